From an optimization exercise on the open Yosys and OpenROAD flow, aimed at small area, a short achievable clock period and few clock cycles; shortcuts taken in it are not production practice. RTL that was checked went through simulation tests only; none was proved equivalent to the original. The runs stand in the order in which they began. Some may have run side by side, so a run need not build on the results above it, and the first need not be the original design. Some runs may be left out. An edit can pass the tests and still lose a function that they never use. Only the layout flow was run in runs 2, 4 to 6, 8 and 9; the RTL was not checked for function there. Power is estimated from default activity; no workload was simulated.

--- flow/design.v ---
module pdk_engine (
    input  wire        clk,
    input  wire        rst,
    output wire [9:0]  imem_addr,
    input  wire [15:0] imem_rdata,
    output reg         io_we,
    output reg  [3:0]  io_waddr,
    output reg  [7:0]  io_wdata,
    output reg         halted,
    output reg  [2:0]  fault_code,
    output reg         fault_write,
    output reg  [15:0] fault_info,
    output wire [15:0] pc_o,
    output wire [15:0] acc_o,
    output wire [7:0]  sp_o,
    output wire [7:0]  flags_o,
    output wire [31:0] cycles_o
);
    localparam IW  = 1024;
    localparam DM  = 64;
    localparam IOM = 16;
    localparam F_INSN  = 3'd1;   
    localparam F_DATA  = 3'd2;   
    localparam F_IO    = 3'd3;   
    localparam F_OPC   = 3'd5;   
    localparam F_STACK = 3'd6;   
    localparam S_FETCH = 1'b0;
    localparam S_EXEC  = 1'b1;
    reg        state;
    reg [15:0] pc;
    reg [15:0] acc;
    reg [31:0] cycles;
    reg [7:0]  dmem  [0:DM-1];
    reg [7:0]  iomem [0:IOM-1];
    integer    i;
    assign imem_addr = pc[9:0];
    assign pc_o      = pc;
    assign acc_o     = acc;
    assign sp_o      = iomem[2];
    assign flags_o   = iomem[0];
    assign cycles_o  = cycles;
    wire [15:0] w    = imem_rdata;
    wire [3:0]  op   = w[15:12];
    wire [7:0]  a    = w[7:0];
    wire        hi0  = (w[11:8] == 4'd0);
    wire        lo0  = (w[7:0] == 8'd0);
    wire [7:0]  sp   = iomem[2];
    wire [15:0] next = pc + 16'd1;
    wire is_nop  = (op == 4'h0) && hi0 && lo0;
    wire is_ldi  = (op == 4'h1) && hi0;
    wire is_sta  = (op == 4'h2) && hi0;
    wire is_lda  = (op == 4'h3) && hi0;
    wire is_out  = (op == 4'h4) && hi0;
    wire is_in   = (op == 4'h5) && hi0;
    wire is_push = (op == 4'h6) && hi0 && lo0;
    wire is_pop  = (op == 4'h7) && hi0 && lo0;
    wire is_jmp  = (op == 4'h8);
    wire is_call = (op == 4'h9);
    wire is_ret  = (op == 4'hA) && hi0 && lo0;
    wire is_dec  = (op == 4'hB) && hi0 && lo0;
    wire is_skz  = (op == 4'hC) && hi0 && lo0;
    wire legal   = is_nop | is_ldi | is_sta | is_lda | is_out | is_in | is_push |
                   is_pop | is_jmp | is_call | is_ret | is_dec | is_skz;
    wire a_in_dm  = (a < DM);
    wire a_in_iom = (a < IOM);
    wire push8_bad  = ({1'b0, sp} + 9'd1 >= DM);
    wire pop8_bad   = (sp == 8'd0) || (sp - 8'd1 >= DM);
    wire push16_bad = ({1'b0, sp} + 9'd2 >= DM);
    wire pop16_bad  = (sp < 8'd2) || (sp - 8'd1 >= DM);
    wire [7:0] sp_m1 = sp - 8'd1;
    wire [7:0] sp_m2 = sp - 8'd2;
    wire [7:0] sp_p1 = sp + 8'd1;
    always @(posedge clk) begin
        io_we <= 1'b0;
        if (rst) begin
            state       <= S_FETCH;
            pc          <= 16'd0;
            acc         <= 16'd0;
            cycles      <= 32'd0;
            halted      <= 1'b0;
            fault_code  <= 3'd0;
            fault_write <= 1'b0;
            fault_info  <= 16'd0;
            io_waddr    <= 4'd0;
            io_wdata    <= 8'd0;
            for (i = 0; i < DM; i = i + 1)
                dmem[i] <= 8'd0;
            for (i = 0; i < IOM; i = i + 1)
                iomem[i] <= 8'd0;
        end else if (!halted) begin
            case (state)
            S_FETCH: begin
                cycles <= cycles + 32'd1;
                if (pc >= IW) begin
                    halted     <= 1'b1;
                    fault_code <= F_INSN;
                    fault_info <= pc;
                end else begin
                    state <= S_EXEC;
                end
            end
            S_EXEC: begin
                state <= S_FETCH;
                if (!legal) begin
                    halted     <= 1'b1;
                    fault_code <= F_OPC;
                    fault_info <= w;
                end else if ((is_sta || is_lda) && !a_in_dm) begin
                    halted      <= 1'b1;
                    fault_code  <= F_DATA;
                    fault_write <= is_sta;
                    fault_info  <= {8'd0, a};
                end else if ((is_out || is_in) && !a_in_iom) begin
                    halted     <= 1'b1;
                    fault_code <= F_IO;
                    fault_info <= {8'd0, a};
                end else if ((is_push && push8_bad) || (is_pop && pop8_bad) ||
                             (is_call && push16_bad) || (is_ret && pop16_bad)) begin
                    halted     <= 1'b1;
                    fault_code <= F_STACK;
                    fault_info <= {8'd0, sp};
                end else begin
                    pc <= next;
                    if (is_ldi)
                        acc <= {8'd0, a};
                    if (is_sta)
                        dmem[a[5:0]] <= acc[7:0];
                    if (is_lda)
                        acc <= {8'd0, dmem[a[5:0]]};
                    if (is_out) begin
                        iomem[a[3:0]] <= acc[7:0];
                        io_we    <= 1'b1;
                        io_waddr <= a[3:0];
                        io_wdata <= acc[7:0];
                    end
                    if (is_in)
                        acc <= {8'd0, iomem[a[3:0]]};
                    if (is_push) begin
                        dmem[sp[5:0]] <= acc[7:0];
                        iomem[2]      <= sp_p1;
                    end
                    if (is_pop) begin
                        acc      <= {8'd0, dmem[sp_m1[5:0]]};
                        iomem[2] <= sp_m1;
                    end
                    if (is_jmp) begin
                        pc     <= {4'd0, w[11:0]};
                        cycles <= cycles + 32'd1;
                    end
                    if (is_call) begin
                        dmem[sp[5:0]]    <= next[7:0];
                        dmem[sp_p1[5:0]] <= next[15:8];
                        iomem[2]         <= sp + 8'd2;
                        pc               <= {4'd0, w[11:0]};
                        cycles           <= cycles + 32'd1;
                    end
                    if (is_ret) begin
                        pc       <= {dmem[sp_m1[5:0]], dmem[sp_m2[5:0]]};
                        iomem[2] <= sp_m2;
                        cycles   <= cycles + 32'd1;
                    end
                    if (is_dec)
                        acc <= acc - 16'd1;
                    if (is_skz && acc == 16'd0) begin
                        pc     <= pc + 16'd2;
                        cycles <= cycles + 32'd1;
                    end
                end
            end
            endcase
        end
    end
endmodule
--- flow/run.sh ---
#!/bin/bash
# synth_recipe.tcl (not shown) runs the flow's synth.tcl, then flattens the netlist and writes it again
# the make line also repeats each setting of config.mk as NAME=value (left out here)
make -C /OpenROAD-flow-scripts/flow DESIGN_CONFIG=/design/flow/config.mk WORK_HOME=/design/flow/orfs CLKGATE_MAP_FILE= SYNTH_SCRIPT=/design/flow/synth_recipe.tcl finish
--- flow/config.mk ---
export PLATFORM = sky130hd
export DESIGN_NAME = pdk_engine
export DESIGN_NICKNAME = pdk_engine
export VERILOG_FILES = /design/flow/design.v
export SDC_FILE = /design/flow/constraint.sdc
export NUM_CORES = 4
export LEC_CHECK = 0
export CAP_MARGIN = 20
export CORE_MARGIN = 2
export CORE_UTILIZATION = 40
export PLACE_DENSITY = 0.6
export SLEW_MARGIN = 20
--- flow/constraint.sdc ---
create_clock -name core_clock -period 8.0 [get_ports {clk}]
set_input_delay 1.6000 -clock core_clock [delete_from_list [all_inputs] [get_ports {clk}]]
set_output_delay 1.6000 -clock core_clock [all_outputs]
set_load 0.01 [all_outputs]
==> results of run 1 <==
layout make-up:
class / instances / area share
multi-input cells: 2779 / 0.463
flip-flops and latches: 739 / 0.394
repair buffers: 311 / 0.0537
clock buffers: 102 / 0.0416
well taps: 1536 / 0.0357
clock inverters: 48 / 0.00942
inverters: 23 / 0.00160
diodes: 15 / 0.000698
report_power, final:
part | internal [mW] | total [mW] | switching, mW
logic | 0.552 | 1.61 | 1.06
clock network | 2.23 | 3.96 | 1.73
registers | 4.31 | 4.43 | 0.118
total | 7.10 | 10.0 | 2.91
per-stage QoR:
stage | util | total power, mW | hold WS, ns | area [µm²]
after floorplan | - | 5.35 | 0.476 | 47600
after global placement | 0.431 | 6.00 | 0.438 | 50900
after detailed placement | 0.431 | 6.02 | 0.443 | 50900
after CTS | 0.455 | 9.90 | 0.452 | 53700
after global routing | 0.455 | 10.2 | 0.470 | 53800
final | 0.456 | 10.0 | 0.450 | 53800
synthesized netlist by cell type (87+ instances only):
cell type and number:
nand3_1 141, o32ai_1 152, and2_1 137, nor2_1 187, dfxtp_1 99, clkbuf_1 259, nor3_1 94, buf_2 104
mux2i_1 87, edfxtp_1 640, nand2_1 350, o22ai_1 345, a21oi_1 97, mux4_2 425
cells by family (layout without fill, tap and decap cells):
family / after synthesis / after routing / share of synthesized area
adder cells (fa/ha/maj): 10 / 10 / 0.00263
AND/OR/NAND/NOR: 1232 / 1232 / 0.133
AO/OA/AOI/OAI: 936 / 936 / 0.141
XOR/XNOR: 67 / 67 / 0.0123
buffers and inverters: 461 / 484 / 0.0412
flip-flops: 739 / 739 / 0.445
other: 0 / 15 / 0
multiplexers: 534 / 534 / 0.225
path summary, 6_finish.rpt:
check,to,depth (start not counted),start,slack [ns]
worst max register to register,dmem[27][6],11,iomem[2][1],1.89
worst min register to register,io_waddr[2],2,io_waddr[2],0.45
worst max-delay path,dmem[27][6],11,imem_rdata[13],1.78
worst min-delay path,io_waddr[2],2,io_waddr[2],0.45
worst max-delay path, delay by kind of cell:
| kind | cells | cell delay (ns) |
|---|---|---|
| simple gates | 5 | 2.15 |
| compound gates | 3 | 1.64 |
| buf+inv | 3 | 1.11 |
per-layer routing:
metal	vias up	wire length, µm	track usage
li1	16200	-	-
met1	20700	74600	0.434
met2	3741	88900	0.489
met3	831	33200	0.143
met4	44	15500	0.189
met5	-	542	0.0148
registers in the layout, indices dropped and copies added, names as in the netlist, 3 cells and up:
| register | count |
|---|---|
| acc | 16 |
| cycles | 32 |
| dmem | 512 |
| fault_code | 3 |
| fault_info | 16 |
| io_waddr | 4 |
| io_wdata | 8 |
| iomem | 128 |
| pc | 16 |
layout by cell type, fill, tap and decap left out, types with 15 or more instances in the layout:
cell type | synthesis | layout
nor2b_1 | 20 | 19
mux2_2 | 21 | 21
nand3_1 | 141 | 141
nor3_1 | 94 | 92
clkdlybuf4s50_1 | 0 | 135
a31oi_1 | 28 | 25
a21oi_1 | 97 | 95
nand4_1 | 57 | 57
mux2i_1 | 87 | 80
clkinv_2 | 0 | 15
o22ai_1 | 345 | 345
or3_1 | 19 | 19
nand2b_1 | 67 | 67
o32ai_1 | 152 | 152
dfxtp_1 | 99 | 99
o211ai_1 | 40 | 40
xnor2_1 | 49 | 37
inv_1 | 20 | 19
nor2_1 | 187 | 182
nand2_1 | 350 | 350
diode_2 | 0 | 15
nor4_1 | 45 | 42
a22oi_1 | 36 | 36
buf_4 | 13 | 152
clkbuf_16 | 0 | 86
edfxtp_1 | 640 | 640
and2_1 | 137 | 137
a211oi_1 | 17 | 17
or2_2 | 26 | 27
mux4_2 | 425 | 425
o21ai_0 | 62 | 60
==> impl_metrics.py, run 1 <==
metrics = {
    "grt": {
        "grt_max_degree": 98,
        "grtUsageTotal": 0.342,
        "grt_pass1_wl_um": 297000,
        "first_global_vias": 38200,
        "overflow": 0,
        "antenna_found_initial": 24,
    },
    "worst_setup_path": {
        "cpMostUsedCell": "buf_4",
        "crit_path_start_kind": "input pin",
        "worstPathArrival_ns": 6.53,
        "required_ns": 8.31,
        "cp_slowest_cell": "o211ai_1",
        "path_class": "input pin to flip-flop",
        "path_cells": "clkdlybuf4s50_1, buf_4, or3b_2, nor2_1, o311a_1, or3_1, nor3_4, buf_4, nand3_1, a21o_1, o211ai_1",
        "cp-end-kind": "flip-flop",
        "cp_max_fo": 20,
        "slowest_delay_ns": 0.86,
    },
    "placed_design": {
        "gp_congestion": 1.09,
        "dp.cells": 5384,
        "dp_hpwl_um": 145000,
        "dp_slack_ns": 1.22,
        "port_buffers": 141,
    },
    "logic_synthesis": {
        "ys_ff_latch": 739,
        "synth_cells": 3979,
        "yosysSeqAreaShare": 0.445,
        "yosys.area.top_type": "edfxtp_1",
        "async_flop_share": 0,
        "synth_nets": 4007,
        "yosysUniqueCellTypes": 103,
        "avgSynthCellArea_um2": 12.0,
        "synth_top_area_frac": 0.404,
        "synth_warnings": 1,
        "syn-cell-area_um2": 47600,
        "synth_edf_count": 640,
        "synth_area_leaders": "edfxtp_1 (40%), mux4_2 (20%), o22ai_1 (4.5%)",
        "synth_ff_type": "edfxtp_1",
    },
    "timing": {
        "setup_ws_ns": 1.78,
        "drv_slew": 0,
        "max_freq_mhz": 161,
        "setup-tns-final_ns": 0,
        "rsz0062_at_grt": "no",
        "finalHoldViolCount": 0,
        "relSlewSlack": 0.0872,
        "fin_skew_ns": 0.0371,
        "fin_crit_ns": 6.22,
        "worst_pin_slew_ns": 1.37,
        "fin_crit_sh": 0.778,
        "setup_violations": 0,
    },
    "cts": {
        "insertion_delay_ns": 0.70,
        "post-cts-setup-buffers": 0,
        "holdBufCountCts": 0,
        "post_cts_resized": 0,
        "clkTransAtPathRegs_ns": 0.06,
        "cts_tree": "built",
        "cts_buffer_depth": 3,
        "clock_sinks": 739,
        "cts_htree_levels": 3,
        "cts-root-buf": "clkbuf_16",
        "numCtsBuffers": 81,
    },
    "route": {
        "drt-total-wl_um": 213000,
        "vias": 41500,
        "ant_nets": 0,
        "initialDrtViolationCount": 7827,
        "routed_via_density": 7.48,
        "drc": 0,
        "drt_pass1_iterations": 10,
        "wl_per_cell_um": 38.3,
    },
    "floorplanning": {
        "start_util": 0.403,
        "num_io_pins": 142,
        "rows": 126,
        "die_area_um2": 122000,
        "die_w_um": 349,
        "fp.dieH_um": 349,
        "core_um2": 118000,
    },
    "layout": {
        "multi_input_area_um2": 24900,
        "layout-drive-gt1-share": 0.223,
        "final_cells": 5553,
        "area_delta_synth_final_pct": 13.0,
        "ff_latch_area_um2": 21200,
        "fillers": 10800,
        "fin_nets": 3963,
    },
    "hold_path": {
        "min-delay-path-class": "flip-flop to flip-flop",
    },
    "power": {
        "ir_worst_vdd_v": 0.000152,
        "power.density_nw_per_um2": 186,
        "p_leak_nw": 16.6,
    },
    "flow_run": {
        "max_cap_violations": 0,
    },
    "run_status": {
        "status": "finished clean",
    },
}
Testbench counts, summed over its fixed seeds: cycles 76,872.
==> run 2: changes to the inputs <==
==> flow/design.v (replaced) <==
module pdk_engine (
    input  wire        clk,
    input  wire        rst,
    output wire [9:0]  imem_addr,
    input  wire [15:0] imem_rdata,
    output reg         io_we,
    output reg  [3:0]  io_waddr,
    output wire [7:0]  io_wdata,
    output reg         halted,
    output reg  [2:0]  fault_code,
    output reg         fault_write,
    output reg  [15:0] fault_info,
    output wire [15:0] pc_o,
    output wire [15:0] acc_o,
    output wire [7:0]  sp_o,
    output wire [7:0]  flags_o,
    output wire [31:0] cycles_o
);
    localparam F_INSN  = 3'd1;
    localparam F_DATA  = 3'd2;
    localparam F_IO    = 3'd3;
    localparam F_OPC   = 3'd5;
    localparam F_STACK = 3'd6;
    reg [15:0]  pc;       
    reg [15:0]  ir;
    reg         irv;      
    reg         irk;      
    reg         uop2;     
    reg [9:0]   fa;       
    reg         rv;       
    reg [15:0]  acc;
    reg [31:0]  ticks;
    reg [7:0]   spm1;     
    reg [5:0]   ra;       
    reg [511:0] dm;       
    reg [127:0] io;       
    reg d_ldi, d_sta, d_lda, d_out, d_in, d_push, d_pop;
    reg d_jmp, d_call, d_ret, d_dec, d_skz, d_ill, d_dbad, d_iobad, d_sfault;
    reg sp_push_bad, sp_pop_bad, sp_call_bad, sp_ret_bad;
    wire [7:0] sp    = io[23:16];
    wire [7:0] flags = io[7:0];
    assign imem_addr = fa;
    assign pc_o      = pc;
    assign acc_o     = acc;
    assign sp_o      = sp;
    assign flags_o   = flags;
    assign cycles_o  = ticks;
    assign io_wdata  = acc[7:0];
    wire [15:0] w    = imem_rdata;
    wire [3:0]  wop  = w[15:12];
    wire        whi0 = (w[11:8] == 4'd0);
    wire        wlo0 = (w[7:0] == 8'd0);
    wire        w_nop  = (wop == 4'h0) && whi0 && wlo0;
    wire        w_ldi  = (wop == 4'h1) && whi0;
    wire        w_sta  = (wop == 4'h2) && whi0;
    wire        w_lda  = (wop == 4'h3) && whi0;
    wire        w_out  = (wop == 4'h4) && whi0;
    wire        w_in   = (wop == 4'h5) && whi0;
    wire        w_push = (wop == 4'h6) && whi0 && wlo0;
    wire        w_pop  = (wop == 4'h7) && whi0 && wlo0;
    wire        w_jmp  = (wop == 4'h8);
    wire        w_call = (wop == 4'h9);
    wire        w_ret  = (wop == 4'hA) && whi0 && wlo0;
    wire        w_dec  = (wop == 4'hB) && whi0 && wlo0;
    wire        w_skz  = (wop == 4'hC) && whi0 && wlo0;
    wire        w_legal = w_nop | w_ldi | w_sta | w_lda | w_out | w_in | w_push |
                          w_pop | w_jmp | w_call | w_ret | w_dec | w_skz;
    wire [7:0] a = ir[7:0];
    wire f_insn  = (pc[15:10] != 6'd0);
    wire f_stack = (d_push && sp_push_bad) || (d_pop && sp_pop_bad) ||
                   (d_call && sp_call_bad) || (d_ret && sp_ret_bad);
    wire fault   = f_insn | d_sfault | f_stack;
    wire ex    = irv && !halted;
    wire exk   = ex && irk;                   
    wire ex2   = ex && !irk && uop2;          
    wire ex1   = ex && !irk && !uop2;         
    wire go1   = ex1 && !fault;               
    wire accz  = (acc == 16'd0);
    wire skip  = go1 && d_skz && accz;
    wire [15:0] next  = pc + 16'd1;
    wire [7:0]  dm_rdata = dm[8*ra +: 8];
    wire        dm_we    = ex1 && (d_sta || d_push || d_call) || ex2 && d_call;
    wire [5:0]  dm_waddr = d_sta ? a[5:0] : sp[5:0];
    wire [7:0]  dm_wdata = d_call ? (uop2 ? next[15:8] : next[7:0]) : acc[7:0];
    wire [7:0]  dm_wd    = rst ? 8'd0 : dm_wdata;
    wire [7:0]  io_rdata = io[8*a[3:0] +: 8];
    wire        io_wr    = go1 && d_out;
    wire        sp_wr    = io_wr && a[3:0] == 4'd2;
    wire        sp_inc   = go1 && (d_push || d_call) || ex2 && d_call;
    wire        sp_dec   = go1 && (d_pop || d_ret) || ex2 && d_ret;
    wire done  = exk || go1 && !(d_jmp || d_call || d_ret) || ex2 && !d_ret;
    wire load  = !halted && (!irv || done);
    wire redir = load && rv && !skip && (wop == 4'h8 || wop == 4'h9);
    genvar g;
    generate
        for (g = 0; g < 64; g = g + 1) begin : g_dm
            always @(posedge clk)
                if (rst || (dm_we && dm_waddr == g))
                    dm[8*g +: 8] <= dm_wd;
        end
        for (g = 0; g < 16; g = g + 1) begin : g_io
            if (g == 2) begin : g_sp
                always @(posedge clk)
                    if (rst)
                        io[8*g +: 8] <= 8'd0;
                    else if (sp_wr)
                        io[8*g +: 8] <= acc[7:0];
                    else if (sp_inc)
                        io[8*g +: 8] <= sp + 8'd1;
                    else if (sp_dec)
                        io[8*g +: 8] <= spm1;
            end else begin : g_b
                always @(posedge clk)
                    if (rst || (io_wr && a[3:0] == g))
                        io[8*g +: 8] <= rst ? 8'd0 : acc[7:0];
            end
        end
    endgenerate
    always @(posedge clk) begin
        io_waddr <= a[3:0];
        if (rst) begin
            pc          <= 16'd0;
            irv         <= 1'b0;
            irk         <= 1'b0;
            uop2        <= 1'b0;
            fa          <= 10'd0;
            rv          <= 1'b0;
            acc         <= 16'd0;
            ticks       <= 32'd0;
            spm1        <= 8'hFF;
            ra          <= 6'h3F;
            sp_push_bad <= 1'b0;
            sp_pop_bad  <= 1'b1;
            sp_call_bad <= 1'b0;
            sp_ret_bad  <= 1'b1;
            halted      <= 1'b0;
            io_we       <= 1'b0;
            fault_code  <= 3'd0;
            fault_write <= 1'b0;
            fault_info  <= 16'd0;
        end else begin
            io_we <= io_wr;
            if (ex)
                ticks <= ticks + 32'd1;
            if (ex1 && fault) begin
                halted      <= 1'b1;
                fault_code  <= f_insn  ? F_INSN :
                               d_ill   ? F_OPC :
                               d_dbad  ? F_DATA :
                               d_iobad ? F_IO : F_STACK;
                fault_write <= !f_insn && d_dbad && d_sta;
                fault_info  <= f_insn ? pc :
                               d_ill  ? ir :
                               f_stack && !d_dbad && !d_iobad ? {8'd0, sp} : {8'd0, a};
            end
            if (load ? w_lda : d_lda)
                ra <= load ? w[5:0] : a[5:0];
            else if (sp_wr)
                ra <= acc[5:0] - 6'd1;
            else if (sp_inc)
                ra <= sp[5:0];
            else if (sp_dec)
                ra <= spm1[5:0] - 6'd1;
            else
                ra <= spm1[5:0];
            if (sp_wr) begin
                spm1        <= acc[7:0] - 8'd1;
                sp_push_bad <= acc[7:0] >= 8'd63;
                sp_pop_bad  <= acc[7:0] == 8'd0 || acc[7:0] >= 8'd65;
                sp_call_bad <= acc[7:0] >= 8'd62;
                sp_ret_bad  <= acc[7:0] < 8'd2 || acc[7:0] >= 8'd65;
            end else if (sp_inc) begin
                spm1        <= sp;
                sp_push_bad <= sp >= 8'd62;
                sp_pop_bad  <= sp >= 8'd64;
                sp_call_bad <= sp >= 8'd61;
                sp_ret_bad  <= sp == 8'd0 || sp >= 8'd64;
            end else if (sp_dec) begin
                spm1        <= spm1 - 8'd1;
                sp_push_bad <= spm1 >= 8'd63;
                sp_pop_bad  <= spm1 == 8'd0 || spm1 >= 8'd65;
                sp_call_bad <= spm1 >= 8'd62;
                sp_ret_bad  <= spm1 < 8'd2 || spm1 >= 8'd65;
            end
            if (exk || go1 && !(d_jmp || d_call || d_ret))
                pc <= next;
            else if (go1 && d_ret)
                pc[15:8] <= dm_rdata;
            else if (ex2 && d_ret)
                pc[7:0] <= dm_rdata;
            else if (ex2)
                pc <= {4'd0, ir[11:0]};
            if (go1) begin
                if (d_ldi)
                    acc <= {8'd0, a};
                if (d_lda || d_pop)
                    acc <= {8'd0, dm_rdata};
                if (d_in)
                    acc <= {8'd0, io_rdata};
                if (d_dec)
                    acc <= acc - 16'd1;
            end
            if (go1 && (d_jmp || d_call || d_ret))
                uop2 <= 1'b1;
            else if (ex2)
                uop2 <= 1'b0;
            if (load) begin
                irv <= rv;
                irk <= skip;
            end else if (ex2 && d_ret) begin
                irv <= 1'b0;
            end
            if (ex2 && d_ret) begin
                fa <= {pc[9:8], dm_rdata};
                rv <= 1'b0;
            end else if (redir) begin
                fa <= w[9:0];
                rv <= 1'b0;
            end else begin
                fa <= fa + 10'd1;
                rv <= 1'b1;
            end
        end
    end
    always @(posedge clk) begin
        if (!rst && load) begin
            ir      <= w;
            d_ldi   <= w_ldi;
            d_sta   <= w_sta;
            d_lda   <= w_lda;
            d_out   <= w_out;
            d_in    <= w_in;
            d_push  <= w_push;
            d_pop   <= w_pop;
            d_jmp   <= w_jmp;
            d_call  <= w_call;
            d_ret   <= w_ret;
            d_dec   <= w_dec;
            d_skz   <= w_skz;
            d_ill   <= !w_legal;
            d_dbad  <= (w_sta || w_lda) && (w[7:6] != 2'd0);
            d_iobad <= (w_out || w_in) && (w[7:4] != 4'd0);
            d_sfault <= !w_legal || (w_sta || w_lda) && (w[7:6] != 2'd0) ||
                        (w_out || w_in) && (w[7:4] != 4'd0);
        end
    end
endmodule
--- a/flow/config.mk
+++ b/flow/config.mk
@@ -9,4 +9,5 @@
 export CORE_MARGIN = 2
-export CORE_UTILIZATION = 40
-export PLACE_DENSITY = 0.6
+export CORE_UTILIZATION = 55
+export PLACE_DENSITY = 0.7
+export SETUP_SLACK_MARGIN = 5
 export SLEW_MARGIN = 20
==> run 2 against run 1 <==
  * Still clean on timing, DRC and antenna
  * Combinational power fell by 46%
  * Sequential power rose by 7.0%
  * Flip-flop and latch count rose by 55
  * Die area fell by 47%
  * Setup slack improved by 3.1 ns
  * Final area fell by 25%
  * Global-route usage fell by 4.2 points
  * Cell count fell by 41%
  * Largest power group unchanged
==> impl_metrics.py, run 2 <==
metrics = {
    "cts": {
        "cts_buffer_depth": 3,
        "cts-root-buf": "clkbuf_16",
        "clock_sinks": 794,
        "holdBufCountCts": 0,
        "cts_htree_levels": 3,
        "insertion_delay_ns": 0.63,
        "clkTransAtPathRegs_ns": 0.06,
        "numCtsBuffers": 82,
        "cts_tree": "built",
    },
    "power": {
        "clkPwrFrac": 0.404,
        "total_power_mw": 9.41,
        "share_comb_of_total_power": 0.093,
        "pwr-share-seq": 0.504,
        "p_sw_frac": 0.234,
        "power.density_nw_per_um2": 234,
        "internal_power_mw": 7.21,
        "p_leak_nw": 14.9,
        "ir_worst_vdd_v": 0.000231,
        "p_switching_mw": 2.21,
    },
    "floorplanning": {
        "die_area_um2": 64000,
        "num_io_pins": 142,
        "die_w_um": 253,
        "rows": 91,
        "core_um2": 61500,
        "start_util": 0.555,
        "fp.dieH_um": 253,
    },
    "layout": {
        "fin_nets": 2476,
        "multi_input_area_um2": 11200,
        "ff_latch_area_um2": 22700,
        "n_antenna_cell": 0,
        "largest_registers": "dm: 512 flops, io: 128 flops, ticks: 32 flops",
        "utilization": 0.654,
        "layout-drive-gt1-share": 0.242,
        "final_common_cell": "edfxtp_1",
        "fillers": 4236,
        "regMostFlops": "dm",
        "layout_common_cells": "edfxtp_1 (664), mux4_2 (186), nand2_1 (172), nor2_1 (163), dlygate4sd2_1 (118)",
        "final_cells": 3299,
        "largest_register_ffs": 512,
        "area_delta_synth_final_pct": 17.9,
    },
    "worst_setup_path": {
        "cp_max_fo": 80,
        "reg2reg_slack_ns": 4.97,
        "r2r_start": "ir[1]",
        "r2r-end": "dm[309]",
        "required_ns": 8.34,
        "crit_path_start_kind": "input pin",
        "worstPathArrival_ns": 3.44,
        "reg2reg_depth": 8,
        "cp-end-kind": "flip-flop",
        "path_class": "input pin to flip-flop",
    },
    "logic_synthesis": {
        "synth_warnings": 1,
        "ys_ff_latch": 794,
        "yosys.area.top_type": "edfxtp_1",
        "async_flop_share": 0,
        "yosysUniqueCellTypes": 83,
        "synth_ff_type": "edfxtp_1",
        "synth_nets": 2290,
        "syn-cell-area_um2": 34100,
        "synth_area_leaders": "edfxtp_1 (58%), mux4_2 (12%), dfxtp_1 (7.6%)",
        "yosys-top-cells-count": "edfxtp_1 (664), mux4_2 (186), nor2_1 (178)",
        "synth_top_area_frac": 0.585,
        "yosysSeqAreaShare": 0.661,
        "avgSynthCellArea_um2": 15.1,
        "synth_edf_count": 664,
        "post-synth-top-count-cell": "edfxtp_1",
        "synth_cells": 2254,
    },
    "timing": {
        "setup-tns-final_ns": 0,
        "setup_ws_ns": 4.90,
        "finalHoldViolCount": 0,
        "worst_pin_slew_ns": 1.09,
        "fin_crit_sh": 0.388,
        "relSlewSlack": 0.268,
        "rsz0062_at_grt": "yes",
        "max_freq_mhz": 322,
        "drv_slew": 0,
        "fin_crit_ns": 3.10,
        "fin_skew_ns": 0.0160,
        "setup_violations": 0,
    },
    "route": {
        "drt-total-wl_um": 95500,
        "drc": 0,
        "drt_pass1_iterations": 7,
        "vias": 22000,
        "ant_nets": 0,
        "wl_per_cell_um": 29.0,
        "routed_via_density": 6.67,
        "initialDrtViolationCount": 3112,
    },
    "grt": {
        "grt_max_degree": 84,
        "grtUsageMet1": 0.423,
        "first_global_vias": 21200,
        "antenna_found_initial": 5,
        "busiest_layer": "met2",
        "grt_pass1_wl_um": 140000,
        "overflow": 0,
        "met3_usage": 0.0592,
        "grtUsageTotal": 0.299,
        "grtUsageMet2": 0.459,
    },
    "placed_design": {
        "dp.cells": 3082,
        "gp_congestion": 0.952,
        "dp_slack_ns": 3.67,
        "port_buffers": 141,
        "dp_hpwl_um": 58800,
    },
    "run_status": {
        "status": "finished clean",
    },
    "hold_path": {
        "min-delay-path-class": "flip-flop to flip-flop",
        "worstHoldStart": "fault_write",
        "hold_end": "fault_write",
        "holdPathStages": 2,
    },
    "flow_run": {
        "max_cap_violations": 0,
    },
}
run 2: critical path: stages:
cell	delay, ns
buf_6	0.40
inv_2	0.34
buf_12	0.30
o21ai_0	0.36
buf_4	0.27
run 2: worst max path at each step:
stage	startpoint	to	slack, ns
after floorplan	pc[11]	io[100]	4.86
after global placement	ra[0]	pc[12]	3.68
after detailed placement	ra[0]	pc[12]	3.67
after CTS	imem_rdata[14]	fa[0]	4.88
after global routing	rst	io[45]	4.86
final	rst	io[45]	4.90
run 2: routing by layer:
layer | wire, µm | up-vias
li1 | - | 9214
met1 | 37200 | 11100
met2 | 44500 | 1379
met3 | 9690 | 268
met4 | 4100 | 8
met5 | 57 | -
run 2: area by class of cell:
cell class	instances	share of cell area
flip-flops and latches	794	0.564
clock buffers	113	0.0559
multi-input cells	1258	0.279
inverters	34	0.00336
well taps	790	0.0246
clock inverters	40	0.0101
repair buffers	270	0.0638
run 2: timing repair:
action,4_1_cts,5_1_grt
setup buffers,45,13
pin swaps,4,8
gates resized for setup,268,64
endpoints found under the setup margin,1140,640
endpoints found under the hold margin,0,0
cloned,4,2
run 2: per-stage QoR:
step / hold slack [ns] / area (µm²)
4_1_cts: 0.448 / 39800
3_3_place_gp: 0.450 / 36300
6_report: 0.450 / 40200
2_1_floorplan: 0.346 / 34200
3_5_place_dp: 0.445 / 36400
5_1_grt: 0.485 / 40200
run 2: logic make-up after synthesis:
group                      Yosys count  share of synthesized area
DFF                                794                      0.661
and+or+nand+nor                    588                     0.0819
AOI/OAI and AO/OA                  360                     0.0714
muxes                              234                      0.137
buffers and inverters              203                     0.0273
xor gates and xnor gates            57                     0.0146
adders and majority gates           18                    0.00660
run 2: power groups by stage:
stage | combinational, mW | clock (mW) | sequential (mW)
4_1_cts | 0.835 | 3.84 | 4.74
5_1_grt | 0.916 | 3.98 | 4.75
6_report | 0.874 | 3.80 | 4.74
3_3_place_gp | 0.740 | 0 | 4.84
2_1_floorplan | 0.507 | 0 | 4.79
3_5_place_dp | 0.753 | 0 | 4.85
==> run 3: changes to the inputs <==
--- a/flow/design.v
+++ b/flow/design.v
@@ -7,3 +7,3 @@
     output reg  [3:0]  io_waddr,
-    output wire [7:0]  io_wdata,
+    output reg  [7:0]  io_wdata,
     output reg         halted,
@@ -33,3 +33,2 @@
     reg [7:0]   spm1;     
-    reg [5:0]   ra;       
     reg [511:0] dm;       
@@ -47,3 +46,2 @@
     assign cycles_o  = ticks;
-    assign io_wdata  = acc[7:0];
     wire [15:0] w    = imem_rdata;
@@ -80,3 +78,4 @@
     wire [15:0] next  = pc + 16'd1;
-    wire [7:0]  dm_rdata = dm[8*ra +: 8];
+    wire [5:0]  dm_raddr = d_lda ? a[5:0] : spm1[5:0];
+    wire [7:0]  dm_rdata = dm[8*dm_raddr +: 8];
     wire        dm_we    = ex1 && (d_sta || d_push || d_call) || ex2 && d_call;
@@ -120,2 +119,3 @@
         io_waddr <= a[3:0];
+        io_wdata <= acc[7:0];
         if (rst) begin
@@ -130,3 +130,2 @@
             spm1        <= 8'hFF;
-            ra          <= 6'h3F;
             sp_push_bad <= 1'b0;
@@ -155,12 +154,2 @@
             end
-            if (load ? w_lda : d_lda)
-                ra <= load ? w[5:0] : a[5:0];
-            else if (sp_wr)
-                ra <= acc[5:0] - 6'd1;
-            else if (sp_inc)
-                ra <= sp[5:0];
-            else if (sp_dec)
-                ra <= spm1[5:0] - 6'd1;
-            else
-                ra <= spm1[5:0];
             if (sp_wr) begin
--- a/flow/config.mk
+++ b/flow/config.mk
@@ -7,6 +7,7 @@
 export LEC_CHECK = 0
+export ABC_CLOCK_PERIOD_IN_PS = 3000
 export CAP_MARGIN = 20
 export CORE_MARGIN = 2
-export CORE_UTILIZATION = 55
-export PLACE_DENSITY = 0.7
+export CORE_UTILIZATION = 40
+export PLACE_DENSITY = 0.6
 export SETUP_SLACK_MARGIN = 5
==> run 3 against run 2 <==
  * Still clean
  * Synthesized area rose by 0.71%
  * Final area rose by 3.4%
  * Fmax fell by 1.5%
  * Critical path depth rose by 8
  * Sequential power barely moved
  * Register-to-register slack got worse by 0.12 ns
  * Non-clock buffer count rose by 13
  * Setup slack got worse by 0.048 ns
  * Global-route usage fell by 5.9 points
  * Largest cell class unchanged
  * Largest power group unchanged
==> impl_metrics.py, run 3 <==
metrics = {
    "run_status": {
        "status": "finished clean",
    },
    "placed_design": {
        "dp.cells": 3807,
        "dp_hpwl_um": 61800,
        "dp_slack_ns": 3.47,
        "port_buffers": 141,
        "gp_congestion": 0.892,
    },
    "hold_path": {
        "hold_end": "fault_write",
        "holdPathStages": 2,
        "worstHoldStart": "fault_write",
        "min-delay-path-class": "flip-flop to flip-flop",
    },
    "worst_setup_path": {
        "critical_path_depth": 13,
        "worstPathArrival_ns": 3.70,
        "reg2reg_depth": 13,
        "r2r-end": "fa[5]",
        "crit_path_start_kind": "flip-flop",
        "path_class": "flip-flop to flip-flop",
        "r2r_start": "d_lda",
        "slowest_delay_ns": 0.44,
        "path_buf_inv": 5,
        "cp_max_fo": 23,
        "cp_slowest_cell": "edfxtp_1",
        "critical-path-top-delay-family": "buffers and inverters",
        "path_cells": "buf_12, buf_4, mux2i_2, buf_8, o21ai_2, a31oi_1, nand4_1, nand4_1, nor4_4, buf_4, buf_12, nand2b_4, a21oi_2",
        "cp-end-kind": "flip-flop",
        "required_ns": 8.55,
        "reg2reg_slack_ns": 4.85,
    },
    "logic_synthesis": {
        "yosys-top-cells-count": "edfxtp_1 (664), nand2_1 (430), nor2_1 (185)",
        "async_flop_share": 0,
        "yosysSeqAreaShare": 0.657,
        "syn-cell-area_um2": 34400,
        "synth_area_leaders": "edfxtp_1 (58%), dfxtp_1 (7.7%), nand2_1 (4.7%)",
        "synth_nets": 2707,
        "synth_top_area_frac": 0.580,
        "synth_ff_type": "edfxtp_1",
        "post-synth-top-count-cell": "edfxtp_1",
        "yosys.area.top_type": "edfxtp_1",
        "synth_warnings": 1,
        "avgSynthCellArea_um2": 12.9,
        "synth_cells": 2671,
        "yosysUniqueCellTypes": 81,
        "synth_edf_count": 664,
        "ys_ff_latch": 796,
    },
    "cts": {
        "cts-root-buf": "clkbuf_16",
        "clkTransAtPathRegs_ns": 0.06,
        "numCtsBuffers": 83,
        "cts_htree_levels": 3,
        "clock_sinks": 796,
        "cts_buffer_depth": 3,
        "insertion_delay_ns": 0.64,
        "cts_tree": "built",
    },
    "timing": {
        "hold_ws_ns": 0.466,
        "fin_crit_ns": 3.15,
        "setup_violations": 0,
        "relSlewSlack": 0.261,
        "setup_ws_ns": 4.85,
        "worst_pin_slew_ns": 1.10,
        "fin_crit_sh": 0.394,
        "fin_skew_ns": 0.0272,
        "setup-tns-final_ns": 0,
        "finalHoldViolCount": 0,
        "max_freq_mhz": 317,
        "rsz0062_at_grt": "yes",
        "drv_slew": 0,
    },
    "route": {
        "drt_pass1_iterations": 6,
        "ant_nets": 0,
        "wl_met1_um": 44400,
        "wl_per_cell_um": 27.0,
        "initialDrtViolationCount": 2886,
        "vias": 24200,
        "wl_met2_um": 50600,
        "routed_via_density": 5.95,
        "drt-total-wl_um": 110000,
        "drc": 0,
        "wl_met3_um": 9860,
        "top_layer": "met4",
    },
    "layout": {
        "final_cells": 4060,
        "area_delta_synth_final_pct": 21.1,
        "final_common_cell": "edfxtp_1",
        "utilization": 0.489,
        "layout-drive-gt1-share": 0.173,
        "layout_common_cells": "edfxtp_1 (664), nand2_1 (425), nor2_1 (170), nand3_1 (143), dlygate4sd2_1 (121)",
        "regMostFlops": "dm",
        "fin_nets": 2888,
        "largest_register_ffs": 512,
        "largest_registers": "dm: 512 flops, io: 128 flops, ticks: 32 flops",
    },
    "floorplanning": {
        "fp.dieH_um": 297,
        "rows": 107,
        "die_w_um": 297,
        "num_io_pins": 142,
        "die_area_um2": 88200,
        "core_um2": 85100,
        "start_util": 0.403,
    },
    "power": {
        "p_sw_frac": 0.250,
        "share_comb_of_total_power": 0.117,
        "internal_power_mw": 7.19,
        "power.density_nw_per_um2": 230,
        "p_switching_mw": 2.40,
        "pwr-share-seq": 0.495,
        "p_leak_nw": 15.7,
        "clkPwrFrac": 0.387,
        "ir_worst_vdd_v": 0.000153,
    },
    "grt": {
        "antenna_found_initial": 0,
        "first_global_vias": 23000,
        "grt_max_degree": 78,
        "grt_pass1_wl_um": 158000,
        "grtUsageTotal": 0.240,
        "overflow": 0,
    },
    "flow_run": {
        "max_cap_violations": 0,
    },
}
## run 3: changes by cell type in the layout (fill, tap and decap cells not counted), moves of 39 or more
cell and delta:
a21o_1 +51, mux4_2 -125, mux2i_1 +57, nand3_1 +103
nand4_1 +39, nand2_1 +253
## run 3: power groups by stage
stage | sequential, mW | combinational, mW | clock, mW
2_1_floorplan | 4.81 | 0.554 | 0
3_3_place_gp | 4.84 | 0.844 | 0
3_5_place_dp | 4.84 | 0.854 | 0
4_1_cts | 4.75 | 1.03 | 3.75
5_1_grt | 4.76 | 1.17 | 3.91
6_report | 4.75 | 1.13 | 3.71
## run 3: metal layers
metal  GRT usage  up-vias
li1            -    10400
met1       0.327    12200
met2       0.373     1261
met3      0.0471      255
met4       0.105        0
met5           0        -
## run 3: what timing repair did
item,4_1_cts,5_1_grt
setup endpoints to repair,1089,575
cloned,21,5
resized for setup,309,109
hold buffers,0,0
setup buffers,51,27
hold endpoints to repair,0,0
pin swaps,17,47
## run 3: worst register-to-register path, cell delays in order (launching register included)
cell and delay (ns):
edfxtp_1 0.44, buf_12 0.18, buf_4 0.18, mux2i_2 0.24, buf_8 0.31, o21ai_2 0.22
a31oi_1 0.19, nand4_1 0.31, nand4_1 0.37, nor4_4 0.05, buf_4 0.18, buf_12 0.14
nand2b_4 0.13, a21oi_2 0.13
## run 3: cells by family (layout without fill, tap and decap cells)
kind of cell               after synthesis  count (layout)  share of synthesized area
buffers and inverters                  210             451                     0.0295
other                                    0               1                          0
AOI/OAI and AO/OA                      422             422                     0.0854
adders and majority gates               18              18                    0.00656
and+or+nand+nor                        996             997                      0.134
muxes                                  163             165                     0.0708
DFF                                    796             796                      0.657
xor gates and xnor gates                66              66                     0.0168
## run 3: how the worst max path moves through the flow
stage	to	start
floorplan	dm[101]	rst
global placement	acc[5]	ir[0]
detailed placement	acc[5]	ir[0]
CTS	sp_ret_bad	d_pop
global route	fa[5]	d_lda
finish	fa[5]	d_lda
## run 3: through the flow
stage	cell area [µm²]	total power, mW
2_1_floorplan	34500	5.36
3_3_place_gp	36700	5.68
4_1_cts	40800	9.53
3_5_place_dp	36700	5.70
6_report	41600	9.59
5_1_grt	41600	9.84
## run 3: final cells by class
cell class              instances  area (µm²)
clock buffers                 109        2240
flip-flops and latches        796       22700
diodes                          1        2.50
repair buffers                283        3270
well taps                    1144        1430
inverters                      20        75.1
clock inverters                39         320
multi-input cells            1668       11600
fillers                      7402       43500
Testbench counts for the RTL of run 3, summed over its fixed seeds: cycles 43,778.
==> run 4: changes to the inputs <==
==> flow/design.v (replaced) <==
module pdk_engine (
    input  wire        clk,
    input  wire        rst,
    output wire [9:0]  imem_addr,
    input  wire [15:0] imem_rdata,
    output reg         io_we,
    output reg  [3:0]  io_waddr,
    output wire [7:0]  io_wdata,
    output reg         halted,
    output reg  [2:0]  fault_code,
    output reg         fault_write,
    output wire [15:0] fault_info,
    output wire [15:0] pc_o,
    output wire [15:0] acc_o,
    output wire [7:0]  sp_o,
    output wire [7:0]  flags_o,
    output wire [31:0] cycles_o
);
    localparam F_INSN  = 3'd1;
    localparam F_DATA  = 3'd2;
    localparam F_IO    = 3'd3;
    localparam F_OPC   = 3'd5;
    localparam F_STACK = 3'd6;
    reg [15:0]  pc;       
    reg [15:0]  ir;       
    reg         irv;      
    reg         irk;      
    reg         uop2;     
    reg [9:0]   fa;       
    reg         rv;       
    reg [15:0]  acc;
    reg [31:0]  ticks;
    reg [7:0]   spm1;     
    reg [5:0]   ra;       
    reg [5:0]   wa;       
    reg         rst_q;    
    reg [511:0] dm;       
    reg [127:0] io;       
    reg d_ill, d_dbad, d_iobad, d_sfault;
    reg sp_push_bad, sp_pop_bad, sp_call_bad, sp_ret_bad;
    wire [7:0] sp    = io[23:16];
    wire [7:0] flags = io[7:0];
    assign imem_addr  = fa;
    assign pc_o       = pc;
    assign acc_o      = acc;
    assign sp_o       = sp;
    assign flags_o    = flags;
    assign cycles_o   = ticks;
    assign fault_info = ir;
    assign io_wdata   = acc[7:0];
    wire [15:0] w    = imem_rdata;
    wire [3:0]  wop  = w[15:12];
    wire        whi0 = (w[11:8] == 4'd0);
    wire        wlo0 = (w[7:0] == 8'd0);
    wire        w_sta = (wop == 4'h2);
    wire        w_lda = (wop == 4'h3);
    wire        w_legal = (wop <= 4'h5) && whi0 && (wop != 4'h0 || wlo0) ||
                          (wop == 4'h8) || (wop == 4'h9) ||
                          (wop >= 4'h6 && wop <= 4'hC) && whi0 && wlo0;
    wire        w_dbad  = (wop == 4'h2 || wop == 4'h3) && whi0 && (w[7:6] != 2'd0);
    wire        w_iobad = (wop == 4'h4 || wop == 4'h5) && whi0 && (w[7:4] != 4'd0);
    wire [3:0] op = ir[15:12];
    wire [7:0] a  = ir[7:0];
    wire is_ldi  = (op == 4'h1);
    wire is_sta  = (op == 4'h2);
    wire is_lda  = (op == 4'h3);
    wire is_out  = (op == 4'h4);
    wire is_in   = (op == 4'h5);
    wire is_push = (op == 4'h6);
    wire is_pop  = (op == 4'h7);
    wire is_jmp  = (op == 4'h8);
    wire is_call = (op == 4'h9);
    wire is_ret  = (op == 4'hA);
    wire is_dec  = (op == 4'hB);
    wire is_skz  = (op == 4'hC);
    wire f_insn  = (pc[15:10] != 6'd0);
    wire f_stack = (is_push && sp_push_bad) || (is_pop && sp_pop_bad) ||
                   (is_call && sp_call_bad) || (is_ret && sp_ret_bad);
    wire fault   = f_insn | d_sfault | f_stack;
    wire ex    = irv && !halted;
    wire exk   = ex && irk;                   
    wire ex2   = ex && !irk && uop2;          
    wire ex1   = ex && !irk && !uop2;         
    wire go1   = ex1 && !fault;               
    wire accz  = (acc == 16'd0);
    wire skip  = go1 && is_skz && accz;
    wire [15:0] next  = pc + 16'd1;
    wire [7:0]  dm_rdata = dm[8*ra +: 8];
    wire        dm_we    = ex1 && (is_sta || is_push || is_call) || ex2 && is_call;
    wire [5:0]  dm_waddr = wa;
    wire [7:0]  dm_wdata = is_call ? (uop2 ? next[15:8] : next[7:0]) : acc[7:0];
    wire [7:0]  dm_wd    = rst_q ? 8'd0 : dm_wdata;
    wire [7:0]  io_rdata = io[8*a[3:0] +: 8];
    wire        io_wr    = go1 && is_out;
    wire        sp_wr    = io_wr && a[3:0] == 4'd2;
    wire        sp_inc   = go1 && (is_push || is_call) || ex2 && is_call;
    wire        sp_dec   = go1 && (is_pop || is_ret) || ex2 && is_ret;
    wire done  = exk || go1 && !(is_jmp || is_call || is_ret) || ex2 && !is_ret;
    wire load  = !halted && (!irv || done);
    wire redir = load && rv && !skip && (wop == 4'h8 || wop == 4'h9);
    genvar g;
    generate
        for (g = 0; g < 64; g = g + 1) begin : g_dm
            always @(posedge clk)
                if (rst_q || (dm_we && dm_waddr == g))
                    dm[8*g +: 8] <= dm_wd;
        end
        for (g = 0; g < 16; g = g + 1) begin : g_io
            if (g == 2) begin : g_sp
                always @(posedge clk)
                    if (rst_q)
                        io[8*g +: 8] <= 8'd0;
                    else if (sp_wr)
                        io[8*g +: 8] <= acc[7:0];
                    else if (sp_inc)
                        io[8*g +: 8] <= sp + 8'd1;
                    else if (sp_dec)
                        io[8*g +: 8] <= spm1;
            end else begin : g_b
                always @(posedge clk)
                    if (rst_q || (io_wr && a[3:0] == g))
                        io[8*g +: 8] <= rst_q ? 8'd0 : acc[7:0];
            end
        end
    endgenerate
    always @(posedge clk) begin
        rst_q    <= rst;
        io_waddr <= a[3:0];
        if (rst) begin
            pc          <= 16'd0;
            irv         <= 1'b0;
            irk         <= 1'b0;
            uop2        <= 1'b0;
            fa          <= 10'd0;
            rv          <= 1'b0;
            acc         <= 16'd0;
            ticks       <= 32'd0;
            spm1        <= 8'hFF;
            ra          <= 6'h3F;
            wa          <= 6'h00;
            sp_push_bad <= 1'b0;
            sp_pop_bad  <= 1'b1;
            sp_call_bad <= 1'b0;
            sp_ret_bad  <= 1'b1;
            halted      <= 1'b0;
            io_we       <= 1'b0;
            fault_code  <= 3'd0;
            fault_write <= 1'b0;
        end else begin
            io_we <= io_wr;
            if (ex)
                ticks <= ticks + 32'd1;
            if (ex1 && fault) begin
                halted      <= 1'b1;
                fault_code  <= f_insn   ? F_INSN :
                               d_ill    ? F_OPC :
                               d_dbad   ? F_DATA :
                               d_iobad  ? F_IO : F_STACK;
                fault_write <= !f_insn && d_dbad && is_sta;
            end
            if (load ? w_lda : is_lda)
                ra <= load ? w[5:0] : a[5:0];
            else if (sp_wr)
                ra <= acc[5:0] - 6'd1;
            else if (sp_inc)
                ra <= sp[5:0];
            else if (sp_dec)
                ra <= spm1[5:0] - 6'd1;
            else
                ra <= spm1[5:0];
            if (load ? w_sta : is_sta)
                wa <= load ? w[5:0] : a[5:0];
            else if (sp_wr)
                wa <= acc[5:0];
            else if (sp_inc)
                wa <= sp[5:0] + 6'd1;
            else if (sp_dec)
                wa <= spm1[5:0];
            else
                wa <= sp[5:0];
            if (sp_wr) begin
                spm1        <= acc[7:0] - 8'd1;
                sp_push_bad <= acc[7:0] >= 8'd63;
                sp_pop_bad  <= acc[7:0] == 8'd0 || acc[7:0] >= 8'd65;
                sp_call_bad <= acc[7:0] >= 8'd62;
                sp_ret_bad  <= acc[7:0] < 8'd2 || acc[7:0] >= 8'd65;
            end else if (sp_inc) begin
                spm1        <= sp;
                sp_push_bad <= sp >= 8'd62;
                sp_pop_bad  <= sp >= 8'd64;
                sp_call_bad <= sp >= 8'd61;
                sp_ret_bad  <= sp == 8'd0 || sp >= 8'd64;
            end else if (sp_dec) begin
                spm1        <= spm1 - 8'd1;
                sp_push_bad <= spm1 >= 8'd63;
                sp_pop_bad  <= spm1 == 8'd0 || spm1 >= 8'd65;
                sp_call_bad <= spm1 >= 8'd62;
                sp_ret_bad  <= spm1 < 8'd2 || spm1 >= 8'd65;
            end
            if (exk || go1 && !(is_jmp || is_call || is_ret))
                pc <= next;
            else if (go1 && is_ret)
                pc[15:8] <= dm_rdata;
            else if (ex2 && is_ret)
                pc[7:0] <= dm_rdata;
            else if (ex2)
                pc <= {4'd0, ir[11:0]};
            if (go1) begin
                if (is_ldi)
                    acc <= {8'd0, a};
                if (is_lda || is_pop)
                    acc <= {8'd0, dm_rdata};
                if (is_in)
                    acc <= {8'd0, io_rdata};
                if (is_dec)
                    acc <= acc - 16'd1;
            end
            if (go1 && (is_jmp || is_call || is_ret))
                uop2 <= 1'b1;
            else if (ex2)
                uop2 <= 1'b0;
            if (load) begin
                irv <= rv;
                irk <= skip;
            end else if (ex2 && is_ret) begin
                irv <= 1'b0;
            end
            if (ex2 && is_ret) begin
                fa <= {pc[9:8], dm_rdata};
                rv <= 1'b0;
            end else if (redir) begin
                fa <= w[9:0];
                rv <= 1'b0;
            end else begin
                fa <= fa + 10'd1;
                rv <= 1'b1;
            end
        end
    end
    always @(posedge clk) begin
        if (!rst && ex1 && fault) begin
            ir <= f_insn  ? pc :
                  d_ill   ? ir :
                  d_dbad || d_iobad ? {8'd0, a} : {8'd0, sp};
        end else if (!rst && load) begin
            ir       <= w;
            d_ill    <= !w_legal;
            d_dbad   <= w_dbad;
            d_iobad  <= w_iobad;
            d_sfault <= !w_legal || w_dbad || w_iobad;
        end
    end
endmodule
--- a/flow/config.mk
+++ b/flow/config.mk
@@ -7,7 +7,8 @@
 export LEC_CHECK = 0
-export ABC_CLOCK_PERIOD_IN_PS = 3000
 export CAP_MARGIN = 20
 export CORE_MARGIN = 2
-export CORE_UTILIZATION = 40
-export PLACE_DENSITY = 0.6
+export CORE_UTILIZATION = 55
+export CTS_CLUSTER_DIAMETER = 100
+export CTS_CLUSTER_SIZE = 30
+export PLACE_DENSITY = 0.7
 export SETUP_SLACK_MARGIN = 5
==> run 4 against run 3 <==
  * Still clean
  * Combinational power is 22% lower
  * Flip-flop and latch count down 23
  * First-iteration DRC count decreased by 13%
  * Synthesized cell count shrank 21%
  * Critical endpoint is now ra[0]
  * Die area is 29% lower
  * Non-clock buffer count grew 19
  * Hold slack improved by 0.0098 ns
==> impl_metrics.py, run 4 <==
metrics = {
    "run_status": {
        "status": "finished clean",
    },
    "worst_setup_path": {
        "critical-path-top-delay-family": "simple AND/OR/NAND/NOR gates",
        "r2r_start": "pc[11]",
        "cpMostUsedCell": "buf_6",
        "crit_path_start_kind": "flip-flop",
        "path_buf_inv": 6,
        "slowest_delay_ns": 0.42,
        "reg2reg_slack_ns": 4.93,
        "worstPathArrival_ns": 3.56,
        "required_ns": 8.50,
        "cp_max_fo": 6,
        "reg2reg_depth": 13,
        "path_cells": "buf_6, nor4_4, o211ai_1, buf_4, o31a_1, or3_4, buf_6, nand3b_1, o31ai_4, buf_12, buf_8, buf_6, o21a_1",
        "path_class": "flip-flop to flip-flop",
        "cp_slowest_cell": "or3_4",
        "cp-end-kind": "flip-flop",
        "r2r-end": "ra[0]",
    },
    "timing": {
        "finalHoldViolCount": 0,
        "fin_crit_sh": 0.383,
        "setup-tns-final_ns": 0,
        "fin_crit_ns": 3.07,
        "hold_ws_ns": 0.476,
        "rsz0062_at_grt": "yes",
        "worst_pin_slew_ns": 1.07,
        "max_freq_mhz": 326,
        "fin_skew_ns": 0.0236,
        "setup_ws_ns": 4.93,
        "relSlewSlack": 0.282,
        "drv_slew": 0,
        "setup_violations": 0,
    },
    "floorplanning": {
        "rows": 90,
        "start_util": 0.553,
        "die_area_um2": 62300,
        "num_io_pins": 142,
        "die_w_um": 250,
        "core_um2": 60000,
        "fp.dieH_um": 250,
    },
    "grt": {
        "grt_max_degree": 95,
        "grt_pass1_wl_um": 133000,
        "overflow": 0,
        "antenna_found_initial": 0,
        "first_global_vias": 19800,
        "grtUsageTotal": 0.291,
    },
    "logic_synthesis": {
        "synth_nets": 2154,
        "yosysSeqAreaShare": 0.663,
        "synth_edf_count": 652,
        "synth_area_leaders": "edfxtp_1 (59%), mux4_2 (13%), dfxtp_1 (7.3%)",
        "post-synth-top-count-cell": "edfxtp_1",
        "yosys.area.top_type": "edfxtp_1",
        "synth_ff_type": "edfxtp_1",
        "yosysUniqueCellTypes": 78,
        "avgSynthCellArea_um2": 15.7,
        "syn-cell-area_um2": 33200,
        "synth_warnings": 1,
        "synth_cells": 2118,
        "synth_top_area_frac": 0.590,
        "ys_ff_latch": 773,
        "yosys-top-cells-count": "edfxtp_1 (652), mux4_2 (194), nor2_1 (187)",
        "async_flop_share": 0,
    },
    "layout": {
        "regMostFlops": "dm",
        "largest_register_ffs": 512,
        "n_antenna_cell": 0,
        "largest_registers": "dm: 512 flops, io: 128 flops, ticks: 32 flops",
        "area_delta_synth_final_pct": 16.5,
        "layout-drive-gt1-share": 0.274,
        "layout_common_cells": "edfxtp_1 (652), mux4_2 (194), nor2_1 (171), dlygate4sd2_1 (115), buf_4 (114)",
        "fin_nets": 2355,
        "final_common_cell": "edfxtp_1",
    },
    "placed_design": {
        "port_buffers": 141,
        "dp_hpwl_um": 53600,
        "gp_congestion": 0.946,
        "dp_slack_ns": 3.80,
    },
    "cts": {
        "numCtsBuffers": 35,
        "cts_tree": "built",
        "cts-root-buf": "clkbuf_16",
        "clock_sinks": 773,
        "insertion_delay_ns": 0.60,
        "cts_htree_levels": 2,
        "clkTransAtPathRegs_ns": 0.11,
        "cts_buffer_depth": 3,
    },
    "flow_run": {
        "max_cap_violations": 0,
    },
    "route": {
        "initialDrtViolationCount": 2523,
        "drt_pass1_iterations": 8,
        "drc": 0,
        "wl_per_cell_um": 29.6,
        "drt-total-wl_um": 92100,
        "routed_via_density": 6.67,
        "vias": 20800,
        "ant_nets": 0,
    },
    "power": {
        "ir_worst_vdd_v": 0.000264,
        "share_comb_of_total_power": 0.116,
        "pwr-share-seq": 0.599,
        "p_sw_frac": 0.242,
        "p_leak_nw": 14.2,
        "internal_power_mw": 5.81,
        "clkPwrFrac": 0.286,
        "power.density_nw_per_um2": 198,
        "p_switching_mw": 1.86,
    },
    "hold_path": {
        "min-delay-path-class": "flip-flop to flip-flop",
        "holdPathStages": 2,
        "hold_end": "irv",
        "worstHoldStart": "rv",
    },
}
[run 4: tightest hold or removal path: cells and delay by family, from the launching register on]
kind,cells,cell delay [ns]
AOI/OAI and AO/OA,1,0.06
DFF,1,0.33
and+or+nand+nor,1,0.07
[run 4: worst max path at each step]
stage / startpoint / endpoint / slack (ns) / cells after the start
2_1_floorplan: pc[0] / dm[106] / 4.96 / 7
3_3_place_gp: ra[0] / acc[5] / 3.84 / 8
3_5_place_dp: rst / ir[1] / 3.80 / 6
4_1_cts: ir[13] / dm[271] / 4.74 / 6
5_1_grt: ir[13] / wa[5] / 4.84 / 11
6_report: pc[11] / ra[0] / 4.93 / 13
[run 4: logic make-up (layout without fill, tap and decap cells)]
group	Yosys count	after routing	share of synthesized area
DFF	773	773	0.663
and+or+nand+nor	520	527	0.0757
AOI/OAI and AO/OA	344	345	0.0714
muxes	219	219	0.140
buffers and inverters	175	384	0.0252
xor gates and xnor gates	69	69	0.0182
adders and majority gates	18	18	0.00679
[run 4: area by class of cell]
| type | instances | area [µm²] |
|---|---|---|
| clock buffers | 43 | 958 |
| fillers | 4279 | 21400 |
| clock inverters | 10 | 150 |
| inverters | 28 | 109 |
| flip-flops and latches | 773 | 22200 |
| multi-input cells | 1178 | 11200 |
| repair buffers | 302 | 3060 |
| well taps | 782 | 978 |
| repair inverters | 1 | 7.51 |
[run 4: routing by layer]
metal  up-vias  part of all wire  GRT usage
met5         -                 0          0
met4         0             0.042      0.102
met3       238             0.087     0.0381
met2      1255              0.49      0.485
met1     10600              0.38      0.398
li1       8717                 -          -
[run 4: repair_timing]
item	in CTS	in global routing
gates cloned	15	5
resized for setup	362	95
hold buffers	0	0
endpoints found under the setup margin	1276	928
pin swaps	11	24
setup buffers	88	41
[run 4: power by group through the flow]
stage | logic (mW) | clock network (mW) | registers [mW]
after detailed placement | 0.677 | 0 | 4.70
after global placement | 0.669 | 0 | 4.69
final | 0.887 | 2.19 | 4.59
after CTS | 0.813 | 2.21 | 4.59
after floorplan | 0.451 | 0 | 4.66
after global routing | 0.919 | 2.34 | 4.60
[run 4: through the flow]
stage | instance area (µm²) | power [mW] | utilization | std cells
after floorplan | 33200 | 5.11 | - | 2118
after global placement | 35100 | 5.36 | 0.585 | 2915
after detailed placement | 35100 | 5.38 | 0.585 | 2915
after CTS | 37900 | 7.61 | 0.631 | 3071
after global routing | 38700 | 7.86 | 0.644 | 3117
final | 38700 | 7.66 | 0.644 | 3117
==> run 5: changes to the inputs <==
--- a/flow/design.v
+++ b/flow/design.v
@@ -85,3 +85,3 @@
     wire accz  = (acc == 16'd0);
-    wire skip  = go1 && is_skz && accz;
+    wire skip  = ex1 && is_skz && accz;
     wire [15:0] next  = pc + 16'd1;
@@ -97,3 +97,6 @@
     wire        sp_dec   = go1 && (is_pop || is_ret) || ex2 && is_ret;
-    wire done  = exk || go1 && !(is_jmp || is_call || is_ret) || ex2 && !is_ret;
+    wire        sp_wr_x  = ex1 && is_out && a[3:0] == 4'd2;
+    wire        sp_inc_x = ex1 && (is_push || is_call) || ex2 && is_call;
+    wire        sp_dec_x = ex1 && (is_pop || is_ret) || ex2 && is_ret;
+    wire done  = exk || ex1 && !(is_jmp || is_call || is_ret) || ex2 && !is_ret;
     wire load  = !halted && (!irv || done);
@@ -162,7 +165,7 @@
                 ra <= load ? w[5:0] : a[5:0];
-            else if (sp_wr)
+            else if (sp_wr_x)
                 ra <= acc[5:0] - 6'd1;
-            else if (sp_inc)
+            else if (sp_inc_x)
                 ra <= sp[5:0];
-            else if (sp_dec)
+            else if (sp_dec_x)
                 ra <= spm1[5:0] - 6'd1;
@@ -172,7 +175,7 @@
                 wa <= load ? w[5:0] : a[5:0];
-            else if (sp_wr)
+            else if (sp_wr_x)
                 wa <= acc[5:0];
-            else if (sp_inc)
+            else if (sp_inc_x)
                 wa <= sp[5:0] + 6'd1;
-            else if (sp_dec)
+            else if (sp_dec_x)
                 wa <= spm1[5:0];
@@ -180,3 +183,3 @@
                 wa <= sp[5:0];
-            if (sp_wr) begin
+            if (sp_wr_x) begin
                 spm1        <= acc[7:0] - 8'd1;
@@ -186,3 +189,3 @@
                 sp_ret_bad  <= acc[7:0] < 8'd2 || acc[7:0] >= 8'd65;
-            end else if (sp_inc) begin
+            end else if (sp_inc_x) begin
                 spm1        <= sp;
@@ -192,3 +195,3 @@
                 sp_ret_bad  <= sp == 8'd0 || sp >= 8'd64;
-            end else if (sp_dec) begin
+            end else if (sp_dec_x) begin
                 spm1        <= spm1 - 8'd1;
@@ -217,3 +220,3 @@
             end
-            if (go1 && (is_jmp || is_call || is_ret))
+            if (ex1 && (is_jmp || is_call || is_ret))
                 uop2 <= 1'b1;
==> run 5 against run 4 <==
  * Cell count increased by 5.5%
  * Via count is 6.0% higher
  * Critical path type unchanged
  * Die area rose by 1.5%
  * Final area increased by 1.1%
  * Setup slack got worse by 0.0064 ns
  * Synthesized cell count is 9.0% higher
  * Synthesized area is 1.5% higher
  * Still clean
  * Largest cell class unchanged
==> impl_metrics.py, run 5 <==
metrics = {
    "run_status": {
        "status": "finished clean",
    },
    "layout": {
        "ff_latch_area_um2": 22200,
        "area_delta_synth_final_pct": 16.0,
        "layout-drive-gt1-share": 0.242,
        "largest_registers": "dm: 512 flops, io: 128 flops, ticks: 32 flops",
        "fin_area_um2": 39100,
        "largest_register_ffs": 512,
        "regMostFlops": "dm",
        "multi_input_area_um2": 11700,
        "layout_common_cells": "edfxtp_1 (652), nand2_1 (179), mux4_2 (145), buf_4 (131), nor2_1 (122)",
        "final_common_cell": "edfxtp_1",
        "fin_nets": 2525,
        "fillers": 4265,
    },
    "logic_synthesis": {
        "post-synth-top-count-cell": "edfxtp_1",
        "synthXorXnorAreaFrac": 0.0174,
        "synthAdderAreaFrac": 0.00669,
        "yosysUniqueCellTypes": 86,
        "synth_warnings": 1,
        "synth_nets": 2345,
        "synth_area_leaders": "edfxtp_1 (58%), mux4_2 (9.7%), dfxtp_1 (7.2%)",
        "synth_edf_count": 652,
        "yosys.area_share.simple": 0.0915,
        "yosysSeqAreaShare": 0.653,
        "synthMuxAreaShare": 0.125,
        "yosys.area.top_type": "edfxtp_1",
        "synth_ff_type": "edfxtp_1",
        "synth-compound-area-share": 0.0781,
        "synth_cells": 2309,
        "synth_comb_area_leader": "multiplexers",
        "avgSynthCellArea_um2": 14.6,
        "synth_top_area_frac": 0.581,
        "async_flop_share": 0,
        "yosys-top-cells-count": "edfxtp_1 (652), nand2_1 (194), mux4_2 (145)",
        "ys_ff_latch": 773,
        "syn-cell-area_um2": 33700,
    },
    "hold_path": {
        "holdPathStages": 2,
        "hold_end": "fault_code[2]",
        "min-delay-path-class": "flip-flop to flip-flop",
        "worstHoldStart": "fault_code[2]",
    },
    "worst_setup_path": {
        "required_ns": 8.37,
        "reg2reg_depth": 8,
        "r2r-end": "ir[4]",
        "cp_max_fo": 9,
        "crit_path_start_kind": "flip-flop",
        "worstPathArrival_ns": 3.44,
        "cp-end-kind": "flip-flop",
        "r2r_start": "ir[12]",
        "reg2reg_slack_ns": 4.93,
        "path_class": "flip-flop to flip-flop",
    },
    "grt": {
        "grt_max_degree": 80,
        "grt_pass1_wl_um": 142000,
        "first_global_vias": 21000,
        "antenna_found_initial": 0,
        "grtUsageTotal": 0.303,
        "overflow": 0,
    },
    "route": {
        "drc": 0,
        "drt_pass1_iterations": 6,
        "ant_nets": 0,
        "vias": 22000,
        "routed_via_density": 6.70,
        "drt-total-wl_um": 97000,
        "wl_per_cell_um": 29.5,
        "initialDrtViolationCount": 3055,
    },
    "power": {
        "power.density_nw_per_um2": 196,
        "ir_worst_vdd_v": 0.000214,
        "p_leak_nw": 14.5,
    },
    "timing": {
        "setup-tns-final_ns": 0,
        "fin_skew_ns": 0.0353,
        "setup_violations": 0,
        "fin_crit_ns": 3.07,
        "worst_pin_slew_ns": 1.08,
        "fin_crit_sh": 0.384,
        "max_freq_mhz": 325,
        "drv_slew": 0,
        "relSlewSlack": 0.280,
        "finalHoldViolCount": 0,
        "rsz0062_at_grt": "yes",
    },
    "floorplanning": {
        "die_area_um2": 63200,
        "rows": 90,
        "core_um2": 60500,
        "num_io_pins": 142,
        "start_util": 0.557,
        "fp.dieH_um": 251,
        "die_w_um": 251,
    },
    "flow_run": {
        "max_cap_violations": 0,
    },
    "cts": {
        "insertion_delay_ns": 0.66,
        "cts_tree": "built",
        "clock_sinks": 773,
        "clkTransAtPathRegs_ns": 0.12,
        "cts_buffer_depth": 3,
        "numCtsBuffers": 31,
        "cts_htree_levels": 1,
        "cts-root-buf": "clkbuf_16",
    },
    "placed_design": {
        "place_area_um2": 35900,
        "port_buffers": 141,
        "dp_hpwl_um": 60000,
        "gp_congestion": 0.962,
    },
}
run 5: logic make-up (layout without fill, tap and decap cells):
kind of cell             after synthesis  after routing
flip-flops                           773            773
AND/OR/NAND/NOR                      628            628
AO/OA/AOI/OAI                        388            388
multiplexers                         238            238
buffers and inverters                197            393
XOR/XNOR                              67             67
adder cells (fa/ha/maj)               18             18
other                                  0              1
run 5: worst max-delay path: stages, from the launching register on:
cell      delay (ns)
edfxtp_1        0.41
buf_4           0.18
nor4bb_2        0.20
a221o_2         0.47
or2_2           0.42
a21oi_1         0.45
nand2_1         0.25
a22oi_2         0.21
buf_4           0.20
run 5: cell type report:
type / instances / share of cell area
inverters: 28 / 0.00279
diodes: 1 / 0.0000640
clock buffers: 40 / 0.0207
flip-flops and latches: 773 / 0.567
repair buffers: 316 / 0.0800
well taps: 782 / 0.0250
clock inverters: 9 / 0.00343
multi-input cells: 1339 / 0.301
run 5: repair_timing:
item,4_1_cts,5_1_grt
gates cloned,7,1
pin swaps,8,22
endpoints found under the setup margin,1365,1202
resized for setup,386,73
setup buffers,78,29
hold buffers,0,0
run 5: layer usage:
metal / vias to the layer above / track usage / wire (µm)
met5: - / 0 / 0
met3: 213 / 0.0552 / 9780
li1: 9382 / - / -
met2: 1351 / 0.473 / 45400
met4: 0 / 0.0913 / 3650
met1: 11100 / 0.439 / 38200
run 5: worst max-delay path by stage:
stage | to | cells past startpoint | slack [ns] | start
final | ir[4] | 8 | 4.93 | ir[12]
after global routing | ir[2] | 7 | 4.86 | rst
after CTS | ir[3] | 8 | 4.63 | ir[12]
after detailed placement | dm[461] | 6 | 3.59 | ir[14]
after global placement | ir[2] | 6 | 3.68 | rst
after floorplan | dm[160] | 8 | 4.71 | ir[12]
run 5: power breakdown:
part / switching [mW] / total [mW] / internal (mW)
clock network: 1.22 / 2.01 / 0.787
logic: 0.622 / 1.04 / 0.419
registers: 0.0821 / 4.60 / 4.51
run 5: per-stage QoR:
stage	util	hold WS (ns)	std cells	total power, mW	worst slack, ns
final	0.646	0.451	3288	7.65	4.93
after global routing	0.646	0.489	3287	7.86	4.86
after CTS	0.635	0.451	3257	7.62	4.63
after detailed placement	0.594	0.436	3123	5.58	3.59
after global placement	0.594	0.442	3123	5.56	3.68
after floorplan	-	0.430	2309	5.23	4.71
==> run 6: changes to the inputs <==
==> flow/flow/run.sh (new file) <==
#!/bin/bash
# The standard layout (standard.sh, all ORFS steps unchanged), except
# that the port buffers ORFS puts on every input and output are buf_4 cells
# rather than the library's smallest buffer, which is a slow delay cell.
# make's full output goes to standard.log here; ORFS's own per-step logs are
# under orfs/logs/.
set -euo pipefail
export BUFFER_PORTS_ARGS="-buffer_cell sky130_fd_sc_hd__buf_4"
bash standard.sh > standard.log 2>&1
==> flow/standard.sh (new file) <==
#!/bin/bash
# synth_recipe.tcl (not shown) runs the flow's synth.tcl, then flattens the netlist and writes it again
# the make line also repeats each setting of config.mk as NAME=value (left out here)
make -C /OpenROAD-flow-scripts/flow DESIGN_CONFIG=/design/flow/config.mk WORK_HOME=/design/flow/orfs CLKGATE_MAP_FILE= SYNTH_SCRIPT=/design/flow/synth_recipe.tcl "${@:-finish}"
--- a/flow/config.mk
+++ b/flow/config.mk
@@ -9,6 +9,6 @@
 export CORE_MARGIN = 2
-export CORE_UTILIZATION = 55
+export CORE_UTILIZATION = 65
 export CTS_CLUSTER_DIAMETER = 100
-export CTS_CLUSTER_SIZE = 30
-export PLACE_DENSITY = 0.7
+export CTS_CLUSTER_SIZE = 20
+export PLACE_DENSITY = 0.75
 export SETUP_SLACK_MARGIN = 5
removed: flow/run.sh
==> run 6 against run 5 <==
  * Still clean
  * Synthesized area did not move
  * Hold slack improved by 0.025 ns
  * Flip-flop and latch count did not move
  * Critical path depth rose by 2
  * Synthesized cell count did not move
  * First-iteration DRC count rose by 5.4%
  * Sequential power barely moved
  * Fmax fell by 1.6%
  * Critical path type unchanged
  * Critical endpoint is now ra[3]
  * Highest routed layer is now met5
==> impl_metrics.py, run 6 <==
metrics = {
    "run_status": {
        "status": "finished clean",
    },
    "logic_synthesis": {
        "syn-cell-area_um2": 33700,
        "yosys.area.top_type": "edfxtp_1",
        "synth_ff_type": "edfxtp_1",
        "synth_cells": 2309,
        "synth_warnings": 1,
        "yosysSeqAreaShare": 0.653,
        "yosys-top-cells-count": "edfxtp_1 (652), nand2_1 (194), mux4_2 (145)",
        "avgSynthCellArea_um2": 14.6,
        "synth_area_leaders": "edfxtp_1 (58%), mux4_2 (9.7%), dfxtp_1 (7.2%)",
        "post-synth-top-count-cell": "edfxtp_1",
        "synth_top_area_frac": 0.581,
        "async_flop_share": 0,
        "yosysUniqueCellTypes": 86,
        "synth_edf_count": 652,
        "ys_ff_latch": 773,
        "synth_nets": 2345,
    },
    "layout": {
        "regMostFlops": "dm",
        "layout_common_cells": "edfxtp_1 (652), buf_4 (218), nand2_1 (180), mux4_2 (145), nor2_1 (124)",
        "largest_register_ffs": 512,
        "largest_registers": "dm: 512 flops, io: 128 flops, ticks: 32 flops",
        "final_common_cell": "edfxtp_1",
        "fin_nets": 2509,
        "final_cells": 3179,
        "utilization": 0.762,
        "layout-drive-gt1-share": 0.274,
        "area_delta_synth_final_pct": 16.0,
    },
    "cts": {
        "insertion_delay_ns": 0.63,
        "clkTransAtPathRegs_ns": 0.09,
        "cts_buffer_depth": 3,
        "cts-root-buf": "clkbuf_16",
        "cts_htree_levels": 2,
        "cts_tree": "built",
        "clock_sinks": 773,
        "holdBufCountCts": 0,
        "numCtsBuffers": 44,
    },
    "hold_path": {
        "worstHoldStart": "sp_push_bad",
        "min-delay-path-class": "flip-flop to flip-flop",
        "hold_end": "sp_push_bad",
        "holdPathStages": 2,
    },
    "power": {
        "ir_worst_vdd_v": 0.000237,
        "power.density_nw_per_um2": 206,
        "total_power_mw": 8.05,
        "p_leak_nw": 14.2,
    },
    "floorplanning": {
        "start_util": 0.657,
        "die_w_um": 232,
        "fp.dieH_um": 232,
        "rows": 83,
        "num_io_pins": 142,
        "die_area_um2": 53700,
        "core_um2": 51300,
    },
    "route": {
        "drc": 0,
        "wl_per_cell_um": 31.0,
        "routed_via_density": 7.08,
        "ant_nets": 0,
        "initialDrtViolationCount": 3220,
        "drt_pass1_iterations": 5,
        "drt-total-wl_um": 98500,
        "vias": 22500,
    },
    "worst_setup_path": {
        "r2r_start": "ir[12]",
        "cp-end-kind": "flip-flop",
        "path_class": "flip-flop to flip-flop",
        "crit_path_start_kind": "flip-flop",
        "required_ns": 8.52,
        "reg2reg_depth": 10,
        "r2r-end": "ra[3]",
        "worstPathArrival_ns": 3.64,
        "reg2reg_slack_ns": 4.88,
        "cp_max_fo": 7,
    },
    "placed_design": {
        "port_buffers": 141,
        "dp_slack_ns": 2.85,
        "gp_congestion": 0.994,
        "dp.cells": 3012,
        "dp_hpwl_um": 59800,
    },
    "timing": {
        "rsz0062_at_grt": "yes",
        "setup-tns-final_ns": 0,
        "fin_skew_ns": 0.0243,
        "fin_crit_sh": 0.390,
        "setup_ws_ns": 4.88,
        "finalHoldViolCount": 0,
        "relSlewSlack": 0.172,
        "drv_slew": 0,
        "max_freq_mhz": 320,
        "fin_crit_ns": 3.12,
        "worst_pin_slew_ns": 1.24,
        "setup_violations": 0,
    },
    "grt": {
        "grt_pass1_wl_um": 142000,
        "first_global_vias": 21300,
        "grtUsageTotal": 0.363,
        "overflow": 0,
        "grt_max_degree": 80,
        "antenna_found_initial": 2,
    },
    "flow_run": {
        "max_cap_violations": 0,
    },
}
## run 6: cell counts after synthesis
No cell type changed its count.
## run 6: worst max-delay path by stage
stage	startpoint	to	slack [ns]	depth (start not counted)
finish	ir[12]	ra[3]	4.88	10
CTS	ir[12]	dm[481]	4.89	7
floorplan	ir[12]	dm[160]	4.71	8
detailed placement	rst	ir[0]	2.85	6
global placement	rst	ir[0]	3.04	6
global route	ir[12]	fault_info[12]	4.89	3
## run 6: worst max-delay path: stages, from the launching register on
cell       delay, ns
edfxtp_1        0.48
buf_4           0.18
buf_6           0.12
buf_12          0.12
nand4bb_1       0.46
o21ai_4         0.39
a21oi_1         0.23
o21bai_1        0.21
a221oi_1        0.38
o221ai_1        0.23
o21a_1          0.24
## run 6: what timing repair did
action | CTS | global route
gates resized for setup | 159 | 92
gates cloned | 6 | 3
setup buffers | 53 | 33
pin swaps | 17 | 23
hold endpoints to repair | 0 | 0
endpoints found under the setup margin | 1219 | 1038
## run 6: metrics by stage
step	instance area, µm²	hold slack, ns
6_report	39100	0.476
5_1_grt	39100	0.493
4_1_cts	38100	0.461
3_5_place_dp	35400	0.448
3_3_place_gp	35400	0.438
2_1_floorplan	33800	0.430
## run 6: layout make-up
type	instances	area [µm²]
multi-input cells	1339	11900
well taps	680	851
inverters	28	106
flip-flops and latches	773	22000
fillers	3017	12200
repair buffers	287	2950
diodes	1	2.50
clock inverters	3	52.6
clock buffers	68	1210
## run 6: metal layers
layer	GRT usage	share of wire	up-vias	wire, µm
met1	0.535	0.38	11300	37600
li1	-	-	9343	-
met4	0.110	0.038	2	3750
met2	0.540	0.45	1591	44700
met5	0	0.00013	-	13
met3	0.0924	0.13	275	12400
## run 6: report_power, final
part           leakage, nW  total [mW]  switching, mW  internal [mW]
Sequential            7.71        4.62          0.100           4.52
Combinational         5.94        1.08          0.635          0.445
Clock                0.607        2.34           1.29           1.06
Total                 14.2        8.05           2.02           6.03
## run 6: logic make-up after synthesis
group                    count (synthesis)  synth area share
AND/OR/NAND/NOR                        628            0.0915
XOR/XNOR                                67            0.0174
AO/OA/AOI/OAI                          388            0.0781
flip-flops                             773             0.653
adder cells (fa/ha/maj)                 18           0.00669
buffers and inverters                  197            0.0278
multiplexers                           238             0.125
==> run 7: changes to the inputs <==
--- a/flow/design.v
+++ b/flow/design.v
@@ -34,3 +34,2 @@
     reg [5:0]   ra;       
-    reg [5:0]   wa;       
     reg         rst_q;    
@@ -54,3 +53,2 @@
     wire        wlo0 = (w[7:0] == 8'd0);
-    wire        w_sta = (wop == 4'h2);
     wire        w_lda = (wop == 4'h3);
@@ -85,3 +83,3 @@
     wire accz  = (acc == 16'd0);
-    wire skip  = ex1 && is_skz && accz;
+    wire skip  = go1 && is_skz && accz;
     wire [15:0] next  = pc + 16'd1;
@@ -89,3 +87,3 @@
     wire        dm_we    = ex1 && (is_sta || is_push || is_call) || ex2 && is_call;
-    wire [5:0]  dm_waddr = wa;
+    wire [5:0]  dm_waddr = is_sta ? a[5:0] : sp[5:0];
     wire [7:0]  dm_wdata = is_call ? (uop2 ? next[15:8] : next[7:0]) : acc[7:0];
@@ -97,6 +95,3 @@
     wire        sp_dec   = go1 && (is_pop || is_ret) || ex2 && is_ret;
-    wire        sp_wr_x  = ex1 && is_out && a[3:0] == 4'd2;
-    wire        sp_inc_x = ex1 && (is_push || is_call) || ex2 && is_call;
-    wire        sp_dec_x = ex1 && (is_pop || is_ret) || ex2 && is_ret;
-    wire done  = exk || ex1 && !(is_jmp || is_call || is_ret) || ex2 && !is_ret;
+    wire done  = exk || go1 && !(is_jmp || is_call || is_ret) || ex2 && !is_ret;
     wire load  = !halted && (!irv || done);
@@ -142,3 +137,2 @@
             ra          <= 6'h3F;
-            wa          <= 6'h00;
             sp_push_bad <= 1'b0;
@@ -165,7 +159,7 @@
                 ra <= load ? w[5:0] : a[5:0];
-            else if (sp_wr_x)
+            else if (sp_wr)
                 ra <= acc[5:0] - 6'd1;
-            else if (sp_inc_x)
+            else if (sp_inc)
                 ra <= sp[5:0];
-            else if (sp_dec_x)
+            else if (sp_dec)
                 ra <= spm1[5:0] - 6'd1;
@@ -173,13 +167,3 @@
                 ra <= spm1[5:0];
-            if (load ? w_sta : is_sta)
-                wa <= load ? w[5:0] : a[5:0];
-            else if (sp_wr_x)
-                wa <= acc[5:0];
-            else if (sp_inc_x)
-                wa <= sp[5:0] + 6'd1;
-            else if (sp_dec_x)
-                wa <= spm1[5:0];
-            else
-                wa <= sp[5:0];
-            if (sp_wr_x) begin
+            if (sp_wr) begin
                 spm1        <= acc[7:0] - 8'd1;
@@ -189,3 +173,3 @@
                 sp_ret_bad  <= acc[7:0] < 8'd2 || acc[7:0] >= 8'd65;
-            end else if (sp_inc_x) begin
+            end else if (sp_inc) begin
                 spm1        <= sp;
@@ -195,3 +179,3 @@
                 sp_ret_bad  <= sp == 8'd0 || sp >= 8'd64;
-            end else if (sp_dec_x) begin
+            end else if (sp_dec) begin
                 spm1        <= spm1 - 8'd1;
@@ -220,3 +204,3 @@
             end
-            if (ex1 && (is_jmp || is_call || is_ret))
+            if (go1 && (is_jmp || is_call || is_ret))
                 uop2 <= 1'b1;
==> flow/run.sh (new file) <==
#!/bin/bash
# synth_recipe.tcl (not shown) runs the flow's synth.tcl, then flattens the netlist and writes it again
# the make line also repeats each setting of config.mk as NAME=value (left out here)
make -C /OpenROAD-flow-scripts/flow DESIGN_CONFIG=/design/flow/config.mk WORK_HOME=/design/flow/orfs CLKGATE_MAP_FILE= SYNTH_SCRIPT=/design/flow/synth_recipe.tcl finish
--- a/flow/config.mk
+++ b/flow/config.mk
@@ -9,6 +9,6 @@
 export CORE_MARGIN = 2
-export CORE_UTILIZATION = 65
+export CORE_UTILIZATION = 55
 export CTS_CLUSTER_DIAMETER = 100
-export CTS_CLUSTER_SIZE = 20
-export PLACE_DENSITY = 0.75
+export CTS_CLUSTER_SIZE = 30
+export PLACE_DENSITY = 0.7
 export SETUP_SLACK_MARGIN = 5
removed: flow/flow/run.sh
removed: flow/standard.sh
==> run 7 against run 6 <==
  * Setup slack improved by 0.061 ns
  * Register-to-register slack improved by 0.06 ns
  * Clock skew decreased by 0.0028 ns
  * Still clean on timing, DRC and antenna
  * Critical path type unchanged
  * Routed wire length decreased by 5.9%
  * Final area decreased by 1.2%
  * Clock power decreased by 17%
  * Power decreased by 7.3%
  * Highest routed layer is now met4
  * Critical path depth unchanged
  * Fmax increased by 2.0%
  * Largest power group unchanged
  * First-iteration DRC count decreased by 25%
  * Sequential power decreased by 2%
==> impl_metrics.py, run 7 <==
metrics = {
    "cts": {
        "cts_tree": "built",
        "numCtsBuffers": 30,
        "clkTransAtPathRegs_ns": 0.12,
        "cts-root-buf": "clkbuf_16",
        "cts_htree_levels": 1,
        "insertion_delay_ns": 0.66,
        "clock_sinks": 767,
        "cts_buffer_depth": 3,
    },
    "logic_synthesis": {
        "yosysSeqAreaShare": 0.660,
        "yosys-top-cells-count": "edfxtp_1 (652), mux4_2 (196), nor2_1 (134)",
        "post-synth-top-count-cell": "edfxtp_1",
        "synth_top_area_frac": 0.590,
        "ys_ff_latch": 767,
        "synth_edf_count": 652,
        "syn-cell-area_um2": 33200,
        "synth_warnings": 1,
        "synth_area_leaders": "edfxtp_1 (59%), mux4_2 (13%), dfxtp_1 (6.9%)",
        "async_flop_share": 0,
        "synth_nets": 2138,
        "avgSynthCellArea_um2": 15.8,
        "synth_cells": 2102,
        "synth_ff_type": "edfxtp_1",
        "yosys.area.top_type": "edfxtp_1",
        "yosysUniqueCellTypes": 73,
    },
    "worst_setup_path": {
        "critical_path_depth": 10,
        "cp-end-kind": "flip-flop",
        "critical-path-top-delay-family": "compound AO/OA/AOI/OAI gates",
        "reg2reg_depth": 10,
        "path_cells": "buf_6, buf_6, mux2_4, a311o_2, or3_4, buf_12, a21oi_1, a311o_1, a21oi_1, or3_1",
        "cp_max_fo": 5,
        "path_class": "flip-flop to flip-flop",
        "crit_path_start_kind": "flip-flop",
        "cp_slowest_cell": "edfxtp_1",
        "path_buf_inv": 3,
        "reg2reg_slack_ns": 4.94,
        "slowest_delay_ns": 0.50,
        "worstPathArrival_ns": 3.59,
        "required_ns": 8.53,
    },
    "route": {
        "drt_pass1_iterations": 5,
        "initialDrtViolationCount": 2401,
        "drt-total-wl_um": 92700,
        "routed_via_density": 6.62,
        "wl_per_cell_um": 29.8,
        "drc": 0,
        "vias": 20600,
        "ant_nets": 0,
    },
    "timing": {
        "relSlewSlack": 0.346,
        "fin_crit_ns": 3.06,
        "setup_ws_ns": 4.94,
        "finalHoldViolCount": 0,
        "setup_violations": 0,
        "drv_slew": 0,
        "fin_crit_sh": 0.383,
        "setup-tns-final_ns": 0,
        "max_freq_mhz": 327,
        "hold_ws_ns": 0.461,
        "rsz0062_at_grt": "yes",
        "worst_pin_slew_ns": 0.981,
        "fin_skew_ns": 0.0215,
    },
    "power": {
        "p_leak_nw": 14.2,
        "ir_worst_vdd_v": 0.000260,
        "p_sw_frac": 0.246,
        "share_comb_of_total_power": 0.129,
        "total_power_mw": 7.46,
        "clkPwrFrac": 0.261,
        "power.density_nw_per_um2": 193,
        "p_switching_mw": 1.83,
        "internal_power_mw": 5.62,
        "pwr-share-seq": 0.610,
    },
    "grt": {
        "first_global_vias": 20000,
        "grtUsageTotal": 0.295,
        "grt_max_degree": 73,
        "grt_pass1_wl_um": 135000,
        "overflow": 0,
        "antenna_found_initial": 0,
    },
    "layout": {
        "layout_common_cells": "edfxtp_1 (652), mux4_2 (196), buf_4 (136), nor2_1 (118), nand2_1 (101)",
        "layout-drive-gt1-share": 0.296,
        "largest_register_ffs": 512,
        "multi_input_area_um2": 11500,
        "final_common_cell": "edfxtp_1",
        "fillers": 4235,
        "fin_nets": 2335,
        "area_delta_synth_final_pct": 16.5,
        "fin_area_um2": 38600,
        "largest_registers": "dm: 512 flops, io: 128 flops, ticks: 32 flops",
        "regMostFlops": "dm",
        "ff_latch_area_um2": 22100,
    },
    "hold_path": {
        "holdPathStages": 2,
        "min-delay-path-class": "flip-flop to flip-flop",
    },
    "floorplanning": {
        "num_io_pins": 142,
        "die_w_um": 250,
        "die_area_um2": 62300,
        "rows": 90,
        "fp.dieH_um": 250,
        "start_util": 0.552,
        "core_um2": 60000,
    },
    "flow_run": {
        "max_cap_violations": 0,
    },
    "run_status": {
        "status": "finished clean",
    },
    "placed_design": {
        "dp_hpwl_um": 56300,
        "place_area_um2": 35200,
        "gp_congestion": 0.962,
        "dp_slack_ns": 3.87,
        "port_buffers": 141,
    },
}
==> run 7: per-stage QoR <==
stage | util | std cells
floorplan | - | 2102
global placement | 0.586 | 2897
detailed placement | 0.586 | 2897
CTS | 0.630 | 3061
global route | 0.643 | 3105
finish | 0.643 | 3106
==> run 7: repair_timing <==
| item | 4_1_cts | 5_1_grt |
|---|---|---|
| pin swaps | 18 | 36 |
| setup buffers | 102 | 42 |
| gates cloned | 6 | 2 |
| setup endpoints to repair | 1309 | 1055 |
| hold buffers | 0 | 0 |
| resized for setup | 446 | 105 |
==> run 7: logic make-up after synthesis <==
| kind of cell | after synthesis | share of synthesized area |
|---|---|---|
| adder cells (fa/ha/maj) | 18 | 0.00679 |
| multiplexers | 239 | 0.146 |
| AND/OR/NAND/NOR | 481 | 0.0722 |
| buffers and inverters | 180 | 0.0238 |
| XOR/XNOR | 70 | 0.0185 |
| AO/OA/AOI/OAI | 347 | 0.0722 |
| flip-flops | 767 | 0.660 |
==> run 7: path summary, 6_finish.rpt <==
kind	from	to
hold reg to reg	fault_write	fault_write
setup / recovery	ir[12]	ra[5]
setup reg to reg	ir[12]	ra[5]
hold / removal	fault_write	fault_write
==> run 7: worst register-to-register path, delay by kind of cell (launching register included) <==
kind                   cells  cell delay [ns]
AO/OA/AOI/OAI              4             0.87
AND/OR/NAND/NOR            2             0.79
flip-flops                 1             0.50
buffers and inverters      3             0.45
multiplexers               1             0.32
==> run 7: area by class of cell <==
type,instances,share of cell area
Clock buffer,50,0.0214
Sequential cell,767,0.572
Inverter,24,0.00240
Tap cell,782,0.0253
Clock inverter,6,0.00227
Multi-Input combinational cell,1156,0.298
Timing Repair Buffer,320,0.0787
Antenna cell,1,0.0000648
==> run 7: power by group through the flow <==
stage / clock (mW) / sequential (mW) / combinational [mW]
2_1_floorplan: 0 / 4.63 / 0.504
3_3_place_gp: 0 / 4.67 / 0.762
3_5_place_dp: 0 / 4.68 / 0.768
4_1_cts: 1.97 / 4.55 / 0.910
5_1_grt: 2.09 / 4.56 / 1.00
6_report: 1.94 / 4.55 / 0.962
==> run 7: metal layers <==
| layer | up-vias | GRT usage | wire, µm |
|---|---|---|---|
| met5 | - | 0 | 0 |
| met4 | 0 | 0.119 | 4640 |
| met3 | 222 | 0.0443 | 7780 |
| met2 | 1135 | 0.478 | 44600 |
| met1 | 10500 | 0.407 | 35700 |
| li1 | 8689 | - | - |
Testbench counts for the RTL of run 7, summed over its fixed seeds: cycles 43,778.
==> run 8: changes to the inputs <==
--- a/flow/design.v
+++ b/flow/design.v
@@ -25,2 +25,3 @@
     reg [15:0]  ir;       
+    reg [15:0]  finfo;    
     reg         irv;      
@@ -34,2 +35,3 @@
     reg [5:0]   ra;       
+    reg [5:0]   wa;       
     reg         rst_q;    
@@ -37,3 +39,5 @@
     reg [127:0] io;       
-    reg d_ill, d_dbad, d_iobad, d_sfault;
+    reg d_ill, d_dbad, d_iobad, d_sfault, d_we;
+    reg [15:0] pc_q, acc_q;
+    reg [7:0]  sp_q, flags_q;
     reg sp_push_bad, sp_pop_bad, sp_call_bad, sp_ret_bad;
@@ -42,9 +46,9 @@
     assign imem_addr  = fa;
-    assign pc_o       = pc;
-    assign acc_o      = acc;
-    assign sp_o       = sp;
-    assign flags_o    = flags;
+    assign pc_o       = pc_q;
+    assign acc_o      = acc_q;
+    assign sp_o       = sp_q;
+    assign flags_o    = flags_q;
     assign cycles_o   = ticks;
-    assign fault_info = ir;
-    assign io_wdata   = acc[7:0];
+    assign fault_info = finfo;
+    assign io_wdata   = acc_q[7:0];
     wire [15:0] w    = imem_rdata;
@@ -53,2 +57,3 @@
     wire        wlo0 = (w[7:0] == 8'd0);
+    wire        w_sta = (wop == 4'h2);
     wire        w_lda = (wop == 4'h3);
@@ -83,7 +88,7 @@
     wire accz  = (acc == 16'd0);
-    wire skip  = go1 && is_skz && accz;
+    wire skip  = ex1 && is_skz && accz;
     wire [15:0] next  = pc + 16'd1;
     wire [7:0]  dm_rdata = dm[8*ra +: 8];
-    wire        dm_we    = ex1 && (is_sta || is_push || is_call) || ex2 && is_call;
-    wire [5:0]  dm_waddr = is_sta ? a[5:0] : sp[5:0];
+    wire        dm_we    = ex1 && d_we || ex2 && is_call;
+    wire [5:0]  dm_waddr = wa;
     wire [7:0]  dm_wdata = is_call ? (uop2 ? next[15:8] : next[7:0]) : acc[7:0];
@@ -95,3 +100,6 @@
     wire        sp_dec   = go1 && (is_pop || is_ret) || ex2 && is_ret;
-    wire done  = exk || go1 && !(is_jmp || is_call || is_ret) || ex2 && !is_ret;
+    wire        sp_wr_x  = ex1 && is_out && a[3:0] == 4'd2;
+    wire        sp_inc_x = ex1 && (is_push || is_call) || ex2 && is_call;
+    wire        sp_dec_x = ex1 && (is_pop || is_ret) || ex2 && is_ret;
+    wire done  = exk || ex1 && !(is_jmp || is_call || is_ret) || ex2 && !is_ret;
     wire load  = !halted && (!irv || done);
@@ -126,2 +134,6 @@
         io_waddr <= a[3:0];
+        pc_q     <= pc;
+        acc_q    <= acc;
+        sp_q     <= sp;
+        flags_q  <= flags;
         if (rst) begin
@@ -137,2 +149,3 @@
             ra          <= 6'h3F;
+            wa          <= 6'h00;
             sp_push_bad <= 1'b0;
@@ -159,7 +172,7 @@
                 ra <= load ? w[5:0] : a[5:0];
-            else if (sp_wr)
+            else if (sp_wr_x)
                 ra <= acc[5:0] - 6'd1;
-            else if (sp_inc)
+            else if (sp_inc_x)
                 ra <= sp[5:0];
-            else if (sp_dec)
+            else if (sp_dec_x)
                 ra <= spm1[5:0] - 6'd1;
@@ -167,3 +180,13 @@
                 ra <= spm1[5:0];
-            if (sp_wr) begin
+            if (load ? w_sta : is_sta)
+                wa <= load ? w[5:0] : a[5:0];
+            else if (sp_wr_x)
+                wa <= acc[5:0];
+            else if (sp_inc_x)
+                wa <= sp[5:0] + 6'd1;
+            else if (sp_dec_x)
+                wa <= spm1[5:0];
+            else
+                wa <= sp[5:0];
+            if (sp_wr_x) begin
                 spm1        <= acc[7:0] - 8'd1;
@@ -173,3 +196,3 @@
                 sp_ret_bad  <= acc[7:0] < 8'd2 || acc[7:0] >= 8'd65;
-            end else if (sp_inc) begin
+            end else if (sp_inc_x) begin
                 spm1        <= sp;
@@ -179,3 +202,3 @@
                 sp_ret_bad  <= sp == 8'd0 || sp >= 8'd64;
-            end else if (sp_dec) begin
+            end else if (sp_dec_x) begin
                 spm1        <= spm1 - 8'd1;
@@ -204,3 +227,3 @@
             end
-            if (go1 && (is_jmp || is_call || is_ret))
+            if (ex1 && (is_jmp || is_call || is_ret))
                 uop2 <= 1'b1;
@@ -227,8 +250,9 @@
     always @(posedge clk) begin
-        if (!rst && ex1 && fault) begin
-            ir <= f_insn  ? pc :
-                  d_ill   ? ir :
-                  d_dbad || d_iobad ? {8'd0, a} : {8'd0, sp};
-        end else if (!rst && load) begin
+        if (!rst && ex1 && fault)
+            finfo <= f_insn  ? pc :
+                     d_ill   ? ir :
+                     d_dbad || d_iobad ? {8'd0, a} : {8'd0, sp};
+        if (!rst && load) begin
             ir       <= w;
+            d_we     <= (wop == 4'h2) || (wop == 4'h6) || (wop == 4'h9);
             d_ill    <= !w_legal;
==> flow/flow/run.sh (new file) <==
#!/bin/bash
# The standard layout (standard.sh, all ORFS steps unchanged), except
# that the port buffers ORFS puts on every input and output are buf_4 cells
# rather than the library's smallest buffer, which is a slow delay cell.
# make's full output goes to standard.log here; ORFS's own per-step logs are
# under orfs/logs/.
set -euo pipefail
export BUFFER_PORTS_ARGS="-buffer_cell sky130_fd_sc_hd__buf_4"
bash standard.sh > standard.log 2>&1
==> flow/standard.sh (new file) <==
#!/bin/bash
# synth_recipe.tcl (not shown) runs the flow's synth.tcl, then flattens the netlist and writes it again
# the make line also repeats each setting of config.mk as NAME=value (left out here)
make -C /OpenROAD-flow-scripts/flow DESIGN_CONFIG=/design/flow/config.mk WORK_HOME=/design/flow/orfs CLKGATE_MAP_FILE= SYNTH_SCRIPT=/design/flow/synth_recipe.tcl "${@:-finish}"
--- a/flow/config.mk
+++ b/flow/config.mk
@@ -11,3 +11,3 @@
 export CTS_CLUSTER_DIAMETER = 100
-export CTS_CLUSTER_SIZE = 30
+export CTS_CLUSTER_SIZE = 24
 export PLACE_DENSITY = 0.7
removed: flow/run.sh
==> run 8 against run 7 <==
  * Still clean
  * Setup slack better by 0.066 ns
  * Sequential power up 8.8%
  * First-iteration DRC count down 3.7%
  * Core utilization down 3.0 points
  * Die area up 7.8%
  * Combinational power down 24%
  * Clock skew up 0.0071 ns
  * Synthesized area up 7.9%
  * Via count up 8.4%
  * Synthesized cell count up 16%
  * Clock-buffer cell count up 4
  * Register-to-register slack better by 0.07 ns
  * Critical path type unchanged
  * Largest cell class unchanged
  * Largest power group unchanged
==> impl_metrics.py, run 8 <==
metrics = {
    "timing": {
        "fin_skew_ns": 0.0286,
        "max_freq_mhz": 334,
        "relSlewSlack": 0.335,
        "worst_pin_slew_ns": 0.996,
        "finalHoldViolCount": 0,
        "drv_slew": 0,
        "fin_crit_ns": 3.00,
        "setup-tns-final_ns": 0,
        "setup_ws_ns": 5.00,
        "rsz0062_at_grt": "yes",
        "fin_crit_sh": 0.375,
        "setup_violations": 0,
    },
    "grt": {
        "first_global_vias": 21500,
        "grt_pass1_wl_um": 143000,
        "grtUsageTotal": 0.288,
        "grt_max_degree": 73,
        "antenna_found_initial": 1,
        "overflow": 0,
    },
    "worst_setup_path": {
        "path_class": "flip-flop to flip-flop",
        "critical_path_depth": 6,
        "cp_slowest_cell": "nor3_1",
        "crit_end": "pc[8]",
        "path_buf_inv": 0,
        "reg2reg_slack_ns": 5.00,
        "reg2reg_depth": 6,
        "worstPathArrival_ns": 3.51,
        "path_cells": "or4_4, nor4_4, nand2_1, nor3_1, o21ai_0, a31o_2",
        "r2r_start": "pc[10]",
        "required_ns": 8.52,
        "cp_max_fo": 9,
        "critical-path-top-delay-family": "simple AND/OR/NAND/NOR gates",
        "r2r-end": "pc[8]",
        "crit_start": "pc[10]",
        "cp-end-kind": "flip-flop",
        "slowest_delay_ns": 0.66,
        "crit_path_start_kind": "flip-flop",
    },
    "logic_synthesis": {
        "yosys.area_share.simple": 0.0915,
        "synth_comb_area_leader": "multiplexers",
        "post-synth-top-count-cell": "edfxtp_1",
        "async_flop_share": 0,
        "synthMuxAreaShare": 0.116,
        "avgSynthCellArea_um2": 14.7,
        "synth-compound-area-share": 0.0893,
        "synth_ff_type": "edfxtp_1",
        "yosys.area.top_type": "edfxtp_1",
        "synthXorXnorAreaFrac": 0.0159,
        "synth_edf_count": 669,
        "synthAdderAreaFrac": 0.00629,
        "synth_top_area_frac": 0.561,
        "syn-cell-area_um2": 35800,
        "yosys-top-cells-count": "edfxtp_1 (669), dfxtp_1 (169), nand2_1 (154)",
        "yosysSeqAreaShare": 0.656,
        "ys_ff_latch": 838,
        "yosysUniqueCellTypes": 100,
        "synth_area_leaders": "edfxtp_1 (56%), dfxtp_1 (9.5%), mux4_2 (7.6%)",
        "synth_cells": 2431,
        "synth_nets": 2467,
        "synth_warnings": 1,
    },
    "placed_design": {
        "dp.cells": 3304,
        "dp_hpwl_um": 64200,
        "dp_slack_ns": 3.95,
        "gp_congestion": 0.964,
        "port_buffers": 141,
    },
    "floorplanning": {
        "die_w_um": 259,
        "die_area_um2": 67100,
        "rows": 93,
        "num_io_pins": 142,
        "core_um2": 64300,
        "start_util": 0.556,
        "fp.dieH_um": 259,
    },
    "run_status": {
        "status": "finished clean",
    },
    "layout": {
        "layout_common_cells": "edfxtp_1 (669), buf_4 (186), dfxtp_1 (162), nand2_1 (153), mux4_2 (121)",
        "final_cells": 3393,
        "layout-drive-gt1-share": 0.216,
        "fin_nets": 2559,
        "largest_registers": "dm: 512 flops, io: 128 flops, ticks: 32 flops",
        "final_common_cell": "edfxtp_1",
        "n_antenna_cell": 0,
        "regMostFlops": "dm",
        "largest_register_ffs": 512,
        "area_delta_synth_final_pct": 10.3,
    },
    "cts": {
        "cts_tree": "built",
        "cts_buffer_depth": 3,
        "clock_sinks": 838,
        "holdBufCountCts": 0,
        "cts_htree_levels": 2,
        "cts-root-buf": "clkbuf_16",
        "numCtsBuffers": 41,
        "clkTransAtPathRegs_ns": 0.10,
        "insertion_delay_ns": 0.63,
    },
    "power": {
        "p_sw_frac": 0.235,
        "clkPwrFrac": 0.292,
        "p_switching_mw": 1.88,
        "power.density_nw_per_um2": 203,
        "pwr-share-seq": 0.617,
        "share_comb_of_total_power": 0.091,
        "internal_power_mw": 6.14,
        "p_leak_nw": 14.5,
        "ir_worst_vdd_v": 0.000200,
    },
    "route": {
        "vias": 22300,
        "ant_nets": 0,
        "initialDrtViolationCount": 2311,
        "drc": 0,
        "drt_pass1_iterations": 6,
        "wl_per_cell_um": 28.7,
        "drt-total-wl_um": 97500,
        "routed_via_density": 6.57,
    },
    "flow_run": {
        "max_cap_violations": 0,
    },
    "hold_path": {
        "min-delay-path-class": "flip-flop to flip-flop",
        "holdPathStages": 0,
    },
}
==> run 8: changes by cell type after synthesis, sizes merged, moves of 24 or more <==
cell,previous run,this run
dfxtp,115,169
mux2i,33,115
nand3,36,60
nand2,107,154
mux4,196,121
a22oi,5,42
==> run 8: cell families after synthesis <==
logic type	after synthesis
flops	838
fa+ha+maj	18
simple gates	621
compound gates	450
buf+inv	180
mux	259
xor+xnor	65
==> run 8: timing repair <==
action,in CTS,in global routing
endpoints found under the hold margin,0,0
pin swaps,0,5
gates cloned,1,0
setup buffers,16,12
resized for setup,80,51
endpoints found under the setup margin,907,686
==> run 8: power by group through the flow <==
stage,Combinational (mW),Clock [mW],Sequential (mW)
after floorplan,0.470,0,5.00
after global placement,0.662,0,5.05
after detailed placement,0.671,0,5.06
after CTS,0.711,2.36,4.95
after global routing,0.771,2.51,4.96
final,0.734,2.34,4.95
==> run 8: through the flow <==
step,power [mW],utilization,area (µm²),hold WS [ns]
3_3_place_gp,5.71,0.582,37500,0.363
4_1_cts,8.02,0.608,39200,0.384
6_report,8.02,0.614,39500,0.382
5_1_grt,8.25,0.614,39500,0.394
3_5_place_dp,5.73,0.582,37500,0.362
2_1_floorplan,5.47,-,35800,0.329
==> run 8: worst min path at each step <==
stage | from | to
after floorplan | acc[4] | acc_q[4]
after global placement | io[0] | flags_q[0]
after detailed placement | io[3] | flags_q[3]
after CTS | io[3] | flags_q[3]
after global routing | acc[15] | acc_q[15]
final | io[3] | flags_q[3]
==> run 8: layout make-up <==
type	count	area, µm²
Clock buffer	54	1120
Tap cell	855	1070
Sequential cell	838	23500
Clock inverter	4	71.3
Fill cell	4771	24900
Timing Repair Buffer	204	1750
Multi-Input combinational cell	1413	11900
Inverter	25	97.6
==> run 8: metal layers <==
layer  track usage  vias to the layer above  routed length [µm]
met5             0                        -                  13
met4         0.129                        2                5050
met3        0.0369                      258                7580
met2         0.476                     1155               47100
met1         0.386                    11200               37700
li1              -                     9656                   -
==> run 9: changes to the inputs <==
==> flow/run.sh (new file) <==
#!/bin/bash
# synth_recipe.tcl (not shown) runs the flow's synth.tcl, then flattens the netlist and writes it again
# the make line also repeats each setting of config.mk as NAME=value (left out here)
make -C /OpenROAD-flow-scripts/flow DESIGN_CONFIG=/design/flow/config.mk WORK_HOME=/design/flow/orfs CLKGATE_MAP_FILE= SYNTH_SCRIPT=/design/flow/synth_recipe.tcl finish
removed: flow/flow/run.sh
removed: flow/standard.sh
==> run 9 against run 8 <==
  * Sequential share of layout area is 0.66 points lower
  * Cell count is 0.56% higher
  * Critical path depth stayed put
  * Still clean on timing, DRC and antenna
  * Clock skew hardly changed
  * First-iteration DRC count is 14% higher
  * Critical path type unchanged
  * Combinational power is 3.3% higher
==> impl_metrics.py, run 9 <==
metrics = {
    "timing": {
        "relSlewSlack": 0.299,
        "setup_violations": 0,
        "finalHoldViolCount": 0,
        "drv_slew": 0,
        "fin_crit_ns": 3.01,
        "rsz0062_at_grt": "yes",
        "setup-tns-final_ns": 0,
        "fin_crit_sh": 0.376,
        "setup_ws_ns": 4.99,
        "max_freq_mhz": 332,
        "hold_ws_ns": 0.395,
        "fin_skew_ns": 0.0282,
        "worst_pin_slew_ns": 1.05,
    },
    "layout": {
        "final_common_cell": "edfxtp_1",
        "utilization": 0.622,
        "regMostFlops": "dm",
        "n_antenna_cell": 0,
        "largest_registers": "dm: 512 flops, io: 128 flops, ticks: 32 flops",
        "layout_common_cells": "edfxtp_1 (669), nand2_1 (152), dfxtp_1 (133), dlygate4sd2_1 (126), mux4_2 (121)",
        "layout-drive-gt1-share": 0.186,
        "area_delta_synth_final_pct": 11.8,
        "fin_area_um2": 40000,
        "largest_register_ffs": 512,
        "fin_nets": 2576,
        "final_cells": 3412,
    },
    "worst_setup_path": {
        "cp_max_fo": 9,
        "path_buf_inv": 0,
        "slowest_delay_ns": 0.76,
        "crit_path_start_kind": "flip-flop",
        "worstPathArrival_ns": 3.56,
        "critical-path-top-delay-family": "simple AND/OR/NAND/NOR gates",
        "path_class": "flip-flop to flip-flop",
        "cp_slowest_cell": "o32ai_1",
        "path_cells": "or4_4, nor4_4, nand2_1, o32ai_1, nor3_1, a211oi_1",
        "required_ns": 8.55,
        "cp-end-kind": "flip-flop",
    },
    "cts": {
        "numCtsBuffers": 42,
        "clock_sinks": 838,
        "clkTransAtPathRegs_ns": 0.11,
        "cts_htree_levels": 2,
        "cts-root-buf": "clkbuf_16",
        "insertion_delay_ns": 0.63,
        "cts_tree": "built",
        "cts_buffer_depth": 3,
        "holdBufCountCts": 0,
    },
    "grt": {
        "first_global_vias": 21800,
        "grt_max_degree": 74,
        "grt_pass1_wl_um": 148000,
        "antenna_found_initial": 0,
        "overflow": 0,
        "grtUsageTotal": 0.299,
    },
    "route": {
        "drt-total-wl_um": 100000,
        "initialDrtViolationCount": 2629,
        "vias": 22400,
        "drt_pass1_iterations": 7,
        "routed_via_density": 6.56,
        "drc": 0,
        "ant_nets": 0,
        "wl_per_cell_um": 29.4,
    },
    "floorplanning": {
        "num_io_pins": 142,
        "die_area_um2": 67100,
        "die_w_um": 259,
        "rows": 93,
        "start_util": 0.556,
        "core_um2": 64300,
        "fp.dieH_um": 259,
    },
    "logic_synthesis": {
        "synth_ff_type": "edfxtp_1",
        "yosys-top-cells-count": "edfxtp_1 (669), dfxtp_1 (169), nand2_1 (154)",
        "avgSynthCellArea_um2": 14.7,
        "synth_cells": 2431,
        "synth_warnings": 1,
        "synth_top_area_frac": 0.561,
        "synth_nets": 2467,
        "syn-cell-area_um2": 35800,
        "yosys.area.top_type": "edfxtp_1",
        "async_flop_share": 0,
        "yosysUniqueCellTypes": 100,
        "post-synth-top-count-cell": "edfxtp_1",
        "synth_area_leaders": "edfxtp_1 (56%), dfxtp_1 (9.5%), mux4_2 (7.6%)",
        "ys_ff_latch": 838,
        "yosysSeqAreaShare": 0.656,
        "synth_edf_count": 669,
    },
    "hold_path": {
        "min-delay-path-class": "flip-flop to flip-flop",
    },
    "placed_design": {
        "gp_congestion": 0.982,
        "dp_slack_ns": 3.92,
        "place_area_um2": 37800,
        "port_buffers": 141,
        "dp.cells": 3306,
        "dp_hpwl_um": 65700,
    },
    "run_status": {
        "status": "finished clean",
    },
    "flow_run": {
        "max_cap_violations": 0,
    },
    "power": {
        "total_power_mw": 8.07,
        "p_leak_nw": 14.9,
        "ir_worst_vdd_v": 0.000219,
        "power.density_nw_per_um2": 202,
    },
}
-- run 9: changes by cell type in the layout (fill, tap and decap cells not counted), moves of 6 or more --
cell,before,now
buf_4,186,52
dlygate4sd2_1,0,126
a21o_1,38,28
clkdlybuf4s50_1,0,6
a21o_2,19,29
dfxtp_2,2,27
dfxtp_1,162,133
-- run 9: final cells by class --
type                            count  area (µm²)
Clock buffer                       52        1110
Clock inverter                      9        92.6
Fill cell                        4763       24300
Inverter                           25        97.6
Multi-Input combinational cell   1415       12000
Sequential cell                   838       23500
Tap cell                          855        1070
Timing Repair Buffer              218        2070
-- run 9: per-layer routing --
layer / GRT usage / part of all wire
met2: 0.487 / 0.49
met4: 0.124 / 0.045
met5: 0 / 0
met3: 0.0432 / 0.081
met1: 0.407 / 0.39
-- run 9: repair_timing --
item,CTS,global route
cloned,3,1
gates resized for setup,270,56
setup buffers,23,18
pin swaps,6,6
setup endpoints to repair,1255,727
-- run 9: worst reg2reg max path, cell delays in order (launching register included) --
cell and delay, ns:
dfxtp_1 0.47, or4_4 0.63, nor4_4 0.41, nand2_1 0.20, o32ai_1 0.76, nor3_1 0.19, a211oi_1 0.27
-- run 9: logic make-up (layout without fill, tap and decap cells) --
| kind of cell | Yosys count | count (layout) | share of synthesized area |
|---|---|---|---|
| flops | 838 | 838 | 0.656 |
| buf+inv | 180 | 304 | 0.0256 |
| fa+ha+maj | 18 | 18 | 0.00629 |
| mux | 259 | 259 | 0.116 |
| simple gates | 621 | 623 | 0.0915 |
| compound gates | 450 | 450 | 0.0893 |
| xor+xnor | 65 | 65 | 0.0159 |
-- run 9: worst paths after layout --
| path | slack, ns | cells after the start | from | endpoint |
|---|---|---|---|---|
| max | 4.99 | 6 | pc[10] | acc[1] |
| min | 0.40 | 0 | acc[14] | acc_q[14] |
| max reg2reg | 4.99 | 6 | pc[10] | acc[1] |
| min reg2reg | 0.40 | 0 | acc[14] | acc_q[14] |
-- run 9: where the power goes --
group,switching (mW),leakage [nW],internal (mW)
sequential,0.0886,8.26,4.85
combinational,0.466,6.08,0.292
clock,1.37,0.585,1.01
total,1.92,14.9,6.15
==> run 10: changes to the inputs <==
==> flow/design.v: back to that of run 7 <==
==> flow/flow/run.sh (new file) <==
#!/bin/bash
# The standard layout (standard.sh, all ORFS steps unchanged), except
# that the port buffers ORFS puts on every input and output are buf_4 cells
# rather than the library's smallest buffer, which is a slow delay cell.
# make's full output goes to standard.log here; ORFS's own per-step logs are
# under orfs/logs/.
set -euo pipefail
export BUFFER_PORTS_ARGS="-buffer_cell sky130_fd_sc_hd__buf_4"
bash standard.sh > standard.log 2>&1
==> flow/standard.sh (new file) <==
#!/bin/bash
# synth_recipe.tcl (not shown) runs the flow's synth.tcl, then flattens the netlist and writes it again
# the make line also repeats each setting of config.mk as NAME=value (left out here)
make -C /OpenROAD-flow-scripts/flow DESIGN_CONFIG=/design/flow/config.mk WORK_HOME=/design/flow/orfs CLKGATE_MAP_FILE= SYNTH_SCRIPT=/design/flow/synth_recipe.tcl "${@:-finish}"
removed: flow/run.sh
==> run 10 against run 9 <==
  * Still clean
  * Power shrank 5.9%
  * Flip-flop and latch count fell by 71
  * Die area down 7.2%
  * Core utilization is 0.67 points higher
  * Setup slack worse by 0.024 ns
  * Clock-buffer cell count up 7
  * Routed wire length shrank 11%
  * Final area is 5.7% lower
  * First-iteration DRC count decreased by 8.0%
  * Fmax down 0.77%
  * Register-to-register slack got worse by 0.02 ns
  * Critical endpoint is now acc[5]
  * Largest power group unchanged
  * Highest routed layer is now met5
==> impl_metrics.py, run 10 <==
metrics = {
    "route": {
        "wl_per_cell_um": 29.3,
        "initialDrtViolationCount": 2418,
        "ant_nets": 0,
        "drc": 0,
        "routed_via_density": 6.67,
        "vias": 20300,
        "drt_pass1_iterations": 6,
        "drt-total-wl_um": 89100,
    },
    "timing": {
        "worst_pin_slew_ns": 1.16,
        "drv_slew": 0,
        "max_freq_mhz": 329,
        "setup_violations": 0,
        "setup-tns-final_ns": 0,
        "finalHoldViolCount": 0,
        "fin_skew_ns": 0.0236,
        "fin_crit_sh": 0.379,
        "fin_crit_ns": 3.04,
        "relSlewSlack": 0.223,
        "rsz0062_at_grt": "yes",
    },
    "logic_synthesis": {
        "syn-cell-area_um2": 33200,
        "synth_nets": 2138,
        "post-synth-top-count-cell": "edfxtp_1",
        "synthMuxAreaShare": 0.146,
        "synth_comb_area_leader": "multiplexers",
        "synth_warnings": 1,
        "synth-compound-area-share": 0.0722,
        "synth_cells": 2102,
        "yosys.area.top_type": "edfxtp_1",
        "synth_area_leaders": "edfxtp_1 (59%), mux4_2 (13%), dfxtp_1 (6.9%)",
        "synth_ff_type": "edfxtp_1",
        "yosys-top-cells-count": "edfxtp_1 (652), mux4_2 (196), nor2_1 (134)",
        "synth_top_area_frac": 0.590,
        "synthXorXnorAreaFrac": 0.0185,
        "yosysSeqAreaShare": 0.660,
        "synth_edf_count": 652,
        "async_flop_share": 0,
        "yosysUniqueCellTypes": 73,
        "avgSynthCellArea_um2": 15.8,
        "yosys.area_share.simple": 0.0722,
        "ys_ff_latch": 767,
        "synthAdderAreaFrac": 0.00679,
    },
    "power": {
        "ir_worst_vdd_v": 0.000225,
        "total_power_mw": 7.60,
        "p_leak_nw": 13.6,
        "power.density_nw_per_um2": 202,
    },
    "worst_setup_path": {
        "crit_end": "acc[5]",
        "cp_slowest_cell": "mux4_2",
        "reg2reg_slack_ns": 4.96,
        "cp-end-kind": "flip-flop",
        "crit_path_start_kind": "flip-flop",
        "r2r_start": "ra[0]",
        "required_ns": 8.50,
        "cpMostUsedCell": "mux4_2",
        "slowest_delay_ns": 0.54,
        "reg2reg_depth": 9,
        "worstPathArrival_ns": 3.54,
        "path_cells": "buf_12, buf_6, mux4_2, mux4_2, mux2i_1, nor2_1, a21oi_2, nand2_1, a22o_1",
        "path_class": "flip-flop to flip-flop",
        "critical_path_depth": 9,
        "critical-path-top-delay-family": "multiplexers",
        "crit_start": "ra[0]",
        "path_buf_inv": 2,
        "cp_max_fo": 8,
        "r2r-end": "acc[5]",
    },
    "placed_design": {
        "port_buffers": 141,
        "gp_congestion": 0.961,
        "dp_hpwl_um": 55500,
    },
    "grt": {
        "grtUsageTotal": 0.284,
        "overflow": 0,
        "first_global_vias": 19500,
        "grt_pass1_wl_um": 130000,
        "grt_max_degree": 77,
        "antenna_found_initial": 1,
    },
    "layout": {
        "layout_common_cells": "edfxtp_1 (652), buf_4 (214), mux4_2 (196), nor2_1 (122), nand2_1 (102)",
        "layout-drive-gt1-share": 0.299,
        "largest_registers": "dm: 512 flops, io: 128 flops, ticks: 32 flops",
        "final_common_cell": "edfxtp_1",
        "area_delta_synth_final_pct": 13.7,
        "regMostFlops": "dm",
        "largest_register_ffs": 512,
        "fin_nets": 2277,
    },
    "cts": {
        "insertion_delay_ns": 0.61,
        "cts_buffer_depth": 3,
        "clock_sinks": 767,
        "cts_tree": "built",
        "holdBufCountCts": 0,
        "clkTransAtPathRegs_ns": 0.10,
        "cts-root-buf": "clkbuf_16",
        "numCtsBuffers": 37,
        "cts_htree_levels": 2,
    },
    "run_status": {
        "status": "finished clean",
    },
    "floorplanning": {
        "rows": 90,
        "die_area_um2": 62300,
        "num_io_pins": 142,
        "start_util": 0.552,
        "die_w_um": 250,
        "core_um2": 60000,
        "fp.dieH_um": 250,
    },
    "hold_path": {
        "worstHoldStart": "fault_code[2]",
        "min-delay-path-class": "flip-flop to flip-flop",
    },
    "flow_run": {
        "max_cap_violations": 0,
    },
}
run 10: cell types whose count changed in the layout (fill, tap and decap cells not counted), moves of 17 or more:
cell	before	now
nand3_1	58	35
o21ai_0	72	49
a22oi_1	42	5
nand2_1	152	102
edfxtp_1	669	652
buf_4	52	214
o21bai_2	25	5
mux4_2	121	196
o21bai_4	6	23
mux2i_1	114	31
dlygate4sd2_1	126	0
nand4_1	40	19
dfxtp_1	133	92
run 10: how the worst min path moves through the flow:
stage,slack [ns],depth (start not counted),endpoint
global route,0.49,2,fault_code[2]
global placement,0.44,2,irv
CTS,0.47,2,fault_code[2]
floorplan,0.43,2,irv
finish,0.46,2,fault_code[2]
detailed placement,0.45,2,fault_code[2]
run 10: kinds of logic (layout without fill, tap and decap cells):
logic type | after synthesis | after routing
AO/OA/AOI/OAI | 347 | 349
XOR/XNOR | 70 | 70
other | 0 | 1
flip-flops | 767 | 767
adder cells (fa/ha/maj) | 18 | 18
AND/OR/NAND/NOR | 481 | 481
multiplexers | 239 | 239
buffers and inverters | 180 | 338
run 10: timing repair:
item	in CTS	in global routing
setup buffers	53	16
endpoints found under the setup margin	1123	917
gates cloned	7	3
pin swaps	11	14
resized for setup	163	77
run 10: metal layers:
metal | global-route usage | wire (µm) | vias up
met4 | 0.116 | 3920 | 2
met5 | 0 | 7 | -
met2 | 0.466 | 43600 | 1136
li1 | - | - | 8565
met1 | 0.384 | 33900 | 10400
met3 | 0.0456 | 7670 | 218
run 10: report_power, final:
part	internal (mW)	switching [mW]
Clock	0.898	1.21
Sequential	4.49	0.0725
Combinational	0.400	0.534
Total	5.78	1.82
run 10: worst min-delay path: cells and delay by family (launching register included):
family | cells | cell delay (ns)
compound gates | 1 | 0.05
flops | 1 | 0.32
simple gates | 1 | 0.05
run 10: final cells by class:
| cell class | count | area, µm² |
|---|---|---|
| Antenna cell | 1 | 2.50 |
| Clock buffer | 59 | 1030 |
| Clock inverter | 1 | 16.3 |
| Fill cell | 4208 | 22300 |
| Inverter | 24 | 92.6 |
| Multi-Input combinational cell | 1157 | 11300 |
| Sequential cell | 767 | 21900 |
| Tap cell | 782 | 978 |
| Timing Repair Buffer | 254 | 2360 |
run 10: per-stage QoR:
step / worst slack [ns] / cells / util / hold slack, ns / instance area (µm²)
final: 4.96 / 3045 / 0.628 / 0.464 / 37700
after global routing: 4.93 / 3044 / 0.628 / 0.486 / 37700
after CTS: 4.92 / 3025 / 0.620 / 0.468 / 37200
after detailed placement: 3.97 / 2905 / 0.581 / 0.454 / 34900
after global placement: 3.99 / 2905 / 0.581 / 0.442 / 34900
after floorplan: 5.01 / 2102 / - / 0.432 / 33300
Testbench counts for the RTL of run 10, summed over its fixed seeds: cycles 43,778.
==> run 11: changes to the inputs <==
--- a/flow/config.mk
+++ b/flow/config.mk
@@ -9,6 +9,6 @@
 export CORE_MARGIN = 2
-export CORE_UTILIZATION = 55
+export CORE_UTILIZATION = 70
 export CTS_CLUSTER_DIAMETER = 100
 export CTS_CLUSTER_SIZE = 24
-export PLACE_DENSITY = 0.7
+export PLACE_DENSITY = 0.82
 export SETUP_SLACK_MARGIN = 5
==> run 11 against run 10 <==
  * Critical endpoint is now dm[368]
  * Hold slack better by 0.0058 ns
  * Still clean
  * Clock-buffer cell count rose by 1
  * Via count is 6.4% higher
  * Cell count shrank 6.0%
  * Sequential share of layout area rose by 0.22 points
  * Fmax is 3.2% lower
  * Largest cell class unchanged
  * Global-route usage up 10 points
  * Flip-flop and latch count unchanged
  * Synthesized cell count unchanged
==> impl_metrics.py, run 11 <==
metrics = {
    "layout": {
        "fillers": 2386,
        "utilization": 0.805,
        "final_common_cell": "edfxtp_1",
        "largest_register_ffs": 512,
        "fin_nets": 2266,
        "layout-drive-gt1-share": 0.296,
        "layout_common_cells": "edfxtp_1 (652), buf_4 (201), mux4_2 (196), nor2_1 (119), nand2_1 (102)",
        "final_cells": 2862,
        "largest_registers": "dm: 512 flops, io: 128 flops, ticks: 32 flops",
        "regMostFlops": "dm",
        "area_delta_synth_final_pct": 13.3,
        "multi_input_area_um2": 11300,
        "fin_area_um2": 37600,
        "ff_latch_area_um2": 21900,
    },
    "floorplanning": {
        "die_area_um2": 49100,
        "rows": 79,
        "start_util": 0.711,
        "num_io_pins": 142,
        "fp.dieH_um": 222,
        "die_w_um": 222,
        "core_um2": 46700,
    },
    "worst_setup_path": {
        "required_ns": 8.29,
        "path_buf_inv": 2,
        "cpMostUsedCell": "buf_4",
        "reg2reg_slack_ns": 4.86,
        "critical-path-top-delay-family": "simple AND/OR/NAND/NOR gates",
        "cp_max_fo": 17,
        "crit_path_start_kind": "flip-flop",
        "cp_slowest_cell": "a21oi_1",
        "path_class": "flip-flop to flip-flop",
        "r2r-end": "dm[368]",
        "reg2reg_depth": 7,
        "cp-end-kind": "flip-flop",
        "worstPathArrival_ns": 3.43,
        "slowest_delay_ns": 0.65,
        "path_cells": "buf_4, nor3_2, buf_4, nor3_1, a21oi_1, nand2b_2, o21bai_4",
        "r2r_start": "ir[14]",
    },
    "logic_synthesis": {
        "yosys-top-cells-count": "edfxtp_1 (652), mux4_2 (196), nor2_1 (134)",
        "yosys.area.top_type": "edfxtp_1",
        "synth_warnings": 1,
        "synth_ff_type": "edfxtp_1",
        "yosysUniqueCellTypes": 73,
        "synth_area_leaders": "edfxtp_1 (59%), mux4_2 (13%), dfxtp_1 (6.9%)",
        "post-synth-top-count-cell": "edfxtp_1",
        "avgSynthCellArea_um2": 15.8,
        "synth_top_area_frac": 0.590,
        "syn-cell-area_um2": 33200,
        "ys_ff_latch": 767,
        "synth_edf_count": 652,
        "async_flop_share": 0,
        "synth_cells": 2102,
        "yosysSeqAreaShare": 0.660,
        "synth_nets": 2138,
    },
    "flow_run": {
        "max_cap_violations": 0,
    },
    "hold_path": {
        "worstHoldStart": "fault_write",
        "min-delay-path-class": "flip-flop to flip-flop",
        "holdPathStages": 2,
        "hold_end": "fault_write",
    },
    "grt": {
        "antenna_found_initial": 1,
        "grt_max_degree": 79,
        "grtUsageTotal": 0.387,
        "overflow": 0,
        "grt_pass1_wl_um": 138000,
        "first_global_vias": 20500,
    },
    "timing": {
        "setup_ws_ns": 4.86,
        "drv_slew": 0,
        "setup-tns-final_ns": 0,
        "relSlewSlack": 0.291,
        "rsz0062_at_grt": "yes",
        "fin_skew_ns": 0.0349,
        "fin_crit_ns": 3.14,
        "finalHoldViolCount": 0,
        "worst_pin_slew_ns": 1.06,
        "fin_crit_sh": 0.392,
        "max_freq_mhz": 319,
        "setup_violations": 0,
    },
    "placed_design": {
        "dp_slack_ns": 3.44,
        "dp_hpwl_um": 54900,
        "port_buffers": 141,
        "gp_congestion": 0.987,
        "place_area_um2": 34600,
        "dp.cells": 2727,
    },
    "power": {
        "power.density_nw_per_um2": 207,
        "ir_worst_vdd_v": 0.000250,
        "p_leak_nw": 13.6,
    },
    "cts": {
        "clkTransAtPathRegs_ns": 0.09,
        "holdBufCountCts": 0,
        "cts-root-buf": "clkbuf_16",
        "numCtsBuffers": 38,
        "insertion_delay_ns": 0.62,
        "clock_sinks": 767,
        "cts_tree": "built",
        "cts_buffer_depth": 3,
        "cts_htree_levels": 2,
    },
    "route": {
        "drc": 0,
        "initialDrtViolationCount": 3605,
        "ant_nets": 0,
        "routed_via_density": 7.55,
        "vias": 21600,
        "drt-total-wl_um": 98000,
        "drt_pass1_iterations": 17,
        "wl_per_cell_um": 34.2,
    },
    "run_status": {
        "status": "finished clean",
    },
}
==> run 11: cell types whose count changed in the layout (fill, tap and decap cells not counted), moves of 5 or more <==
cell / delta
buf_4: -13
a21o_1: +9
a21o_2: -9
dfxtp_2: +6
clkbuf_16: +5
dfxtp_1: -5
==> run 11: stage by stage <==
step,hold WS (ns),power (mW)
after global placement,0.445,5.39
after detailed placement,0.453,5.42
after floorplan,0.432,5.13
after CTS,0.471,7.66
after global routing,0.487,7.93
final,0.470,7.78
==> run 11: logic make-up after synthesis <==
logic type | after synthesis | share of synthesized area
buffers and inverters | 180 | 0.0238
muxes | 239 | 0.146
and+or+nand+nor | 481 | 0.0722
adders and majority gates | 18 | 0.00679
xor gates and xnor gates | 70 | 0.0185
DFF | 767 | 0.660
AOI/OAI and AO/OA | 347 | 0.0722
==> run 11: report_power, final <==
part	leakage, nW	internal [mW]	switching [mW]
Sequential	7.66	4.49	0.0996
Combinational	5.42	0.412	0.555
Clock	0.547	0.959	1.27
==> run 11: final cells by class <==
type                    instances  area share
clock buffers                  60      0.0289
diodes                          2    0.000133
flip-flops and latches        767       0.584
well taps                     607      0.0202
repair buffers                244      0.0627
multi-input cells            1155       0.301
clock inverters                 3     0.00130
inverters                      24     0.00246
==> run 11: per-layer routing <==
metal,wire [µm],track usage,share of wire
met1,31800,0.507,0.32
met2,46800,0.621,0.48
met3,12600,0.0802,0.13
met4,6750,0.204,0.069
met5,43,0.00293,0.00044
==> run 11: how the worst max path moves through the flow <==
stage	startpoint	to	slack [ns]	depth (start not counted)
floorplan	ra[0]	acc[6]	5.01	7
global placement	ra[0]	acc[7]	3.52	8
detailed placement	ra[0]	acc[7]	3.44	8
CTS	ir[13]	dm[261]	4.82	7
global route	ir[12]	ra[2]	4.90	9
finish	ir[14]	dm[368]	4.86	7
==> run 11: worst reg2reg max path, cell delays in order, from the launching register on <==
cell	delay, ns
edfxtp_1	0.56
buf_4	0.23
nor3_2	0.30
buf_4	0.30
nor3_1	0.07
a21oi_1	0.65
nand2b_2	0.51
o21bai_4	0.21
==> run 11: what timing repair did <==
| item | in CTS | in global routing |
|---|---|---|
| cloned | 4 | 7 |
| endpoints found under the setup margin | 1056 | 1020 |
| pin swaps | 9 | 9 |
| resized for setup | 154 | 96 |
| setup buffers | 37 | 21 |
==> run 12: changes to the inputs <==
--- a/flow/design.v
+++ b/flow/design.v
@@ -32,3 +32,2 @@
     reg [31:0]  ticks;
-    reg [7:0]   spm1;     
     reg [5:0]   ra;       
@@ -38,4 +37,8 @@
     reg d_ill, d_dbad, d_iobad, d_sfault;
-    reg sp_push_bad, sp_pop_bad, sp_call_bad, sp_ret_bad;
     wire [7:0] sp    = io[23:16];
+    wire [7:0] spm1  = sp - 8'd1;
+    wire sp_push_bad = (sp >= 8'd63);
+    wire sp_pop_bad  = (sp == 8'd0) || (sp >= 8'd65);
+    wire sp_call_bad = (sp >= 8'd62);
+    wire sp_ret_bad  = (sp < 8'd2) || (sp >= 8'd65);
     wire [7:0] flags = io[7:0];
@@ -135,8 +138,3 @@
             ticks       <= 32'd0;
-            spm1        <= 8'hFF;
             ra          <= 6'h3F;
-            sp_push_bad <= 1'b0;
-            sp_pop_bad  <= 1'b1;
-            sp_call_bad <= 1'b0;
-            sp_ret_bad  <= 1'b1;
             halted      <= 1'b0;
@@ -167,21 +165,2 @@
                 ra <= spm1[5:0];
-            if (sp_wr) begin
-                spm1        <= acc[7:0] - 8'd1;
-                sp_push_bad <= acc[7:0] >= 8'd63;
-                sp_pop_bad  <= acc[7:0] == 8'd0 || acc[7:0] >= 8'd65;
-                sp_call_bad <= acc[7:0] >= 8'd62;
-                sp_ret_bad  <= acc[7:0] < 8'd2 || acc[7:0] >= 8'd65;
-            end else if (sp_inc) begin
-                spm1        <= sp;
-                sp_push_bad <= sp >= 8'd62;
-                sp_pop_bad  <= sp >= 8'd64;
-                sp_call_bad <= sp >= 8'd61;
-                sp_ret_bad  <= sp == 8'd0 || sp >= 8'd64;
-            end else if (sp_dec) begin
-                spm1        <= spm1 - 8'd1;
-                sp_push_bad <= spm1 >= 8'd63;
-                sp_pop_bad  <= spm1 == 8'd0 || spm1 >= 8'd65;
-                sp_call_bad <= spm1 >= 8'd62;
-                sp_ret_bad  <= spm1 < 8'd2 || spm1 >= 8'd65;
-            end
             if (exk || go1 && !(is_jmp || is_call || is_ret))
--- a/flow/config.mk
+++ b/flow/config.mk
@@ -9,6 +9,6 @@
 export CORE_MARGIN = 2
-export CORE_UTILIZATION = 70
+export CORE_UTILIZATION = 55
 export CTS_CLUSTER_DIAMETER = 100
 export CTS_CLUSTER_SIZE = 24
-export PLACE_DENSITY = 0.82
+export PLACE_DENSITY = 0.7
 export SETUP_SLACK_MARGIN = 5
==> run 12 against run 11 <==
  * Cell count is 5.0% higher
  * Clock power is 4% lower
  * Synthesized area is 2.1% lower
  * Flip-flop and latch count shrank 12
  * Global-route usage down 10 points
  * Still clean
  * Largest power group unchanged
  * Sequential share of layout area is 0.98 points lower
  * Critical path depth decreased by 4
  * Register-to-register slack better by 0.05 ns
  * Non-clock buffer count up 74
  * First-iteration DRC count fell by 30%
==> impl_metrics.py, run 12 <==
metrics = {
    "worst_setup_path": {
        "critical_path_depth": 3,
        "path_cells": "buf_4, buf_6, buf_6",
        "reg2reg_depth": 9,
        "r2r-end": "ra[2]",
        "path_class": "flip-flop to output pin",
        "cp_max_fo": 4,
        "crit_path_start_kind": "flip-flop",
        "reg2reg_slack_ns": 4.91,
        "cpMostUsedCell": "buf_6",
        "path_buf_inv": 3,
        "required_ns": 6.40,
        "critical-path-top-delay-family": "flip-flops",
        "slowest_delay_ns": 0.49,
        "worstPathArrival_ns": 1.50,
        "cp_slowest_cell": "edfxtp_1",
        "cp-end-kind": "output pin",
        "crit_start": "ir[14]",
        "crit_end": "fault_info[14]",
        "r2r_start": "ir[12]",
    },
    "timing": {
        "relSlewSlack": 0.295,
        "worst_pin_slew_ns": 1.05,
        "max_freq_mhz": 323,
        "rsz0062_at_grt": "yes",
        "hold_ws_ns": 0.472,
        "setup_violations": 0,
        "setup_ws_ns": 4.90,
        "fin_skew_ns": 0.0225,
        "drv_slew": 0,
        "fin_crit_ns": 3.10,
        "fin_crit_sh": 0.387,
        "finalHoldViolCount": 0,
        "setup-tns-final_ns": 0,
    },
    "hold_path": {
        "min-delay-path-class": "flip-flop to flip-flop",
        "worstHoldStart": "fault_code[1]",
    },
    "layout": {
        "layout-drive-gt1-share": 0.336,
        "fin_nets": 2239,
        "utilization": 0.645,
        "largest_registers": "dm: 512 flops, io: 128 flops, ticks: 32 flops",
        "final_cells": 3005,
        "regMostFlops": "dm",
        "area_delta_synth_final_pct": 16.6,
        "layout_common_cells": "edfxtp_1 (652), buf_4 (260), mux4_2 (206), nor2_1 (130), nand2_1 (89)",
        "final_common_cell": "edfxtp_1",
        "largest_register_ffs": 512,
    },
    "route": {
        "ant_nets": 0,
        "drt_pass1_iterations": 6,
        "drc": 0,
        "initialDrtViolationCount": 2527,
        "routed_via_density": 6.58,
        "vias": 19800,
        "drt-total-wl_um": 87300,
        "wl_per_cell_um": 29.1,
    },
    "cts": {
        "cts_htree_levels": 2,
        "insertion_delay_ns": 0.61,
        "numCtsBuffers": 37,
        "cts_buffer_depth": 3,
        "cts-root-buf": "clkbuf_16",
        "clock_sinks": 755,
        "clkTransAtPathRegs_ns": 0.10,
        "cts_tree": "built",
    },
    "grt": {
        "grt_max_degree": 77,
        "overflow": 0,
        "antenna_found_initial": 0,
        "grtUsageTotal": 0.285,
        "grt_pass1_wl_um": 126000,
        "first_global_vias": 19000,
    },
    "logic_synthesis": {
        "async_flop_share": 0,
        "synth_nets": 2021,
        "ys_ff_latch": 755,
        "syn-cell-area_um2": 32400,
        "synth_ff_type": "edfxtp_1",
        "avgSynthCellArea_um2": 16.3,
        "synth_warnings": 1,
        "synth_edf_count": 652,
        "yosysUniqueCellTypes": 86,
        "post-synth-top-count-cell": "edfxtp_1",
        "synth_cells": 1991,
        "synth_top_area_frac": 0.603,
        "yosys.area.top_type": "edfxtp_1",
        "yosys-top-cells-count": "edfxtp_1 (652), mux4_2 (206), nor2_1 (147)",
        "yosysSeqAreaShare": 0.667,
        "synth_area_leaders": "edfxtp_1 (60%), mux4_2 (14%), dfxtp_1 (6.4%)",
    },
    "floorplanning": {
        "die_w_um": 247,
        "fp.dieH_um": 247,
        "num_io_pins": 142,
        "die_area_um2": 61000,
        "core_um2": 58700,
        "start_util": 0.553,
        "rows": 89,
    },
    "run_status": {
        "status": "finished clean",
    },
    "power": {
        "ir_worst_vdd_v": 0.000263,
        "power.density_nw_per_um2": 200,
        "p_leak_nw": 13.7,
    },
    "placed_design": {
        "dp_slack_ns": 3.73,
        "dp.cells": 2789,
        "dp_hpwl_um": 51700,
        "port_buffers": 141,
        "gp_congestion": 0.914,
    },
    "flow_run": {
        "max_cap_violations": 0,
    },
}
## run 12: changes by cell type in the layout (fill, tap and decap cells not counted), moves of 10 or more
| cell | before | now |
|---|---|---|
| a21oi_1 | 56 | 71 |
| buf_12 | 13 | 23 |
| buf_4 | 201 | 260 |
| dfxtp_1 | 87 | 76 |
| mux4_2 | 196 | 206 |
| nand2_1 | 102 | 89 |
| nor2_1 | 119 | 130 |
| nor2b_1 | 21 | 11 |
| o22ai_1 | 12 | 2 |
| xnor2_1 | 33 | 23 |
## run 12: cells by family after synthesis
kind of cell             count (synthesis)  synth area share
XOR/XNOR                                61            0.0165
flip-flops                             755             0.667
adder cells (fa/ha/maj)                 12           0.00463
AO/OA/AOI/OAI                          308            0.0636
AND/OR/NAND/NOR                        461            0.0710
buffers and inverters                  157            0.0246
multiplexers                           237             0.153
## run 12: per-stage QoR
step                      instance area, µm²  power, mW
after floorplan                        32500       5.05
after global placement                 34000       5.30
after detailed placement               34100       5.32
after CTS                              37000       7.53
after global routing                   37800       7.77
final                                  37800       7.57
## run 12: area by class of cell
type	count	area, µm²
sequential	755	21700
fill	4031	20900
multi-input combinational	1081	10800
timing repair buffer	318	3160
clock buffer	58	1040
tap	773	967
inverter	16	67.6
clock inverter	3	50.0
antenna	1	2.50
## run 12: report_power, final
group	switching (mW)	internal [mW]	total [mW]
Combinational	0.512	0.436	0.948
Sequential	0.0736	4.42	4.49
Clock	1.22	0.913	2.13
## run 12: layer usage
layer  wire length (µm)  global-route usage  up-vias
li1                   -                   -     8335
met1              33300               0.390    10200
met2              43100               0.470     1080
met4               3560               0.101        0
met5                  0                   0        -
met3               7340              0.0430      199
## run 12: worst min-delay path, stage by stage (launching register included)
cell	delay, ns
dfxtp_1	0.32
nand2_1	0.05
a21oi_1	0.06
## run 12: worst min-delay path by stage
stage | endpoint | slack (ns) | cells after the start
floorplan | irv | 0.43 | 2
global placement | fault_code[1] | 0.44 | 2
detailed placement | fault_code[1] | 0.46 | 2
CTS | fault_code[1] | 0.47 | 2
global route | irv | 0.49 | 2
finish | fault_code[1] | 0.47 | 2
## run 12: what timing repair did
action / CTS / global route
setup buffers: 95 / 42
gates resized for setup: 176 / 81
pin swaps: 15 / 21
hold buffers: 0 / 0
endpoints found under the setup margin: 1238 / 1112
cloned: 13 / 4
Testbench counts for the RTL of run 12, summed over its fixed seeds: cycles 43,778.
==> run 13: changes to the inputs <==
--- a/flow/config.mk
+++ b/flow/config.mk
@@ -13,3 +13,3 @@
 export PLACE_DENSITY = 0.7
-export SETUP_SLACK_MARGIN = 5
+export SETUP_SLACK_MARGIN = 4.7
 export SLEW_MARGIN = 20
==> run 13 against run 12 <==
  * Sequential share of layout area rose by 3.0 points
  * First-iteration DRC count fell by 21%
  * Critical path depth rose by 2
  * Largest power group unchanged
  * Largest cell class unchanged
  * Critical path type is now flip-flop to flip-flop
  * Die area is the same
  * Clock-buffer cell count fell by 11
==> impl_metrics.py, run 13 <==
metrics = {
    "power": {
        "clkPwrFrac": 0.282,
        "pwr-share-seq": 0.612,
        "total_power_mw": 7.35,
        "ir_worst_vdd_v": 0.000218,
        "p_switching_mw": 1.72,
        "internal_power_mw": 5.63,
        "p_leak_nw": 12.8,
        "share_comb_of_total_power": 0.105,
        "p_sw_frac": 0.234,
        "power.density_nw_per_um2": 205,
    },
    "worst_setup_path": {
        "path_buf_inv": 0,
        "slowest_delay_ns": 0.64,
        "crit_path_start_kind": "flip-flop",
        "critical_path_depth": 5,
        "path_cells": "or4b_4, or4_4, a2111o_1, nor2_1, a21o_1",
        "cp_max_fo": 23,
        "critical-path-top-delay-family": "simple AND/OR/NAND/NOR gates",
        "required_ns": 8.24,
        "cp-end-kind": "flip-flop",
        "reg2reg_depth": 5,
        "cp_slowest_cell": "or4b_4",
        "reg2reg_slack_ns": 4.75,
        "path_class": "flip-flop to flip-flop",
        "worstPathArrival_ns": 3.48,
    },
    "grt": {
        "grtUsageTotal": 0.270,
        "grt_max_degree": 68,
        "first_global_vias": 18500,
        "grt_pass1_wl_um": 121000,
        "overflow": 0,
        "antenna_found_initial": 0,
    },
    "placed_design": {
        "gp_congestion": 0.921,
        "dp_hpwl_um": 52000,
        "place_area_um2": 34000,
        "port_buffers": 141,
        "dp.cells": 2791,
    },
    "run_status": {
        "status": "finished clean",
    },
    "layout": {
        "n_antenna_cell": 0,
        "largest_register_ffs": 512,
        "fin_area_um2": 35900,
        "fin_nets": 2122,
        "regMostFlops": "dm",
        "final_common_cell": "edfxtp_1",
        "layout-drive-gt1-share": 0.271,
        "ff_latch_area_um2": 21700,
        "area_delta_synth_final_pct": 10.6,
        "fillers": 4336,
        "layout_common_cells": "edfxtp_1 (652), mux4_2 (206), buf_4 (188), nor2_1 (134), nand2_1 (96)",
        "multi_input_area_um2": 10500,
        "largest_registers": "dm: 512 flops, io: 128 flops, ticks: 32 flops",
        "final_cells": 2877,
    },
    "hold_path": {
        "min-delay-path-class": "flip-flop to flip-flop",
        "holdPathStages": 2,
    },
    "cts": {
        "cts_buffer_depth": 3,
        "clock_sinks": 755,
        "cts_tree": "built",
        "clkTransAtPathRegs_ns": 0.10,
        "cts-root-buf": "clkbuf_16",
        "insertion_delay_ns": 0.61,
        "cts_htree_levels": 2,
        "numCtsBuffers": 37,
    },
    "timing": {
        "relSlewSlack": 0.342,
        "max_freq_mhz": 308,
        "fin_crit_sh": 0.406,
        "setup-tns-final_ns": 0,
        "fin_skew_ns": 0.0217,
        "drv_slew": 0,
        "rsz0062_at_grt": "no",
        "fin_crit_ns": 3.25,
        "finalHoldViolCount": 0,
        "worst_pin_slew_ns": 0.984,
        "setup_violations": 0,
    },
    "route": {
        "drt_pass1_iterations": 6,
        "drc": 0,
        "wl_per_cell_um": 28.2,
        "drt-total-wl_um": 81300,
        "initialDrtViolationCount": 1986,
        "ant_nets": 0,
        "vias": 18800,
        "routed_via_density": 6.55,
    },
    "flow_run": {
        "max_cap_violations": 0,
    },
    "floorplanning": {
        "num_io_pins": 142,
        "die_w_um": 247,
        "fp.dieH_um": 247,
        "rows": 89,
        "core_um2": 58700,
        "start_util": 0.553,
        "die_area_um2": 61000,
    },
    "logic_synthesis": {
        "synth_edf_count": 652,
        "synth_comb_area_leader": "multiplexers",
        "yosys-top-cells-count": "edfxtp_1 (652), mux4_2 (206), nor2_1 (147)",
        "synth_top_area_frac": 0.603,
        "post-synth-top-count-cell": "edfxtp_1",
        "synth-compound-area-share": 0.0636,
        "synthMuxAreaShare": 0.153,
        "synth_warnings": 1,
        "avgSynthCellArea_um2": 16.3,
        "yosysUniqueCellTypes": 86,
        "synthXorXnorAreaFrac": 0.0165,
        "yosys.area.top_type": "edfxtp_1",
        "yosysSeqAreaShare": 0.667,
        "yosys.area_share.simple": 0.0710,
        "ys_ff_latch": 755,
        "synth_ff_type": "edfxtp_1",
        "synth_cells": 1991,
        "synth_nets": 2021,
        "synth_area_leaders": "edfxtp_1 (60%), mux4_2 (14%), dfxtp_1 (6.4%)",
        "async_flop_share": 0,
        "synthAdderAreaFrac": 0.00463,
        "syn-cell-area_um2": 32400,
    },
}
==> run 13: path summary, 6_finish.rpt <==
path                                    start            end
worst max register to register           uop2         io[13]
worst min-delay path            fault_code[1]  fault_code[1]
worst min register to register  fault_code[1]  fault_code[1]
worst max-delay path                     uop2         io[13]
==> run 13: cell families (layout without fill, tap and decap cells) <==
family | Yosys count | count (layout)
DFF | 755 | 755
AOI/OAI and AO/OA | 308 | 309
xor gates and xnor gates | 61 | 61
buffers and inverters | 157 | 268
and+or+nand+nor | 461 | 462
adders and majority gates | 12 | 12
muxes | 237 | 237
==> run 13: cell type report <==
cell class	instances	share of cell area
Clock buffer	47	0.0274
Clock inverter	4	0.00153
Inverter	16	0.00188
Multi-Input combinational cell	1081	0.293
Sequential cell	755	0.604
Tap cell	773	0.0270
Timing Repair Buffer	201	0.0457
==> run 13: per-layer routing <==
metal,global-route usage,up-vias,wire [µm]
li1,-,8076,-
met1,0.376,9722,32100
met2,0.444,872,40100
met3,0.0359,162,6280
met4,0.0905,0,2820
met5,0,-,0
==> run 13: what timing repair did <==
action / 4_1_cts / 5_1_grt
pin swaps: 8 / 4
setup buffers: 18 / 15
endpoints found under the setup margin: 780 / 951
endpoints found under the hold margin: 0 / 0
gates resized for setup: 89 / 32
hold buffers: 0 / 0
gates cloned: 2 / 0
==> run 13: power groups by stage <==
stage | registers, mW | logic [mW] | clock network [mW]
floorplan | 4.56 | 0.486 | 0
global placement | 4.59 | 0.707 | 0
detailed placement | 4.61 | 0.713 | 0
CTS | 4.50 | 0.760 | 2.11
global route | 4.52 | 0.815 | 2.25
finish | 4.50 | 0.773 | 2.08
==> run 13: worst reg2reg max path, delay by kind of cell (launching register included) <==
family,cells,cell delay (ns)
AOI/OAI and AO/OA,2,1.02
and+or+nand+nor,3,1.40
DFF,1,0.47
==> run 13: metrics by stage <==
step | util | setup slack, ns | hold slack [ns]
3_5_place_dp | 0.580 | 3.30 | 0.461
4_1_cts | 0.607 | 4.67 | 0.479
3_3_place_gp | 0.580 | 3.45 | 0.454
2_1_floorplan | - | 4.72 | 0.427
6_report | 0.611 | 4.75 | 0.479
5_1_grt | 0.611 | 4.69 | 0.525
==> run 14: changes to the inputs <==
--- a/flow/config.mk
+++ b/flow/config.mk
@@ -13,3 +13,3 @@
 export PLACE_DENSITY = 0.7
-export SETUP_SLACK_MARGIN = 4.7
+export SETUP_SLACK_MARGIN = 4.9
 export SLEW_MARGIN = 20
==> run 14 against run 13 <==
  * Setup slack improved by 0.11 ns
  * Clock power up 4%
  * Global-route usage rose by 0.51 points
  * First-iteration DRC count up 2.5%
==> impl_metrics.py, run 14 <==
metrics = {
    "run_status": {
        "status": "finished clean",
    },
    "timing": {
        "setup_violations": 0,
        "finalHoldViolCount": 0,
        "rsz0062_at_grt": "yes",
        "max_freq_mhz": 319,
        "worst_pin_slew_ns": 1.06,
        "fin_skew_ns": 0.0322,
        "relSlewSlack": 0.289,
        "drv_slew": 0,
        "hold_ws_ns": 0.475,
        "fin_crit_sh": 0.392,
        "setup-tns-final_ns": 0,
        "fin_crit_ns": 3.14,
    },
    "placed_design": {
        "port_buffers": 141,
        "dp_hpwl_um": 52900,
        "gp_congestion": 0.918,
    },
    "floorplanning": {
        "start_util": 0.553,
        "fp.dieH_um": 247,
        "rows": 89,
        "num_io_pins": 142,
        "die_area_um2": 61000,
        "core_um2": 58700,
        "die_w_um": 247,
    },
    "grt": {
        "grtUsageTotal": 0.275,
        "first_global_vias": 18400,
        "grtUsageMet1": 0.371,
        "grt_pass1_wl_um": 122000,
        "grt_max_degree": 77,
        "overflow": 0,
        "busiest_layer": "met2",
        "grtUsageMet2": 0.462,
        "antenna_found_initial": 0,
        "met3_usage": 0.0384,
    },
    "worst_setup_path": {
        "path_class": "flip-flop to flip-flop",
        "worstPathArrival_ns": 3.42,
        "crit_path_start_kind": "flip-flop",
        "cp_slowest_cell": "or4b_4",
        "reg2reg_slack_ns": 4.86,
        "r2r-end": "io[45]",
        "reg2reg_depth": 5,
        "required_ns": 8.28,
        "cp_max_fo": 23,
        "slowest_delay_ns": 0.64,
        "cp-end-kind": "flip-flop",
        "r2r_start": "uop2",
        "crit_start": "uop2",
        "path_cells": "or4b_4, or4_4, a2111o_1, nor2_1, a21o_2",
    },
    "logic_synthesis": {
        "synth_warnings": 1,
        "synth_nets": 2021,
        "post-synth-top-count-cell": "edfxtp_1",
        "synth_edf_count": 652,
        "yosys-top-cells-count": "edfxtp_1 (652), mux4_2 (206), nor2_1 (147)",
        "synth_cells": 1991,
        "yosys.area.top_type": "edfxtp_1",
        "syn-cell-area_um2": 32400,
        "yosysSeqAreaShare": 0.667,
        "yosysUniqueCellTypes": 86,
        "synth_ff_type": "edfxtp_1",
        "synth_top_area_frac": 0.603,
        "synth_area_leaders": "edfxtp_1 (60%), mux4_2 (14%), dfxtp_1 (6.4%)",
        "avgSynthCellArea_um2": 16.3,
        "ys_ff_latch": 755,
        "async_flop_share": 0,
    },
    "layout": {
        "layout-drive-gt1-share": 0.295,
        "area_delta_synth_final_pct": 12.5,
        "layout_common_cells": "edfxtp_1 (652), mux4_2 (206), buf_4 (203), nor2_1 (135), nand2_1 (95)",
        "largest_register_ffs": 512,
        "regMostFlops": "dm",
        "fin_nets": 2158,
        "largest_registers": "dm: 512 flops, io: 128 flops, ticks: 32 flops",
        "final_common_cell": "edfxtp_1",
        "n_antenna_cell": 0,
    },
    "cts": {
        "cts_htree_levels": 2,
        "insertion_delay_ns": 0.62,
        "cts_buffer_depth": 3,
        "clkTransAtPathRegs_ns": 0.10,
        "numCtsBuffers": 38,
        "cts_tree": "built",
        "holdBufCountCts": 0,
        "cts-root-buf": "clkbuf_16",
        "clock_sinks": 755,
    },
    "hold_path": {
        "worstHoldStart": "fault_code[1]",
        "holdPathStages": 2,
        "min-delay-path-class": "flip-flop to flip-flop",
        "hold_end": "fault_code[1]",
    },
    "route": {
        "drt-total-wl_um": 84600,
        "drt_pass1_iterations": 7,
        "wl_per_cell_um": 29.0,
        "vias": 19100,
        "routed_via_density": 6.56,
        "drc": 0,
        "initialDrtViolationCount": 2036,
        "ant_nets": 0,
    },
    "power": {
        "p_leak_nw": 13.1,
        "power.density_nw_per_um2": 205,
        "ir_worst_vdd_v": 0.000270,
    },
    "flow_run": {
        "max_cap_violations": 0,
    },
}
-- run 14: timing repair --
action,in CTS,in global routing
gates resized for setup,109,51
pin swaps,9,8
setup endpoints to repair,875,633
cloned,3,4
setup buffers,33,30
-- run 14: worst max path at each step --
| stage | to | slack [ns] | depth (start not counted) |
|---|---|---|---|
| 2_1_floorplan | ir[0] | 4.98 | 11 |
| 3_3_place_gp | acc[0] | 3.80 | 9 |
| 3_5_place_dp | ir[4] | 3.60 | 8 |
| 4_1_cts | io[70] | 4.89 | 5 |
| 5_1_grt | ra[2] | 4.81 | 8 |
| 6_report | io[45] | 4.86 | 5 |
-- run 14: cell type report --
type                            instances  area (µm²)
Timing Repair Buffer                  235        2160
Fill cell                            4211       22200
Clock inverter                          5        72.6
Inverter                               16        63.8
Clock buffer                           48        1010
Multi-Input combinational cell       1082       10600
Tap cell                              773         967
Sequential cell                       755       21700
-- run 14: worst max-delay path, delay by kind of cell (launching register included) --
kind,cells,cell delay (ns)
flip-flops,1,0.46
AO/OA/AOI/OAI,2,0.87
AND/OR/NAND/NOR,3,1.47
-- run 14: routing by layer --
layer	routed length (µm)	vias to the layer above
li1	-	8149
met1	32800	9865
met2	42200	958
met3	6490	154
met4	3040	0
met5	0	-
-- run 14: stage by stage --
stage | power (mW) | std cells | setup WS [ns] | instance area [µm²] | utilization
finish | 7.50 | 2914 | 4.86 | 36500 | 0.622
CTS | 7.48 | 2880 | 4.89 | 35900 | 0.612
global placement | 5.31 | 2791 | 3.80 | 34000 | 0.580
global route | 7.70 | 2914 | 4.81 | 36500 | 0.622
floorplan | 5.04 | 1991 | 4.98 | 32500 | -
detailed placement | 5.32 | 2791 | 3.60 | 34000 | 0.580
-- run 14: kinds of logic (layout without fill, tap and decap cells) --
kind of cell	count (synthesis)	in the layout	synth area share
muxes	237	237	0.153
and+or+nand+nor	461	463	0.0710
adders and majority gates	12	12	0.00463
AOI/OAI and AO/OA	308	309	0.0636
buffers and inverters	157	304	0.0246
xor gates and xnor gates	61	61	0.0165
DFF	755	755	0.667
-- run 14: power breakdown --
part	internal (mW)	switching [mW]
registers	4.42	0.0743
logic	0.366	0.476
clock network	0.915	1.25
==> run 15: changes to the inputs <==
--- a/flow/design.v
+++ b/flow/design.v
@@ -37,2 +37,3 @@
     reg d_ill, d_dbad, d_iobad, d_sfault;
+    reg d_outok;          
     wire [7:0] sp    = io[23:16];
@@ -86,3 +87,3 @@
     wire accz  = (acc == 16'd0);
-    wire skip  = go1 && is_skz && accz;
+    wire skip  = ex1 && is_skz && accz;
     wire [15:0] next  = pc + 16'd1;
@@ -94,3 +95,3 @@
     wire [7:0]  io_rdata = io[8*a[3:0] +: 8];
-    wire        io_wr    = go1 && is_out;
+    wire        io_wr    = ex1 && d_outok && !f_insn;
     wire        sp_wr    = io_wr && a[3:0] == 4'd2;
@@ -98,3 +99,6 @@
     wire        sp_dec   = go1 && (is_pop || is_ret) || ex2 && is_ret;
-    wire done  = exk || go1 && !(is_jmp || is_call || is_ret) || ex2 && !is_ret;
+    wire        sp_wr_x  = ex1 && is_out && a[3:0] == 4'd2;
+    wire        sp_inc_x = ex1 && (is_push || is_call) || ex2 && is_call;
+    wire        sp_dec_x = ex1 && (is_pop || is_ret) || ex2 && is_ret;
+    wire done  = exk || ex1 && !(is_jmp || is_call || is_ret) || ex2 && !is_ret;
     wire load  = !halted && (!irv || done);
@@ -157,7 +161,7 @@
                 ra <= load ? w[5:0] : a[5:0];
-            else if (sp_wr)
+            else if (sp_wr_x)
                 ra <= acc[5:0] - 6'd1;
-            else if (sp_inc)
+            else if (sp_inc_x)
                 ra <= sp[5:0];
-            else if (sp_dec)
+            else if (sp_dec_x)
                 ra <= spm1[5:0] - 6'd1;
@@ -183,3 +187,3 @@
             end
-            if (go1 && (is_jmp || is_call || is_ret))
+            if (ex1 && (is_jmp || is_call || is_ret))
                 uop2 <= 1'b1;
@@ -216,2 +220,3 @@
             d_sfault <= !w_legal || w_dbad || w_iobad;
+            d_outok  <= (wop == 4'h4) && whi0 && (w[7:4] == 4'd0);
         end
==> run 15 against run 14 <==
  * Via count is 2.3% higher
  * Combinational power is 5.9% higher
  * Final area grew 0.44%
  * Routed wire length grew 5.3%
  * Critical endpoint is now sp_o[7]
  * Largest power group unchanged
  * Highest routed layer unchanged
==> impl_metrics.py, run 15 <==
metrics = {
    "grt": {
        "overflow": 0,
        "grtUsageMet2": 0.459,
        "grtUsageMet1": 0.408,
        "antenna_found_initial": 1,
        "grtUsageTotal": 0.288,
        "busiest_layer": "met2",
        "grt_max_degree": 75,
        "met3_usage": 0.0512,
        "first_global_vias": 18600,
        "grt_pass1_wl_um": 128000,
    },
    "worst_setup_path": {
        "crit_path_start_kind": "flip-flop",
        "slowest_delay_ns": 0.69,
        "cp_slowest_cell": "dfxtp_1",
        "critical-path-top-delay-family": "flip-flops",
        "path_class": "flip-flop to output pin",
        "worstPathArrival_ns": 1.51,
        "path_buf_inv": 1,
        "cp_max_fo": 8,
        "path_cells": "buf_4",
        "required_ns": 6.40,
        "reg2reg_slack_ns": 4.93,
        "cp-end-kind": "output pin",
    },
    "logic_synthesis": {
        "synth_nets": 2063,
        "yosys-top-cells-count": "edfxtp_1 (653), mux4_2 (196), nor2_1 (152)",
        "synth_cells": 2033,
        "yosysSeqAreaShare": 0.666,
        "synth_top_area_frac": 0.603,
        "synth_area_leaders": "edfxtp_1 (60%), mux4_2 (14%), dfxtp_1 (6.3%)",
        "post-synth-top-count-cell": "edfxtp_1",
        "synth_ff_type": "edfxtp_1",
        "synth_warnings": 1,
        "avgSynthCellArea_um2": 16.0,
        "yosysUniqueCellTypes": 79,
        "async_flop_share": 0,
        "ys_ff_latch": 756,
        "synth_edf_count": 653,
        "syn-cell-area_um2": 32500,
        "yosys.area.top_type": "edfxtp_1",
    },
    "timing": {
        "fin_crit_sh": 0.389,
        "fin_skew_ns": 0.0321,
        "relSlewSlack": 0.269,
        "max_freq_mhz": 321,
        "fin_crit_ns": 3.11,
        "rsz0062_at_grt": "yes",
        "finalHoldViolCount": 0,
        "setup-tns-final_ns": 0,
        "setup_violations": 0,
        "drv_slew": 0,
        "worst_pin_slew_ns": 1.10,
    },
    "floorplanning": {
        "rows": 89,
        "start_util": 0.554,
        "num_io_pins": 142,
        "die_w_um": 247,
        "die_area_um2": 61100,
        "core_um2": 58700,
        "fp.dieH_um": 247,
    },
    "layout": {
        "fillers": 4154,
        "largest_register_ffs": 512,
        "ff_latch_area_um2": 21700,
        "final_common_cell": "edfxtp_1",
        "final_cells": 2952,
        "area_delta_synth_final_pct": 12.7,
        "regMostFlops": "dm",
        "fin_nets": 2188,
        "largest_registers": "dm: 512 flops, io: 128 flops, ticks: 32 flops",
        "n_antenna_cell": 0,
        "multi_input_area_um2": 10600,
        "layout-drive-gt1-share": 0.306,
        "layout_common_cells": "edfxtp_1 (653), mux4_2 (196), buf_4 (189), nor2_1 (127), nand2_1 (109)",
    },
    "power": {
        "power.density_nw_per_um2": 207,
        "p_leak_nw": 13.2,
        "ir_worst_vdd_v": 0.000212,
        "total_power_mw": 7.57,
    },
    "route": {
        "vias": 19600,
        "wl_per_cell_um": 30.2,
        "routed_via_density": 6.63,
        "initialDrtViolationCount": 2323,
        "drt_pass1_iterations": 6,
        "ant_nets": 0,
        "drt-total-wl_um": 89100,
        "drc": 0,
    },
    "cts": {
        "cts_htree_levels": 2,
        "cts_tree": "built",
        "cts_buffer_depth": 3,
        "clock_sinks": 756,
        "holdBufCountCts": 0,
        "clkTransAtPathRegs_ns": 0.11,
        "cts-root-buf": "clkbuf_16",
        "insertion_delay_ns": 0.61,
        "numCtsBuffers": 38,
    },
    "placed_design": {
        "port_buffers": 141,
        "dp_hpwl_um": 55400,
        "dp.cells": 2833,
        "gp_congestion": 0.940,
    },
    "flow_run": {
        "max_cap_violations": 0,
    },
    "hold_path": {
        "min-delay-path-class": "flip-flop to flip-flop",
    },
    "run_status": {
        "status": "finished clean",
    },
}
run 15: cell types whose count changed after synthesis, sizes merged, moves of 12 or more:
cell / before / now
a21o: 56 / 76
o21bai: 25 / 0
nand2: 96 / 112
o211ai: 5 / 19
o21ai: 50 / 29
inv: 15 / 27
nor3: 32 / 44
run 15: power by group:
part / internal [mW] / switching [mW] / total, mW
Sequential: 4.44 / 0.0954 / 4.53
Clock: 0.923 / 1.22 / 2.15
Combinational: 0.388 / 0.504 / 0.892
run 15: path summary, 6_finish.rpt:
kind	start	cells after the start	endpoint
max	io[23]	1	sp_o[7]
min	rv	2	irv
max reg2reg	ir[14]	6	dm[99]
min reg2reg	rv	2	irv
run 15: repair_timing:
item                                     CTS  global route
endpoints found under the setup margin  1092           973
pin swaps                                  9             7
endpoints found under the hold margin      0             0
setup buffers                             34            12
cloned                                     5             6
gates resized for setup                  144            46
run 15: logic make-up (layout without fill, tap and decap cells):
logic type      Yosys count  count (layout)  synth area share
flops                   756             756             0.666
simple gates            496             498            0.0751
compound gates          300             300            0.0651
mux                     233             233             0.148
buf+inv                 169             313            0.0231
xor+xnor                 67              67            0.0180
fa+ha+maj                12              12           0.00462
run 15: metal layers:
metal  up-vias  share of wire
met1     10100           0.39
met3       164          0.094
met5         -              0
li1       8263              -
met2      1077           0.48
met4         0          0.036
run 15: final cells by class:
class,instances,share of cell area
flip-flops and latches,756,0.592
multi-input cells,1110,0.289
repair buffers,225,0.0597
clock buffers,56,0.0284
well taps,773,0.0264
inverters,27,0.00297
clock inverters,5,0.00140
run 15: per-stage QoR:
stage | hold slack (ns) | instance area [µm²] | utilization | worst slack (ns)
2_1_floorplan | 0.431 | 32600 | - | 4.90
3_3_place_gp | 0.478 | 34200 | 0.583 | 3.70
3_5_place_dp | 0.487 | 34300 | 0.585 | 3.65
4_1_cts | 0.497 | 36300 | 0.618 | 4.90
5_1_grt | 0.514 | 36700 | 0.625 | 4.88
6_report | 0.497 | 36700 | 0.625 | 4.89
Testbench counts for the RTL of run 15, summed over its fixed seeds: cycles 43,778.
==> run 16: changes to the inputs <==
==> flow/flow/run.sh (replaced) <==
#!/bin/bash
# The standard layout (standard.sh, all ORFS steps unchanged), except
# that the port buffers ORFS puts on every input and output are buf_2 cells
# rather than the library's smallest buffer, which is a slow delay cell.
# make's full output goes to standard.log here; ORFS's own per-step logs are
# under orfs/logs/.
set -euo pipefail
export BUFFER_PORTS_ARGS="-buffer_cell sky130_fd_sc_hd__buf_2"
bash standard.sh > standard.log 2>&1
==> run 16 against run 15 <==
  * Clock skew is 0.0079 ns lower
  * Setup slack better by 0.019 ns
  * Via count is 0.27% lower
  * Hold slack worse by 0.018 ns
  * Flip-flop and latch count stayed put
  * First-iteration DRC count is 2.6% higher
  * Largest power group unchanged
  * Synthesized area stayed put
  * Clock-buffer cell count is 1 lower
  * Highest routed layer unchanged
  * Clock power hardly changed
==> impl_metrics.py, run 16 <==
metrics = {
    "cts": {
        "clock_sinks": 756,
        "numCtsBuffers": 37,
        "insertion_delay_ns": 0.61,
        "cts_buffer_depth": 3,
        "holdBufCountCts": 0,
        "clkTransAtPathRegs_ns": 0.10,
        "cts_htree_levels": 2,
        "cts-root-buf": "clkbuf_16",
        "cts_tree": "built",
    },
    "route": {
        "drt_pass1_iterations": 6,
        "drc": 0,
        "ant_nets": 0,
        "initialDrtViolationCount": 2383,
        "wl_per_cell_um": 29.4,
        "vias": 19500,
        "drt-total-wl_um": 86700,
        "routed_via_density": 6.62,
    },
    "logic_synthesis": {
        "synth_edf_count": 653,
        "ys_ff_latch": 756,
        "syn-cell-area_um2": 32500,
        "yosysSeqAreaShare": 0.666,
        "synth_area_leaders": "edfxtp_1 (60%), mux4_2 (14%), dfxtp_1 (6.3%)",
        "synth_top_area_frac": 0.603,
        "yosysUniqueCellTypes": 79,
        "yosys-top-cells-count": "edfxtp_1 (653), mux4_2 (196), nor2_1 (152)",
        "async_flop_share": 0,
        "synth_warnings": 1,
        "yosys.area.top_type": "edfxtp_1",
        "synth_cells": 2033,
        "synth_ff_type": "edfxtp_1",
        "avgSynthCellArea_um2": 16.0,
        "post-synth-top-count-cell": "edfxtp_1",
        "synth_nets": 2063,
    },
    "worst_setup_path": {
        "required_ns": 6.40,
        "crit_path_start_kind": "flip-flop",
        "path_class": "flip-flop to output pin",
        "cp_max_fo": 8,
        "cp-end-kind": "output pin",
        "worstPathArrival_ns": 1.49,
        "path_buf_inv": 1,
        "slowest_delay_ns": 0.66,
        "critical-path-top-delay-family": "flip-flops",
        "cp_slowest_cell": "dfxtp_1",
        "path_cells": "buf_2",
    },
    "floorplanning": {
        "num_io_pins": 142,
        "die_area_um2": 61100,
        "die_w_um": 247,
        "fp.dieH_um": 247,
        "start_util": 0.554,
        "core_um2": 58700,
        "rows": 89,
    },
    "grt": {
        "antenna_found_initial": 0,
        "grt_max_degree": 75,
        "grtUsageTotal": 0.283,
        "grt_pass1_wl_um": 126000,
        "overflow": 0,
        "first_global_vias": 18800,
    },
    "timing": {
        "max_freq_mhz": 323,
        "relSlewSlack": 0.255,
        "rsz0062_at_grt": "yes",
        "worst_pin_slew_ns": 1.11,
        "fin_crit_sh": 0.386,
        "setup_violations": 0,
        "finalHoldViolCount": 0,
        "fin_crit_ns": 3.09,
        "fin_skew_ns": 0.0243,
        "hold_ws_ns": 0.479,
        "drv_slew": 0,
        "setup-tns-final_ns": 0,
    },
    "power": {
        "pwr-share-seq": 0.600,
        "ir_worst_vdd_v": 0.000233,
        "p_sw_frac": 0.240,
        "power.density_nw_per_um2": 209,
        "p_switching_mw": 1.81,
        "clkPwrFrac": 0.285,
        "internal_power_mw": 5.73,
        "p_leak_nw": 13.1,
        "share_comb_of_total_power": 0.115,
    },
    "layout": {
        "final_cells": 2947,
        "area_delta_synth_final_pct": 11.1,
        "layout-drive-gt1-share": 0.299,
        "regMostFlops": "dm",
        "largest_registers": "dm: 512 flops, io: 128 flops, ticks: 32 flops",
        "fillers": 4276,
        "largest_register_ffs": 512,
        "final_common_cell": "edfxtp_1",
        "fin_nets": 2183,
        "n_antenna_cell": 0,
        "layout_common_cells": "edfxtp_1 (653), mux4_2 (196), buf_2 (141), nor2_1 (131), nand2_1 (109)",
    },
    "run_status": {
        "status": "finished clean",
    },
    "placed_design": {
        "dp.cells": 2833,
        "gp_congestion": 0.963,
        "dp_hpwl_um": 53300,
        "port_buffers": 141,
    },
    "flow_run": {
        "max_cap_violations": 0,
    },
    "hold_path": {
        "min-delay-path-class": "flip-flop to flip-flop",
    },
}
==> run 16: cell count changes in the layout (fill, tap and decap cells not counted), moves of 3 or more <==
cell / change
a21o_2: -5
nor2_4: +3
buf_16: -4
nor2_1: +4
a21o_1: +5
buf_2: +140
buf_4: -138
nor2_2: -6
o22a_2: -3
dfxtp_1: -3
==> run 16: metrics by stage <==
step                      instance area (µm²)   util  setup WS (ns)  power [mW]
after floorplan                         32600      -           4.90        5.11
after global placement                  33800  0.577           3.74        5.37
after detailed placement                33900  0.578           3.68        5.39
after CTS                               35700  0.609           4.86        7.54
after global routing                    36100  0.616           4.87        7.77
final                                   36100  0.616           4.91        7.54
==> run 16: area by class of cell <==
| cell class | instances | area, µm² | area share |
|---|---|---|---|
| clock buffer | 55 | 1010 | 0.0281 |
| clock inverter | 5 | 77.6 | 0.00215 |
| inverter | 27 | 109 | 0.00301 |
| multi-input combinational | 1111 | 10600 | 0.293 |
| sequential | 756 | 21700 | 0.601 |
| tap | 773 | 967 | 0.0268 |
| timing repair buffer | 220 | 1650 | 0.0456 |
==> run 16: routing by layer <==
metal | routed length [µm] | vias up | GRT usage
met4 | 2580 | 0 | 0.0767
li1 | - | 8255 | -
met3 | 7350 | 160 | 0.0389
met2 | 43600 | 1017 | 0.473
met5 | 0 | - | 0
met1 | 33200 | 10100 | 0.393
==> run 16: final timing paths <==
path	start	slack [ns]	end	cells past startpoint
setup / recovery	io[23]	4.91	sp_o[7]	1
hold / removal	rv	0.48	irv	2
setup reg to reg	ir[14]	4.91	io[22]	9
hold reg to reg	rv	0.48	irv	2
==> run 16: worst min-delay path, delay by kind of cell, from the launching register on <==
family | cells | cell delay [ns]
DFF | 1 | 0.33
and+or+nand+nor | 1 | 0.06
AOI/OAI and AO/OA | 1 | 0.05
==> run 16: kinds of logic (layout without fill, tap and decap cells) <==
family	after synthesis	in the layout	synth area share
xor+xnor	67	67	0.0180
simple gates	496	499	0.0751
mux	233	233	0.148
buf+inv	169	307	0.0231
fa+ha+maj	12	12	0.00462
compound gates	300	300	0.0651
flops	756	756	0.666
==> run 16: timing repair <==
action / in CTS / in global routing
setup buffers: 32 / 13
gates cloned: 4 / 5
pin swaps: 8 / 6
endpoints found under the setup margin: 910 / 888
gates resized for setup: 104 / 75
==> run 16: power by group through the flow <==
stage	logic, mW	registers, mW	clock network [mW]
global placement	0.754	4.61	0
floorplan	0.530	4.57	0
global route	0.912	4.54	2.31
CTS	0.835	4.52	2.18
finish	0.867	4.52	2.15
detailed placement	0.762	4.62	0
==> run 17: changes to the inputs <==
--- a/flow/config.mk
+++ b/flow/config.mk
@@ -13,3 +13,3 @@
 export PLACE_DENSITY = 0.7
-export SETUP_SLACK_MARGIN = 4.9
+export SETUP_SLACK_MARGIN = 4.8
 export SLEW_MARGIN = 20
==> run 17 against run 16 <==
  * Synthesized cell count unchanged
  * Critical path depth grew 7
  * Clock skew increased by 0.0070 ns
  * Flip-flop and latch count did not move
  * Clock power hardly changed
  * Routed wire length is 2.9% lower
  * Cell count fell by 0.61%
  * Power fell by 0.23%
  * Sequential share of layout area rose by 0.52 points
  * Core utilization is 0.55 points lower
==> impl_metrics.py, run 17 <==
metrics = {
    "timing": {
        "worst_pin_slew_ns": 1.01,
        "fin_crit_ns": 3.15,
        "hold_ws_ns": 0.484,
        "rsz0062_at_grt": "yes",
        "setup_violations": 0,
        "finalHoldViolCount": 0,
        "drv_slew": 0,
        "max_freq_mhz": 318,
        "fin_skew_ns": 0.0313,
        "setup-tns-final_ns": 0,
        "fin_crit_sh": 0.393,
        "relSlewSlack": 0.321,
    },
    "hold_path": {
        "min-delay-path-class": "flip-flop to flip-flop",
        "worstHoldStart": "rv",
        "holdPathStages": 2,
        "hold_end": "irv",
    },
    "worst_setup_path": {
        "cp-end-kind": "flip-flop",
        "r2r_start": "ir[12]",
        "path_cells": "buf_4, or4b_2, a211o_1, and2_1, a31oi_4, and2_4, o21ai_0, nand2_2",
        "slowest_delay_ns": 0.63,
        "worstPathArrival_ns": 3.43,
        "crit_path_start_kind": "flip-flop",
        "r2r-end": "ir[14]",
        "required_ns": 8.29,
        "cp_max_fo": 30,
        "path_buf_inv": 1,
        "cp_slowest_cell": "or4b_2",
        "critical_path_depth": 8,
        "crit_start": "ir[12]",
        "critical-path-top-delay-family": "simple AND/OR/NAND/NOR gates",
        "path_class": "flip-flop to flip-flop",
        "reg2reg_depth": 8,
        "reg2reg_slack_ns": 4.85,
    },
    "layout": {
        "multi_input_area_um2": 10400,
        "largest_registers": "dm: 512 flops, io: 128 flops, ticks: 32 flops",
        "final_common_cell": "edfxtp_1",
        "area_delta_synth_final_pct": 10.1,
        "n_antenna_cell": 0,
        "layout_common_cells": "edfxtp_1 (653), mux4_2 (196), buf_2 (142), nor2_1 (138), nand2_1 (111)",
        "fin_nets": 2173,
        "regMostFlops": "dm",
        "ff_latch_area_um2": 21700,
        "largest_register_ffs": 512,
        "layout-drive-gt1-share": 0.288,
        "fillers": 4235,
    },
    "cts": {
        "cts-root-buf": "clkbuf_16",
        "clkTransAtPathRegs_ns": 0.09,
        "numCtsBuffers": 39,
        "clock_sinks": 756,
        "holdBufCountCts": 0,
        "cts_tree": "built",
        "cts_htree_levels": 2,
        "cts_buffer_depth": 3,
        "insertion_delay_ns": 0.61,
    },
    "grt": {
        "grt_pass1_wl_um": 123000,
        "antenna_found_initial": 0,
        "overflow": 0,
        "grt_max_degree": 75,
        "grtUsageTotal": 0.276,
        "first_global_vias": 18500,
    },
    "route": {
        "wl_per_cell_um": 28.7,
        "initialDrtViolationCount": 2051,
        "drt_pass1_iterations": 8,
        "routed_via_density": 6.60,
        "ant_nets": 0,
        "drc": 0,
        "vias": 19300,
        "drt-total-wl_um": 84200,
    },
    "logic_synthesis": {
        "syn-cell-area_um2": 32500,
        "ys_ff_latch": 756,
        "yosysSeqAreaShare": 0.666,
        "yosys-top-cells-count": "edfxtp_1 (653), mux4_2 (196), nor2_1 (152)",
        "synth_warnings": 1,
        "synth_area_leaders": "edfxtp_1 (60%), mux4_2 (14%), dfxtp_1 (6.3%)",
        "avgSynthCellArea_um2": 16.0,
        "synth_edf_count": 653,
        "async_flop_share": 0,
        "synth_ff_type": "edfxtp_1",
        "synth_top_area_frac": 0.603,
        "synth_cells": 2033,
        "synth_nets": 2063,
        "post-synth-top-count-cell": "edfxtp_1",
        "yosysUniqueCellTypes": 79,
        "yosys.area.top_type": "edfxtp_1",
    },
    "power": {
        "internal_power_mw": 5.70,
        "p_leak_nw": 13.0,
        "power.density_nw_per_um2": 210,
        "clkPwrFrac": 0.288,
        "pwr-share-seq": 0.601,
        "p_switching_mw": 1.83,
        "total_power_mw": 7.53,
        "p_sw_frac": 0.243,
        "ir_worst_vdd_v": 0.000229,
        "share_comb_of_total_power": 0.111,
    },
    "run_status": {
        "status": "finished clean",
    },
    "floorplanning": {
        "start_util": 0.554,
        "rows": 89,
        "fp.dieH_um": 247,
        "core_um2": 58700,
        "num_io_pins": 142,
        "die_w_um": 247,
        "die_area_um2": 61100,
    },
    "placed_design": {
        "port_buffers": 141,
        "gp_congestion": 0.965,
        "dp_hpwl_um": 52800,
    },
    "flow_run": {
        "max_cap_violations": 0,
    },
}
[run 17: how the worst max path moves through the flow]
stage / end / slack, ns
final: ir[14] / 4.85
after global routing: acc[14] / 4.75
after detailed placement: ir[12] / 3.49
after CTS: acc[13] / 4.80
after global placement: ir[13] / 3.57
after floorplan: ir[10] / 4.81
[run 17: repair_timing]
item                                    CTS  global route
pin swaps                                 5             3
setup buffers                            22            19
endpoints found under the setup margin  867           857
resized for setup                       105            42
gates cloned                              2             1
[run 17: layout make-up]
class,instances,share of cell area
well taps,773,0.0270
clock inverters,9,0.00297
multi-input cells,1108,0.292
repair buffers,211,0.0413
flip-flops and latches,756,0.606
inverters,27,0.00294
clock buffers,45,0.0279
[run 17: kinds of logic (layout without fill, tap and decap cells)]
| kind of cell | after synthesis | count (layout) | synth area share |
|---|---|---|---|
| adders and majority gates | 12 | 12 | 0.00462 |
| DFF | 756 | 756 | 0.666 |
| and+or+nand+nor | 496 | 496 | 0.0751 |
| AOI/OAI and AO/OA | 300 | 300 | 0.0651 |
| muxes | 233 | 233 | 0.148 |
| buffers and inverters | 169 | 292 | 0.0231 |
| xor gates and xnor gates | 67 | 67 | 0.0180 |
[run 17: per-stage QoR]
step,cells,utilization,instance area [µm²],setup WS (ns)
detailed placement,2831,0.577,33900,3.49
global placement,2830,0.576,33800,3.57
CTS,2909,0.605,35500,4.80
floorplan,2033,-,32500,4.81
global route,2929,0.610,35800,4.75
finish,2929,0.610,35800,4.85
[run 17: routing by layer]
| metal | share of wire | GRT usage | vias up | wire, µm |
|---|---|---|---|---|
| met1 | 0.39 | 0.384 | 9937 | 32500 |
| met3 | 0.085 | 0.0421 | 177 | 7180 |
| met5 | 0 | 0 | - | 0 |
| met2 | 0.49 | 0.452 | 1015 | 41500 |
| li1 | - | - | 8207 | - |
| met4 | 0.035 | 0.0907 | 0 | 2930 |
[run 17: power by group through the flow]
stage / Sequential, mW / Combinational (mW) / Clock (mW)
detailed placement: 4.63 / 0.755 / 0
finish: 4.52 / 0.838 / 2.17
floorplan: 4.57 / 0.529 / 0
global placement: 4.62 / 0.746 / 0
CTS: 4.52 / 0.815 / 2.21
global route: 4.53 / 0.881 / 2.34
[run 17: worst register-to-register path, cell delays in order (launching register included)]
cell and delay (ns):
edfxtp_1 0.43, buf_4 0.19, or4b_2 0.64, a211o_1 0.33, and2_1 0.19, a31oi_4 0.26
and2_4 0.39, o21ai_0 0.18, nand2_2 0.23
==> run 18: changes to the inputs <==
--- a/flow/config.mk
+++ b/flow/config.mk
@@ -13,3 +13,3 @@
 export PLACE_DENSITY = 0.7
-export SETUP_SLACK_MARGIN = 4.8
+export SETUP_SLACK_MARGIN = 5
 export SLEW_MARGIN = 20
==> run 18 against run 17 <==
  * Sequential power about the same
  * Setup slack better by 0.045 ns
  * Via count up 2.2%
  * Global-route usage up 1.1 points
  * Core utilization up 1.8 points
  * Cell count up 2.3%
  * Die area unchanged
  * Clock skew down 0.0046 ns
  * Clock power about the same
  * Clock-buffer cell count up 20
  * Fmax up 1.4%
  * Critical path depth up 1
==> impl_metrics.py, run 18 <==
metrics = {
    "hold_path": {
        "min-delay-path-class": "flip-flop to flip-flop",
        "holdPathStages": 2,
    },
    "cts": {
        "cts-root-buf": "clkbuf_16",
        "cts_htree_levels": 2,
        "numCtsBuffers": 38,
        "clock_sinks": 756,
        "cts_buffer_depth": 3,
        "insertion_delay_ns": 0.60,
        "cts_tree": "built",
        "holdBufCountCts": 0,
        "clkTransAtPathRegs_ns": 0.10,
    },
    "worst_setup_path": {
        "cp-end-kind": "flip-flop",
        "reg2reg_depth": 9,
        "cpMostUsedCell": "buf_4",
        "cp_slowest_cell": "nor2_1",
        "cp_max_fo": 9,
        "path_cells": "buf_4, nor4bb_1, buf_4, nand2_1, a21oi_1, nor2_1, mux2i_4, o21ai_0, a31o_2",
        "worstPathArrival_ns": 3.59,
        "crit_path_start_kind": "flip-flop",
        "required_ns": 8.48,
        "slowest_delay_ns": 0.73,
        "path_class": "flip-flop to flip-flop",
    },
    "route": {
        "drc": 0,
        "routed_via_density": 6.60,
        "vias": 19800,
        "drt-total-wl_um": 87900,
        "drt_pass1_iterations": 6,
        "wl_per_cell_um": 29.3,
        "ant_nets": 0,
        "initialDrtViolationCount": 2242,
    },
    "logic_synthesis": {
        "synth_area_leaders": "edfxtp_1 (60%), mux4_2 (14%), dfxtp_1 (6.3%)",
        "synth_cells": 2033,
        "post-synth-top-count-cell": "edfxtp_1",
        "synth_comb_area_leader": "multiplexers",
        "yosysUniqueCellTypes": 79,
        "ys_ff_latch": 756,
        "synth_edf_count": 653,
        "synthAdderAreaFrac": 0.00462,
        "yosysSeqAreaShare": 0.666,
        "async_flop_share": 0,
        "yosys.area.top_type": "edfxtp_1",
        "yosys-top-cells-count": "edfxtp_1 (653), mux4_2 (196), nor2_1 (152)",
        "synthMuxAreaShare": 0.148,
        "yosys.area_share.simple": 0.0751,
        "avgSynthCellArea_um2": 16.0,
        "synth_ff_type": "edfxtp_1",
        "synth-compound-area-share": 0.0651,
        "synth_top_area_frac": 0.603,
        "syn-cell-area_um2": 32500,
        "synth_warnings": 1,
        "synth_nets": 2063,
        "synthXorXnorAreaFrac": 0.0180,
    },
    "timing": {
        "fin_crit_sh": 0.388,
        "fin_skew_ns": 0.0266,
        "relSlewSlack": 0.278,
        "rsz0062_at_grt": "yes",
        "drv_slew": 0,
        "worst_pin_slew_ns": 1.08,
        "setup-tns-final_ns": 0,
        "setup_violations": 0,
        "finalHoldViolCount": 0,
        "max_freq_mhz": 322,
        "fin_crit_ns": 3.10,
    },
    "grt": {
        "overflow": 0,
        "grt_pass1_wl_um": 128000,
        "grtUsageTotal": 0.287,
        "antenna_found_initial": 0,
        "grt_max_degree": 75,
        "first_global_vias": 19100,
    },
    "layout": {
        "area_delta_synth_final_pct": 13.4,
        "fillers": 4196,
        "fin_nets": 2222,
        "layout_common_cells": "edfxtp_1 (653), mux4_2 (196), buf_2 (139), nor2_1 (128), nand2_1 (108)",
        "layout-drive-gt1-share": 0.328,
        "regMostFlops": "dm",
        "final_common_cell": "edfxtp_1",
        "largest_register_ffs": 512,
        "largest_registers": "dm: 512 flops, io: 128 flops, ticks: 32 flops",
    },
    "floorplanning": {
        "start_util": 0.554,
        "die_w_um": 247,
        "die_area_um2": 61100,
        "fp.dieH_um": 247,
        "rows": 89,
        "core_um2": 58700,
        "num_io_pins": 142,
    },
    "power": {
        "ir_worst_vdd_v": 0.000187,
        "p_leak_nw": 13.4,
        "power.density_nw_per_um2": 207,
        "total_power_mw": 7.65,
    },
    "placed_design": {
        "port_buffers": 141,
        "dp_hpwl_um": 54400,
        "gp_congestion": 0.946,
    },
    "flow_run": {
        "max_cap_violations": 0,
    },
    "run_status": {
        "status": "finished clean",
    },
}
run 18: final timing paths:
kind | from | endpoint | slack (ns)
worst min-delay path | fault_code[0] | fault_code[0] | 0.51
worst min register to register | fault_code[0] | fault_code[0] | 0.51
worst max-delay path | ir[15] | ra[1] | 4.90
worst max register to register | ir[15] | ra[1] | 4.90
run 18: cell families after synthesis:
logic type / after synthesis
muxes: 233
buffers and inverters: 169
adders and majority gates: 12
xor gates and xnor gates: 67
DFF: 756
AOI/OAI and AO/OA: 300
and+or+nand+nor: 496
run 18: layer usage:
| layer | up-vias | part of all wire | GRT usage |
|---|---|---|---|
| met5 | - | 0 | 0 |
| met4 | 0 | 0.046 | 0.112 |
| li1 | 8333 | - | - |
| met2 | 1056 | 0.48 | 0.459 |
| met1 | 10100 | 0.39 | 0.402 |
| met3 | 227 | 0.085 | 0.0433 |
run 18: final cells by class:
cell class	instances	area, µm²	area share
repair buffers	257	2140	0.0580
diodes	1	2.50	0.0000678
well taps	773	967	0.0262
multi-input cells	1112	10800	0.293
clock buffers	65	1070	0.0291
clock inverters	5	68.8	0.00187
flip-flops and latches	756	21700	0.589
inverters	27	105	0.00285
run 18: timing repair:
action / 4_1_cts / 5_1_grt
pin swaps: 16 / 14
resized for setup: 191 / 62
setup buffers: 59 / 20
cloned: 7 / 5
setup endpoints to repair: 1135 / 809
run 18: metrics by stage:
step	setup WS, ns	util	hold slack, ns	area [µm²]	instances
after floorplan	4.91	-	0.431	32600	2033
after global placement	3.64	0.577	0.466	33900	2831
after detailed placement	3.51	0.578	0.471	33900	2834
after CTS	4.92	0.620	0.484	36400	2970
after global routing	4.84	0.628	0.534	36900	2995
final	4.90	0.629	0.509	36900	2996
run 18: critical path: cells and delay by family (launching register included):
kind	cells	cell delay, ns
AND/OR/NAND/NOR	3	0.95
AO/OA/AOI/OAI	3	0.68
multiplexers	1	0.49
flip-flops	1	0.47
buffers and inverters	2	0.39
run 18: report_power, final:
part	switching (mW)	internal (mW)
clock network	1.25	0.948
logic	0.513	0.406
registers	0.0933	4.44
total	1.85	5.79
==> run 19: changes to the inputs <==
--- a/flow/config.mk
+++ b/flow/config.mk
@@ -11,5 +11,5 @@
 export CTS_CLUSTER_DIAMETER = 100
-export CTS_CLUSTER_SIZE = 24
+export CTS_CLUSTER_SIZE = 20
 export PLACE_DENSITY = 0.7
-export SETUP_SLACK_MARGIN = 5
+export SETUP_SLACK_MARGIN = 4.9
 export SLEW_MARGIN = 20
==> run 19 against run 18 <==
  * Still clean on timing, DRC and antenna
  * Clock skew shrank 0.0086 ns
  * Routed wire length shrank 1.5%
  * Die area stayed put
  * Via count down 1.6%
==> impl_metrics.py, run 19 <==
metrics = {
    "cts": {
        "clkTransAtPathRegs_ns": 0.09,
        "numCtsBuffers": 44,
        "cts_tree": "built",
        "cts_buffer_depth": 3,
        "cts_htree_levels": 2,
        "insertion_delay_ns": 0.62,
        "clock_sinks": 756,
        "cts-root-buf": "clkbuf_16",
    },
    "floorplanning": {
        "core_um2": 58700,
        "num_io_pins": 142,
        "fp.dieH_um": 247,
        "die_area_um2": 61100,
        "start_util": 0.554,
        "die_w_um": 247,
        "rows": 89,
    },
    "power": {
        "power.density_nw_per_um2": 213,
        "ir_worst_vdd_v": 0.000218,
        "total_power_mw": 7.73,
        "p_leak_nw": 13.2,
    },
    "worst_setup_path": {
        "crit_path_start_kind": "flip-flop",
        "slowest_delay_ns": 0.59,
        "path_buf_inv": 1,
        "worstPathArrival_ns": 3.59,
        "critical-path-top-delay-family": "simple AND/OR/NAND/NOR gates",
        "cp_max_fo": 7,
        "path_cells": "clkbuf_2, or4b_2, a211o_1, nand4b_1, o21ai_0, a32o_2, o211a_1, or3_1",
        "required_ns": 8.49,
        "cp_slowest_cell": "or4b_2",
        "path_class": "flip-flop to flip-flop",
        "cp-end-kind": "flip-flop",
    },
    "route": {
        "ant_nets": 0,
        "initialDrtViolationCount": 2208,
        "routed_via_density": 6.57,
        "wl_per_cell_um": 29.3,
        "drc": 0,
        "drt-total-wl_um": 86600,
        "vias": 19400,
        "drt_pass1_iterations": 6,
    },
    "layout": {
        "layout-drive-gt1-share": 0.298,
        "fin_nets": 2190,
        "layout_common_cells": "edfxtp_1 (653), mux4_2 (196), buf_2 (141), nor2_1 (130), nand2_1 (109)",
        "n_antenna_cell": 0,
        "largest_register_ffs": 512,
        "final_common_cell": "edfxtp_1",
        "area_delta_synth_final_pct": 11.6,
        "largest_registers": "dm: 512 flops, io: 128 flops, ticks: 32 flops",
        "fillers": 4235,
        "regMostFlops": "dm",
    },
    "timing": {
        "fin_crit_ns": 3.10,
        "max_freq_mhz": 322,
        "fin_crit_sh": 0.388,
        "hold_ws_ns": 0.501,
        "fin_skew_ns": 0.0180,
        "relSlewSlack": 0.304,
        "setup-tns-final_ns": 0,
        "setup_violations": 0,
        "finalHoldViolCount": 0,
        "worst_pin_slew_ns": 1.04,
        "rsz0062_at_grt": "yes",
        "drv_slew": 0,
    },
    "logic_synthesis": {
        "synth_nets": 2063,
        "synth_warnings": 1,
        "syn-cell-area_um2": 32500,
        "async_flop_share": 0,
        "synth_top_area_frac": 0.603,
        "synth_ff_type": "edfxtp_1",
        "yosys-top-cells-count": "edfxtp_1 (653), mux4_2 (196), nor2_1 (152)",
        "post-synth-top-count-cell": "edfxtp_1",
        "yosysSeqAreaShare": 0.666,
        "avgSynthCellArea_um2": 16.0,
        "synth_cells": 2033,
        "ys_ff_latch": 756,
        "yosysUniqueCellTypes": 79,
        "synth_edf_count": 653,
        "yosys.area.top_type": "edfxtp_1",
        "synth_area_leaders": "edfxtp_1 (60%), mux4_2 (14%), dfxtp_1 (6.3%)",
    },
    "placed_design": {
        "dp_hpwl_um": 53300,
        "gp_congestion": 0.963,
        "port_buffers": 141,
    },
    "grt": {
        "grt_max_degree": 75,
        "grt_pass1_wl_um": 125000,
        "overflow": 0,
        "grtUsageTotal": 0.282,
        "first_global_vias": 18900,
        "antenna_found_initial": 0,
    },
    "hold_path": {
        "min-delay-path-class": "flip-flop to flip-flop",
    },
    "run_status": {
        "status": "finished clean",
    },
    "flow_run": {
        "max_cap_violations": 0,
    },
}
==> run 19: cell counts after synthesis <==
No cell type changed its count.
==> run 19: tightest hold or removal path, delay by kind of cell (launching register included) <==
family	cells	cell delay, ns
flops	1	0.33
mux	1	0.07
simple gates	1	0.07
==> run 19: area by class of cell <==
class	instances	area, µm²	share of cell area
Tap cell	773	967	0.0266
Inverter	27	109	0.00300
Sequential cell	756	21700	0.598
Clock buffer	69	1220	0.0335
Timing Repair Buffer	220	1640	0.0451
Multi-Input combinational cell	1111	10600	0.291
Clock inverter	4	73.8	0.00203
==> run 19: worst paths after layout <==
check | start | end | slack [ns] | depth (start not counted)
hold / removal | fault_code[1] | fault_code[1] | 0.50 | 2
hold reg to reg | fault_code[1] | fault_code[1] | 0.50 | 2
setup reg to reg | ir[15] | io[18] | 4.90 | 8
setup / recovery | ir[15] | io[18] | 4.90 | 8
==> run 19: power breakdown <==
part / switching [mW] / internal, mW / total, mW
Sequential: 0.0877 / 4.44 / 4.52
Combinational: 0.501 / 0.363 / 0.864
Clock: 1.28 / 1.07 / 2.34
==> run 19: what timing repair did <==
| action | in CTS | in global routing |
|---|---|---|
| endpoints found under the setup margin | 890 | 941 |
| pin swaps | 7 | 8 |
| hold buffers | 0 | 0 |
| setup buffers | 27 | 17 |
| gates resized for setup | 111 | 59 |
| cloned | 5 | 4 |
==> run 19: kinds of logic after synthesis <==
family / share of synthesized area
xor+xnor: 0.0180
simple gates: 0.0751
mux: 0.148
flops: 0.666
compound gates: 0.0651
fa+ha+maj: 0.00462
buf+inv: 0.0231
==> run 19: metrics by stage <==
| step | setup WS, ns | util | area [µm²] | std cells |
|---|---|---|---|---|
| 6_report | 4.90 | 0.619 | 36300 | 2960 |
| 5_1_grt | 4.82 | 0.619 | 36300 | 2960 |
| 4_1_cts | 4.81 | 0.612 | 35900 | 2938 |
| 3_5_place_dp | 3.68 | 0.578 | 33900 | 2833 |
| 3_3_place_gp | 3.74 | 0.577 | 33800 | 2831 |
| 2_1_floorplan | 4.90 | - | 32600 | 2033 |
==> run 19: layer usage <==
metal / part of all wire / global-route usage / routed length [µm] / vias up
met5: 0 / 0 / 0 / -
met4: 0.029 / 0.0780 / 2550 / 0
met3: 0.085 / 0.0390 / 7330 / 151
met2: 0.50 / 0.472 / 43400 / 1019
met1: 0.39 / 0.391 / 33400 / 10000
li1: - / - / - / 8265
==> run 20: changes to the inputs <==
--- a/flow/config.mk
+++ b/flow/config.mk
@@ -10,4 +10,5 @@
 export CORE_UTILIZATION = 55
-export CTS_CLUSTER_DIAMETER = 100
-export CTS_CLUSTER_SIZE = 20
+export CTS_BUF_LIST = sky130_fd_sc_hd__clkbuf_8
+export CTS_CLUSTER_DIAMETER = 60
+export CTS_CLUSTER_SIZE = 12
 export PLACE_DENSITY = 0.7
==> run 20 against run 19 <==
  * Cell count grew 2.1%
  * Global-route usage rose by 0.91 points
  * Synthesized area stayed put
  * Clock skew is 0.024 ns higher
  * Register-to-register slack hardly changed
  * Die area unchanged
  * Sequential power hardly changed
  * Flip-flop and latch count stayed put
  * Final area is 0.78% higher
  * Combinational power increased by 5.1%
  * Largest cell class unchanged
  * Largest power group unchanged
==> impl_metrics.py, run 20 <==
metrics = {
    "run_status": {
        "status": "finished clean",
    },
    "cts": {
        "cts_htree_levels": 3,
        "clock_sinks": 756,
        "cts_tree": "built",
        "clkTransAtPathRegs_ns": 0.08,
        "numCtsBuffers": 75,
        "cts-root-buf": "clkbuf_8",
        "insertion_delay_ns": 0.71,
        "cts_buffer_depth": 3,
        "holdBufCountCts": 0,
    },
    "flow_run": {
        "max_cap_violations": 0,
    },
    "layout": {
        "ff_latch_area_um2": 21700,
        "fin_area_um2": 36600,
        "largest_registers": "dm: 512 flops, io: 128 flops, ticks: 32 flops",
        "layout_common_cells": "edfxtp_1 (653), mux4_2 (196), buf_2 (141), nor2_1 (136), nand2_1 (109)",
        "fin_nets": 2241,
        "regMostFlops": "dm",
        "final_common_cell": "edfxtp_1",
        "largest_register_ffs": 512,
        "area_delta_synth_final_pct": 12.5,
        "multi_input_area_um2": 10600,
        "layout-drive-gt1-share": 0.321,
        "fillers": 4246,
    },
    "timing": {
        "hold_ws_ns": 0.476,
        "fin_skew_ns": 0.0424,
        "worst_pin_slew_ns": 1.02,
        "setup-tns-final_ns": 0,
        "fin_crit_sh": 0.386,
        "fin_crit_ns": 3.09,
        "setup_violations": 0,
        "finalHoldViolCount": 0,
        "max_freq_mhz": 324,
        "setup_ws_ns": 4.91,
        "drv_slew": 0,
        "relSlewSlack": 0.319,
        "rsz0062_at_grt": "no",
    },
    "floorplanning": {
        "die_w_um": 247,
        "num_io_pins": 142,
        "die_area_um2": 61100,
        "start_util": 0.554,
        "rows": 89,
        "core_um2": 58700,
        "fp.dieH_um": 247,
    },
    "logic_synthesis": {
        "yosys.area.top_type": "edfxtp_1",
        "yosysUniqueCellTypes": 79,
        "ys_ff_latch": 756,
        "async_flop_share": 0,
        "synth_nets": 2063,
        "synth_edf_count": 653,
        "synth_top_area_frac": 0.603,
        "synth_area_leaders": "edfxtp_1 (60%), mux4_2 (14%), dfxtp_1 (6.3%)",
        "post-synth-top-count-cell": "edfxtp_1",
        "yosysSeqAreaShare": 0.666,
        "avgSynthCellArea_um2": 16.0,
        "synth_ff_type": "edfxtp_1",
        "synth_warnings": 1,
        "syn-cell-area_um2": 32500,
        "yosys-top-cells-count": "edfxtp_1 (653), mux4_2 (196), nor2_1 (152)",
        "synth_cells": 2033,
    },
    "power": {
        "ir_worst_vdd_v": 0.000166,
        "power.density_nw_per_um2": 209,
        "total_power_mw": 7.65,
        "p_leak_nw": 13.5,
    },
    "route": {
        "drc": 0,
        "initialDrtViolationCount": 2254,
        "drt-total-wl_um": 88200,
        "routed_via_density": 6.51,
        "ant_nets": 0,
        "vias": 19700,
        "drt_pass1_iterations": 6,
        "wl_per_cell_um": 29.2,
    },
    "worst_setup_path": {
        "required_ns": 8.58,
        "worstPathArrival_ns": 3.67,
        "cp-end-kind": "flip-flop",
        "crit_path_start_kind": "flip-flop",
        "cp_max_fo": 14,
        "path_class": "flip-flop to flip-flop",
    },
    "placed_design": {
        "dp_hpwl_um": 53300,
        "port_buffers": 141,
        "dp_slack_ns": 3.68,
        "place_area_um2": 33900,
        "gp_congestion": 0.963,
    },
    "hold_path": {
        "min-delay-path-class": "flip-flop to flip-flop",
    },
    "grt": {
        "first_global_vias": 19300,
        "grtUsageTotal": 0.291,
        "grt_pass1_wl_um": 129000,
        "grt_max_degree": 75,
        "overflow": 0,
        "antenna_found_initial": 1,
    },
}
==> run 20: changes by cell type in the layout (fill, tap and decap cells not counted), moves of 10 or more <==
cell / previous run / this run
a21o_2: 51 / 61
inv_1: 22 / 50
a21o_1: 25 / 15
clkbuf_8: 1 / 76
clkbuf_1: 24 / 0
buf_4: 50 / 67
clkbuf_16: 48 / 2
==> run 20: area by class of cell <==
type | count | share of cell area
repair buffers | 241 | 0.0528
clock buffers | 76 | 0.0286
inverters | 27 | 0.00287
diodes | 1 | 0.0000684
multi-input cells | 1110 | 0.290
well taps | 773 | 0.0264
flip-flops and latches | 756 | 0.594
clock inverters | 39 | 0.00578
==> run 20: per-layer routing <==
layer	vias up	GRT usage	share of wire
li1	8377	-	-
met1	10100	0.392	0.38
met2	1035	0.478	0.50
met3	188	0.0543	0.089
met4	0	0.103	0.036
met5	-	0	0
==> run 20: cell families after synthesis <==
family,synth area share
compound gates,0.0651
xor+xnor,0.0180
fa+ha+maj,0.00462
buf+inv,0.0231
flops,0.666
mux,0.148
simple gates,0.0751
==> run 20: repair_timing <==
item,4_1_cts,5_1_grt
setup buffers,42,19
gates cloned,10,2
resized for setup,130,60
endpoints found under the setup margin,920,802
pin swaps,8,5
==> run 20: report_power, final <==
group	switching [mW]	internal (mW)	leakage [nW]	total (mW)
Sequential	0.0865	4.44	7.57	4.52
Clock	1.33	0.895	0.741	2.22
Combinational	0.513	0.395	5.18	0.908
Total	1.93	5.73	13.5	7.65
==> run 20: through the flow <==
stage               instances   util
global route             3023  0.623
finish                   3023  0.623
global placement         2831  0.577
floorplan                2033      -
detailed placement       2833  0.578
CTS                      3000  0.617
==> run 20: worst paths after layout <==
check	start	endpoint	slack, ns	depth (start not counted)
worst max-delay path	ra[0]	acc[2]	4.91	6
worst min-delay path	rv	irv	0.48	2
worst max register to register	ra[0]	acc[2]	4.91	6
worst min register to register	rv	irv	0.48	2
==> run 20: worst max-delay path, stage by stage (launching register included) <==
cell,delay (ns)
dfxtp_4,0.51
clkbuf_16,0.30
mux4_2,0.60
mux4_2,0.51
a22oi_1,0.42
nand3_2,0.30
o31a_1,0.31
==> run 21: changes to the inputs <==
--- a/flow/config.mk
+++ b/flow/config.mk
@@ -10,5 +10,5 @@
 export CORE_UTILIZATION = 55
-export CTS_BUF_LIST = sky130_fd_sc_hd__clkbuf_8
-export CTS_CLUSTER_DIAMETER = 60
-export CTS_CLUSTER_SIZE = 12
+export CTS_BUF_LIST = sky130_fd_sc_hd__clkbuf_8 sky130_fd_sc_hd__clkbuf_16
+export CTS_CLUSTER_DIAMETER = 100
+export CTS_CLUSTER_SIZE = 24
 export PLACE_DENSITY = 0.7
==> run 21 against run 20 <==
  * Final area decreased by 1.2%
  * Die area unchanged
  * Clock-buffer cell count decreased by 38
  * Largest power group unchanged
==> impl_metrics.py, run 21 <==
metrics = {
    "worst_setup_path": {
        "cp-end-kind": "flip-flop",
        "cp_max_fo": 19,
        "cpMostUsedCell": "buf_4",
        "slowest_delay_ns": 0.69,
        "worstPathArrival_ns": 3.37,
        "crit_path_start_kind": "flip-flop",
        "path_buf_inv": 2,
        "critical-path-top-delay-family": "simple AND/OR/NAND/NOR gates",
        "reg2reg_slack_ns": 4.90,
        "path_class": "flip-flop to flip-flop",
        "cp_slowest_cell": "nor2_1",
        "path_cells": "buf_4, nor4b_2, buf_4, a31oi_2, nor2_1, a21o_1",
        "required_ns": 8.27,
    },
    "hold_path": {
        "min-delay-path-class": "flip-flop to flip-flop",
    },
    "logic_synthesis": {
        "yosysUniqueCellTypes": 79,
        "synth_top_area_frac": 0.603,
        "synth_area_leaders": "edfxtp_1 (60%), mux4_2 (14%), dfxtp_1 (6.3%)",
        "yosysSeqAreaShare": 0.666,
        "synth_warnings": 1,
        "post-synth-top-count-cell": "edfxtp_1",
        "yosys-top-cells-count": "edfxtp_1 (653), mux4_2 (196), nor2_1 (152)",
        "synth_ff_type": "edfxtp_1",
        "yosys.area.top_type": "edfxtp_1",
        "synth_edf_count": 653,
        "async_flop_share": 0,
        "avgSynthCellArea_um2": 16.0,
        "ys_ff_latch": 756,
        "syn-cell-area_um2": 32500,
        "synth_cells": 2033,
        "synth_nets": 2063,
    },
    "cts": {
        "cts-root-buf": "clkbuf_16",
        "clock_sinks": 756,
        "insertion_delay_ns": 0.61,
        "cts_htree_levels": 2,
        "cts_buffer_depth": 3,
        "numCtsBuffers": 37,
        "holdBufCountCts": 0,
        "clkTransAtPathRegs_ns": 0.09,
        "cts_tree": "built",
    },
    "layout": {
        "multi_input_area_um2": 10600,
        "final_common_cell": "edfxtp_1",
        "area_delta_synth_final_pct": 11.1,
        "largest_register_ffs": 512,
        "utilization": 0.616,
        "largest_registers": "dm: 512 flops, io: 128 flops, ticks: 32 flops",
        "final_cells": 2948,
        "fin_nets": 2183,
        "layout_common_cells": "edfxtp_1 (653), mux4_2 (196), buf_2 (141), nor2_1 (131), nand2_1 (109)",
        "regMostFlops": "dm",
        "fillers": 4275,
        "layout-drive-gt1-share": 0.299,
        "fin_area_um2": 36100,
        "ff_latch_area_um2": 21700,
    },
    "placed_design": {
        "dp_slack_ns": 3.68,
        "gp_congestion": 0.963,
        "dp_hpwl_um": 53300,
        "port_buffers": 141,
        "place_area_um2": 33900,
        "dp.cells": 2833,
    },
    "timing": {
        "setup-tns-final_ns": 0,
        "finalHoldViolCount": 0,
        "relSlewSlack": 0.292,
        "fin_crit_ns": 3.10,
        "worst_pin_slew_ns": 1.06,
        "hold_ws_ns": 0.476,
        "setup_ws_ns": 4.90,
        "fin_skew_ns": 0.0226,
        "rsz0062_at_grt": "yes",
        "fin_crit_sh": 0.387,
        "setup_violations": 0,
        "drv_slew": 0,
        "max_freq_mhz": 323,
    },
    "grt": {
        "overflow": 0,
        "grt_pass1_wl_um": 126000,
        "antenna_found_initial": 0,
        "first_global_vias": 18800,
        "grtUsageTotal": 0.283,
        "grt_max_degree": 75,
    },
    "power": {
        "power.density_nw_per_um2": 208,
        "total_power_mw": 7.52,
        "p_leak_nw": 13.2,
        "ir_worst_vdd_v": 0.000233,
    },
    "floorplanning": {
        "rows": 89,
        "core_um2": 58700,
        "num_io_pins": 142,
        "fp.dieH_um": 247,
        "die_w_um": 247,
        "die_area_um2": 61100,
        "start_util": 0.554,
    },
    "flow_run": {
        "max_cap_violations": 0,
    },
    "route": {
        "ant_nets": 0,
        "initialDrtViolationCount": 2191,
        "routed_via_density": 6.64,
        "drc": 0,
        "drt-total-wl_um": 86700,
        "wl_per_cell_um": 29.4,
        "vias": 19600,
        "drt_pass1_iterations": 7,
    },
    "run_status": {
        "status": "finished clean",
    },
}
-- run 21: report_power, final --
| part | switching [mW] | leakage (nW) | internal, mW | total [mW] |
|---|---|---|---|---|
| clock | 1.22 | 0.591 | 0.910 | 2.13 |
| combinational | 0.502 | 5.01 | 0.365 | 0.867 |
| sequential | 0.0884 | 7.57 | 4.44 | 4.52 |
| total | 1.81 | 13.2 | 5.71 | 7.52 |
-- run 21: final cells by class --
class                      instances  area share
inverter                          27     0.00301
clock buffer                      38      0.0263
sequential                       756       0.601
clock inverter                    22     0.00391
timing repair buffer             220      0.0456
antenna                            1   0.0000693
tap                              773      0.0268
multi-input combinational       1111       0.293
-- run 21: final timing paths --
kind,end,startpoint,depth (start not counted)
worst max-delay path,dm[232],ir[12],6
worst min-delay path,irv,rv,2
worst max register to register,dm[232],ir[12],6
worst min register to register,irv,rv,2
-- run 21: cells by family (layout without fill, tap and decap cells) --
group	count (synthesis)	count (layout)	share of synthesized area
AND/OR/NAND/NOR	496	499	0.0751
other	0	1	0
flip-flops	756	756	0.666
AO/OA/AOI/OAI	300	300	0.0651
XOR/XNOR	67	67	0.0180
buffers and inverters	169	307	0.0231
multiplexers	233	233	0.148
adder cells (fa/ha/maj)	12	12	0.00462
-- run 21: what timing repair did --
action / in CTS / in global routing
pin swaps: 8 / 6
cloned: 4 / 5
setup buffers: 32 / 13
gates resized for setup: 104 / 75
hold endpoints to repair: 0 / 0
setup endpoints to repair: 910 / 888
-- run 21: tightest hold or removal path: stages (launching register included) --
cell,delay (ns)
dfxtp_1,0.33
nand2_1,0.06
a21oi_1,0.05
-- run 21: metal layers --
metal,up-vias,global-route usage,part of all wire
met4,0,0.0767,0.029
met2,1050,0.473,0.50
met3,152,0.0389,0.084
met5,-,0,0
li1,8259,-,-
met1,10100,0.393,0.38
==> run 22: changes to the inputs <==
--- a/flow/config.mk
+++ b/flow/config.mk
@@ -13,3 +13,3 @@
 export CTS_CLUSTER_SIZE = 24
-export PLACE_DENSITY = 0.7
+export PLACE_DENSITY = 0.6
 export SETUP_SLACK_MARGIN = 4.9
==> run 22 against run 21 <==
  * Non-clock buffer count rose by 3
  * Final area rose by 0.11%
  * Combinational power rose by 0.7%
  * First-iteration DRC count fell by 11%
  * Flip-flop and latch count did not move
  * Register-to-register slack barely moved
  * Sequential share of layout area fell by 0.084 points
  * Hold slack improved by 0.0079 ns
  * Routed wire length rose by 0.47%
  * Critical endpoint is now io[22]
  * Largest cell class unchanged
==> impl_metrics.py, run 22 <==
metrics = {
    "flow_run": {
        "max_cap_violations": 0,
    },
    "cts": {
        "cts_tree": "built",
        "clock_sinks": 756,
        "cts-root-buf": "clkbuf_16",
        "cts_htree_levels": 2,
        "numCtsBuffers": 38,
        "cts_buffer_depth": 3,
        "holdBufCountCts": 0,
        "clkTransAtPathRegs_ns": 0.10,
        "insertion_delay_ns": 0.61,
    },
    "route": {
        "drt-total-wl_um": 87100,
        "wl_per_cell_um": 29.5,
        "initialDrtViolationCount": 1952,
        "vias": 19000,
        "routed_via_density": 6.45,
        "drc": 0,
        "ant_nets": 0,
        "drt_pass1_iterations": 6,
    },
    "timing": {
        "setup_ws_ns": 4.91,
        "relSlewSlack": 0.281,
        "fin_crit_ns": 3.09,
        "fin_skew_ns": 0.0245,
        "finalHoldViolCount": 0,
        "max_freq_mhz": 323,
        "hold_ws_ns": 0.484,
        "worst_pin_slew_ns": 1.08,
        "setup_violations": 0,
        "drv_slew": 0,
        "rsz0062_at_grt": "yes",
        "setup-tns-final_ns": 0,
        "fin_crit_sh": 0.387,
    },
    "hold_path": {
        "hold_end": "irv",
        "holdPathStages": 2,
        "min-delay-path-class": "flip-flop to flip-flop",
        "worstHoldStart": "rv",
    },
    "floorplanning": {
        "num_io_pins": 142,
        "start_util": 0.554,
        "rows": 89,
        "die_w_um": 247,
        "fp.dieH_um": 247,
        "die_area_um2": 61100,
        "core_um2": 58700,
    },
    "logic_synthesis": {
        "yosys.area.top_type": "edfxtp_1",
        "avgSynthCellArea_um2": 16.0,
        "yosys-top-cells-count": "edfxtp_1 (653), mux4_2 (196), nor2_1 (152)",
        "yosysUniqueCellTypes": 79,
        "synth-compound-area-share": 0.0651,
        "synthMuxAreaShare": 0.148,
        "ys_ff_latch": 756,
        "synthXorXnorAreaFrac": 0.0180,
        "synth_cells": 2033,
        "yosysSeqAreaShare": 0.666,
        "synth_ff_type": "edfxtp_1",
        "synth_area_leaders": "edfxtp_1 (60%), mux4_2 (14%), dfxtp_1 (6.3%)",
        "synth_warnings": 1,
        "synth_edf_count": 653,
        "syn-cell-area_um2": 32500,
        "synth_nets": 2063,
        "synthAdderAreaFrac": 0.00462,
        "post-synth-top-count-cell": "edfxtp_1",
        "yosys.area_share.simple": 0.0751,
        "async_flop_share": 0,
        "synth_top_area_frac": 0.603,
        "synth_comb_area_leader": "multiplexers",
    },
    "worst_setup_path": {
        "slowest_delay_ns": 0.62,
        "critical_path_depth": 8,
        "critical-path-top-delay-family": "simple AND/OR/NAND/NOR gates",
        "crit_start": "ir[12]",
        "path_buf_inv": 1,
        "crit_path_start_kind": "flip-flop",
        "cp-end-kind": "flip-flop",
        "path_class": "flip-flop to flip-flop",
        "worstPathArrival_ns": 3.58,
        "r2r_start": "ir[12]",
        "path_cells": "buf_4, or4bb_1, nor3_2, nand4b_1, o21ai_1, a32o_1, o211a_1, or3_1",
        "required_ns": 8.48,
        "r2r-end": "io[22]",
        "cp_max_fo": 9,
        "reg2reg_slack_ns": 4.91,
        "reg2reg_depth": 8,
        "cp_slowest_cell": "or4bb_1",
    },
    "layout": {
        "multi_input_area_um2": 10500,
        "utilization": 0.616,
        "final_common_cell": "edfxtp_1",
        "fin_nets": 2185,
        "area_delta_synth_final_pct": 11.2,
        "n_antenna_cell": 0,
        "largest_registers": "dm: 512 flops, io: 128 flops, ticks: 32 flops",
        "fillers": 4351,
        "fin_area_um2": 36200,
        "layout-drive-gt1-share": 0.294,
        "largest_register_ffs": 512,
        "layout_common_cells": "edfxtp_1 (653), mux4_2 (196), buf_2 (142), nor2_1 (136), nand2_1 (110)",
        "regMostFlops": "dm",
        "ff_latch_area_um2": 21700,
    },
    "placed_design": {
        "port_buffers": 141,
        "gp_congestion": 0.891,
        "place_area_um2": 33900,
        "dp_slack_ns": 3.60,
        "dp_hpwl_um": 54400,
    },
    "grt": {
        "met3_usage": 0.0303,
        "grtUsageTotal": 0.284,
        "overflow": 0,
        "antenna_found_initial": 3,
        "first_global_vias": 18300,
        "grtUsageMet1": 0.410,
        "grt_max_degree": 77,
        "busiest_layer": "met2",
        "grtUsageMet2": 0.459,
        "grt_pass1_wl_um": 125000,
    },
    "power": {
        "power.density_nw_per_um2": 209,
        "p_leak_nw": 13.2,
        "ir_worst_vdd_v": 0.000181,
    },
    "run_status": {
        "status": "finished clean",
    },
}
-- run 22: changes by cell type in the layout (fill, tap and decap cells not counted), moves of 3 or more --
cell and delta:
a21oi_2 -4, a21o_2 +5, nor2_2 -4, nor2_1 +5, a21oi_1 +4, dfxtp_2 -5
a21o_1 -5, a22oi_2 +3, dfxtp_1 +5, a22oi_1 -3, nor2_4 -3
-- run 22: power by group --
group / internal, mW / switching [mW]
Clock: 0.916 / 1.24
Sequential: 4.43 / 0.0843
Combinational: 0.372 / 0.501
-- run 22: per-stage QoR --
stage	power, mW	cells
2_1_floorplan	5.11	2033
6_report	7.55	2949
4_1_cts	7.56	2931
5_1_grt	7.78	2949
3_5_place_dp	5.39	2836
3_3_place_gp	5.38	2836
-- run 22: cell families (layout without fill, tap and decap cells) --
family | count (synthesis) | after routing
AOI/OAI and AO/OA | 300 | 300
buffers and inverters | 169 | 311
muxes | 233 | 233
adders and majority gates | 12 | 12
xor gates and xnor gates | 67 | 67
and+or+nand+nor | 496 | 497
DFF | 756 | 756
-- run 22: layout make-up --
type                            count  share of cell area
Clock buffer                       38              0.0263
Clock inverter                     23             0.00432
Inverter                           27             0.00297
Multi-Input combinational cell   1109               0.292
Sequential cell                   756               0.600
Tap cell                          773              0.0267
Timing Repair Buffer              223              0.0480
-- run 22: worst reg2reg max path, delay by kind of cell, from the launching register on --
| kind | cells | cell delay [ns] |
|---|---|---|
| buf+inv | 1 | 0.19 |
| compound gates | 3 | 0.71 |
| simple gates | 4 | 1.69 |
| flops | 1 | 0.37 |
-- run 22: how the worst max path moves through the flow --
| stage | to | slack [ns] |
|---|---|---|
| floorplan | fa[7] | 4.90 |
| global placement | ir[8] | 3.71 |
| detailed placement | ir[8] | 3.60 |
| CTS | io[18] | 4.86 |
| global route | io[22] | 4.83 |
| finish | io[22] | 4.91 |
-- run 22: what timing repair did --
action | in CTS | in global routing
hold endpoints to repair | 0 | 0
resized for setup | 129 | 50
cloned | 4 | 3
setup buffers | 30 | 15
endpoints found under the setup margin | 992 | 882
pin swaps | 5 | 11
-- run 22: routing by layer --
layer	up-vias	share of wire
met5	-	0.00023
met4	4	0.034
met3	146	0.063
met2	756	0.49
met1	9880	0.41
li1	8249	-
==> run 23: changes to the inputs <==
--- a/flow/config.mk
+++ b/flow/config.mk
@@ -13,3 +13,3 @@
 export CTS_CLUSTER_SIZE = 24
-export PLACE_DENSITY = 0.6
+export PLACE_DENSITY = 0.8
 export SETUP_SLACK_MARGIN = 4.9
==> run 23 against run 22 <==
  * Die area did not move
  * Synthesized cell count did not move
  * Routed wire length rose by 0.97%
  * Sequential share of layout area fell by 0.16 points
  * Setup slack got worse by 0.053 ns
  * Flip-flop and latch count did not move
  * Critical path depth fell by 5
  * Combinational power rose by 1%
  * Critical path type is now flip-flop to output pin
  * Critical endpoint is now fault_info[14]
  * Largest power group unchanged
==> impl_metrics.py, run 23 <==
metrics = {
    "route": {
        "initialDrtViolationCount": 2447,
        "top_layer": "met5",
        "drt-total-wl_um": 88000,
        "routed_via_density": 6.75,
        "drt_pass1_iterations": 6,
        "drc": 0,
        "wl_met3_um": 9180,
        "wl_per_cell_um": 29.8,
        "wl_met2_um": 42700,
        "ant_nets": 0,
        "vias": 19900,
        "wl_met1_um": 32400,
    },
    "worst_setup_path": {
        "crit_path_start_kind": "flip-flop",
        "r2r_start": "io[21]",
        "cp_max_fo": 5,
        "cp-end-kind": "output pin",
        "slowest_delay_ns": 0.51,
        "required_ns": 6.40,
        "critical-path-top-delay-family": "flip-flops",
        "crit_start": "ir[14]",
        "path_cells": "buf_6, buf_4, buf_2",
        "path_class": "flip-flop to output pin",
        "path_buf_inv": 3,
        "worstPathArrival_ns": 1.55,
        "cp_slowest_cell": "edfxtp_1",
    },
    "floorplanning": {
        "core_um2": 58700,
        "start_util": 0.554,
        "die_w_um": 247,
        "fp.dieH_um": 247,
        "rows": 89,
        "num_io_pins": 142,
        "die_area_um2": 61100,
    },
    "cts": {
        "insertion_delay_ns": 0.62,
        "clkTransAtPathRegs_ns": 0.10,
        "numCtsBuffers": 38,
        "cts_htree_levels": 2,
        "cts_tree": "built",
        "cts-root-buf": "clkbuf_16",
        "cts_buffer_depth": 3,
        "clock_sinks": 756,
    },
    "logic_synthesis": {
        "synth_nets": 2063,
        "synth_ff_type": "edfxtp_1",
        "yosys.area.top_type": "edfxtp_1",
        "avgSynthCellArea_um2": 16.0,
        "yosysSeqAreaShare": 0.666,
        "yosysUniqueCellTypes": 79,
        "synth_area_leaders": "edfxtp_1 (60%), mux4_2 (14%), dfxtp_1 (6.3%)",
        "post-synth-top-count-cell": "edfxtp_1",
        "yosys-top-cells-count": "edfxtp_1 (653), mux4_2 (196), nor2_1 (152)",
        "synth_warnings": 1,
        "syn-cell-area_um2": 32500,
        "async_flop_share": 0,
        "synth_edf_count": 653,
        "synth_top_area_frac": 0.603,
        "synth_cells": 2033,
        "ys_ff_latch": 756,
    },
    "layout": {
        "n_antenna_cell": 0,
        "utilization": 0.618,
        "layout_common_cells": "edfxtp_1 (653), mux4_2 (196), buf_2 (141), nor2_1 (122), nand2_1 (111)",
        "largest_registers": "dm: 512 flops, io: 128 flops, ticks: 32 flops",
        "layout-drive-gt1-share": 0.292,
        "largest_register_ffs": 512,
        "area_delta_synth_final_pct": 11.6,
        "final_common_cell": "edfxtp_1",
        "regMostFlops": "dm",
        "fin_nets": 2193,
        "fillers": 4075,
    },
    "power": {
        "power.density_nw_per_um2": 208,
        "ir_worst_vdd_v": 0.000183,
        "p_leak_nw": 13.2,
    },
    "grt": {
        "grt_max_degree": 75,
        "grtUsageTotal": 0.286,
        "grt_pass1_wl_um": 128000,
        "first_global_vias": 19300,
        "overflow": 0,
        "antenna_found_initial": 1,
    },
    "placed_design": {
        "gp_congestion": 0.984,
        "port_buffers": 141,
        "dp_hpwl_um": 54800,
    },
    "timing": {
        "worst_pin_slew_ns": 1.09,
        "drv_slew": 0,
        "finalHoldViolCount": 0,
        "fin_crit_sh": 0.393,
        "rsz0062_at_grt": "yes",
        "relSlewSlack": 0.271,
        "setup-tns-final_ns": 0,
        "fin_crit_ns": 3.15,
        "setup_violations": 0,
        "max_freq_mhz": 318,
        "fin_skew_ns": 0.0330,
    },
    "flow_run": {
        "max_cap_violations": 0,
    },
    "run_status": {
        "status": "finished clean",
    },
    "hold_path": {
        "worstHoldStart": "rv",
        "min-delay-path-class": "flip-flop to flip-flop",
    },
}
==> run 23: cell count changes in the layout (fill, tap and decap cells not counted), sizes merged <==
cell / previous run / this run
bufinv: 1 / 0
clkinvlp: 1 / 2
buf: 216 / 226
bufbuf: 3 / 2
inv: 45 / 39
clkbuf: 42 / 40
nand2: 112 / 113
==> run 23: what timing repair did <==
action / in CTS / in global routing
gates resized for setup: 105 / 77
endpoints found under the setup margin: 893 / 1022
pin swaps: 7 / 8
setup buffers: 36 / 21
hold buffers: 0 / 0
cloned: 3 / 3
==> run 23: kinds of logic (layout without fill, tap and decap cells) <==
family,count (synthesis),count (layout),synth area share
muxes,233,233,0.148
and+or+nand+nor,496,498,0.0751
adders and majority gates,12,12,0.00462
xor gates and xnor gates,67,67,0.0180
buffers and inverters,169,312,0.0231
AOI/OAI and AO/OA,300,300,0.0651
DFF,756,756,0.666
==> run 23: metal layers <==
metal  up-vias  track usage
li1       8265            -
met1     10000        0.389
met2      1377        0.465
met3       216       0.0465
met4         2        0.113
met5         -            0
==> run 23: power breakdown <==
part / switching, mW / internal, mW / leakage (nW)
Clock: 1.23 / 0.883 / 0.560
Combinational: 0.513 / 0.372 / 5.12
Sequential: 0.0957 / 4.44 / 7.56
Total: 1.84 / 5.69 / 13.2
==> run 23: cell type report <==
cell class / count / area [µm²] / share of cell area
sequential: 756 / 21700 / 0.598
multi-input combinational: 1110 / 10700 / 0.294
timing repair buffer: 230 / 1750 / 0.0481
tap: 773 / 967 / 0.0267
clock buffer: 38 / 951 / 0.0262
clock inverter: 17 / 118 / 0.00324
inverter: 27 / 109 / 0.00300
==> run 23: final timing paths <==
| kind | to | slack, ns | cells after the start |
|---|---|---|---|
| setup / recovery | fault_info[14] | 4.85 | 3 |
| hold / removal | irv | 0.48 | 2 |
| setup reg to reg | io[22] | 4.88 | 7 |
| hold reg to reg | irv | 0.48 | 2 |
==> run 23: per-stage QoR <==
| step | instance area [µm²] | hold slack, ns | total power [mW] | std cells | setup WS, ns |
|---|---|---|---|---|---|
| after global placement | 33800 | 0.452 | 5.36 | 2829 | 3.67 |
| after CTS | 35700 | 0.474 | 7.49 | 2927 | 4.82 |
| after global routing | 36300 | 0.486 | 7.72 | 2951 | 4.81 |
| after detailed placement | 33900 | 0.458 | 5.39 | 2833 | 3.59 |
| after floorplan | 32600 | 0.431 | 5.11 | 2033 | 4.90 |
| final | 36300 | 0.480 | 7.53 | 2951 | 4.85 |
==> run 23: worst reg2reg max path: cells and delay by family, from the launching register on <==
family           cells  cell delay, ns
AO/OA/AOI/OAI        2            0.54
flip-flops           1            0.45
AND/OR/NAND/NOR      5            2.03

[what the ideal ports hide]
The results above use ideal ports. As a check the final layouts listed here were re-extracted and re-timed, cells and wires unchanged. Step 1: set_driving_cell puts a clkbuf_16 on clk and a buf_2 on each other input, an assumption about the parent block. Step 2 moves the port delays by t, midway between the first and last clock arrival at a register: inputs arrive t later, outputs are due t later. That takes back most of the time a late clock gives input paths. a / b / c = ideal ports / drivers / drivers and shift; a / b = the first two.
| run | shift t [ns] | slack for setup (ns) | worst data-port slew with drivers (ns) |
|---|---|---|---|
| run 1 | 0.749 | 1.776 / 1.813 / 1.064 | 0.07 |
| run 2 | 0.694 | 4.895 / 4.920 / 4.226 | 0.04 |
| run 3 | 0.691 | 4.847 / 4.847 / 4.382 | 0.06 |
| run 4 | 0.657 | 4.934 / 4.934 / 4.354 | 0.03 |
| run 5 | 0.697 | 4.927 / 4.927 / 4.278 | 0.05 |
| run 6 | 0.674 | 4.877 / 4.837 / 4.334 | 0.06 |
| run 7 | 0.710 | 4.937 / 4.892 / 4.351 | 0.04 |
| run 8 | 0.682 | 5.004 / 5.004 / 4.450 | 0.04 |
| run 9 | 0.676 | 4.988 / 4.979 / 4.364 | 0.04 |
| run 10 | 0.659 | 4.965 / 4.921 / 4.575 | 0.04 |
| run 11 | 0.663 | 4.863 / 4.863 / 4.508 | 0.04 |
| run 12 | 0.663 | 4.902 / 4.843 / 4.435 | 0.04 |
| run 13 | 0.661 | 4.752 / 4.711 / 4.529 | 0.03 |
| run 14 | 0.667 | 4.862 / 4.814 / 4.554 | 0.04 |
| run 15 | 0.657 | 4.889 / 4.828 / 4.490 | 0.05 |
| run 16 | 0.657 | 4.908 / 4.848 / 4.446 | 0.05 |
| run 17 | 0.655 | 4.853 / 4.801 / 4.428 | 0.04 |
| run 18 | 0.646 | 4.898 / 4.898 / 4.372 | 0.05 |
| run 19 | 0.668 | 4.897 / 4.846 / 4.409 | 0.04 |
| run 20 | 0.742 | 4.911 / 4.888 / 4.284 | 0.05 |
| run 21 | 0.656 | 4.901 / 4.849 / 4.435 | 0.05 |
| run 22 | 0.661 | 4.905 / 4.863 / 4.415 | 0.05 |
| run 23 | 0.659 | 4.852 / 4.793 / 4.382 | 0.04 |
After both steps every run listed still meets setup and hold. For run 1, which loses most, drivers alone change the setup slack by +0.037 ns; drivers and shift together by -0.712 ns.
